From an optimization exercise on the open Yosys and OpenROAD flow, aimed at small area, a short achievable clock period and few clock cycles; shortcuts taken in it are not production practice. RTL that was checked went through simulation tests only; none was proved equivalent to the original. The runs stand in the order in which they began. Some may have run side by side, so a run need not build on the results above it, and the first need not be the original design. Some runs may be left out. An edit can pass the tests and still lose a function that they never use. Function not checked in runs 5 to 12, 14, 15 and 21 to 23: the RTL went through the layout flow alone. Power and IR drop assume default switching activity.

$ cat config.mk
export PLATFORM = sky130hd
export DESIGN_NAME = ufs_core
export DESIGN_NICKNAME = ufs_core
export VERILOG_FILES = /design/flow/design.v
export SDC_FILE = /design/flow/constraint.sdc
export NUM_CORES = 4
export LEC_CHECK = 0
export CAP_MARGIN = 20
export CORE_MARGIN = 2
export CORE_UTILIZATION = 40
export SLEW_MARGIN = 20
$ cat design.v
module ufs_core (
    input  wire        clk,
    input  wire        rst,
    input  wire        rx_valid,
    input  wire [7:0]  rx_data,
    output wire        rx_ready,
    output wire        tx_valid,
    output wire [7:0]  tx_data,
    input  wire        tx_ready,
    output reg         mem_clr,
    output reg         buf_we,
    output reg  [13:0] buf_addr,
    output reg  [7:0]  buf_wdata,
    output reg         name_we,
    output reg  [5:0]  name_addr,
    output reg  [7:0]  name_wdata,
    output reg         st_valid,
    input  wire        st_ready,
    output wire [5:0]  st_name_len,
    output wire [13:0] st_length
);
    localparam [7:0] HEADER         = 8'h81;
    localparam [7:0] CMD_FILE_START = 8'h90;
    localparam [7:0] CMD_FILE_DATA  = 8'h91;
    localparam [7:0] CMD_FILE_END   = 8'h92;
    localparam [7:0] CMD_ACK        = 8'h93;
    localparam [7:0] CMD_NACK       = 8'h94;
    localparam [7:0] CMD_READY      = 8'h95;
    localparam        MAX_FRAME = 256;
    localparam [31:0] MAX_FILE  = 32'd10240;
    localparam [3:0] S_IDLE     = 4'd0,    
                     S_DISPATCH = 4'd1,    
                     S_NAME     = 4'd2,    
                     S_START_CS = 4'd3,    
                     S_DATA     = 4'd4,    
                     S_STORE    = 4'd5,    
                     S_CLEAR    = 4'd6,    
                     S_RESP     = 4'd7;    
    reg [3:0] state;
    reg        accumulating;
    reg [8:0]  frame_len;            
    reg [7:0]  scratch [0:MAX_FRAME-1];
    reg [7:0]  csum;                 
    reg [7:0]  cmd;                  
    reg [7:0]  len_field;            
    reg [15:0] seq;                  
    reg [31:0] size;                 
    reg        cs_ok;                
    reg        active;
    reg [5:0]  name_len;
    reg [13:0] declared_size;
    reg [7:0]  copy_idx;             
    reg [7:0]  copy_left;            
    reg [13:0] copy_addr;            
    reg [7:0]  resp_cmd;             
    reg        clear_then_resp;      
    reg [1:0]  tx_count;             
    reg [23:0] tx_shift;
    assign tx_valid    = (tx_count != 2'd0);
    assign tx_data     = tx_shift[23:16];
    assign rx_ready    = (state == S_IDLE);
    assign st_name_len = name_len;
    assign st_length   = declared_size;
    wire       rx_fire  = rx_valid && rx_ready;
    wire [8:0] next_len = frame_len + 9'd1;
    reg        exp_known;
    reg [8:0]  exp_len;
    always @(*) begin
        exp_known = 1'b0;
        exp_len   = 9'd0;
        case (cmd)
            CMD_FILE_START: if (frame_len >= 9'd3) begin
                exp_known = 1'b1;
                exp_len   = {1'b0, len_field} + 9'd8;
            end
            CMD_FILE_DATA: if (frame_len >= 9'd5) begin
                exp_known = 1'b1;
                exp_len   = {1'b0, len_field} + 9'd6;
            end
            CMD_FILE_END: if (frame_len >= 9'd2) begin
                exp_known = 1'b1;
                exp_len   = 9'd5;
            end
            default: ;
        endcase
    end
    wire frame_done = exp_known && (next_len == exp_len);
    wire [31:0] data_offset = ({16'd0, seq} - 32'd1) << 8;
    wire [31:0] data_end    = data_offset + {24'd0, len_field};
    wire tx_free = (tx_count == 2'd0) || (tx_count == 2'd1 && tx_ready);
    always @(posedge clk) begin
        if (rst) begin
            state           <= S_IDLE;
            accumulating    <= 1'b0;
            frame_len       <= 9'd0;
            csum            <= 8'd0;
            cmd             <= 8'd0;
            len_field       <= 8'd0;
            seq             <= 16'd0;
            size            <= 32'd0;
            cs_ok           <= 1'b0;
            active          <= 1'b0;
            name_len        <= 6'd0;
            declared_size   <= 14'd0;
            copy_idx        <= 8'd0;
            copy_left       <= 8'd0;
            copy_addr       <= 14'd0;
            resp_cmd        <= 8'd0;
            clear_then_resp <= 1'b0;
            tx_count        <= 2'd0;
            tx_shift        <= 24'd0;
            mem_clr         <= 1'b0;
            buf_we          <= 1'b0;
            buf_addr        <= 14'd0;
            buf_wdata       <= 8'd0;
            name_we         <= 1'b0;
            name_addr       <= 6'd0;
            name_wdata      <= 8'd0;
            st_valid        <= 1'b0;
        end else begin
            mem_clr <= 1'b0;
            buf_we  <= 1'b0;
            name_we <= 1'b0;
            if (tx_valid && tx_ready) begin
                tx_count <= tx_count - 2'd1;
                tx_shift <= {tx_shift[15:0], 8'd0};
            end
            case (state)
            S_IDLE: if (rx_fire) begin
                if (!accumulating) begin
                    if (rx_data == HEADER) begin
                        accumulating <= 1'b1;
                        scratch[0]   <= rx_data;
                        frame_len    <= 9'd1;
                        csum         <= rx_data;
                        cmd          <= 8'd0;
                    end
                end else if (frame_len == MAX_FRAME) begin
                    accumulating <= 1'b0;
                    frame_len    <= 9'd0;
                end else begin
                    scratch[frame_len[7:0]] <= rx_data;
                    frame_len <= next_len;
                    csum      <= csum + rx_data;
                    if (frame_len == 9'd1)
                        cmd <= rx_data;
                    if ((cmd == CMD_FILE_START && frame_len == 9'd2) ||
                        (cmd == CMD_FILE_DATA  && frame_len == 9'd4))
                        len_field <= rx_data;
                    if (frame_len == 9'd2 || frame_len == 9'd3)
                        seq <= {seq[7:0], rx_data};
                    if (cmd == CMD_FILE_START && frame_len >= 9'd3 &&
                        frame_len >= {1'b0, len_field} + 9'd3 &&
                        frame_len <= {1'b0, len_field} + 9'd6)
                        size <= {size[23:0], rx_data};
                    if (frame_done) begin
                        cs_ok        <= (csum == rx_data);
                        accumulating <= 1'b0;
                        frame_len    <= 9'd0;
                        state        <= S_DISPATCH;
                    end
                end
            end
            S_DISPATCH: begin
                case (cmd)
                CMD_FILE_START: begin
                    if (len_field > 8'd63) begin
                        resp_cmd <= CMD_NACK;
                        state    <= S_RESP;
                    end else if (size > MAX_FILE) begin
                        resp_cmd <= CMD_NACK;
                        state    <= S_RESP;
                    end else begin
                        mem_clr       <= 1'b1;
                        active        <= 1'b1;
                        name_len      <= len_field[5:0];
                        declared_size <= size[13:0];
                        copy_idx      <= 8'd3;
                        copy_left     <= len_field;
                        copy_addr     <= 14'd0;
                        state         <= S_NAME;
                    end
                end
                CMD_FILE_DATA: begin
                    if (!active) begin
                        resp_cmd <= CMD_NACK;
                        state    <= S_RESP;
                    end else if (seq == 16'd0) begin
                        resp_cmd <= CMD_NACK;
                        state    <= S_RESP;
                    end else if (data_end > MAX_FILE) begin
                        resp_cmd <= CMD_NACK;
                        state    <= S_RESP;
                    end else begin
                        copy_idx  <= 8'd5;
                        copy_left <= len_field;
                        copy_addr <= data_offset[13:0];
                        state     <= S_DATA;
                    end
                end
                CMD_FILE_END: begin
                    if (!active) begin
                        resp_cmd <= CMD_NACK;
                        state    <= S_RESP;
                    end else if (!cs_ok) begin
                        resp_cmd        <= CMD_NACK;
                        clear_then_resp <= 1'b1;
                        state           <= S_CLEAR;
                    end else begin
                        st_valid <= 1'b1;
                        state    <= S_STORE;
                    end
                end
                default: state <= S_IDLE;
                endcase
            end
            S_NAME: begin
                if (copy_left == 8'd0) begin
                    state <= S_START_CS;
                end else begin
                    name_we    <= 1'b1;
                    name_addr  <= copy_addr[5:0];
                    name_wdata <= scratch[copy_idx];
                    copy_idx   <= copy_idx + 8'd1;
                    copy_addr  <= copy_addr + 14'd1;
                    copy_left  <= copy_left - 8'd1;
                end
            end
            S_START_CS: begin
                if (cs_ok) begin
                    resp_cmd <= CMD_READY;
                    state    <= S_RESP;
                end else begin
                    resp_cmd        <= CMD_NACK;
                    clear_then_resp <= 1'b1;
                    state           <= S_CLEAR;
                end
            end
            S_DATA: begin
                if (copy_left == 8'd0) begin
                    resp_cmd <= cs_ok ? CMD_ACK : CMD_NACK;
                    state    <= S_RESP;
                end else begin
                    buf_we    <= 1'b1;
                    buf_addr  <= copy_addr;
                    buf_wdata <= scratch[copy_idx];
                    copy_idx  <= copy_idx + 8'd1;
                    copy_addr <= copy_addr + 14'd1;
                    copy_left <= copy_left - 8'd1;
                end
            end
            S_STORE: begin
                if (st_ready) begin
                    st_valid        <= 1'b0;
                    resp_cmd        <= CMD_ACK;
                    clear_then_resp <= 1'b1;
                    state           <= S_CLEAR;
                end
            end
            S_CLEAR: begin
                mem_clr         <= 1'b1;
                active          <= 1'b0;
                name_len        <= 6'd0;
                declared_size   <= 14'd0;
                clear_then_resp <= 1'b0;
                state           <= clear_then_resp ? S_RESP : S_IDLE;
            end
            S_RESP: begin
                if (tx_free) begin
                    tx_count <= 2'd3;
                    tx_shift <= {HEADER, resp_cmd, HEADER + resp_cmd};
                    state    <= S_IDLE;
                end
            end
            default: state <= S_IDLE;
            endcase
        end
    end
endmodule
$ cat run.sh
#!/bin/bash
# synth_recipe.tcl (not shown) runs the flow's synth.tcl, then flattens the netlist and writes it again
# the make line also repeats each setting of config.mk as NAME=value (left out here)
make -C /OpenROAD-flow-scripts/flow DESIGN_CONFIG=/design/flow/config.mk WORK_HOME=/design/flow/orfs CLKGATE_MAP_FILE= SYNTH_SCRIPT=/design/flow/synth_recipe.tcl finish
$ cat constraint.sdc
create_clock -name core_clock -period 8.0 [get_ports {clk}]
set_input_delay 1.6000 -clock core_clock [delete_from_list [all_inputs] [get_ports {clk}]]
set_output_delay 1.6000 -clock core_clock [all_outputs]
set_load 0.01 [all_outputs]
==> results of run 1 <==
-- registers in the layout (all words and copies together) (netlist names), 9 cells and up, named ones only --
signal,flops
buf_addr,14
seq,16
size,32
declared_size,14
copy_addr,14
frame_len,9
tx_shift,24
scratch,2048
-- worst max-delay path, cell delays in order --
cell	delay, ns
clkdlybuf4s50_1	0.64
and3_1	0.24
and2_1	0.39
nand2b_1	0.43
nor3b_1	0.90
nand2_1	0.73
nor2_1	0.83
-- per-layer routing --
metal | part of all wire, % | vias up | wire length, um | global-route usage [%]
met2 | 47 | 2066 | 107000 | 30.6
met1 | 43 | 24300 | 99000 | 29.2
met4 | 2.3 | 0 | 5330 | 5.20
li1 | - | 19200 | - | -
met5 | 0 | - | 0 | 0
met3 | 7.3 | 287 | 16600 | 3.28
-- through the flow --
| stage | cells | utilization [%] | instance area (um^2) | hold WS [ns] |
|---|---|---|---|---|
| 3_3_place_gp | 7515 | 42.2 | 94000 | 0.436 |
| 5_1_grt | 7924 | 45.6 | 101000 | 0.468 |
| 4_1_cts | 7923 | 45.6 | 101000 | 0.439 |
| 2_1_floorplan | 4673 | - | 89700 | 0.427 |
| 3_5_place_dp | 7515 | 42.2 | 94000 | 0.445 |
| 6_report | 7924 | 45.6 | 101000 | 0.450 |
-- cells in the final DEF, fill, tap and decap left out, types with 20 or more instances in the layout --
cell type / n
clkinv_1: 43
nand4_1: 52
clkinv_2: 40
mux2i_1: 48
nor2_1: 363
inv_1: 31
buf_4: 71
nor3_1: 28
a31oi_1: 22
nor2b_1: 20
bufinv_16: 33
clkbuf_1: 34
nand3_1: 50
nand2_1: 256
a21oi_1: 170
xor2_1: 24
ha_1: 45
mux4_2: 652
clkbuf_16: 219
nand2b_1: 21
xnor2_1: 20
edfxtp_1: 2048
a22oi_1: 30
o21ai_0: 74
clkdlybuf4s50_1: 73
dfxtp_1: 210
-- cells in the mapped netlist, drive strengths merged (13+ instances only) --
cell       n
xor2      24
xnor2     20
a31oi     22
mux2i     48
dfxtp    216
buf       94
clkbuf   208
ha        45
a21oi    171
a211oi    13
o21ai     76
nor3      30
nor2     363
and3      19
inv       31
mux4     652
a22oi     30
nand4     52
nand3     53
a21o      14
nor4      18
nor2b     20
or3       14
nand2b    21
nand2    257
edfxtp  2048
-- layout make-up --
class | count | area share, %
clock inverter | 155 | 1.80
clock buffer | 253 | 5.53
antenna | 1 | 0.00247
sequential | 2264 | 64.9
timing repair buffer | 169 | 1.69
tap | 2975 | 3.67
inverter | 31 | 0.115
multi-input combinational | 2076 | 22.3
-- report_power, final --
group | switching (mW) | internal, mW | total (mW)
Combinational | 0.263 | 0.0307 | 0.293
Clock | 4.53 | 6.12 | 10.7
Sequential | 0.00123 | 12.9 | 12.9
-- worst min-delay path by stage --
stage,from,end,cells past startpoint
after floorplan,tx_shift[5]$_SDFF_PP0_,tx_shift[13]$_SDFF_PP0_,2
after global placement,tx_shift[5]$_SDFF_PP0_,tx_shift[13]$_SDFF_PP0_,2
after detailed placement,tx_shift[14]$_SDFF_PP0_,tx_shift[22]$_SDFF_PP0_,2
after CTS,tx_shift[11]$_SDFF_PP0_,tx_shift[19]$_SDFF_PP0_,2
after global routing,buf_addr[3]$_SDFFE_PP0P_,buf_addr[3]$_SDFFE_PP0P_,2
final,tx_shift[11]$_SDFF_PP0_,tx_shift[19]$_SDFF_PP0_,2
-- cells by family (layout without fill, tap and decap cells) --
group | after synthesis | count (layout) | share of synthesized area, %
xor+xnor | 44 | 44 | 0.430
other cells | 0 | 1 | 0
mux | 702 | 702 | 16.9
compound gates | 387 | 387 | 2.58
flops | 2264 | 2264 | 73.4
fa+ha+maj | 46 | 46 | 0.650
simple gates | 897 | 897 | 4.51
buf+inv | 333 | 608 | 1.50
==> impl_metrics.env, run 1 <==
export IMPL_wire_per_inst_um=28.7
export IMPL_r2r_slack_ns=2.87
export IMPL_vias=45800
export IMPL_cts_setup_buffers=0
export IMPL_p_per_area_mw_per_mm2=235
export IMPL_critPathLaunchType="input port"
export IMPL_synth_edff_count=2048
export IMPL_ir_drop_uv=241
export IMPL_crit_type="input port to flip-flop"
export IMPL_worst_slack_ns=2.65
export IMPL_gp_congestion=0.841
export IMPL_netlist_instances=4673
export IMPL_synth_seq_cells=2264
export IMPL_drtIter0Drc=5844
export IMPL_finalCritPeriodShare_pct=66.8
export IMPL_synth_area_leaders="edfxtp_1 (69%), mux4_2 (16%), dfxtp_1 (4.8%), nor2_1 (1.5%), nand2_1 (1.1%)"
export IMPL_fillCellCount=18600
export IMPL_drc=0
export IMPL_grt_pass1_wl_um=332000
export IMPL_path_max_fanout=16
export IMPL_core_mm2=0.223
export IMPL_insertion_delay_ns=0.88
export IMPL_cellLeakagePower_nw=30.0
export IMPL_finalPower_mw=23.8
export IMPL_synth_top_area_share_pct=68.6
export IMPL_drive_gt1_share_pct=22.5
export IMPL_cts_tree="built"
export IMPL_worst_pin_slew_ns=1.17
export IMPL_slew_viol_final=0
export IMPL_critPathRequiredTime_ns=8.46
export IMPL_hold_path_class="flip-flop to flip-flop"
export IMPL_ios=83
export IMPL_area_growth_synth_to_final_pct=13.1
export IMPL_post_cts_resized=0
export IMPL_multiInputGateArea_mm2=0.0226
export IMPL_cts_hold_buf=0
export IMPL_synth_area_leader_cell="edfxtp_1"
export IMPL_end_kind="flip-flop"
export IMPL_ctsHtreeMaxLevel=4
export IMPL_grt_pass1_vias=45200
export IMPL_ys_seq_area_share_pct=73.4
export IMPL_start_util_pct=40.3
export IMPL_maxCapViolCount=0
export IMPL_nets=4819
export IMPL_antenna_left=0
export IMPL_fin_setup_tns_ns=0
export IMPL_portBuffers=82
export IMPL_dieArea_mm2=0.228
export IMPL_fp_dieH_um=478
export IMPL_crit_end="scratch[20][4]$_DFFE_PP_"
export IMPL_finalCriticalPeriod_ns=5.35
export IMPL_r2r_cells=8
export IMPL_grt_ovfl_total=0
export IMPL_finalWirelength_um=228000
export IMPL_fp_row_count=173
export IMPL_avgSynthCellArea_um2=19.2
export IMPL_hold_violations=0
export IMPL_grtUsageTotal_pct=19.8
export IMPL_ctsRootBufferMaster="clkbuf_16"
export IMPL_finalSetupViolCount=0
export IMPL_regArea_mm2=0.0658
export IMPL_fin_worst_skew_ns=0.0529
export IMPL_yosys_most_used_dff="edfxtp_1"
export IMPL_clockBufferDepth=3
export IMPL_cp_data_arrival_time_ns=5.81
export IMPL_yosys_warnings=1
export IMPL_clk_pin_slew_ns=0.06
export IMPL_rsz0062_at_grt="no"
export IMPL_timing_rr_end="scratch[20][4]$_DFFE_PP_"
export IMPL_setup_worst_path_start="rx_valid"
export IMPL_drtPass1Iterations=6
export IMPL_synthArstFlopShare_pct=0
export IMPL_dieWidth_um=478
export IMPL_antenna_found_initial=6
export IMPL_fmax_mhz=187
export IMPL_dpl_worst_slack_ns=1.70
export IMPL_synth_area_mm2=0.0897
export IMPL_grt_max_degree=136
export IMPL_r2r_start="frame_len[0]$_SDFFE_PP0P_"
export IMPL_hpwl_um=139000
export IMPL_maxSlewHeadroom_pct=21.1
export IMPL_status="finished clean"
export IMPL_cts_sinks=2264
export IMPL_numCtsBuffers=218
export IMPL_synthDistinctLibCells=71
export IMPL_vias_per_cell=5.78
Testbench counts, summed over its fixed seeds: cycles 137,596.
==> run 2: changes to the inputs <==
==> design.v (replaced) <==
module ufs_core (
    input  wire        clk,
    input  wire        rst,
    input  wire        rx_valid,
    input  wire [7:0]  rx_data,
    output wire        rx_ready,
    output reg         tx_valid,
    output reg  [7:0]  tx_data,
    input  wire        tx_ready,
    output reg         mem_clr,
    output reg         buf_we,
    output reg  [13:0] buf_addr,
    output reg  [7:0]  buf_wdata,
    output reg         name_we,
    output reg  [5:0]  name_addr,
    output reg  [7:0]  name_wdata,
    output reg         st_valid,
    input  wire        st_ready,
    output wire [5:0]  st_name_len,
    output wire [13:0] st_length
);
    reg        rdy;
    reg        v1;
    reg  [7:0] d1;
    wire       fire = rx_valid & rdy;
    assign rx_ready = rdy;
    reg s_seek, s_cmd, s_n, s_name, s_tail, s_dsh, s_dsl, s_dlen, s_ddata, s_cs, s_skip;
    reg        is_s, is_e;       
    reg  [7:0] csum;
    reg  [7:0] rem;              
    reg  [1:0] sc;               
    reg        nbig;             
    reg        sbig;             
    reg        eq28;             
    reg        seqh0, seqlo, seq41;
    reg        fok;              
    reg        dv, good;         
    reg        active;
    reg  [5:0] name_len;
    reg [13:0] declared_size;
    assign st_name_len = name_len;
    assign st_length   = declared_size;
    reg [511:0] ring;
    reg  [5:0] ph;
    reg        drn1, drn2;
    wire [7:0] r63 = ring[511:504];
    reg  [1:0] tx_n;             
    reg  [1:0] tx_c;             
    reg        pv;
    reg  [1:0] pc;
    wire [7:0] b    = d1;
    wire       hdr  = (b == 8'h81);
    wire       rem1 = (rem == 8'd1);
    wire p_cmd   = v1 & s_cmd;
    wire p_n     = v1 & s_n;
    wire p_name  = v1 & s_name;
    wire p_tail  = v1 & s_tail;
    wire p_dlen  = v1 & s_dlen;
    wire p_ddata = v1 & s_ddata;
    wire n_ok    = (b[7:6] == 2'b00) & (b != 8'd0);        
    wire size_ok = ~sbig & ~(eq28 & (b != 8'd0));
    wire commit  = p_tail & (sc == 2'd3) & is_s & ~nbig & size_ok;
    wire ins     = p_name & active & ~nbig;
    wire [1:0] ncode  = {is_s & good, ~good};    
    wire       st_set = dv & is_e & good;
    wire       st_nxt = st_set | (st_valid & ~st_ready);
    wire       drn_nxt = (dv & is_s & fok & good & active) | drn1 | (drn2 & (ph != 6'd63));
    wire xfer     = tx_valid & tx_ready;
    wire cur_free = ~tx_valid | (xfer & (tx_n == 2'd0));
    wire cmd_start   = p_cmd & (b == 8'h90);
    wire sn_next     = cmd_start | (s_n & ~v1);
    wire enter_align = p_n & active & n_ok;
    wire in_align    = s_name & active & ~nbig & ~(v1 & rem1);
    wire align_ok    = enter_align ? (ph == 6'd62) :
                       (fire | (v1 ? (ph == name_addr) : (ph + 6'd1 == name_addr)));
    wire stall       = pv | st_nxt | drn_nxt;
    wire rdy_nxt     = ~stall & ~(sn_next & active & fire) &
                       (~(enter_align | in_align) | align_ok);
    always @(posedge clk) begin
        d1   <= rx_data;
        ring <= {ring[503:0], ins ? b : r63};
    end
    always @(posedge clk) begin
        if (rst) begin
            rdy     <= 1'b1;
            v1      <= 1'b0;
            s_seek  <= 1'b1;
            s_cmd   <= 1'b0;  s_n    <= 1'b0;  s_name  <= 1'b0;  s_tail <= 1'b0;
            s_dsh   <= 1'b0;  s_dsl  <= 1'b0;  s_dlen  <= 1'b0;  s_ddata <= 1'b0;
            s_cs    <= 1'b0;  s_skip <= 1'b0;
            dv      <= 1'b0;
            active  <= 1'b0;
            mem_clr <= 1'b0;
            buf_we  <= 1'b0;
            name_we <= 1'b0;
            st_valid <= 1'b0;
            tx_valid <= 1'b0;
            pv      <= 1'b0;
            ph      <= 6'd0;
            drn1    <= 1'b0;
            drn2    <= 1'b0;
        end else begin
            rdy     <= rdy_nxt;
            v1      <= fire;
            ph      <= ph + 6'd1;
            dv      <= 1'b0;
            mem_clr <= 1'b0;
            buf_we  <= 1'b0;
            name_we <= 1'b0;
            if (v1) begin
                if (s_seek) begin
                    if (hdr) begin s_seek <= 1'b0; s_cmd <= 1'b1; end
                end
                if (s_cmd) begin
                    s_cmd <= 1'b0;
                    if (b == 8'h90)      s_n   <= 1'b1;
                    else if (b == 8'h91) s_dsh <= 1'b1;
                    else if (b == 8'h92) s_tail <= 1'b1;
                    else                 s_skip <= 1'b1;
                end
                if (s_n) begin
                    s_n <= 1'b0;
                    if (b >= 8'd249)     s_skip <= 1'b1;
                    else if (b == 8'd0)  s_tail <= 1'b1;
                    else                 s_name <= 1'b1;
                    mem_clr <= ~active & (b[7:6] == 2'b00);
                end
                if (s_name) begin
                    name_we <= ~active & ~nbig;
                    if (rem1) begin s_name <= 1'b0; s_tail <= 1'b1; end
                end
                if (s_tail) begin
                    if (sc == 2'd3) begin s_tail <= 1'b0; s_cs <= 1'b1; end
                end
                if (s_dsh) begin s_dsh <= 1'b0; s_dsl <= 1'b1; end
                if (s_dsl) begin s_dsl <= 1'b0; s_dlen <= 1'b1; end
                if (s_dlen) begin
                    s_dlen <= 1'b0;
                    if (b >= 8'd251)     s_skip  <= 1'b1;
                    else if (b == 8'd0)  s_cs    <= 1'b1;
                    else                 s_ddata <= 1'b1;
                end
                if (s_ddata) begin
                    buf_we <= fok;
                    if (rem1) begin s_ddata <= 1'b0; s_cs <= 1'b1; end
                end
                if (s_cs) begin
                    s_cs <= 1'b0; s_seek <= 1'b1;
                    dv   <= 1'b1;
                end
                if (s_skip) begin
                    if (rem1) begin s_skip <= 1'b0; s_seek <= 1'b1; end
                end
            end
            if (dv) begin
                if (is_s) begin
                    if (fok) begin
                        active <= good;
                        if (active) mem_clr <= 1'b1;
                    end
                end else if (is_e) begin
                    active <= 1'b0;
                end
            end
            if (st_set) st_valid <= 1'b1;
            else if (st_ready) st_valid <= 1'b0;
            if (dv & is_s & fok & good & active) drn1 <= 1'b1;
            if (drn1 & (ph == 6'd63)) begin drn1 <= 1'b0; drn2 <= 1'b1; end
            if (drn2) begin
                name_we <= (ph < name_len);
                if (ph == 6'd63) drn2 <= 1'b0;
            end
            if (cur_free) begin
                if (pv | dv) tx_valid <= 1'b1;
                else         tx_valid <= 1'b0;
                pv <= pv & dv;
            end else if (dv) begin
                pv <= 1'b1;
            end
        end
    end
    always @(posedge clk) begin
        if (v1) begin
            if (s_seek) csum <= 8'h81;
            else        csum <= csum + b;
        end
        if (p_cmd) begin
            is_s <= (b == 8'h90);
            is_e <= (b == 8'h92);
            fok  <= active;                  
            sc   <= 2'd2;
            rem  <= 8'd255;                  
        end
        if (p_n) begin
            nbig <= (b[7:6] != 2'b00);
            sbig <= 1'b0;
            sc   <= 2'd0;
            name_addr <= 6'h3f;
            rem  <= (b >= 8'd249) ? 8'd254 : b;
        end
        if (p_name) begin
            rem        <= rem - 8'd1;
            name_addr  <= name_addr + 6'd1;
            name_wdata <= b;
        end
        if (p_tail) begin
            sc <= sc + 2'd1;
            if (sc == 2'd0 || sc == 2'd1) sbig <= sbig | (b != 8'd0);
            if (sc == 2'd2) begin
                sbig <= sbig | (b > 8'h28);
                eq28 <= (b == 8'h28);
                buf_addr[13:8] <= b[5:0];    
            end
            if (sc == 2'd3 && is_s) fok <= commit;
        end
        if (commit) begin
            name_len      <= name_addr + 6'd1;
            declared_size <= {buf_addr[13:8], b};
        end
        if (v1 & s_dsh) seqh0 <= (b == 8'd0);
        if (v1 & s_dsl) begin
            seqlo <= seqh0 & (b != 8'd0) & (b <= 8'd40);
            seq41 <= seqh0 & (b == 8'd41);
            buf_addr[13:8] <= b[5:0] - 6'd1;
        end
        if (p_dlen) begin
            fok  <= active & (seqlo | (seq41 & (b == 8'd0)));
            rem  <= (b >= 8'd251) ? 8'd252 : b;
            buf_addr[7:0] <= 8'hff;
        end
        if (p_ddata) begin
            rem           <= rem - 8'd1;
            buf_addr[7:0] <= buf_addr[7:0] + 8'd1;
            buf_wdata     <= b;
        end
        if (v1 & s_skip) rem <= rem - 8'd1;
        if (v1 & s_cs) good <= (csum == b) & fok;
        if (drn2) begin
            name_addr  <= ph;
            name_wdata <= r63;
        end
        if (xfer & (tx_n != 2'd0)) begin
            tx_n    <= tx_n - 2'd1;
            tx_data <= (tx_n == 2'd2) ? (8'h93 + {6'd0, tx_c}) : (8'h14 + {6'd0, tx_c});
        end else if (cur_free & (pv | dv)) begin
            tx_n    <= 2'd2;
            tx_data <= 8'h81;
            tx_c    <= pv ? pc : ncode;
        end
        if (dv & ~(cur_free & ~pv)) pc <= ncode;
    end
endmodule
==> run 2 against run 1 <==
Compared with the run above: still clean on timing, DRC and antenna; hold slack worse by 0.14 ns; global-route usage shrank 8.0 points; synthesized cell count is 77% lower; largest cell class unchanged.
==> impl_metrics.env, run 2 <==
export IMPL_r2r_cells=4
export IMPL_placed_area_mm2=0.0180
export IMPL_grtUsageTotal_pct=11.8
export IMPL_synth_edff_count=93
export IMPL_grt_max_degree=44
export IMPL_critPathLaunchType="flip-flop"
export IMPL_grt_pass1_wl_um=41300
export IMPL_vias_per_cell=4.36
export IMPL_fin_area_mm2=0.0199
export IMPL_dieArea_mm2=0.0432
export IMPL_drc=0
export IMPL_crit_end="name_addr[2]"
export IMPL_drtPass1Iterations=4
export IMPL_r2r_start="d1[3]$_DFF_P_"
export IMPL_fmax_mhz=298
export IMPL_worst_pin_slew_ns=0.927
export IMPL_maxCapViolCount=0
export IMPL_nets=1256
export IMPL_dieWidth_um=208
export IMPL_muxShareOfSynthArea_pct=1.02
export IMPL_fillCellCount=3500
export IMPL_post_cts_resized=0
export IMPL_ios=83
export IMPL_fp_dieH_um=208
export IMPL_holdWs_ns=0.306
export IMPL_wire_per_inst_um=13.9
export IMPL_finalCriticalPeriod_ns=3.35
export IMPL_critPathRequiredTime_ns=6.40
export IMPL_synth_xor_area_share_pct=1.90
export IMPL_highest_layer="met4"
export IMPL_cp_data_arrival_time_ns=1.75
export IMPL_yosys_most_used_dff="dfxtp_1"
export IMPL_ir_drop_uv=187
export IMPL_ys_seq_area_share_pct=83.2
export IMPL_clk_pin_slew_ns=0.06
export IMPL_ctsRootBufferMaster="clkbuf_16"
export IMPL_vias=7820
export IMPL_slowest_delay_ns=0.61
export IMPL_cellLeakagePower_nw=7.66
export IMPL_timing_rr_end="declared_size[11]$_DFFE_PP_"
export IMPL_wl_met2_um=10500
export IMPL_numCtsBuffers=59
export IMPL_portBuffers=79
export IMPL_synthDistinctLibCells=60
export IMPL_gp_congestion=0.857
export IMPL_area_growth_synth_to_final_pct=19.9
export IMPL_insertion_delay_ns=0.61
export IMPL_final_common_cell="dfxtp_1"
export IMPL_wl_met1_um=12500
export IMPL_synth_comb_area_leader="simple AND/OR/NAND/NOR gates"
export IMPL_cts_setup_buffers=0
export IMPL_status="finished clean"
export IMPL_crit_family="buffers and inverters"
export IMPL_path_max_fanout=8
export IMPL_cts_sinks=644
export IMPL_synth_most_common_cell="dfxtp_1"
export IMPL_antenna_left=0
export IMPL_netlist_instances=1092
export IMPL_fin_setup_tns_ns=0
export IMPL_multiInputGateArea_mm2=0.00251
export IMPL_finalCritPeriodShare_pct=41.9
export IMPL_final_cell_mix="dfxtp_1 (551), edfxtp_1 (93), clkdlybuf4s50_1 (79)"
export IMPL_reg_top3="ring x512, buf_addr x14, declared_size x14"
export IMPL_finalSetupViolCount=0
export IMPL_yosys_warnings=1
export IMPL_cp_cell_sequence="clkdlybuf4s50_1"
export IMPL_cts_hold_buf=0
export IMPL_synth_top_area_share_pct=66.4
export IMPL_largest_reg_flops=512
export IMPL_clockBufferDepth=3
export IMPL_hold_path_class="flip-flop to flip-flop"
export IMPL_wl_met3_um=1220
export IMPL_grt_ovfl_total=0
export IMPL_start_util_pct=40.6
export IMPL_antenna_found_initial=0
export IMPL_synth_area_leader_cell="dfxtp_1"
export IMPL_maxSlewHeadroom_pct=38.1
export IMPL_worstSetupPathDepth=1
export IMPL_ys_top_cells_by_count="dfxtp_1 (551), edfxtp_1 (93), nor2_1 (52), nand2_1 (48), inv_1 (36)"
export IMPL_antennaDiodeCount=0
export IMPL_slew_viol_final=0
export IMPL_synth_simple_gate_area_share_pct=6.18
export IMPL_slowest_stage="clkdlybuf4s50_1"
export IMPL_core_mm2=0.0409
export IMPL_synth_area_mm2=0.0166
export IMPL_crit_type="flip-flop to output pin"
export IMPL_grt_pass1_vias=7819
export IMPL_regArea_mm2=0.0138
export IMPL_synth_adder_area_share_pct=2.38
export IMPL_p_per_area_mw_per_mm2=304
export IMPL_finalWirelength_um=24900
export IMPL_drtIter0Drc=460
export IMPL_finalPower_mw=6.06
export IMPL_synth_seq_cells=644
export IMPL_rsz0062_at_grt="no"
export IMPL_drive_gt1_share_pct=9.66
export IMPL_fin_worst_skew_ns=0.0364
export IMPL_cts_tree="built"
export IMPL_avgSynthCellArea_um2=15.2
export IMPL_fin_util_pct=48.7
export IMPL_setup_worst_path_start="name_addr[2]$_DFFE_PP_"
export IMPL_path_buf_inv=1
export IMPL_end_kind="output pin"
export IMPL_ctsHtreeMaxLevel=2
export IMPL_synth_compound_area_share_pct=3.59
export IMPL_hold_violations=0
export IMPL_r2r_slack_ns=4.83
export IMPL_hpwl_um=14800
export IMPL_synth_area_leaders="dfxtp_1 (66%), edfxtp_1 (17%), ha_1 (2.3%), nor2_1 (1.2%), nand2_1 (1.1%)"
export IMPL_fp_row_count=74
export IMPL_synthArstFlopShare_pct=0
export IMPL_largest_register="ring"
## run 2: cell count changes after synthesis, sizes merged, moves of 137 or more
cell,previous run,this run
a21oi,171,34
clkbuf,208,19
dfxtp,216,551
edfxtp,2048,93
mux4,652,0
nand2,257,49
nor2,363,52
## run 2: logic make-up after synthesis
kind of cell	Yosys count
mux	15
buf+inv	66
fa+ha+maj	31
simple gates	203
other cells	1
xor+xnor	36
compound gates	96
flops	644
## run 2: cell type report
type                            instances  share of cell area, %
Multi-Input combinational cell        384                   12.6
Sequential cell                       644                   69.4
Clock inverter                         29                   1.24
Clock buffer                           83                   8.53
Tap cell                              532                   3.34
Inverter                               38                  0.716
Timing Repair Buffer                   85                   4.19
## run 2: through the flow
stage	std cells	setup WS, ns
5_1_grt	1795	4.58
6_report	1795	4.65
4_1_cts	1795	4.60
3_5_place_dp	1683	4.56
3_3_place_gp	1683	4.63
2_1_floorplan	1094	5.25
## run 2: worst reg2reg max path, stage by stage, from the launching register on
cell,delay [ns]
dfxtp_1,0.47
or4_4,0.57
or4b_4,0.56
a2111o_1,0.47
inv_1,0.69
## run 2: per-layer routing
metal  GRT usage [%]  vias to the layer above
met5               0                        -
met4            5.77                        0
met3            2.75                       52
met2            17.0                      175
met1            16.7                     3695
li1                -                     3898
## run 2: power breakdown
group / switching (mW) / internal, mW / leakage, nW
sequential: 0.00985 / 3.28 / 5.28
combinational: 0.0304 / 0.0246 / 1.43
clock: 1.16 / 1.56 / 0.950
total: 1.20 / 4.86 / 7.66
## run 2: how the worst min path moves through the flow
stage                            startpoint                 to  slack, ns  depth (start not counted)
after floorplan            ring[92]$_DFF_P_  ring[100]$_DFF_P_       0.31                          0
after global placement    ring[356]$_DFF_P_  ring[364]$_DFF_P_       0.31                          0
after detailed placement   ring[97]$_DFF_P_  ring[105]$_DFF_P_       0.31                          0
after CTS                 ring[449]$_DFF_P_  ring[457]$_DFF_P_       0.29                          0
after global routing      ring[449]$_DFF_P_  ring[457]$_DFF_P_       0.29                          0
final                     ring[449]$_DFF_P_  ring[457]$_DFF_P_       0.31                          0
Testbench counts for the RTL of run 2, summed over its fixed seeds: cycles 69,361.
==> run 3: changes to the inputs <==
--- a/config.mk
+++ b/config.mk
@@ -9,3 +9,4 @@
 export CORE_MARGIN = 2
 export CORE_UTILIZATION = 40
+export SETUP_SLACK_MARGIN = 5
 export SLEW_MARGIN = 20
==> run 3 against run 2 <==
Compared with the run above: still clean; setup slack improved by 0.41 ns; area after synthesis did not move; clock power is essentially flat; sequential share of layout area about the same; via count rose by 0.64%; global-route usage increased by 0.062 points; sequential power hardly changed; non-clock buffer count rose by 10; die area is the same; hold slack lost 0.00058 ns; first-iteration DRC count grew 5.4%; critical endpoint is now buf_addr[1]; largest cell class unchanged.
==> impl_metrics.env, run 3 <==
export IMPL_ctsHtreeMaxLevel=2
export IMPL_fp_dieH_um=208
export IMPL_cts_sinks=644
export IMPL_grt_max_degree=44
export IMPL_maxCapViolCount=0
export IMPL_drtPass1Iterations=4
export IMPL_synth_adder_area_share_pct=2.38
export IMPL_reg_top3="ring x512, buf_addr x14, declared_size x14"
export IMPL_clk_pin_slew_ns=0.06
export IMPL_insertion_delay_ns=0.61
export IMPL_largest_reg_flops=512
export IMPL_synthArstFlopShare_pct=0
export IMPL_muxShareOfSynthArea_pct=1.02
export IMPL_critPathRequiredTime_ns=6.40
export IMPL_hpwl_um=14800
export IMPL_ys_seq_area_share_pct=83.2
export IMPL_fin_setup_tns_ns=0
export IMPL_antennaDiodeCount=0
export IMPL_ys_top_cells_by_count="dfxtp_1 (551), edfxtp_1 (93), nor2_1 (52), nand2_1 (48), inv_1 (36)"
export IMPL_core_mm2=0.0409
export IMPL_cp_cell_sequence="dlygate4sd2_1"
export IMPL_synthDistinctLibCells=60
export IMPL_ctsRootBufferMaster="clkbuf_16"
export IMPL_r2r_cells=4
export IMPL_end_kind="output pin"
export IMPL_nets=1266
export IMPL_timing_rr_end="declared_size[11]$_DFFE_PP_"
export IMPL_netlist_instances=1092
export IMPL_cellLeakagePower_nw=7.81
export IMPL_slowest_delay_ns=0.42
export IMPL_antenna_found_initial=0
export IMPL_clockBufferDepth=3
export IMPL_ios=83
export IMPL_fp_row_count=74
export IMPL_drtIter0Drc=485
export IMPL_finalPower_mw=6.07
export IMPL_synth_edff_count=93
export IMPL_area_growth_synth_to_final_pct=19.9
export IMPL_min_to="ring[457]$_DFF_P_"
export IMPL_hold_path_class="flip-flop to flip-flop"
export IMPL_fin_worst_skew_ns=0.0361
export IMPL_cts_hold_buf=0
export IMPL_hold_violations=0
export IMPL_synth_xor_area_share_pct=1.90
export IMPL_finalCritPeriodShare_pct=36.7
export IMPL_worst_pin_slew_ns=0.888
export IMPL_crit_family="flip-flops"
export IMPL_antenna_left=0
export IMPL_rsz0062_at_grt="yes"
export IMPL_synth_most_common_cell="dfxtp_1"
export IMPL_vias_per_cell=4.36
export IMPL_synth_simple_gate_area_share_pct=6.18
export IMPL_slew_viol_final=0
export IMPL_worstSetupPathDepth=1
export IMPL_cts_tree="built"
export IMPL_fin_util_pct=48.7
export IMPL_path_max_fanout=3
export IMPL_final_common_cell="dfxtp_1"
export IMPL_fillCellCount=3528
export IMPL_p_per_area_mw_per_mm2=304
export IMPL_yosys_most_used_dff="dfxtp_1"
export IMPL_placed_area_mm2=0.0180
export IMPL_wire_per_inst_um=14.0
export IMPL_slowest_stage="edfxtp_1"
export IMPL_cp_data_arrival_time_ns=1.34
export IMPL_final_cell_mix="dfxtp_1 (551), edfxtp_1 (93), dlygate4sd2_1 (62)"
export IMPL_ir_drop_uv=186
export IMPL_numCtsBuffers=59
export IMPL_synth_comb_area_leader="simple AND/OR/NAND/NOR gates"
export IMPL_dieWidth_um=208
export IMPL_dieArea_mm2=0.0432
export IMPL_fin_area_mm2=0.0199
export IMPL_finalCriticalPeriod_ns=2.94
export IMPL_r2r_start="d1[3]$_DFF_P_"
export IMPL_vias=7870
export IMPL_synth_area_mm2=0.0166
export IMPL_grt_pass1_wl_um=41500
export IMPL_gp_congestion=0.857
export IMPL_crit_type="flip-flop to output pin"
export IMPL_fmax_mhz=341
export IMPL_critPathLaunchType="flip-flop"
export IMPL_drc=0
export IMPL_yosys_warnings=1
export IMPL_path_buf_inv=1
export IMPL_maxSlewHeadroom_pct=40.1
export IMPL_synth_top_area_share_pct=66.4
export IMPL_grtUsageTotal_pct=11.9
export IMPL_synth_area_leaders="dfxtp_1 (66%), edfxtp_1 (17%), ha_1 (2.3%), nor2_1 (1.2%), nand2_1 (1.1%)"
export IMPL_finalWirelength_um=25200
export IMPL_portBuffers=79
export IMPL_avgSynthCellArea_um2=15.2
export IMPL_synth_area_leader_cell="dfxtp_1"
export IMPL_min_delay_path_depth=0
export IMPL_hp_start="ring[449]$_DFF_P_"
export IMPL_r2r_slack_ns=5.10
export IMPL_largest_register="ring"
export IMPL_grt_pass1_vias=7864
export IMPL_finalSetupViolCount=0
export IMPL_status="finished clean"
export IMPL_synth_seq_cells=644
export IMPL_grt_ovfl_total=0
export IMPL_synth_compound_area_share_pct=3.59
export IMPL_start_util_pct=40.6
export IMPL_drive_gt1_share_pct=10.4
-- run 3: power by group --
part           switching [mW]  internal [mW]  total, mW
sequential            0.00995           3.28       3.29
clock                    1.16           1.56       2.72
combinational          0.0304         0.0246     0.0550
total                    1.20           4.86       6.07
-- run 3: what timing repair did --
action	in CTS	in global routing
pin swaps	0	0
endpoints found under the setup margin	87	14
resized for setup	69	3
setup buffers	8	2
-- run 3: layout make-up --
cell class              instances  area [um^2]  area share (%)
well taps                     532          666            3.34
clock inverters                29          246            1.24
inverters                      38          146           0.734
flip-flops and latches        644        13800            69.4
multi-input cells             384         2510            12.6
clock buffers                  83         1700            8.52
repair buffers                 95          836            4.19
-- run 3: logic make-up after synthesis --
logic type,count (synthesis)
AO/OA/AOI/OAI,96
buffers and inverters,66
AND/OR/NAND/NOR,203
flip-flops,644
multiplexers,15
XOR/XNOR,36
adder cells (fa/ha/maj),31
other,1
-- run 3: per-stage QoR --
| stage | cells | worst slack, ns | hold slack (ns) |
|---|---|---|---|
| 3_3_place_gp | 1683 | 4.63 | 0.310 |
| 3_5_place_dp | 1683 | 4.56 | 0.312 |
| 6_report | 1805 | 5.06 | 0.305 |
| 2_1_floorplan | 1094 | 5.25 | 0.310 |
| 4_1_cts | 1803 | 4.82 | 0.293 |
| 5_1_grt | 1805 | 4.96 | 0.290 |
-- run 3: worst max path at each step --
stage / start / end / slack (ns)
final: buf_addr[1]$_SDFFCE_PN1P_ / buf_addr[1] / 5.06
after floorplan: rx_valid / rdy$_SDFF_PP1_ / 5.25
after CTS: name_addr[2]$_DFFE_PP_ / name_addr[2] / 4.82
after global placement: tx_ready / tx_data[1]$_SDFFCE_PN0P_ / 4.63
after detailed placement: tx_ready / tx_data[1]$_SDFFCE_PN0P_ / 4.56
after global routing: d1[3]$_DFF_P_ / declared_size[9]$_DFFE_PP_ / 4.96
-- run 3: layer usage --
metal,track usage (%),vias to the layer above,share of wire [%],wire length (um)
met3,2.78,55,4.6,1160
li1,-,3922,-,-
met5,0,-,0,0
met2,17.1,169,42,10500
met1,16.7,3724,50,12700
met4,6.02,0,3.4,850
-- run 3: worst register-to-register path: cells and delay by family, from the launching register on --
| family | cells | cell delay, ns |
|---|---|---|
| AND/OR/NAND/NOR | 2 | 1.13 |
| flip-flops | 1 | 0.47 |
| AO/OA/AOI/OAI | 1 | 0.50 |
| buffers and inverters | 1 | 0.41 |
==> run 4: changes to the inputs <==
--- a/config.mk
+++ b/config.mk
@@ -9,4 +9,4 @@
 export CORE_MARGIN = 2
 export CORE_UTILIZATION = 40
-export SETUP_SLACK_MARGIN = 5
+export SETUP_SLACK_MARGIN = 4
 export SLEW_MARGIN = 20
==> run 4 against run 3 <==
Compared with the run above: critical endpoint is now name_addr[2]; fmax down 12%; utilization about the same; register-to-register slack worse by 0.27 ns; critical path depth unchanged; clock power about the same.
==> impl_metrics.env, run 4 <==
export IMPL_status="finished clean"
export IMPL_gp_congestion=0.857
export IMPL_wire_per_inst_um=13.9
export IMPL_nets=1256
export IMPL_core_mm2=0.0409
export IMPL_final_common_cell="dfxtp_1"
export IMPL_regArea_mm2=0.0138
export IMPL_critPathLaunchType="flip-flop"
export IMPL_p_switching_mw=1.20
export IMPL_fmax_mhz=298
export IMPL_antenna_found_initial=0
export IMPL_area_growth_synth_to_final_pct=19.9
export IMPL_finalCriticalPeriod_ns=3.35
export IMPL_drc=0
export IMPL_synth_area_leaders="dfxtp_1 (66%), edfxtp_1 (17%), ha_1 (2.3%), nor2_1 (1.2%), nand2_1 (1.1%)"
export IMPL_numCtsBuffers=59
export IMPL_fin_setup_tns_ns=0
export IMPL_antenna_left=0
export IMPL_p_int_mw=4.86
export IMPL_slowest_stage="clkdlybuf4s50_1"
export IMPL_synth_seq_cells=644
export IMPL_dieArea_mm2=0.0432
export IMPL_finalSetupViolCount=0
export IMPL_p_per_area_mw_per_mm2=304
export IMPL_drtIter0Drc=460
export IMPL_path_buf_inv=1
export IMPL_clockBufferDepth=3
export IMPL_critPathRequiredTime_ns=6.40
export IMPL_crit_type="flip-flop to output pin"
export IMPL_seqPwrFrac_pct=54.3
export IMPL_finalWirelength_um=24900
export IMPL_netlist_instances=1092
export IMPL_grt_ovfl_total=0
export IMPL_fillCellCount=3500
export IMPL_maxSlewHeadroom_pct=38.1
export IMPL_ys_seq_area_share_pct=83.2
export IMPL_cp_cell_sequence="clkdlybuf4s50_1"
export IMPL_grtUsageTotal_pct=11.8
export IMPL_antennaDiodeCount=0
export IMPL_crit_end="name_addr[2]"
export IMPL_worstSetupPathDepth=1
export IMPL_post_cts_resized=0
export IMPL_hold_violations=0
export IMPL_maxCapViolCount=0
export IMPL_cts_sinks=644
export IMPL_synth_top_area_share_pct=66.4
export IMPL_cts_tree="built"
export IMPL_synth_most_common_cell="dfxtp_1"
export IMPL_grt_pass1_wl_um=41300
export IMPL_rsz0062_at_grt="no"
export IMPL_dieWidth_um=208
export IMPL_start_util_pct=40.6
export IMPL_crit_family="buffers and inverters"
export IMPL_synth_area_leader_cell="dfxtp_1"
export IMPL_synthDistinctLibCells=60
export IMPL_switching_share_pct=19.8
export IMPL_use_met1_pct=16.7
export IMPL_clk_pin_slew_ns=0.06
export IMPL_hpwl_um=14800
export IMPL_final_cell_mix="dfxtp_1 (551), edfxtp_1 (93), clkdlybuf4s50_1 (79)"
export IMPL_ys_top_cells_by_count="dfxtp_1 (551), edfxtp_1 (93), nor2_1 (52), nand2_1 (48), inv_1 (36)"
export IMPL_clkPwrFrac_pct=44.8
export IMPL_grt_use_met3_pct=2.75
export IMPL_reg_top3="ring x512, buf_addr x14, declared_size x14"
export IMPL_largest_reg_flops=512
export IMPL_r2r_cells=4
export IMPL_r2r_slack_ns=4.83
export IMPL_synth_edff_count=93
export IMPL_ctsRootBufferMaster="clkbuf_16"
export IMPL_multiInputGateArea_mm2=0.00251
export IMPL_yosys_warnings=1
export IMPL_fin_util_pct=48.7
export IMPL_grt_use_met2_pct=17.0
export IMPL_fin_worst_skew_ns=0.0364
export IMPL_comb_power_share_pct=0.9
export IMPL_cellLeakagePower_nw=7.66
export IMPL_drive_gt1_share_pct=9.66
export IMPL_drtPass1Iterations=4
export IMPL_holdWs_ns=0.306
export IMPL_avgSynthCellArea_um2=15.2
export IMPL_finalPower_mw=6.06
export IMPL_largest_register="ring"
export IMPL_timing_rr_end="declared_size[11]$_DFFE_PP_"
export IMPL_yosys_most_used_dff="dfxtp_1"
export IMPL_ir_drop_uv=187
export IMPL_insertion_delay_ns=0.61
export IMPL_slowest_delay_ns=0.61
export IMPL_slew_viol_final=0
export IMPL_grt_max_degree=44
export IMPL_synth_area_mm2=0.0166
export IMPL_worst_pin_slew_ns=0.927
export IMPL_r2r_start="d1[3]$_DFF_P_"
export IMPL_vias=7820
export IMPL_top_usage_layer="met2"
export IMPL_synthArstFlopShare_pct=0
export IMPL_finalCritPeriodShare_pct=41.9
export IMPL_fp_row_count=74
export IMPL_ios=83
export IMPL_cts_hold_buf=0
export IMPL_vias_per_cell=4.36
export IMPL_cp_data_arrival_time_ns=1.75
export IMPL_portBuffers=79
export IMPL_path_max_fanout=8
export IMPL_setup_worst_path_start="name_addr[2]$_DFFE_PP_"
export IMPL_end_kind="output pin"
export IMPL_grt_pass1_vias=7819
export IMPL_fp_dieH_um=208
export IMPL_cts_setup_buffers=0
export IMPL_hold_path_class="flip-flop to flip-flop"
export IMPL_ctsHtreeMaxLevel=2
==> run 4: worst reg2reg max path: cells and delay by family, from the launching register on <==
kind / cells / cell delay, ns
DFF: 1 / 0.47
and+or+nand+nor: 2 / 1.13
buffers and inverters: 1 / 0.69
AOI/OAI and AO/OA: 1 / 0.47
==> run 4: worst min path at each step <==
| stage | to | slack (ns) | from | depth (start not counted) |
|---|---|---|---|---|
| 2_1_floorplan | ring[100]$_DFF_P_ | 0.31 | ring[92]$_DFF_P_ | 0 |
| 3_3_place_gp | ring[364]$_DFF_P_ | 0.31 | ring[356]$_DFF_P_ | 0 |
| 3_5_place_dp | ring[105]$_DFF_P_ | 0.31 | ring[97]$_DFF_P_ | 0 |
| 4_1_cts | ring[457]$_DFF_P_ | 0.29 | ring[449]$_DFF_P_ | 0 |
| 5_1_grt | ring[457]$_DFF_P_ | 0.29 | ring[449]$_DFF_P_ | 0 |
| 6_report | ring[457]$_DFF_P_ | 0.31 | ring[449]$_DFF_P_ | 0 |
==> run 4: per-stage QoR <==
step                cells  setup slack (ns)  area, um^2
floorplan            1094              5.25       16600
global placement     1683              4.63       18000
detailed placement   1683              4.56       18000
CTS                  1795              4.60       19900
global route         1795              4.58       19900
finish               1795              4.65       19900
==> run 4: cell families (layout without fill, tap and decap cells) <==
kind of cell    after synthesis  in the layout  share of synthesized area [%]
xor+xnor                     36             36                           1.90
simple gates                203            203                           6.18
mux                          15             15                           1.02
flops                       644            644                           83.2
compound gates               96             96                           3.59
other cells                   1              3                         0.0226
buf+inv                      66            235                           1.75
fa+ha+maj                    31             31                           2.38
==> run 4: cell type report <==
| class | instances | share of cell area [%] |
|---|---|---|
| Multi-Input combinational cell | 384 | 12.6 |
| Clock inverter | 29 | 1.24 |
| Timing Repair Buffer | 85 | 4.19 |
| Tap cell | 532 | 3.34 |
| Sequential cell | 644 | 69.4 |
| Clock buffer | 83 | 8.53 |
| Inverter | 38 | 0.716 |
==> run 4: power groups by stage <==
stage | Combinational, mW | Sequential, mW | Clock, mW
final | 0.0551 | 3.29 | 2.72
after global placement | 0.0547 | 3.36 | 0
after CTS | 0.0556 | 3.29 | 2.80
after detailed placement | 0.0548 | 3.36 | 0
after global routing | 0.0615 | 3.29 | 2.93
after floorplan | 0.0400 | 3.36 | 0
==> run 4: layer usage <==
layer / up-vias / wire length, um
li1: 3898 / -
met4: 0 / 769
met5: - / 0
met2: 175 / 10500
met3: 52 / 1220
met1: 3695 / 12500
==> run 5: changes to the inputs <==
--- a/design.v
+++ b/design.v
@@ -6,13 +6,13 @@
     output wire        rx_ready,
     output reg         tx_valid,
-    output reg  [7:0]  tx_data,
+    output wire [7:0]  tx_data,
     input  wire        tx_ready,
     output reg         mem_clr,
     output reg         buf_we,
-    output reg  [13:0] buf_addr,
-    output reg  [7:0]  buf_wdata,
+    output wire [13:0] buf_addr,
+    output wire [7:0]  buf_wdata,
     output reg         name_we,
-    output reg  [5:0]  name_addr,
-    output reg  [7:0]  name_wdata,
+    output wire [5:0]  name_addr,
+    output wire [7:0]  name_wdata,
     output reg         st_valid,
     input  wire        st_ready,
@@ -45,4 +45,13 @@
     reg        drn1, drn2;
     wire [7:0] r63 = ring[511:504];
+    reg [13:0] ad;
+    reg  [7:0] wd;
+    assign buf_addr   = ad;
+    assign name_addr  = ad[5:0];
+    assign buf_wdata  = wd;
+    assign name_wdata = wd;
+    reg        txd7;
+    reg  [4:0] txd;
+    assign tx_data = {txd7, 2'b00, txd};
     reg  [1:0] tx_n;             
     reg  [1:0] tx_c;             
@@ -73,5 +82,5 @@
     wire in_align    = s_name & active & ~nbig & ~(v1 & rem1);
     wire align_ok    = enter_align ? (ph == 6'd62) :
-                       (fire | (v1 ? (ph == name_addr) : (ph + 6'd1 == name_addr)));
+                       (fire | (v1 ? (ph == ad[5:0]) : (ph + 6'd1 == ad[5:0])));
     wire stall       = pv | st_nxt | drn_nxt;
     wire rdy_nxt     = ~stall & ~(sn_next & active & fire) &
@@ -79,4 +88,5 @@
     always @(posedge clk) begin
         d1   <= rx_data;
+        wd   <= drn2 ? r63 : d1;
         ring <= {ring[503:0], ins ? b : r63};
     end
@@ -196,11 +206,10 @@
             sbig <= 1'b0;
             sc   <= 2'd0;
-            name_addr <= 6'h3f;
+            ad[7:0] <= 8'hff;
             rem  <= (b >= 8'd249) ? 8'd254 : b;
         end
         if (p_name) begin
             rem        <= rem - 8'd1;
-            name_addr  <= name_addr + 6'd1;
-            name_wdata <= b;
+            ad[7:0]    <= ad[7:0] + 8'd1;
         end
         if (p_tail) begin
@@ -210,11 +219,11 @@
                 sbig <= sbig | (b > 8'h28);
                 eq28 <= (b == 8'h28);
-                buf_addr[13:8] <= b[5:0];    
+                ad[13:8] <= b[5:0];          
             end
             if (sc == 2'd3 && is_s) fok <= commit;
         end
         if (commit) begin
-            name_len      <= name_addr + 6'd1;
-            declared_size <= {buf_addr[13:8], b};
+            name_len      <= ad[5:0] + 6'd1;
+            declared_size <= {ad[13:8], b};
         end
         if (v1 & s_dsh) seqh0 <= (b == 8'd0);
@@ -222,28 +231,24 @@
             seqlo <= seqh0 & (b != 8'd0) & (b <= 8'd40);
             seq41 <= seqh0 & (b == 8'd41);
-            buf_addr[13:8] <= b[5:0] - 6'd1;
+            ad[13:8] <= b[5:0] - 6'd1;
         end
         if (p_dlen) begin
             fok  <= active & (seqlo | (seq41 & (b == 8'd0)));
             rem  <= (b >= 8'd251) ? 8'd252 : b;
-            buf_addr[7:0] <= 8'hff;
+            ad[7:0] <= 8'hff;
         end
         if (p_ddata) begin
             rem           <= rem - 8'd1;
-            buf_addr[7:0] <= buf_addr[7:0] + 8'd1;
-            buf_wdata     <= b;
+            ad[7:0]       <= ad[7:0] + 8'd1;
         end
         if (v1 & s_skip) rem <= rem - 8'd1;
         if (v1 & s_cs) good <= (csum == b) & fok;
-        if (drn2) begin
-            name_addr  <= ph;
-            name_wdata <= r63;
-        end
+        if (drn2) ad[5:0] <= ph;
         if (xfer & (tx_n != 2'd0)) begin
             tx_n    <= tx_n - 2'd1;
-            tx_data <= (tx_n == 2'd2) ? (8'h93 + {6'd0, tx_c}) : (8'h14 + {6'd0, tx_c});
+            {txd7, txd} <= (tx_n == 2'd2) ? {1'b1, 5'h13 + {3'd0, tx_c}} : {1'b0, 5'h14 + {3'd0, tx_c}};
         end else if (cur_free & (pv | dv)) begin
             tx_n    <= 2'd2;
-            tx_data <= 8'h81;
+            {txd7, txd} <= 6'h21;
             tx_c    <= pv ? pc : ncode;
         end
==> flow/run.sh (new file) <==
#!/bin/bash
set -euo pipefail
export BUFFER_PORTS_ARGS="-buffer_cell sky130_fd_sc_hd__buf_2"
export SETUP_SLACK_MARGIN=5
bash standard.sh > standard.log 2>&1
==> standard.sh (new file) <==
#!/bin/bash
# synth_recipe.tcl (not shown) runs the flow's synth.tcl, then flattens the netlist and writes it again
# the make line also repeats each setting of config.mk as NAME=value (left out here)
make -C /OpenROAD-flow-scripts/flow DESIGN_CONFIG=/design/flow/config.mk WORK_HOME=/design/flow/orfs CLKGATE_MAP_FILE= SYNTH_SCRIPT=/design/flow/synth_recipe.tcl "${@:-finish}"
--- a/config.mk
+++ b/config.mk
@@ -9,4 +9,3 @@
 export CORE_MARGIN = 2
 export CORE_UTILIZATION = 40
-export SETUP_SLACK_MARGIN = 4
 export SLEW_MARGIN = 20
removed: run.sh
==> run 5 against run 4 <==
Compared with the run above: area after synthesis shrank 2.9%; first-iteration DRC count shrank 2.4%; still clean on timing, DRC and antenna; cell count shrank 2.3%; total power shrank 1.1%; hold slack gained 0.011 ns; non-clock buffer count shrank 2; clock skew shrank 0.018 ns; routed wire length shrank 0.18%; global-route usage grew 0.39 points.
==> impl_metrics.env, run 5 <==
export IMPL_status="finished clean"
export IMPL_fin_util_pct=47.7
export IMPL_vias=7575
export IMPL_slowest_delay_ns=0.54
export IMPL_p_switching_mw=1.18
export IMPL_clk_pin_slew_ns=0.06
export IMPL_clockBufferDepth=3
export IMPL_insertion_delay_ns=0.60
export IMPL_netlist_instances=1077
export IMPL_wire_per_inst_um=14.2
export IMPL_cts_tree="built"
export IMPL_drive_gt1_share_pct=16.6
export IMPL_hpwl_um=15100
export IMPL_dieWidth_um=205
export IMPL_final_cell_mix="dfxtp_1 (559), buf_2 (79), edfxtp_1 (71)"
export IMPL_largest_reg_flops=512
export IMPL_maxSlewHeadroom_pct=31.2
export IMPL_seqPwrFrac_pct=53.5
export IMPL_slowest_stage="edfxtp_1"
export IMPL_dpl_worst_slack_ns=4.90
export IMPL_final_common_cell="dfxtp_1"
export IMPL_crit_type="flip-flop to output pin"
export IMPL_avgSynthCellArea_um2=15.0
export IMPL_highest_layer="met4"
export IMPL_worst_slack_ns=5.07
export IMPL_core_mm2=0.0397
export IMPL_cellLeakagePower_nw=7.54
export IMPL_ys_seq_area_share_pct=82.6
export IMPL_wl_met3_um=1260
export IMPL_antenna_found_initial=0
export IMPL_p_int_mw=4.81
export IMPL_worst_pin_slew_ns=1.02
export IMPL_comb_power_share_pct=0.9
export IMPL_cp_cell_sequence="buf_2"
export IMPL_synth_area_mm2=0.0161
export IMPL_hold_path_class="flip-flop to flip-flop"
export IMPL_critPathLaunchType="flip-flop"
export IMPL_synthDistinctLibCells=61
export IMPL_numCtsBuffers=57
export IMPL_finalWirelength_um=24900
export IMPL_yosys_most_used_dff="dfxtp_1"
export IMPL_dieArea_mm2=0.0420
export IMPL_fillCellCount=3445
export IMPL_fmax_mhz=341
export IMPL_end_kind="output pin"
export IMPL_multiInputGateArea_mm2=0.00245
export IMPL_synth_seq_cells=630
export IMPL_slew_viol_final=0
export IMPL_reg_top3="ring x512, ad x14, declared_size x14"
export IMPL_ctsRootBufferMaster="clkbuf_16"
export IMPL_synth_area_leaders="dfxtp_1 (69%), edfxtp_1 (13%), ha_1 (2.2%), xnor2_1 (1.4%), nand2_1 (1.1%)"
export IMPL_ys_top_cells_by_count="dfxtp_1 (559), edfxtp_1 (71), nand2_1 (48), nor2_1 (48), inv_1 (38)"
export IMPL_p_per_area_mw_per_mm2=316
export IMPL_start_util_pct=40.6
export IMPL_fp_dieH_um=205
export IMPL_synth_area_leader_cell="dfxtp_1"
export IMPL_cts_sinks=630
export IMPL_cts_hold_buf=0
export IMPL_wl_met2_um=10800
export IMPL_drtPass1Iterations=5
export IMPL_finalCritPeriodShare_pct=36.7
export IMPL_ctsHtreeMaxLevel=2
export IMPL_fp_row_count=73
export IMPL_clkPwrFrac_pct=45.6
export IMPL_antennaDiodeCount=0
export IMPL_grtUsageTotal_pct=12.2
export IMPL_switching_share_pct=19.7
export IMPL_grt_max_degree=46
export IMPL_drc=0
export IMPL_placed_area_mm2=0.0170
export IMPL_ios=83
export IMPL_nets=1224
export IMPL_grt_pass1_vias=7408
export IMPL_largest_register="ring"
export IMPL_fin_area_mm2=0.0190
export IMPL_finalSetupViolCount=0
export IMPL_drtIter0Drc=449
export IMPL_path_buf_inv=1
export IMPL_regArea_mm2=0.0133
export IMPL_area_growth_synth_to_final_pct=17.5
export IMPL_maxCapViolCount=0
export IMPL_portBuffers=79
export IMPL_finalCriticalPeriod_ns=2.93
export IMPL_crit_family="flip-flops"
export IMPL_antenna_left=0
export IMPL_vias_per_cell=4.32
export IMPL_grt_ovfl_total=0
export IMPL_hold_violations=0
export IMPL_synth_edff_count=71
export IMPL_grt_pass1_wl_um=40000
export IMPL_fin_setup_tns_ns=0
export IMPL_yosys_warnings=1
export IMPL_critPathRequiredTime_ns=6.40
export IMPL_synthArstFlopShare_pct=0
export IMPL_synth_top_area_share_pct=69.3
export IMPL_wl_met1_um=12200
export IMPL_ir_drop_uv=168
export IMPL_fin_worst_skew_ns=0.0187
export IMPL_cp_data_arrival_time_ns=1.33
export IMPL_gp_congestion=0.862
export IMPL_synth_most_common_cell="dfxtp_1"
export IMPL_rsz0062_at_grt="no"
export IMPL_path_max_fanout=8
## run 5: cell types whose count changed after synthesis, moves of 5 or more
cell      change
edfxtp_1     -22
dfxtp_1       +8
o21ai_0       +5
xor2_1        -7
a21oi_1       -6
xnor2_1       +5
clkbuf_1      -6
nor3b_1       -5
buf_4        +16
## run 5: per-layer routing
layer	GRT usage, %	vias to the layer above
met5	0	-
met4	4.80	0
met3	3.26	54
met2	18.2	174
met1	16.9	3576
li1	-	3771
## run 5: per-stage QoR
stage	instances	total power [mW]	hold slack, ns
floorplan	1079	3.32	0.310
global placement	1646	3.33	0.310
detailed placement	1646	3.33	0.312
CTS	1753	6.07	0.316
global route	1753	6.21	0.325
finish	1753	6.00	0.316
## run 5: worst reg2reg max path: cells and delay by family, from the launching register on
family,cells,cell delay [ns]
adder cells (fa/ha/maj),1,0.36
flip-flops,1,0.42
AO/OA/AOI/OAI,1,0.80
buffers and inverters,2,0.60
AND/OR/NAND/NOR,1,0.30
## run 5: logic make-up after synthesis
group / share of synthesized area (%)
adders and majority gates: 2.37
DFF: 82.6
and+or+nand+nor: 5.99
xor gates and xnor gates: 1.85
muxes: 0.907
buffers and inverters: 2.39
AOI/OAI and AO/OA: 3.92
other: 0.0232
## run 5: power groups by stage
stage	sequential (mW)	combinational [mW]	clock, mW
2_1_floorplan	3.27	0.0449	0
3_3_place_gp	3.28	0.0555	0
3_5_place_dp	3.28	0.0560	0
4_1_cts	3.21	0.0564	2.81
5_1_grt	3.21	0.0630	2.94
6_report	3.21	0.0559	2.73
## run 5: path summary, 6_finish.rpt
path	start	end	slack [ns]	cells past startpoint
worst max register to register	d1[1]$_DFF_P_	declared_size[5]$_DFFE_PP_	5.20	5
worst min register to register	ring[497]$_DFF_P_	ring[505]$_DFF_P_	0.32	0
worst min-delay path	ring[497]$_DFF_P_	ring[505]$_DFF_P_	0.32	0
worst max-delay path	ad[1]$_DFFE_PP_	buf_addr[1]	5.07	1
## run 5: cell type report
class / instances / share of cell area [%]
Timing Repair Buffer: 83 / 2.24
Clock inverter: 28 / 1.58
Tap cell: 525 / 3.47
Clock buffer: 78 / 8.76
Multi-Input combinational cell: 371 / 12.9
Sequential cell: 630 / 70.3
Inverter: 38 / 0.752
## run 5: repair_timing
action | in CTS | in global routing
gates resized for setup | 0 | 0
setup endpoints to repair | 1 | 14
setup buffers | 1 | 0
pin swaps | 0 | 1
==> run 6: changes to the inputs <==
==> flow/run.sh (replaced) <==
#!/bin/bash
set -euo pipefail
export BUFFER_PORTS_ARGS="-buffer_cell sky130_fd_sc_hd__buf_2"
export SETUP_SLACK_MARGIN=6
bash standard.sh > standard.log 2>&1
==> run 6 against run 5 <==
Compared with the run above: still clean; cell count increased by 2.1%; clock-buffer cell count decreased by 3; register-to-register slack improved by 0.80 ns; non-clock buffer count increased by 34; flip-flop and latch count unchanged; routed wire length increased by 4.9%; synthesized cell count unchanged; hold slack got worse by 0.0057 ns; utilization increased by 2.1 points; area after synthesis unchanged; global-route usage increased by 0.45 points; sequential power about the same.
==> impl_metrics.env, run 6 <==
export IMPL_status="finished clean"
export IMPL_fp_dieH_um=205
export IMPL_finalWirelength_um=26100
export IMPL_finalPower_mw=6.17
export IMPL_synth_top_area_share_pct=69.3
export IMPL_core_mm2=0.0397
export IMPL_yosys_warnings=1
export IMPL_drtIter0Drc=366
export IMPL_dpl_worst_slack_ns=5.19
export IMPL_fin_util_pct=49.8
export IMPL_end_kind="output pin"
export IMPL_fillCellCount=3360
export IMPL_ctsRootBufferMaster="clkbuf_16"
export IMPL_crit_type="flip-flop to output pin"
export IMPL_start_util_pct=40.6
export IMPL_synth_area_mm2=0.0161
export IMPL_clkPwrFrac_pct=46.7
export IMPL_synthArstFlopShare_pct=0
export IMPL_final_common_cell="dfxtp_1"
export IMPL_critPathRequiredTime_ns=6.40
export IMPL_yosys_most_used_dff="dfxtp_1"
export IMPL_regArea_mm2=0.0134
export IMPL_dieWidth_um=205
export IMPL_slowest_delay_ns=0.49
export IMPL_final_cell_mix="dfxtp_1 (535), edfxtp_1 (71), clkbuf_16 (60)"
export IMPL_ys_top_cells_by_count="dfxtp_1 (559), edfxtp_1 (71), nand2_1 (48), nor2_1 (48), inv_1 (38)"
export IMPL_fin_worst_skew_ns=0.0248
export IMPL_grt_max_degree=30
export IMPL_synth_area_leader_cell="dfxtp_1"
export IMPL_antenna_left=0
export IMPL_maxCapViolCount=0
export IMPL_largest_reg_flops=512
export IMPL_area_growth_synth_to_final_pct=22.6
export IMPL_finalSetupViolCount=0
export IMPL_fin_setup_tns_ns=0
export IMPL_comb_power_share_pct=1.2
export IMPL_drtPass1Iterations=5
export IMPL_antennaDiodeCount=0
export IMPL_synthDistinctLibCells=61
export IMPL_path_buf_inv=1
export IMPL_hold_path_class="flip-flop to flip-flop"
export IMPL_drc=0
export IMPL_portBuffers=79
export IMPL_netlist_instances=1077
export IMPL_synth_area_leaders="dfxtp_1 (69%), edfxtp_1 (13%), ha_1 (2.2%), xnor2_1 (1.4%), nand2_1 (1.1%)"
export IMPL_reg_top3="ring x512, ad x14, declared_size x14"
export IMPL_hpwl_um=15500
export IMPL_multiInputGateArea_mm2=0.00269
export IMPL_p_switching_mw=1.21
export IMPL_gp_congestion=0.800
export IMPL_clockBufferDepth=3
export IMPL_slowest_stage="edfxtp_1"
export IMPL_grtUsageTotal_pct=12.7
export IMPL_hold_violations=0
export IMPL_ys_seq_area_share_pct=82.6
export IMPL_grt_pass1_wl_um=41100
export IMPL_rsz0062_at_grt="yes"
export IMPL_p_int_mw=4.96
export IMPL_slew_viol_final=0
export IMPL_grt_ovfl_total=0
export IMPL_insertion_delay_ns=0.61
export IMPL_wire_per_inst_um=14.6
export IMPL_nets=1259
export IMPL_holdWs_ns=0.311
export IMPL_worst_pin_slew_ns=0.641
export IMPL_antenna_found_initial=1
export IMPL_fmax_mhz=346
export IMPL_switching_share_pct=19.7
export IMPL_vias=7672
export IMPL_cts_tree="built"
export IMPL_ir_drop_uv=225
export IMPL_drive_gt1_share_pct=23.8
export IMPL_synth_seq_cells=630
export IMPL_finalCriticalPeriod_ns=2.89
export IMPL_vias_per_cell=4.29
export IMPL_maxSlewHeadroom_pct=56.7
export IMPL_cellLeakagePower_nw=7.86
export IMPL_avgSynthCellArea_um2=15.0
export IMPL_finalCritPeriodShare_pct=36.2
export IMPL_largest_register="ring"
export IMPL_numCtsBuffers=58
export IMPL_cts_hold_buf=0
export IMPL_critPathLaunchType="flip-flop"
export IMPL_p_per_area_mw_per_mm2=312
export IMPL_crit_family="flip-flops"
export IMPL_cp_data_arrival_time_ns=1.29
export IMPL_path_max_fanout=1
export IMPL_seqPwrFrac_pct=52.0
export IMPL_synth_most_common_cell="dfxtp_1"
export IMPL_ctsHtreeMaxLevel=2
export IMPL_dieArea_mm2=0.0420
export IMPL_synth_edff_count=71
export IMPL_grt_pass1_vias=7689
export IMPL_fp_row_count=73
export IMPL_cts_sinks=630
export IMPL_worst_slack_ns=5.11
export IMPL_clk_pin_slew_ns=0.06
export IMPL_ios=83
export IMPL_cp_cell_sequence="buf_2"
run 6: changes by cell type in the layout (fill, tap and decap cells not counted), sizes merged:
cell | before | now
buf | 83 | 117
bufinv | 4 | 8
clkbuf | 78 | 75
clkinv | 17 | 19
run 6: power groups by stage:
stage	clock network (mW)	registers, mW	logic (mW)
4_1_cts	2.96	3.21	0.0684
2_1_floorplan	0	3.27	0.0487
6_report	2.89	3.21	0.0767
5_1_grt	3.10	3.21	0.0843
3_5_place_dp	0	3.28	0.0543
3_3_place_gp	0	3.28	0.0544
run 6: path summary, 6_finish.rpt:
| check | end | depth (start not counted) | from | slack [ns] |
|---|---|---|---|---|
| max | st_length[2] | 1 | declared_size[2]$_DFFE_PP_ | 5.11 |
| min | ring[207]$_DFF_P_ | 0 | ring[199]$_DFF_P_ | 0.31 |
| max reg2reg | rdy$_SDFF_PP1_ | 8 | ad[4]$_DFFE_PP_ | 6.00 |
| min reg2reg | ring[207]$_DFF_P_ | 0 | ring[199]$_DFF_P_ | 0.31 |
run 6: through the flow:
| step | area (um^2) | instances |
|---|---|---|
| 2_1_floorplan | 16300 | 1079 |
| 3_3_place_gp | 17100 | 1645 |
| 3_5_place_dp | 17100 | 1645 |
| 4_1_cts | 19600 | 1778 |
| 5_1_grt | 19800 | 1790 |
| 6_report | 19800 | 1790 |
run 6: cells by family (layout without fill, tap and decap cells):
family	Yosys count	in the layout	share of synthesized area [%]
XOR/XNOR	34	34	1.85
flip-flops	630	630	82.6
AO/OA/AOI/OAI	99	99	3.92
other	1	3	0.0232
AND/OR/NAND/NOR	192	192	5.99
multiplexers	13	13	0.907
adder cells (fa/ha/maj)	30	30	2.37
buffers and inverters	78	264	2.39
run 6: layer usage:
layer,vias up,routed length [um],global-route usage [%]
met5,-,0,0
met4,0,682,6.27
met2,139,11900,19.4
met3,41,1110,2.59
met1,3640,12400,17.1
li1,3852,-,-
run 6: what timing repair did:
item / CTS / global route
gates cloned: 1 / 0
pin swaps: 5 / 17
endpoints found under the setup margin: 136 / 115
setup buffers: 23 / 12
gates resized for setup: 60 / 27
run 6: cell type report:
type                    count  area share, %
clock buffers              75           8.33
flip-flops and latches    630           67.6
clock inverters            34           2.22
multi-input cells         371           13.6
repair buffers            117           4.27
inverters                  38          0.733
well taps                 525           3.32
==> run 7: changes to the inputs <==
==> flow/run.sh (replaced) <==
#!/bin/bash
# Standard ORFS layout, with the port buffers made from plain buffers and
# repair_timing asked for more setup margin.
set -euo pipefail
export BUFFER_PORTS_ARGS="-buffer_cell sky130_fd_sc_hd__buf_2"
export SETUP_SLACK_MARGIN=5
bash standard.sh > standard.log 2>&1
--- a/config.mk
+++ b/config.mk
@@ -9,3 +9,5 @@
 export CORE_MARGIN = 2
 export CORE_UTILIZATION = 40
+export CTS_BUF_LIST = sky130_fd_sc_hd__clkbuf_8
+export CTS_CLUSTER_SIZE = 30
 export SLEW_MARGIN = 20
==> run 7 against run 6 <==
Compared with the run above: sequential power about the same; global-route usage is 0.15 points lower; critical path type unchanged; cell count is 1.3% higher.
==> impl_metrics.env, run 7 <==
export IMPL_status="finished clean"
export IMPL_insertion_delay_ns=0.64
export IMPL_largest_reg_flops=512
export IMPL_synth_seq_cells=630
export IMPL_ir_drop_uv=136
export IMPL_finalCritPeriodShare_pct=36.4
export IMPL_ctsRootBufferMaster="clkbuf_8"
export IMPL_grt_pass1_vias=7769
export IMPL_fillCellCount=3476
export IMPL_synth_adder_area_share_pct=2.37
export IMPL_synthArstFlopShare_pct=0
export IMPL_grtUsageTotal_pct=12.5
export IMPL_slowest_delay_ns=0.48
export IMPL_netlist_instances=1077
export IMPL_path_max_fanout=5
export IMPL_synth_top_area_share_pct=69.3
export IMPL_antenna_left=0
export IMPL_final_common_cell="dfxtp_1"
export IMPL_antennaDiodeCount=0
export IMPL_worst_pin_slew_ns=1.03
export IMPL_dpl_worst_slack_ns=4.90
export IMPL_dieArea_mm2=0.0420
export IMPL_fp_row_count=73
export IMPL_area_growth_synth_to_final_pct=17.6
export IMPL_synthDistinctLibCells=61
export IMPL_grt_pass1_wl_um=40900
export IMPL_clk_pin_slew_ns=0.06
export IMPL_finalSetupViolCount=0
export IMPL_synth_comb_area_leader="simple AND/OR/NAND/NOR gates"
export IMPL_synth_simple_gate_area_share_pct=5.99
export IMPL_synth_xor_area_share_pct=1.85
export IMPL_rsz0062_at_grt="no"
export IMPL_dieWidth_um=205
export IMPL_holdWs_ns=0.290
export IMPL_clkPwrFrac_pct=44.1
export IMPL_vias_per_cell=4.30
export IMPL_path_buf_inv=1
export IMPL_portBuffers=79
export IMPL_crit_family="flip-flops"
export IMPL_regArea_mm2=0.0133
export IMPL_avgSynthCellArea_um2=15.0
export IMPL_core_mm2=0.0397
export IMPL_drtIter0Drc=467
export IMPL_fp_dieH_um=205
export IMPL_drc=0
export IMPL_switching_share_pct=19.7
export IMPL_fin_util_pct=47.8
export IMPL_comb_power_share_pct=1.0
export IMPL_reg_top3="ring x512, ad x14, declared_size x14"
export IMPL_nets=1265
export IMPL_vias=7803
export IMPL_yosys_most_used_dff="dfxtp_1"
export IMPL_ys_top_cells_by_count="dfxtp_1 (559), edfxtp_1 (71), nand2_1 (48), nor2_1 (48), inv_1 (38)"
export IMPL_synth_area_mm2=0.0161
export IMPL_post_cts_resized=0
export IMPL_ys_seq_area_share_pct=82.6
export IMPL_crit_type="flip-flop to output pin"
export IMPL_maxSlewHeadroom_pct=30.5
export IMPL_hold_path_class="flip-flop to flip-flop"
export IMPL_cts_sinks=630
export IMPL_synth_area_leaders="dfxtp_1 (69%), edfxtp_1 (13%), ha_1 (2.2%), xnor2_1 (1.4%), nand2_1 (1.1%)"
export IMPL_hold_violations=0
export IMPL_maxCapViolCount=0
export IMPL_worst_slack_ns=5.09
export IMPL_hpwl_um=15100
export IMPL_antenna_found_initial=0
export IMPL_finalWirelength_um=25400
export IMPL_wire_per_inst_um=14.0
export IMPL_ios=83
export IMPL_end_kind="output pin"
export IMPL_finalPower_mw=5.84
export IMPL_clockBufferDepth=3
export IMPL_synth_most_common_cell="dfxtp_1"
export IMPL_grt_max_degree=46
export IMPL_fin_worst_skew_ns=0.0405
export IMPL_p_per_area_mw_per_mm2=308
export IMPL_largest_register="ring"
export IMPL_drive_gt1_share_pct=19.3
export IMPL_p_switching_mw=1.15
export IMPL_multiInputGateArea_mm2=0.00245
export IMPL_synth_compound_area_share_pct=3.92
export IMPL_cp_data_arrival_time_ns=1.31
export IMPL_cts_tree="built"
export IMPL_yosys_warnings=1
export IMPL_critPathRequiredTime_ns=6.40
export IMPL_grt_ovfl_total=0
export IMPL_p_int_mw=4.69
export IMPL_cts_hold_buf=0
export IMPL_critPathLaunchType="flip-flop"
export IMPL_fin_setup_tns_ns=0
export IMPL_fmax_mhz=344
export IMPL_slowest_stage="edfxtp_1"
export IMPL_finalCriticalPeriod_ns=2.91
export IMPL_slew_viol_final=0
export IMPL_seqPwrFrac_pct=55.0
export IMPL_numCtsBuffers=91
export IMPL_cp_cell_sequence="buf_2"
export IMPL_muxShareOfSynthArea_pct=0.907
export IMPL_start_util_pct=40.6
export IMPL_gp_congestion=0.862
export IMPL_synth_area_leader_cell="dfxtp_1"
export IMPL_cellLeakagePower_nw=7.70
export IMPL_drtPass1Iterations=5
export IMPL_final_cell_mix="dfxtp_1 (559), clkbuf_8 (124), buf_2 (79)"
export IMPL_ctsHtreeMaxLevel=3
export IMPL_synth_edff_count=71
run 7: cell types whose count changed in the layout (fill, tap and decap cells not counted), sizes merged:
| cell | before | now |
|---|---|---|
| clkinv | 19 | 5 |
| buf | 117 | 90 |
| clkinvlp | 3 | 2 |
| bufinv | 8 | 3 |
| inv | 42 | 63 |
| clkbuf | 75 | 124 |
run 7: worst paths after layout:
check             slack, ns               from  cells after the start                          to
setup / recovery       5.09    ad[4]$_DFFE_PP_                      1                 buf_addr[4]
hold / removal         0.29  ring[497]$_DFF_P_                      0           ring[505]$_DFF_P_
setup reg to reg       5.22      d1[1]$_DFF_P_                      5  declared_size[3]$_DFFE_PP_
hold reg to reg        0.29  ring[497]$_DFF_P_                      0           ring[505]$_DFF_P_
run 7: what timing repair did:
item                                    4_1_cts  5_1_grt
endpoints found under the setup margin        6       16
setup buffers                                 3        5
pin swaps                                     0        1
run 7: cell type report:
| class | count | area share, % |
|---|---|---|
| clock buffer | 124 | 8.99 |
| clock inverter | 35 | 1.18 |
| inverter | 38 | 0.752 |
| multi-input combinational | 371 | 12.9 |
| sequential | 630 | 70.2 |
| tap | 525 | 3.46 |
| timing repair buffer | 90 | 2.52 |
run 7: cells by family after synthesis:
group                    after synthesis
flip-flops                           630
multiplexers                          13
adder cells (fa/ha/maj)               30
AND/OR/NAND/NOR                      192
buffers and inverters                 78
AO/OA/AOI/OAI                         99
XOR/XNOR                              34
other                                  1
run 7: power by group through the flow:
stage / sequential [mW] / clock [mW] / combinational [mW]
final: 3.21 / 2.57 / 0.0560
after global routing: 3.21 / 2.81 / 0.0629
after CTS: 3.21 / 2.67 / 0.0564
after detailed placement: 3.28 / 0 / 0.0560
after global placement: 3.28 / 0 / 0.0555
after floorplan: 3.27 / 0 / 0.0449
run 7: per-stage QoR:
step,instance area (um^2),cells
6_report,19000,1813
5_1_grt,19000,1813
4_1_cts,18900,1808
3_5_place_dp,17000,1646
3_3_place_gp,17000,1646
2_1_floorplan,16200,1079
run 7: routing by layer:
| layer | global-route usage [%] | vias to the layer above | wire length, um |
|---|---|---|---|
| li1 | - | 3862 | - |
| met1 | 17.0 | 3692 | 12400 |
| met2 | 18.4 | 191 | 11100 |
| met3 | 3.56 | 58 | 1200 |
| met4 | 6.14 | 0 | 728 |
| met5 | 0 | - | 0 |
==> run 8: changes to the inputs <==
--- a/config.mk
+++ b/config.mk
@@ -9,5 +9,5 @@
 export CORE_MARGIN = 2
 export CORE_UTILIZATION = 40
-export CTS_BUF_LIST = sky130_fd_sc_hd__clkbuf_8
-export CTS_CLUSTER_SIZE = 30
+export CTS_BUF_LIST = sky130_fd_sc_hd__clkbuf_4
+export CTS_CLUSTER_SIZE = 20
 export SLEW_MARGIN = 20
==> run 8 against run 7 <==
Compared with the run above: fmax down 4.1%; still clean; first-iteration DRC count down 8.1%; register-to-register slack better by 0.14 ns; hold slack worse by 0.0022 ns; largest cell class unchanged; highest routed layer unchanged.
==> impl_metrics.env, run 8 <==
export IMPL_status="finished clean"
export IMPL_wire_per_inst_um=13.4
export IMPL_grt_pass1_vias=8314
export IMPL_reg_top3="ring x512, ad x14, declared_size x14"
export IMPL_dpl_worst_slack_ns=4.90
export IMPL_fp_dieH_um=205
export IMPL_fin_setup_tns_ns=0
export IMPL_path_buf_inv=1
export IMPL_finalSetupViolCount=0
export IMPL_synth_area_mm2=0.0161
export IMPL_fin_area_mm2=0.0191
export IMPL_drive_gt1_share_pct=26.2
export IMPL_cp_cell_sequence="buf_2"
export IMPL_largest_reg_flops=512
export IMPL_synth_seq_cells=630
export IMPL_avgSynthCellArea_um2=15.0
export IMPL_drtPass1Iterations=5
export IMPL_antenna_found_initial=1
export IMPL_path_max_fanout=1
export IMPL_cp_data_arrival_time_ns=1.44
export IMPL_synth_top_area_share_pct=69.3
export IMPL_gp_congestion=0.862
export IMPL_start_util_pct=40.6
export IMPL_hold_violations=0
export IMPL_hold_path_class="flip-flop to flip-flop"
export IMPL_ctsHtreeMaxLevel=4
export IMPL_vias=8171
export IMPL_final_cell_mix="dfxtp_1 (558), clkbuf_4 (228), buf_2 (75)"
export IMPL_grt_pass1_wl_um=41900
export IMPL_finalWirelength_um=25900
export IMPL_slowest_stage="edfxtp_1"
export IMPL_numCtsBuffers=149
export IMPL_drc=0
export IMPL_fp_row_count=73
export IMPL_grt_ovfl_total=0
export IMPL_area_growth_synth_to_final_pct=18.7
export IMPL_vias_per_cell=4.24
export IMPL_netlist_instances=1077
export IMPL_critPathRequiredTime_ns=6.40
export IMPL_synthArstFlopShare_pct=0
export IMPL_synthDistinctLibCells=61
export IMPL_grt_max_degree=46
export IMPL_slew_viol_final=0
export IMPL_fmax_mhz=329
export IMPL_dieArea_mm2=0.0420
export IMPL_insertion_delay_ns=0.78
export IMPL_clockBufferDepth=3
export IMPL_cts_tree="built"
export IMPL_clk_pin_slew_ns=0.07
export IMPL_rsz0062_at_grt="yes"
export IMPL_grtUsageTotal_pct=12.8
export IMPL_core_mm2=0.0397
export IMPL_portBuffers=79
export IMPL_ir_drop_uv=114
export IMPL_ys_seq_area_share_pct=82.6
export IMPL_p_per_area_mw_per_mm2=307
export IMPL_ys_top_cells_by_count="dfxtp_1 (559), edfxtp_1 (71), nand2_1 (48), nor2_1 (48), inv_1 (38)"
export IMPL_ctsRootBufferMaster="clkbuf_4"
export IMPL_worst_slack_ns=4.96
export IMPL_critPathLaunchType="flip-flop"
export IMPL_finalCritPeriodShare_pct=37.9
export IMPL_hpwl_um=15100
export IMPL_nets=1333
export IMPL_slowest_delay_ns=0.47
export IMPL_crit_family="flip-flops"
export IMPL_cellLeakagePower_nw=7.85
export IMPL_synth_area_leaders="dfxtp_1 (69%), edfxtp_1 (13%), ha_1 (2.2%), xnor2_1 (1.4%), nand2_1 (1.1%)"
export IMPL_cts_sinks=630
export IMPL_dieWidth_um=205
export IMPL_maxCapViolCount=0
export IMPL_maxSlewHeadroom_pct=28.9
export IMPL_yosys_most_used_dff="dfxtp_1"
export IMPL_antenna_left=0
export IMPL_fin_worst_skew_ns=0.0551
export IMPL_synth_edff_count=71
export IMPL_synth_area_leader_cell="dfxtp_1"
export IMPL_placed_area_mm2=0.0170
export IMPL_finalCriticalPeriod_ns=3.04
export IMPL_drtIter0Drc=429
export IMPL_ios=83
export IMPL_yosys_warnings=1
export IMPL_synth_most_common_cell="dfxtp_1"
export IMPL_largest_register="ring"
export IMPL_worst_pin_slew_ns=1.06
export IMPL_final_common_cell="dfxtp_1"
export IMPL_crit_type="flip-flop to output pin"
export IMPL_end_kind="output pin"
-- run 8: cell counts after synthesis --
Identical to the previous run, type by type.
-- run 8: area by class of cell --
cell class	count	area [um^2]
Inverter	38	143
Clock buffer	228	1710
Tap cell	525	657
Clock inverter	36	285
Sequential cell	630	13300
Antenna cell	1	2.50
Multi-Input combinational cell	371	2450
Timing Repair Buffer	100	578
Fill cell	3547	20600
-- run 8: what timing repair did --
item	CTS	global route
hold buffers	0	0
setup buffers	12	6
gates cloned	0	0
endpoints found under the setup margin	36	54
pin swaps	0	1
gates resized for setup	8	1
-- run 8: routing by layer --
metal / vias up / track usage, % / share of wire [%]
li1: 4079 / - / -
met1: 3869 / 16.7 / 48
met2: 186 / 19.1 / 45
met3: 37 / 4.58 / 5.1
met4: 0 / 5.65 / 1.7
met5: - / 0 / 0
-- run 8: worst paths after layout --
kind	cells after the start	startpoint	endpoint	slack, ns
max	1	declared_size[4]$_DFFE_PP_	st_length[4]	4.96
min	0	ring[497]$_DFF_P_	ring[505]$_DFF_P_	0.29
max reg2reg	6	v1$_SDFF_PP0_	rem[4]$_DFFE_PP_	5.36
min reg2reg	0	ring[497]$_DFF_P_	ring[505]$_DFF_P_	0.29
-- run 8: logic make-up (layout without fill, tap and decap cells) --
| group | count (synthesis) | after routing | synth area share, % |
|---|---|---|---|
| AO/OA/AOI/OAI | 99 | 99 | 3.92 |
| XOR/XNOR | 34 | 34 | 1.85 |
| adder cells (fa/ha/maj) | 30 | 30 | 2.37 |
| buffers and inverters | 78 | 402 | 2.39 |
| flip-flops | 630 | 630 | 82.6 |
| multiplexers | 13 | 13 | 0.907 |
| other | 1 | 4 | 0.0232 |
| AND/OR/NAND/NOR | 192 | 192 | 5.99 |
-- run 8: power breakdown --
part / leakage [nW] / internal, mW / total [mW] / switching, mW
Clock: 1.18 / 1.46 / 2.61 / 1.15
Sequential: 5.15 / 3.19 / 3.21 / 0.0129
Combinational: 1.52 / 0.0232 / 0.0561 / 0.0329
-- run 8: through the flow --
stage	std cells	total power [mW]	hold WS [ns]	util, %
2_1_floorplan	1079	3.32	0.310	-
3_3_place_gp	1646	3.33	0.310	42.8
4_1_cts	1922	5.98	0.293	48.1
6_report	1929	5.87	0.287	48.2
3_5_place_dp	1646	3.33	0.312	42.8
5_1_grt	1929	6.17	0.296	48.2
==> run 9: changes to the inputs <==
--- a/config.mk
+++ b/config.mk
@@ -8,6 +8,4 @@
 export CAP_MARGIN = 20
 export CORE_MARGIN = 2
-export CORE_UTILIZATION = 40
-export CTS_BUF_LIST = sky130_fd_sc_hd__clkbuf_4
-export CTS_CLUSTER_SIZE = 20
+export CORE_UTILIZATION = 70
 export SLEW_MARGIN = 20
==> run 9 against run 8 <==
Compared with the run above: sequential share of layout area is 1.8 points higher; still clean on timing, DRC and antenna; cell count is 22% lower; utilization is 34 points higher; register-to-register slack worse by 0.11 ns; cell area is 2.5% lower; flip-flop and latch count stayed put; setup slack better by 0.10 ns; die area is 42% lower; fmax is 3.5% higher; clock skew is 0.017 ns lower; largest power group unchanged; total power is 3.8% higher.
==> impl_metrics.env, run 9 <==
export IMPL_dieArea_mm2=0.0243
export IMPL_r2r_start="d1[2]$_DFF_P_"
export IMPL_path_max_fanout=8
export IMPL_cp_data_arrival_time_ns=1.33
export IMPL_antenna_left=0
export IMPL_hp_start="ring[480]$_DFF_P_"
export IMPL_timing_rr_end="csum[6]$_SDFFCE_PP0P_"
export IMPL_drive_gt1_share_pct=16.3
export IMPL_fmax_mhz=341
export IMPL_clk_pin_slew_ns=0.07
export IMPL_r2r_slack_ns=5.25
export IMPL_largest_reg_flops=512
export IMPL_yosys_most_used_dff="dfxtp_1"
export IMPL_synth_most_common_cell="dfxtp_1"
export IMPL_drc=0
export IMPL_ios=83
export IMPL_min_delay_path_depth=0
export IMPL_slowest_delay_ns=0.54
export IMPL_end_kind="output pin"
export IMPL_synth_area_leaders="dfxtp_1 (69%), edfxtp_1 (13%), ha_1 (2.2%), xnor2_1 (1.4%), nand2_1 (1.1%)"
export IMPL_synthDistinctLibCells=61
export IMPL_dp_cells=1406
export IMPL_hpwl_um=15300
export IMPL_gp_congestion=0.890
export IMPL_fp_row_count=55
export IMPL_rsz0062_at_grt="no"
export IMPL_maxCapViolCount=0
export IMPL_synth_top_area_share_pct=69.3
export IMPL_crit_type="flip-flop to output pin"
export IMPL_vias=7983
export IMPL_synth_edff_count=71
export IMPL_avgSynthCellArea_um2=15.0
export IMPL_area_growth_synth_to_final_pct=15.7
export IMPL_fp_dieH_um=156
export IMPL_fillCellCount=1008
export IMPL_critPathLaunchType="flip-flop"
export IMPL_hold_path_class="flip-flop to flip-flop"
export IMPL_grt_ovfl_total=0
export IMPL_min_to="ring[488]$_DFF_P_"
export IMPL_crit_family="flip-flops"
export IMPL_slowest_stage="edfxtp_1"
export IMPL_finalSetupViolCount=0
export IMPL_stdcell_count=1508
export IMPL_p_per_area_mw_per_mm2=327
export IMPL_status="finished clean"
export IMPL_netlist_instances=1077
export IMPL_synth_seq_cells=630
export IMPL_ys_top_cells_by_count="dfxtp_1 (559), edfxtp_1 (71), nand2_1 (48), nor2_1 (48), inv_1 (38)"
export IMPL_grt_pass1_vias=8425
export IMPL_maxSlewHeadroom_pct=38.3
export IMPL_ctsHtreeMaxLevel=2
export IMPL_insertion_delay_ns=0.58
export IMPL_cts_sinks=630
export IMPL_antenna_found_initial=1
export IMPL_fin_worst_skew_ns=0.0377
export IMPL_fin_area_mm2=0.0187
export IMPL_hold_violations=0
export IMPL_ctsRootBufferMaster="clkbuf_16"
export IMPL_synth_area_mm2=0.0161
export IMPL_dieWidth_um=156
export IMPL_slew_viol_final=0
export IMPL_clockBufferDepth=3
export IMPL_finalPower_mw=6.10
export IMPL_drtIter0Drc=708
export IMPL_cts_tree="built"
export IMPL_wire_per_inst_um=20.4
export IMPL_final_common_cell="dfxtp_1"
export IMPL_fin_setup_tns_ns=0
export IMPL_synthArstFlopShare_pct=0
export IMPL_cts_hold_buf=0
export IMPL_cellLeakagePower_nw=7.55
export IMPL_yosys_warnings=1
export IMPL_grtUsageTotal_pct=26.2
export IMPL_worst_pin_slew_ns=0.915
export IMPL_placed_area_mm2=0.0167
export IMPL_critPathRequiredTime_ns=6.40
export IMPL_portBuffers=79
export IMPL_path_buf_inv=1
export IMPL_vias_per_cell=5.29
export IMPL_finalCriticalPeriod_ns=2.93
export IMPL_nets=1220
export IMPL_finalCritPeriodShare_pct=36.7
export IMPL_grt_pass1_wl_um=48300
export IMPL_largest_register="ring"
export IMPL_holdWs_ns=0.301
export IMPL_finalWirelength_um=30700
export IMPL_core_mm2=0.0226
export IMPL_ys_seq_area_share_pct=82.6
export IMPL_ir_drop_uv=258
export IMPL_r2r_cells=7
export IMPL_synth_area_leader_cell="dfxtp_1"
export IMPL_final_cell_mix="dfxtp_1 (559), buf_2 (79), edfxtp_1 (71)"
export IMPL_reg_top3="ring x512, ad x14, declared_size x14"
export IMPL_drtPass1Iterations=6
export IMPL_grt_max_degree=46
export IMPL_numCtsBuffers=53
export IMPL_start_util_pct=71.3
export IMPL_cp_cell_sequence="buf_2"
==> run 9: worst max path at each step <==
stage          depth (start not counted)                    end            start  slack (ns)
5_1_grt                                1           name_addr[0]  ad[0]$_DFFE_PP_        5.01
4_1_cts                                1            buf_addr[1]  ad[1]$_DFFE_PP_        5.05
3_3_place_gp                           3  tx_n[1]$_SDFFCE_PN1P_         tx_ready        5.04
6_report                               1           name_addr[1]  ad[1]$_DFFE_PP_        5.07
2_1_floorplan                          2  tx_n[0]$_SDFFCE_PN0P_         tx_ready        5.25
3_5_place_dp                           3     txd7$_SDFFCE_PN1P_         tx_ready        4.98
==> run 9: cells by family (layout without fill, tap and decap cells) <==
| family | after synthesis | in the layout | share of synthesized area (%) |
|---|---|---|---|
| AO/OA/AOI/OAI | 99 | 99 | 3.92 |
| adder cells (fa/ha/maj) | 30 | 30 | 2.37 |
| multiplexers | 13 | 13 | 0.907 |
| flip-flops | 630 | 630 | 82.6 |
| buffers and inverters | 78 | 221 | 2.39 |
| other | 1 | 4 | 0.0232 |
| AND/OR/NAND/NOR | 192 | 192 | 5.99 |
| XOR/XNOR | 34 | 34 | 1.85 |
==> run 9: per-stage QoR <==
| stage | worst slack, ns | util, % |
|---|---|---|
| floorplan | 5.25 | - |
| global placement | 5.04 | 73.7 |
| detailed placement | 4.98 | 73.7 |
| CTS | 5.05 | 82.4 |
| global route | 5.01 | 82.4 |
| finish | 5.07 | 82.5 |
==> run 9: layer usage <==
layer / part of all wire (%) / routed length (um) / track usage [%] / up-vias
met5: 0 / 0 / 0 / -
met1: 43 / 13200 / 35.0 / 3821
met4: 3.4 / 1040 / 10.1 / 0
met2: 48 / 14800 / 43.3 / 309
li1: - / - / - / 3769
met3: 5.6 / 1730 / 4.67 / 84
==> run 9: cell type report <==
cell class	instances	area (um^2)	share of cell area, %
sequential	630	13300	71.4
multi-input combinational	371	2450	13.1
clock buffer	73	1590	8.51
timing repair buffer	83	425	2.28
clock inverter	27	382	2.04
tap	285	357	1.91
inverter	38	143	0.764
antenna	1	2.50	0.0134
==> run 9: timing repair <==
item                       in CTS  in global routing
setup buffers                   0                  1
resized for setup               0                  0
setup endpoints to repair       0                 14
==> run 9: worst reg2reg max path, cell delays in order (launching register included) <==
cell and delay [ns]:
dfxtp_1 0.73, ha_1 0.40, nor2b_1 0.18, o21ai_0 0.18, nand2b_1 0.17, a21o_1 0.24, a21oi_1 0.24, mux2_2 0.37
==> run 9: power by group <==
group	leakage (nW)	internal, mW	switching [mW]
Sequential	5.15	3.19	0.0136
Clock	0.967	1.66	1.16
Combinational	1.43	0.0240	0.0414
==> run 10: changes to the inputs <==
--- a/config.mk
+++ b/config.mk
@@ -9,3 +9,4 @@
 export CORE_MARGIN = 2
 export CORE_UTILIZATION = 70
+export CTS_BUF_LIST = sky130_fd_sc_hd__clkbuf_8
 export SLEW_MARGIN = 20
==> run 10 against run 9 <==
Compared with the run above: critical endpoint is now name_addr[0]; register-to-register slack worse by 0.04 ns; clock-buffer cell count up 39; die area did not move; flip-flop and latch count unchanged; largest power group unchanged; fmax rose by 0.18%; highest routed layer is now met5; largest cell class unchanged; critical path depth unchanged.
==> impl_metrics.env, run 10 <==
export IMPL_hold_violations=0
export IMPL_drive_gt1_share_pct=18.9
export IMPL_clockBufferDepth=3
export IMPL_yosys_warnings=1
export IMPL_finalSetupViolCount=0
export IMPL_grt_pass1_wl_um=44000
export IMPL_placed_area_mm2=0.0167
export IMPL_rsz0062_at_grt="no"
export IMPL_drtIter0Drc=540
export IMPL_grt_max_degree=46
export IMPL_cts_tree="built"
export IMPL_post_cts_resized=0
export IMPL_critPathRequiredTime_ns=6.40
export IMPL_dieArea_mm2=0.0243
export IMPL_grtUsageTotal_pct=23.8
export IMPL_insertion_delay_ns=0.62
export IMPL_avgSynthCellArea_um2=15.0
export IMPL_ctsHtreeMaxLevel=3
export IMPL_cts_sinks=630
export IMPL_core_mm2=0.0226
export IMPL_grt_pass1_vias=8321
export IMPL_dieWidth_um=156
export IMPL_synth_edff_count=71
export IMPL_ctsRootBufferMaster="clkbuf_8"
export IMPL_cts_hold_buf=0
export IMPL_cp_data_arrival_time_ns=1.33
export IMPL_vias=7863
export IMPL_fp_dieH_um=156
export IMPL_drc=0
export IMPL_area_growth_synth_to_final_pct=15.3
export IMPL_path_max_fanout=7
export IMPL_slowest_delay_ns=0.51
export IMPL_multiInputGateArea_mm2=0.00245
export IMPL_cellLeakagePower_nw=7.67
export IMPL_numCtsBuffers=87
export IMPL_regArea_mm2=0.0133
export IMPL_hold_path_class="flip-flop to flip-flop"
export IMPL_cp_cell_sequence="buf_2"
export IMPL_finalCritPeriodShare_pct=36.6
export IMPL_status="finished clean"
export IMPL_synth_area_leaders="dfxtp_1 (69%), edfxtp_1 (13%), ha_1 (2.2%), xnor2_1 (1.4%), nand2_1 (1.1%)"
export IMPL_slowest_stage="edfxtp_1"
export IMPL_largest_register="ring"
export IMPL_p_per_area_mw_per_mm2=311
export IMPL_synth_top_area_share_pct=69.3
export IMPL_ios=83
export IMPL_fin_area_mm2=0.0186
export IMPL_largest_reg_flops=512
export IMPL_nets=1260
export IMPL_fin_worst_skew_ns=0.0271
export IMPL_finalCriticalPeriod_ns=2.93
export IMPL_fillCellCount=1055
export IMPL_maxSlewHeadroom_pct=33.6
export IMPL_path_buf_inv=1
export IMPL_synth_most_common_cell="dfxtp_1"
export IMPL_final_cell_mix="dfxtp_1 (559), clkbuf_8 (112), buf_2 (79)"
export IMPL_final_common_cell="dfxtp_1"
export IMPL_crit_type="flip-flop to output pin"
export IMPL_synthArstFlopShare_pct=0
export IMPL_portBuffers=79
export IMPL_antenna_left=0
export IMPL_ys_top_cells_by_count="dfxtp_1 (559), edfxtp_1 (71), nand2_1 (48), nor2_1 (48), inv_1 (38)"
export IMPL_antenna_found_initial=2
export IMPL_grt_ovfl_total=0
export IMPL_fin_setup_tns_ns=0
export IMPL_synth_area_mm2=0.0161
export IMPL_synth_area_leader_cell="dfxtp_1"
export IMPL_finalWirelength_um=27600
export IMPL_netlist_instances=1077
export IMPL_crit_family="flip-flops"
export IMPL_wire_per_inst_um=17.5
export IMPL_hpwl_um=15300
export IMPL_gp_congestion=0.890
export IMPL_end_kind="output pin"
export IMPL_start_util_pct=71.3
export IMPL_ys_seq_area_share_pct=82.6
export IMPL_fmax_mhz=341
export IMPL_clk_pin_slew_ns=0.07
export IMPL_critPathLaunchType="flip-flop"
export IMPL_vias_per_cell=5.00
export IMPL_fp_row_count=55
export IMPL_synthDistinctLibCells=61
export IMPL_reg_top3="ring x512, ad x14, declared_size x14"
export IMPL_worst_pin_slew_ns=0.985
export IMPL_ir_drop_uv=232
export IMPL_yosys_most_used_dff="dfxtp_1"
export IMPL_drtPass1Iterations=5
export IMPL_slew_viol_final=0
export IMPL_maxCapViolCount=0
export IMPL_synth_seq_cells=630
run 10: repair_timing:
item,4_1_cts,5_1_grt
endpoints found under the setup margin,2,16
gates cloned,0,0
pin swaps,0,1
setup buffers,2,5
run 10: cells by family (layout without fill, tap and decap cells):
| family | Yosys count | count (layout) | share of synthesized area, % |
|---|---|---|---|
| adder cells (fa/ha/maj) | 30 | 30 | 2.37 |
| XOR/XNOR | 34 | 34 | 1.85 |
| AO/OA/AOI/OAI | 99 | 99 | 3.92 |
| other | 1 | 4 | 0.0232 |
| flip-flops | 630 | 630 | 82.6 |
| multiplexers | 13 | 13 | 0.907 |
| AND/OR/NAND/NOR | 192 | 192 | 5.99 |
| buffers and inverters | 78 | 287 | 2.39 |
run 10: routing by layer:
| layer | wire (um) | global-route usage, % | vias up | part of all wire, % |
|---|---|---|---|---|
| met5 | 7 | 0 | - | 0.025 |
| met4 | 601 | 9.92 | 2 | 2.2 |
| met3 | 1330 | 5.58 | 49 | 4.8 |
| met2 | 13400 | 38.5 | 219 | 49 |
| met1 | 12200 | 31.2 | 3733 | 44 |
| li1 | - | - | 3860 | - |
run 10: area by class of cell:
| class | instances | area share [%] |
|---|---|---|
| Timing Repair Buffer | 89 | 2.53 |
| Inverter | 38 | 0.767 |
| Sequential cell | 630 | 71.6 |
| Multi-Input combinational cell | 371 | 13.2 |
| Tap cell | 285 | 1.92 |
| Clock inverter | 48 | 1.71 |
| Antenna cell | 1 | 0.0135 |
| Clock buffer | 112 | 8.29 |
run 10: report_power, final:
part	internal (mW)	total (mW)	switching (mW)	leakage [nW]
registers	3.20	3.21	0.0125	5.15
clock network	1.37	2.53	1.16	1.06
logic	0.0235	0.0601	0.0366	1.46
run 10: worst paths after layout:
kind | from | to | slack, ns | cells past startpoint
worst min-delay path | ring[480]$_DFF_P_ | ring[488]$_DFF_P_ | 0.31 | 0
worst max register to register | d1[1]$_DFF_P_ | declared_size[7]$_DFFE_PP_ | 5.21 | 5
worst min register to register | ring[480]$_DFF_P_ | ring[488]$_DFF_P_ | 0.31 | 0
worst max-delay path | ad[0]$_DFFE_PP_ | name_addr[0] | 5.07 | 1
run 10: per-stage QoR:
| step | instances | total power [mW] | worst slack (ns) | hold slack [ns] | utilization [%] |
|---|---|---|---|---|---|
| floorplan | 1079 | 3.32 | 5.25 | 0.310 | - |
| global placement | 1406 | 3.33 | 5.04 | 0.311 | 73.7 |
| detailed placement | 1406 | 3.33 | 4.98 | 0.312 | 73.7 |
| CTS | 1568 | 5.85 | 5.01 | 0.305 | 82.0 |
| global route | 1573 | 5.98 | 5.02 | 0.309 | 82.2 |
| finish | 1574 | 5.80 | 5.07 | 0.308 | 82.2 |
==> run 11: changes to the inputs <==
--- a/design.v
+++ b/design.v
@@ -41,8 +41,10 @@
     assign st_name_len = name_len;
     assign st_length   = declared_size;
-    reg [511:0] ring;
+    reg [503:0] ring;
     reg  [5:0] ph;
     reg        drn1, drn2;
-    wire [7:0] r63 = ring[511:504];
+    wire [7:0] r63 = ring[503:496];
+    wire       ph_end = (ph == 6'd62);
+    wire [5:0] ph_inc = ph_end ? 6'd0 : ph + 6'd1;
     reg [13:0] ad;
     reg  [7:0] wd;
@@ -74,5 +76,5 @@
     wire       st_set = dv & is_e & good;
     wire       st_nxt = st_set | (st_valid & ~st_ready);
-    wire       drn_nxt = (dv & is_s & fok & good & active) | drn1 | (drn2 & (ph != 6'd63));
+    wire       drn_nxt = (dv & is_s & fok & good & active) | drn1 | (drn2 & ~ph_end);
     wire xfer     = tx_valid & tx_ready;
     wire cur_free = ~tx_valid | (xfer & (tx_n == 2'd0));
@@ -81,6 +83,7 @@
     wire enter_align = p_n & active & n_ok;
     wire in_align    = s_name & active & ~nbig & ~(v1 & rem1);
-    wire align_ok    = enter_align ? (ph == 6'd62) :
-                       (fire | (v1 ? (ph == ad[5:0]) : (ph + 6'd1 == ad[5:0])));
+    wire [5:0] k_m1      = v1 ? ad[5:0] + 6'd1 : ad[5:0];
+    wire       align_hit = (ph_inc == k_m1) | ((k_m1 == 6'd63) & (ph == 6'd61));
+    wire align_ok    = enter_align ? (ph == 6'd61) : (fire | align_hit);
     wire stall       = pv | st_nxt | drn_nxt;
     wire rdy_nxt     = ~stall & ~(sn_next & active & fire) &
@@ -89,5 +92,5 @@
         d1   <= rx_data;
         wd   <= drn2 ? r63 : d1;
-        ring <= {ring[503:0], ins ? b : r63};
+        ring <= {ring[495:0], ins ? b : r63};
     end
     always @(posedge clk) begin
@@ -113,5 +116,5 @@
             rdy     <= rdy_nxt;
             v1      <= fire;
-            ph      <= ph + 6'd1;
+            ph      <= ph_inc;
             dv      <= 1'b0;
             mem_clr <= 1'b0;
@@ -176,8 +179,8 @@
             else if (st_ready) st_valid <= 1'b0;
             if (dv & is_s & fok & good & active) drn1 <= 1'b1;
-            if (drn1 & (ph == 6'd63)) begin drn1 <= 1'b0; drn2 <= 1'b1; end
+            if (drn1 & ph_end) begin drn1 <= 1'b0; drn2 <= 1'b1; end
             if (drn2) begin
                 name_we <= (ph < name_len);
-                if (ph == 6'd63) drn2 <= 1'b0;
+                if (ph_end) drn2 <= 1'b0;
             end
             if (cur_free) begin
--- a/config.mk
+++ b/config.mk
@@ -8,5 +8,6 @@
 export CAP_MARGIN = 20
 export CORE_MARGIN = 2
-export CORE_UTILIZATION = 70
-export CTS_BUF_LIST = sky130_fd_sc_hd__clkbuf_8
+export CORE_UTILIZATION = 40
+export CTS_CLUSTER_DIAMETER = 120
+export CTS_CLUSTER_SIZE = 28
 export SLEW_MARGIN = 20
==> run 11 against run 10 <==
Compared with the run above: non-clock buffer count down 5; largest power group unchanged; clock-buffer cell count down 77; cell area down 4.7%; still clean; critical path type unchanged; largest cell class unchanged.
==> impl_metrics.env, run 11 <==
export IMPL_status="finished clean"
export IMPL_maxSlewHeadroom_pct=34.1
export IMPL_cts_sinks=622
export IMPL_synth_area_mm2=0.0161
export IMPL_ir_drop_uv=147
export IMPL_slowest_delay_ns=0.55
export IMPL_final_common_cell="dfxtp_1"
export IMPL_avgSynthCellArea_um2=14.8
export IMPL_min_to="ring[61]$_DFF_P_"
export IMPL_numCtsBuffers=26
export IMPL_fillCellCount=3563
export IMPL_p_per_area_mw_per_mm2=266
export IMPL_crit_type="flip-flop to output pin"
export IMPL_fp_dieH_um=205
export IMPL_hpwl_um=15600
export IMPL_holdWs_ns=0.311
export IMPL_ys_top_cells_by_count="dfxtp_1 (551), edfxtp_1 (71), nand2_1 (45), inv_1 (44)"
export IMPL_grt_pass1_wl_um=38900
export IMPL_cp_data_arrival_time_ns=1.33
export IMPL_vias_per_cell=4.41
export IMPL_reg_top3="ring x504, ad x14, declared_size x14"
export IMPL_synth_top_area_share_pct=68.5
export IMPL_antenna_left=0
export IMPL_muxShareOfSynthArea_pct=0.761
export IMPL_rsz0062_at_grt="no"
export IMPL_core_mm2=0.0397
export IMPL_placed_area_mm2=0.0170
export IMPL_timing_rr_end="declared_size[11]$_DFFE_PP_"
export IMPL_wire_per_inst_um=14.3
export IMPL_synthDistinctLibCells=70
export IMPL_r2r_start="d1[1]$_DFF_P_"
export IMPL_clk_pin_slew_ns=0.11
export IMPL_end_kind="output pin"
export IMPL_dieArea_mm2=0.0419
export IMPL_nets=1205
export IMPL_critPathRequiredTime_ns=6.40
export IMPL_synthArstFlopShare_pct=0
export IMPL_ctsRootBufferMaster="clkbuf_16"
export IMPL_fp_row_count=73
export IMPL_netlist_instances=1090
export IMPL_synth_area_leaders="dfxtp_1 (68%), edfxtp_1 (13%), ha_1 (2.3%), o21ai_0 (1.2%), nand2_1 (1.0%)"
export IMPL_portBuffers=79
export IMPL_antenna_found_initial=0
export IMPL_insertion_delay_ns=0.57
export IMPL_drtIter0Drc=455
export IMPL_synth_xor_area_share_pct=1.68
export IMPL_finalPower_mw=4.72
export IMPL_gp_congestion=0.830
export IMPL_ios=83
export IMPL_r2r_cells=6
export IMPL_hp_start="ring[53]$_DFF_P_"
export IMPL_synth_most_common_cell="dfxtp_1"
export IMPL_yosys_most_used_dff="dfxtp_1"
export IMPL_clockBufferDepth=3
export IMPL_drive_gt1_share_pct=11.7
export IMPL_synth_adder_area_share_pct=2.45
export IMPL_fmax_mhz=342
export IMPL_start_util_pct=40.6
export IMPL_vias=7475
export IMPL_grtUsageTotal_pct=11.5
export IMPL_largest_register="ring"
export IMPL_post_cts_resized=0
export IMPL_worst_pin_slew_ns=0.979
export IMPL_min_delay_path_depth=0
export IMPL_crit_family="flip-flops"
export IMPL_cts_setup_buffers=0
export IMPL_synth_edff_count=71
export IMPL_ctsHtreeMaxLevel=1
export IMPL_synth_simple_gate_area_share_pct=6.27
export IMPL_grt_ovfl_total=0
export IMPL_cts_tree="built"
export IMPL_grt_max_degree=50
export IMPL_r2r_slack_ns=5.51
export IMPL_finalWirelength_um=24200
export IMPL_ys_seq_area_share_pct=81.7
export IMPL_largest_reg_flops=504
export IMPL_drtPass1Iterations=5
export IMPL_area_growth_synth_to_final_pct=9.98
export IMPL_path_max_fanout=8
export IMPL_fin_setup_tns_ns=0
export IMPL_critPathLaunchType="flip-flop"
export IMPL_synth_compound_area_share_pct=4.60
export IMPL_slew_viol_final=0
export IMPL_slowest_stage="edfxtp_1"
export IMPL_antennaDiodeCount=0
export IMPL_cts_hold_buf=0
export IMPL_synth_comb_area_leader="simple AND/OR/NAND/NOR gates"
export IMPL_dieWidth_um=205
export IMPL_hold_path_class="flip-flop to flip-flop"
export IMPL_maxCapViolCount=0
export IMPL_synth_seq_cells=622
export IMPL_grt_pass1_vias=7188
export IMPL_final_cell_mix="dfxtp_1 (551), buf_2 (79), edfxtp_1 (71)"
export IMPL_fin_area_mm2=0.0177
export IMPL_worstSetupPathDepth=1
export IMPL_cp_cell_sequence="buf_2"
export IMPL_yosys_warnings=1
export IMPL_fin_worst_skew_ns=0.0291
export IMPL_drc=0
export IMPL_finalCritPeriodShare_pct=36.6
export IMPL_synth_area_leader_cell="dfxtp_1"
export IMPL_path_buf_inv=1
export IMPL_hold_violations=0
export IMPL_cellLeakagePower_nw=6.90
export IMPL_finalCriticalPeriod_ns=2.93
export IMPL_finalSetupViolCount=0
==> run 11: cell families (layout without fill, tap and decap cells) <==
group           after synthesis  after routing
compound gates              116            116
xor+xnor                     31             31
fa+ha+maj                    31             31
buf+inv                      88            165
flops                       622            622
mux                          11             11
other cells                   1              3
simple gates                190            190
==> run 11: cell type report <==
type / instances / area, um^2 / share of cell area (%)
clock buffer: 35 / 706 / 3.98
clock inverter: 1 / 30.0 / 0.169
inverter: 45 / 169 / 0.953
multi-input combinational: 382 / 2570 / 14.5
sequential: 622 / 13200 / 74.3
tap: 525 / 657 / 3.71
timing repair buffer: 84 / 433 / 2.44
==> run 11: stage by stage <==
stage,utilization [%],setup slack (ns),cells
floorplan,-,5.25,1092
global placement,42.7,4.99,1657
detailed placement,42.7,4.90,1657
CTS,44.6,5.01,1693
global route,44.6,5.01,1694
finish,44.6,5.07,1694
==> run 11: per-layer routing <==
layer  vias to the layer above  track usage [%]  routed length [um]
li1                       3736                -                   -
met1                      3555             16.7               12000
met2                       144             18.1               10800
met3                        40             1.78                 901
met4                         0             2.95                 490
met5                         -                0                   0
==> run 11: how the worst max path moves through the flow <==
stage,start,slack [ns],end
global route,ad[2]$_DFFE_PP_,5.01,name_addr[2]
CTS,d1[1]$_DFF_P_,5.01,declared_size[9]$_DFFE_PP_
finish,ad[2]$_DFFE_PP_,5.07,name_addr[2]
global placement,tx_ready,4.99,tx_n[1]$_SDFFCE_PN1P_
detailed placement,tx_ready,4.90,tx_n[1]$_SDFFCE_PN1P_
floorplan,tx_ready,5.25,tx_n[0]$_SDFFCE_PN0P_
==> run 11: report_power, final <==
part / leakage (nW) / switching, mW / internal, mW
sequential: 5.08 / 0.0119 / 3.15
clock: 0.354 / 0.865 / 0.627
combinational: 1.46 / 0.0365 / 0.0246
total: 6.90 / 0.914 / 3.80
==> run 12: changes to the inputs <==
--- a/config.mk
+++ b/config.mk
@@ -10,4 +10,4 @@
 export CORE_UTILIZATION = 40
 export CTS_CLUSTER_DIAMETER = 120
-export CTS_CLUSTER_SIZE = 28
+export CTS_CLUSTER_SIZE = 32
 export SLEW_MARGIN = 20
==> run 12 against run 11 <==
Compared with the run above: still clean; area after synthesis did not move; die area did not move; critical path depth did not move; first-iteration DRC count fell by 1.5%; register-to-register slack improved by 0.03 ns; global-route usage barely moved; via count fell by 1.1%; critical endpoint is now name_addr[5].
==> impl_metrics.env, run 12 <==
export IMPL_reg_top3="ring x504, ad x14, declared_size x14"
export IMPL_area_growth_synth_to_final_pct=9.37
export IMPL_synth_seq_cells=622
export IMPL_critPathLaunchType="flip-flop"
export IMPL_nets=1202
export IMPL_insertion_delay_ns=0.57
export IMPL_highest_layer="met4"
export IMPL_cp_data_arrival_time_ns=1.32
export IMPL_worst_pin_slew_ns=0.960
export IMPL_fp_row_count=73
export IMPL_ir_drop_uv=131
export IMPL_dieWidth_um=205
export IMPL_clk_pin_slew_ns=0.12
export IMPL_core_mm2=0.0397
export IMPL_largest_register="ring"
export IMPL_antennaDiodeCount=0
export IMPL_seqPwrFrac_pct=68.4
export IMPL_wl_met2_um=10800
export IMPL_antenna_found_initial=0
export IMPL_antenna_left=0
export IMPL_synthArstFlopShare_pct=0
export IMPL_fmax_mhz=342
export IMPL_grt_max_degree=50
export IMPL_dieArea_mm2=0.0419
export IMPL_synth_most_common_cell="dfxtp_1"
export IMPL_grt_ovfl_total=0
export IMPL_p_per_area_mw_per_mm2=263
export IMPL_drtPass1Iterations=5
export IMPL_maxSlewHeadroom_pct=35.3
export IMPL_synthDistinctLibCells=70
export IMPL_worstSetupPathDepth=1
export IMPL_finalPower_mw=4.63
export IMPL_cts_tree="built"
export IMPL_wire_per_inst_um=14.3
export IMPL_vias_per_cell=4.38
export IMPL_netlist_instances=1090
export IMPL_wl_met3_um=966
export IMPL_synth_area_leaders="dfxtp_1 (68%), edfxtp_1 (13%), ha_1 (2.3%), o21ai_0 (1.2%), nand2_1 (1.0%)"
export IMPL_drc=0
export IMPL_grtUsageTotal_pct=11.5
export IMPL_critPathRequiredTime_ns=6.40
export IMPL_drtIter0Drc=448
export IMPL_gp_congestion=0.830
export IMPL_ys_seq_area_share_pct=81.7
export IMPL_ios=83
export IMPL_grt_pass1_vias=7138
export IMPL_switching_share_pct=19.4
export IMPL_start_util_pct=40.6
export IMPL_synth_edff_count=71
export IMPL_vias=7395
export IMPL_status="finished clean"
export IMPL_finalWirelength_um=24200
export IMPL_path_buf_inv=1
export IMPL_finalCriticalPeriod_ns=2.92
export IMPL_comb_power_share_pct=1.3
export IMPL_hold_violations=0
export IMPL_p_switching_uw=899
export IMPL_yosys_most_used_dff="dfxtp_1"
export IMPL_ctsRootBufferMaster="clkbuf_16"
export IMPL_avgSynthCellArea_um2=14.8
export IMPL_path_max_fanout=7
export IMPL_clkPwrFrac_pct=30.3
export IMPL_maxCapViolCount=0
export IMPL_synth_area_leader_cell="dfxtp_1"
export IMPL_min_delay_path_depth=0
export IMPL_p_int_mw=3.73
export IMPL_rsz0062_at_grt="no"
export IMPL_fillCellCount=3580
export IMPL_portBuffers=79
export IMPL_slew_viol_final=0
export IMPL_finalCritPeriodShare_pct=36.6
export IMPL_slowest_stage="edfxtp_1"
export IMPL_hpwl_um=15600
export IMPL_cellLeakagePower_nw=6.85
export IMPL_ctsHtreeMaxLevel=1
export IMPL_grt_pass1_wl_um=38800
export IMPL_finalSetupViolCount=0
export IMPL_synth_area_mm2=0.0161
export IMPL_largest_reg_flops=504
export IMPL_hold_path_class="flip-flop to flip-flop"
export IMPL_numCtsBuffers=23
export IMPL_fin_worst_skew_ns=0.0288
export IMPL_cp_cell_sequence="buf_2"
export IMPL_synth_top_area_share_pct=68.5
export IMPL_cts_sinks=622
export IMPL_r2r_cells=6
export IMPL_fp_dieH_um=205
export IMPL_ys_top_cells_by_count="dfxtp_1 (551), edfxtp_1 (71), nand2_1 (45), inv_1 (44)"
export IMPL_fin_setup_tns_ns=0
export IMPL_drive_gt1_share_pct=11.6
export IMPL_wl_met1_um=11900
export IMPL_crit_family="flip-flops"
export IMPL_final_common_cell="dfxtp_1"
export IMPL_slowest_delay_ns=0.55
export IMPL_crit_type="flip-flop to output pin"
export IMPL_cts_hold_buf=0
export IMPL_clockBufferDepth=3
export IMPL_end_kind="output pin"
export IMPL_yosys_warnings=1
export IMPL_final_cell_mix="dfxtp_1 (551), buf_2 (79), edfxtp_1 (71)"
## run 12: routing by layer
layer  GRT usage, %  vias to the layer above
li1               -                     3721
met1           16.6                     3504
met2           18.0                      132
met3           1.86                       38
met4           3.00                        0
met5              0                        -
## run 12: final timing paths
check,startpoint,to,slack (ns)
worst max-delay path,ad[5]$_DFFE_PP_,name_addr[5],5.08
worst max register to register,d1[1]$_DFF_P_,declared_size[10]$_DFFE_PP_,5.54
worst min register to register,ring[330]$_DFF_P_,ring[338]$_DFF_P_,0.31
worst min-delay path,ring[330]$_DFF_P_,ring[338]$_DFF_P_,0.31
## run 12: cells by family after synthesis
kind of cell	Yosys count	synth area share [%]
buf+inv	88	2.52
xor+xnor	31	1.68
flops	622	81.7
other cells	1	0.0233
fa+ha+maj	31	2.45
compound gates	116	4.60
mux	11	0.761
simple gates	190	6.27
## run 12: metrics by stage
stage               std cells  worst slack (ns)  hold slack, ns  utilization (%)  area (um^2)
CTS                      1689              5.02           0.325             44.3        17600
global route             1690              5.02           0.319             44.4        17600
detailed placement       1657              4.90           0.312             42.7        17000
global placement         1657              4.99           0.310             42.7        17000
finish                   1690              5.08           0.315             44.4        17600
floorplan                1092              5.25           0.310                -        16100
## run 12: area by class of cell
| type | count | area [um^2] | share of cell area, % |
|---|---|---|---|
| Clock buffer | 30 | 612 | 3.47 |
| Timing Repair Buffer | 84 | 433 | 2.46 |
| Multi-Input combinational cell | 382 | 2570 | 14.6 |
| Inverter | 45 | 169 | 0.958 |
| Sequential cell | 622 | 13200 | 74.7 |
| Tap cell | 525 | 657 | 3.73 |
| Clock inverter | 2 | 25.0 | 0.142 |
## run 12: what timing repair did
action,4_1_cts,5_1_grt
gates resized for setup,0,0
setup buffers,0,1
setup endpoints to repair,0,13
## run 12: power groups by stage
stage	sequential, mW	clock [mW]	combinational, mW
global placement	3.24	0	0.0607
floorplan	3.23	0	0.0453
finish	3.17	1.40	0.0606
global route	3.17	1.57	0.0675
CTS	3.17	1.46	0.0614
detailed placement	3.24	0	0.0611
==> run 13: changes to the inputs <==
==> design.v (replaced) <==
module ufs_core (
    input  wire        clk,
    input  wire        rst,
    input  wire        rx_valid,
    input  wire [7:0]  rx_data,
    output wire        rx_ready,
    output reg         tx_valid,
    output wire [7:0]  tx_data,
    input  wire        tx_ready,
    output reg         mem_clr,
    output reg         buf_we,
    output wire [13:0] buf_addr,
    output wire [7:0]  buf_wdata,
    output reg         name_we,
    output wire [5:0]  name_addr,
    output wire [7:0]  name_wdata,
    output reg         st_valid,
    input  wire        st_ready,
    output wire [5:0]  st_name_len,
    output wire [13:0] st_length
);
    reg        rdy;
    reg        v1;
    reg  [7:0] d1;
    wire       fire = rx_valid & rdy;
    assign rx_ready = rdy;
    reg s_seek, s_cmd, s_n, s_name, s_tail, s_dsh, s_dsl, s_dlen, s_ddata, s_cs, s_skip;
    reg        is_s, is_e;       
    reg  [7:0] csum;
    reg  [7:0] rem;              
    reg  [1:0] sc;               
    reg        nbig;             
    reg        sbig;             
    reg        eq28;             
    reg        seqh0, seqlo, seq41;
    reg        fok;              
    reg        dv, good;         
    reg        active;
    reg  [5:0] name_len;
    reg [13:0] declared_size;
    assign st_name_len = name_len;
    assign st_length   = declared_size;
    reg [13:0] ad;
    assign buf_addr   = ad;
    assign name_addr  = ad[5:0];
    assign buf_wdata  = d1;
    assign name_wdata = d1;
    reg [503:0] ring;
    reg  [5:0] ph;
    reg        drn1, drn2;
    wire [7:0] r63 = ring[503:496];
    wire       ph_end = (ph == 6'd62);
    wire [5:0] ph_inc = ph_end ? 6'd0 : ph + 6'd1;
    reg        txd7;
    reg  [4:0] txd;
    assign tx_data = {txd7, 2'b00, txd};
    reg  [1:0] tx_n;             
    reg  [1:0] tx_c;             
    reg        pv;
    reg  [1:0] pc;
    wire [7:0] b    = d1;
    wire       hdr  = (b == 8'h81);
    wire       b0   = (b == 8'd0);
    wire       rem1 = (rem == 8'd1);
    wire       sc3  = (sc == 2'd3);
    wire p_seek  = v1 & s_seek;
    wire p_cmd   = v1 & s_cmd;
    wire p_n     = v1 & s_n;
    wire p_name  = v1 & s_name;
    wire p_tail  = v1 & s_tail;
    wire p_dsh   = v1 & s_dsh;
    wire p_dsl   = v1 & s_dsl;
    wire p_dlen  = v1 & s_dlen;
    wire p_ddata = v1 & s_ddata;
    wire p_cs    = v1 & s_cs;
    wire p_skip  = v1 & s_skip;
    wire c90 = (b == 8'h90);
    wire c91 = (b == 8'h91);
    wire c92 = (b == 8'h92);
    wire n_skip = (b >= 8'd249);
    wire d_skip = (b >= 8'd251);
    wire ns_seek  = (s_seek & ~(v1 & hdr)) | p_cs | (p_skip & rem1);
    wire ns_cmd   = (p_seek & hdr) | (s_cmd & ~v1);
    wire ns_n     = (p_cmd & c90) | (s_n & ~v1);
    wire ns_name  = (p_n & ~n_skip & ~b0) | (s_name & ~(v1 & rem1));
    wire ns_tail  = (p_cmd & c92) | (p_n & b0) | (p_name & rem1) | (s_tail & ~(v1 & sc3));
    wire ns_dsh   = (p_cmd & c91) | (s_dsh & ~v1);
    wire ns_dsl   = p_dsh | (s_dsl & ~v1);
    wire ns_dlen  = p_dsl | (s_dlen & ~v1);
    wire ns_ddata = (p_dlen & ~d_skip & ~b0) | (s_ddata & ~(v1 & rem1));
    wire ns_cs    = (p_tail & sc3) | (p_dlen & b0) | (p_ddata & rem1) | (s_cs & ~v1);
    wire ns_skip  = (p_cmd & ~c90 & ~c91 & ~c92) | (p_n & n_skip) | (p_dlen & d_skip) |
                    (s_skip & ~(v1 & rem1));
    wire n_ok     = (b[7:6] == 2'b00) & ~b0;               
    wire size_ok  = ~sbig & ~(eq28 & ~b0);
    wire commit   = p_tail & sc3 & is_s & ~nbig & size_ok;
    wire fok_dlen = active & (seqlo | (seq41 & b0));
    wire nbig_nx  = p_n ? (b[7:6] != 2'b00) : nbig;
    wire fok_nx   = p_dlen ? fok_dlen : fok;
    wire ins     = p_name & active & ~nbig;
    wire take_name = fire & ns_name;
    wire take_data = fire & ns_ddata;
    wire [1:0] ncode   = {is_s & good, ~good};   
    wire       st_set  = dv & is_e & good;
    wire       st_nxt  = st_set | (st_valid & ~st_ready);
    wire       drn_set = dv & is_s & fok & good & active;
    wire       drn_nxt = drn_set | drn1 | (drn2 & ~ph_end);
    wire xfer     = tx_valid & tx_ready;
    wire cur_free = ~tx_valid | (xfer & (tx_n == 2'd0));
    wire enter_align = p_n & active & n_ok;
    wire in_align    = ns_name & active & ~nbig_nx;
    wire align_hit   = (ph_inc == ad[5:0]) | ((ad[5:0] == 6'd63) & (ph == 6'd61));
    wire align_ok    = enter_align ? (ph == 6'd61) : (fire | align_hit);
    wire stall       = pv | st_nxt | drn_nxt;
    wire rdy_nxt     = ~stall & ~(ns_n & active & fire) &
                       (~(enter_align | in_align) | align_ok);
    always @(posedge clk) begin
        d1   <= drn2 ? r63 : rx_data;
        ring <= {ring[495:0], ins ? b : r63};
    end
    always @(posedge clk) begin
        if (rst) begin
            rdy     <= 1'b1;
            v1      <= 1'b0;
            s_seek  <= 1'b1;
            s_cmd   <= 1'b0;  s_n    <= 1'b0;  s_name  <= 1'b0;  s_tail <= 1'b0;
            s_dsh   <= 1'b0;  s_dsl  <= 1'b0;  s_dlen  <= 1'b0;  s_ddata <= 1'b0;
            s_cs    <= 1'b0;  s_skip <= 1'b0;
            dv      <= 1'b0;
            active  <= 1'b0;
            mem_clr <= 1'b0;
            buf_we  <= 1'b0;
            name_we <= 1'b0;
            st_valid <= 1'b0;
            tx_valid <= 1'b0;
            pv      <= 1'b0;
            ph      <= 6'd0;
            drn1    <= 1'b0;
            drn2    <= 1'b0;
        end else begin
            rdy     <= rdy_nxt;
            v1      <= fire;
            ph      <= ph_inc;
            s_seek  <= ns_seek;  s_cmd <= ns_cmd;  s_n <= ns_n;  s_name <= ns_name;
            s_tail  <= ns_tail;  s_dsh <= ns_dsh;  s_dsl <= ns_dsl;  s_dlen <= ns_dlen;
            s_ddata <= ns_ddata; s_cs <= ns_cs;    s_skip <= ns_skip;
            dv      <= p_cs;
            mem_clr <= (p_n & ~active & (b[7:6] == 2'b00)) | (dv & is_s & fok & active);
            buf_we  <= take_data & fok_nx;
            name_we <= (take_name & ~active & ~nbig_nx) | (drn2 & (ph < name_len));
            if (dv) begin
                if (is_s) begin
                    if (fok) active <= good;
                end else if (is_e) begin
                    active <= 1'b0;
                end
            end
            if (st_set) st_valid <= 1'b1;
            else if (st_ready) st_valid <= 1'b0;
            if (drn_set) drn1 <= 1'b1;
            if (drn1 & ph_end) begin drn1 <= 1'b0; drn2 <= 1'b1; end
            if (drn2 & ph_end) drn2 <= 1'b0;
            if (cur_free) begin
                tx_valid <= pv | dv;
                pv <= pv & dv;
            end else if (dv) begin
                pv <= 1'b1;
            end
        end
    end
    wire [7:0] ad_base = (p_n | p_dlen) ? 8'hff : ad[7:0];
    always @(posedge clk) begin
        if (v1) begin
            if (s_seek) csum <= 8'h81;
            else        csum <= csum + b;
        end
        if (p_cmd) begin
            is_s <= c90;
            is_e <= c92;
            fok  <= active;                  
            sc   <= 2'd2;
            rem  <= 8'd255;                  
        end
        if (p_n) begin
            nbig <= (b[7:6] != 2'b00);
            sbig <= 1'b0;
            sc   <= 2'd0;
            rem  <= n_skip ? 8'd254 : b;
        end
        if (p_name)  rem <= rem - 8'd1;
        if (p_tail) begin
            sc <= sc + 2'd1;
            if (sc == 2'd0 || sc == 2'd1) sbig <= sbig | ~b0;
            if (sc == 2'd2) begin
                sbig <= sbig | (b > 8'h28);
                eq28 <= (b == 8'h28);
            end
            if (sc3 && is_s) fok <= commit;
        end
        if (commit) begin
            name_len      <= ad[5:0] + 6'd1;
            declared_size <= {ad[13:8], b};
        end
        if (p_dsh) seqh0 <= b0;
        if (p_dsl) begin
            seqlo <= seqh0 & ~b0 & (b <= 8'd40);
            seq41 <= seqh0 & (b == 8'd41);
        end
        if (p_dlen) begin
            fok  <= fok_dlen;
            rem  <= d_skip ? 8'd252 : b;
        end
        if (p_ddata) rem <= rem - 8'd1;
        if (p_skip)  rem <= rem - 8'd1;
        if (p_cs)    good <= (csum == b) & fok;
        if (take_name | take_data) ad[7:0] <= ad_base + 8'd1;
        else                       ad[7:0] <= ad_base;
        if (p_tail & (sc == 2'd2)) ad[13:8] <= b[5:0];
        if (p_dsl)                 ad[13:8] <= b[5:0] - 6'd1;
        if (drn2)                  ad[5:0]  <= ph;
        if (xfer & (tx_n != 2'd0)) begin
            tx_n <= tx_n - 2'd1;
            {txd7, txd} <= (tx_n == 2'd2) ? {1'b1, 5'h13 + {3'd0, tx_c}} : {1'b0, 5'h14 + {3'd0, tx_c}};
        end else if (cur_free & (pv | dv)) begin
            tx_n <= 2'd2;
            {txd7, txd} <= 6'h21;
            tx_c <= pv ? pc : ncode;
        end
        if (dv & ~(cur_free & ~pv)) pc <= ncode;
    end
endmodule
--- a/config.mk
+++ b/config.mk
@@ -10,4 +10,4 @@
 export CORE_UTILIZATION = 40
 export CTS_CLUSTER_DIAMETER = 120
-export CTS_CLUSTER_SIZE = 32
+export CTS_CLUSTER_SIZE = 28
 export SLEW_MARGIN = 20
==> run 13 against run 12 <==
Compared with the run above: fmax shrank 0.92%; setup slack got worse by 0.027 ns; first-iteration DRC count is 13% lower; non-clock buffer count fell by 1; sequential share of layout area down 1.0 points; cell count up 0.47%; critical path depth did not move; die area fell by 0.80%; global-route usage is 0.29 points higher.
==> impl_metrics.env, run 13 <==
export IMPL_worst_pin_slew_ns=0.955
export IMPL_synth_area_leaders="dfxtp_1 (69%), edfxtp_1 (12%), ha_1 (2.4%), nor2_1 (1.3%), a21oi_1 (1.1%)"
export IMPL_slowest_delay_ns=0.59
export IMPL_hold_violations=0
export IMPL_cellLeakagePower_nw=6.87
export IMPL_start_util_pct=40.4
export IMPL_grt_ovfl_total=0
export IMPL_r2r_start="d1[0]$_DFF_P_"
export IMPL_drtIter0Drc=391
export IMPL_ios=83
export IMPL_synth_area_mm2=0.0160
export IMPL_netlist_instances=1092
export IMPL_nets=1208
export IMPL_final_cell_mix="dfxtp_1 (542), buf_2 (79), edfxtp_1 (62)"
export IMPL_synth_xor_area_share_pct=1.37
export IMPL_status="finished clean"
export IMPL_area_growth_synth_to_final_pct=9.86
export IMPL_synth_comb_area_leader="simple AND/OR/NAND/NOR gates"
export IMPL_finalCriticalPeriod_ns=2.95
export IMPL_synth_compound_area_share_pct=5.14
export IMPL_synth_adder_area_share_pct=2.55
export IMPL_slowest_stage="dfxtp_2"
export IMPL_fp_dieH_um=204
export IMPL_synthDistinctLibCells=69
export IMPL_crit_family="flip-flops"
export IMPL_synth_area_leader_cell="dfxtp_1"
export IMPL_path_buf_inv=1
export IMPL_clockBufferDepth=3
export IMPL_synth_simple_gate_area_share_pct=6.55
export IMPL_portBuffers=79
export IMPL_antennaDiodeCount=0
export IMPL_fp_row_count=73
export IMPL_insertion_delay_ns=0.58
export IMPL_r2r_slack_ns=5.53
export IMPL_cts_sinks=614
export IMPL_critPathLaunchType="flip-flop"
export IMPL_synth_seq_cells=614
export IMPL_grt_pass1_vias=7268
export IMPL_fin_setup_tns_ns=0
export IMPL_core_mm2=0.0395
export IMPL_hp_start="ring[262]$_DFF_P_"
export IMPL_r2r_cells=8
export IMPL_numCtsBuffers=25
export IMPL_wire_per_inst_um=14.2
export IMPL_largest_register="ring"
export IMPL_drtPass1Iterations=4
export IMPL_largest_reg_flops=504
export IMPL_grtUsageTotal_pct=11.8
export IMPL_avgSynthCellArea_um2=14.6
export IMPL_hold_path_class="flip-flop to flip-flop"
export IMPL_dieArea_mm2=0.0416
export IMPL_finalWirelength_um=24200
export IMPL_crit_type="flip-flop to output pin"
export IMPL_muxShareOfSynthArea_pct=1.24
export IMPL_yosys_warnings=1
export IMPL_dieWidth_um=204
export IMPL_vias_per_cell=4.37
export IMPL_fmax_mhz=339
export IMPL_ctsRootBufferMaster="clkbuf_16"
export IMPL_antenna_found_initial=0
export IMPL_maxCapViolCount=0
export IMPL_reg_top3="ring x504, ad x14, declared_size x14"
export IMPL_yosys_most_used_dff="dfxtp_1"
export IMPL_ctsHtreeMaxLevel=1
export IMPL_drive_gt1_share_pct=12.9
export IMPL_cp_cell_sequence="buf_2"
export IMPL_vias=7418
export IMPL_synth_top_area_share_pct=69.1
export IMPL_slew_viol_final=0
export IMPL_ys_seq_area_share_pct=80.8
export IMPL_clk_pin_slew_ns=0.11
export IMPL_synth_edff_count=62
export IMPL_gp_congestion=0.830
export IMPL_p_per_area_mw_per_mm2=269
export IMPL_holdWs_ns=0.305
export IMPL_synth_most_common_cell="dfxtp_1"
export IMPL_grt_max_degree=35
export IMPL_final_common_cell="dfxtp_1"
export IMPL_finalCritPeriodShare_pct=36.9
export IMPL_end_kind="output pin"
export IMPL_min_delay_path_depth=0
export IMPL_setup_worst_path_start="d1[7]$_DFF_P_"
export IMPL_cts_tree="built"
export IMPL_grt_pass1_wl_um=39300
export IMPL_maxSlewHeadroom_pct=36.0
export IMPL_ir_drop_uv=145
export IMPL_rsz0062_at_grt="no"
export IMPL_ys_top_cells_by_count="dfxtp_1 (552), edfxtp_1 (62), nor2_1 (57), nand2_1 (42), inv_1 (38)"
export IMPL_path_max_fanout=12
export IMPL_synthArstFlopShare_pct=0
export IMPL_critPathRequiredTime_ns=6.40
export IMPL_hpwl_um=15200
export IMPL_cp_data_arrival_time_ns=1.35
export IMPL_antenna_left=0
export IMPL_worstSetupPathDepth=1
export IMPL_drc=0
export IMPL_fillCellCount=3526
export IMPL_finalSetupViolCount=0
export IMPL_fin_worst_skew_ns=0.0346
[run 13: changes by cell type after synthesis, moves of 6 or more]
cell / delta
and3_1: +6
nor2_1: +19
nor3_1: -9
inv_1: -6
o21ai_0: -13
edfxtp_1: -9
a21oi_1: +9
[run 13: cell type report]
type                       instances  area [um^2]  share of cell area (%)
clock buffer                      36          677                    3.86
clock inverter                     1         8.76                  0.0499
sequential                       614        12900                    73.6
multi-input combinational        401         2720                    15.5
tap                              525          657                    3.74
inverter                          38          143                   0.812
timing repair buffer              83          425                    2.42
[run 13: metal layers]
layer	vias up	routed length, um	GRT usage (%)
li1	3747	-	-
met1	3497	12200	17.4
met3	45	1220	2.07
met5	-	0	0
met4	0	760	4.12
met2	129	9990	17.4
[run 13: repair_timing]
action / 4_1_cts / 5_1_grt
endpoints found under the setup margin: 20 / 2
setup buffers: 0 / 0
pin swaps: 0 / 0
hold buffers: 0 / 0
gates resized for setup: 11 / 1
[run 13: report_power, final]
| group | switching (mW) | internal (mW) |
|---|---|---|
| clock network | 0.853 | 0.594 |
| logic | 0.0699 | 0.0571 |
| registers | 0.0388 | 3.12 |
| total | 0.962 | 3.77 |
[run 13: path summary, 6_finish.rpt]
path / to
min reg2reg: ring[270]$_DFF_P_
max reg2reg: ad[4]$_DFF_P_
max: name_wdata[7]
min: ring[270]$_DFF_P_
[run 13: stage by stage]
stage | power, mW | utilization (%) | setup WS (ns) | std cells | instance area (um^2)
2_1_floorplan | 3.31 | - | 5.00 | 1094 | 16000
3_3_place_gp | 3.35 | 42.6 | 5.01 | 1661 | 16900
3_5_place_dp | 3.36 | 42.6 | 4.89 | 1661 | 16900
4_1_cts | 4.79 | 44.4 | 5.02 | 1698 | 17600
5_1_grt | 4.91 | 44.4 | 5.01 | 1698 | 17600
6_report | 4.73 | 44.4 | 5.05 | 1698 | 17600
[run 13: logic make-up after synthesis]
logic type	Yosys count
flops	614
fa+ha+maj	32
buf+inv	79
mux	18
simple gates	203
xor+xnor	25
compound gates	120
other cells	1
Testbench counts for the RTL of run 13, summed over its fixed seeds: cycles 69,361.
==> run 14: changes to the inputs <==
--- a/design.v
+++ b/design.v
@@ -169,4 +169,15 @@
         end
     end
+    wire [5:0]  nl_new  = ad[5:0] + 6'd1;
+    wire [13:0] ds_new  = {ad[13:8], b};
+    wire        tx_adv  = xfer & (tx_n != 2'd0);
+    wire        tx_load = ~tx_adv & cur_free & (pv | dv);
+    wire        tx_hold = ~tx_adv & ~tx_load;
+    wire [5:0]  tx_nb   = (tx_n == 2'd2) ? {1'b1, 5'h13 + {3'd0, tx_c}} : {1'b0, 5'h14 + {3'd0, tx_c}};
+    always @(posedge clk) begin
+        name_len      <= ({6{commit}}  & nl_new) | ({6{~commit}}  & name_len);
+        declared_size <= ({14{commit}} & ds_new) | ({14{~commit}} & declared_size);
+        {txd7, txd}   <= ({6{tx_adv}} & tx_nb) | ({6{tx_load}} & 6'h21) | ({6{tx_hold}} & {txd7, txd});
+    end
     wire [7:0] ad_base = (p_n | p_dlen) ? 8'hff : ad[7:0];
     always @(posedge clk) begin
@@ -197,8 +208,4 @@
             end
             if (sc3 && is_s) fok <= commit;
-        end
-        if (commit) begin
-            name_len      <= ad[5:0] + 6'd1;
-            declared_size <= {ad[13:8], b};
         end
         if (p_dsh) seqh0 <= b0;
@@ -221,8 +228,6 @@
         if (xfer & (tx_n != 2'd0)) begin
             tx_n <= tx_n - 2'd1;
-            {txd7, txd} <= (tx_n == 2'd2) ? {1'b1, 5'h13 + {3'd0, tx_c}} : {1'b0, 5'h14 + {3'd0, tx_c}};
         end else if (cur_free & (pv | dv)) begin
             tx_n <= 2'd2;
-            {txd7, txd} <= 6'h21;
             tx_c <= pv ? pc : ncode;
         end
--- a/flow/run.sh
+++ b/flow/run.sh
@@ -4,4 +4,4 @@
 set -euo pipefail
 export BUFFER_PORTS_ARGS="-buffer_cell sky130_fd_sc_hd__buf_2"
-export SETUP_SLACK_MARGIN=5
+export SETUP_SLACK_MARGIN=5.6
 bash standard.sh > standard.log 2>&1
==> run 14 against run 13 <==
Compared with the run above: critical path type unchanged; still clean on timing, DRC and antenna; fmax rose by 3.5%; largest power group unchanged; via count rose by 6.0%; register-to-register slack improved by 0.03 ns.
==> impl_metrics.env, run 14 <==
export IMPL_status="finished clean"
export IMPL_ys_seq_area_share_pct=80.7
export IMPL_final_common_cell="dfxtp_1"
export IMPL_synth_seq_cells=615
export IMPL_drc=0
export IMPL_drtIter0Drc=512
export IMPL_grt_use_met2_pct=18.5
export IMPL_end_kind="output pin"
export IMPL_synth_area_leader_cell="dfxtp_1"
export IMPL_yosys_warnings=1
export IMPL_portBuffers=80
export IMPL_top_usage_layer="met1"
export IMPL_path_buf_inv=1
export IMPL_cp_data_arrival_time_ns=1.25
export IMPL_drive_gt1_share_pct=19.8
export IMPL_maxSlewHeadroom_pct=43.9
export IMPL_area_growth_synth_to_final_pct=15.3
export IMPL_nets=1260
export IMPL_synth_edff_count=57
export IMPL_dieArea_mm2=0.0415
export IMPL_ctsRootBufferMaster="clkbuf_16"
export IMPL_critPathRequiredTime_ns=6.40
export IMPL_cts_hold_buf=0
export IMPL_grt_pass1_vias=7607
export IMPL_largest_register="ring"
export IMPL_placed_area_mm2=0.0169
export IMPL_fp_dieH_um=204
export IMPL_crit_family="flip-flops"
export IMPL_clockBufferDepth=3
export IMPL_insertion_delay_ns=0.57
export IMPL_slowest_delay_ns=0.49
export IMPL_slew_viol_final=0
export IMPL_finalCritPeriodShare_pct=35.7
export IMPL_synth_top_area_share_pct=70.0
export IMPL_crit_type="flip-flop to output pin"
export IMPL_fin_area_mm2=0.0184
export IMPL_antenna_found_initial=2
export IMPL_start_util_pct=40.3
export IMPL_grt_pass1_wl_um=42000
export IMPL_vias_per_cell=4.50
export IMPL_grt_max_degree=34
export IMPL_hold_path_class="flip-flop to flip-flop"
export IMPL_avgSynthCellArea_um2=14.5
export IMPL_core_mm2=0.0395
export IMPL_netlist_instances=1101
export IMPL_fin_worst_skew_ns=0.0320
export IMPL_p_per_area_mw_per_mm2=262
export IMPL_finalWirelength_um=26200
export IMPL_grt_ovfl_total=0
export IMPL_ir_drop_uv=153
export IMPL_rsz0062_at_grt="yes"
export IMPL_numCtsBuffers=25
export IMPL_path_max_fanout=1
export IMPL_cp_cell_sequence="buf_2"
export IMPL_fin_setup_tns_ns=0
export IMPL_hpwl_um=16000
export IMPL_synth_area_mm2=0.0160
export IMPL_ios=83
export IMPL_finalCriticalPeriod_ns=2.85
export IMPL_fp_row_count=73
export IMPL_slowest_stage="edfxtp_1"
export IMPL_cellLeakagePower_nw=7.25
export IMPL_ys_top_cells_by_count="dfxtp_1 (558), edfxtp_1 (57), nor2_1 (53), nand2_1 (49), a21oi_1 (42)"
export IMPL_largest_reg_flops=504
export IMPL_synth_area_leaders="dfxtp_1 (70%), edfxtp_1 (11%), ha_1 (2.4%), a21oi_1 (1.3%), nor2_1 (1.2%)"
export IMPL_grtUsageTotal_pct=12.7
export IMPL_cts_sinks=615
export IMPL_fmax_mhz=351
export IMPL_grt_use_met3_pct=2.76
export IMPL_critPathLaunchType="flip-flop"
export IMPL_reg_top3="ring x504, ad x14"
export IMPL_dieWidth_um=204
export IMPL_yosys_most_used_dff="dfxtp_1"
export IMPL_use_met1_pct=19.0
export IMPL_finalSetupViolCount=0
export IMPL_vias=7866
export IMPL_synth_most_common_cell="dfxtp_1"
export IMPL_maxCapViolCount=0
export IMPL_final_cell_mix="dfxtp_1 (531), edfxtp_1 (57), nor2_1 (53)"
export IMPL_ctsHtreeMaxLevel=1
export IMPL_hold_violations=0
export IMPL_wire_per_inst_um=15.0
export IMPL_clk_pin_slew_ns=0.12
export IMPL_gp_congestion=0.833
export IMPL_synthArstFlopShare_pct=0
export IMPL_cts_tree="built"
export IMPL_finalPower_mw=4.82
export IMPL_worst_pin_slew_ns=0.837
export IMPL_synthDistinctLibCells=69
export IMPL_drtPass1Iterations=5
export IMPL_antenna_left=0
==> run 14: cell types whose count changed after synthesis, moves of 4 or more <==
| cell | before | now |
|---|---|---|
| nand2b_1 | 5 | 10 |
| nand2_1 | 42 | 49 |
| clkbuf_1 | 16 | 24 |
| o21ai_0 | 25 | 21 |
| a21oi_1 | 35 | 42 |
| dfxtp_1 | 552 | 558 |
| inv_1 | 38 | 31 |
| nand3_1 | 19 | 15 |
| nor2_1 | 57 | 53 |
| edfxtp_1 | 62 | 57 |
==> run 14: area by class of cell <==
type                       instances  area (um^2)
antenna                            1         2.50
clock buffer                      34          659
clock inverter                     1         8.76
fill                            3438        21200
inverter                          32          138
multi-input combinational        412         2920
sequential                       615        12900
tap                              525          657
timing repair buffer             129         1070
==> run 14: worst paths after layout <==
check | startpoint | endpoint | slack, ns | cells past startpoint
setup / recovery | flip-flop | st_length[1] | 5.15 | 1
hold reg to reg | ring[217]$_DFF_P_ | ring[225]$_DFF_P_ | 0.31 | 0
hold / removal | ring[217]$_DFF_P_ | ring[225]$_DFF_P_ | 0.31 | 0
setup reg to reg | d1[1]$_DFF_P_ | flip-flop | 5.56 | 7
==> run 14: power breakdown <==
| part | leakage, nW | internal [mW] | switching, mW | total, mW |
|---|---|---|---|---|
| clock | 0.323 | 0.582 | 0.848 | 1.43 |
| combinational | 1.90 | 0.122 | 0.117 | 0.240 |
| sequential | 5.03 | 3.13 | 0.0239 | 3.15 |
| total | 7.25 | 3.84 | 0.989 | 4.82 |
==> run 14: worst register-to-register path, delay by kind of cell (launching register included) <==
kind	cells	cell delay, ns
AOI/OAI and AO/OA	1	0.39
adders and majority gates	1	0.15
and+or+nand+nor	2	0.77
buffers and inverters	3	0.45
DFF	1	0.39
==> run 14: what timing repair did <==
item	CTS	global route
pin swaps	1	14
setup buffers	28	13
endpoints found under the setup margin	89	96
hold endpoints to repair	0	0
resized for setup	88	43
cloned	0	1
==> run 14: logic make-up after synthesis <==
group,share of synthesized area [%]
mux,1.25
fa+ha+maj,2.56
flops,80.7
other cells,0.0235
simple gates,6.57
buf+inv,2.25
xor+xnor,1.37
compound gates,5.25
==> run 14: through the flow <==
stage	setup slack [ns]	hold slack [ns]	utilization, %	std cells
after floorplan	5.24	0.310	-	1102
after global routing	5.09	0.331	46.5	1748
after detailed placement	5.18	0.312	42.8	1671
after CTS	5.09	0.319	45.8	1734
final	5.15	0.309	46.5	1749
after global placement	5.17	0.310	42.8	1671
==> run 14: layer usage <==
| metal | vias to the layer above | wire length [um] |
|---|---|---|
| li1 | 3882 | - |
| met5 | - | 13 |
| met3 | 56 | 1790 |
| met1 | 3718 | 12900 |
| met2 | 208 | 10600 |
| met4 | 2 | 858 |
==> run 15: changes to the inputs <==
--- a/flow/run.sh
+++ b/flow/run.sh
@@ -4,4 +4,4 @@
 set -euo pipefail
 export BUFFER_PORTS_ARGS="-buffer_cell sky130_fd_sc_hd__buf_2"
-export SETUP_SLACK_MARGIN=5.6
+export SETUP_SLACK_MARGIN=5.3
 bash standard.sh > standard.log 2>&1
==> run 15 against run 14 <==
Compared with the run above: sequential power barely moved; cell count fell by 1.4%; critical path depth is the same; utilization down 1.1 points; clock skew down 0.0083 ns; highest routed layer is now met4.
==> impl_metrics.env, run 15 <==
export IMPL_finalCriticalPeriod_ns=2.90
export IMPL_fin_util_pct=45.4
export IMPL_synth_most_common_cell="dfxtp_1"
export IMPL_p_switching_uw=985
export IMPL_area_growth_synth_to_final_pct=12.5
export IMPL_vias=7670
export IMPL_fillCellCount=3532
export IMPL_yosys_most_used_dff="dfxtp_1"
export IMPL_r2r_start="d1[0]$_DFF_P_"
export IMPL_drtIter0Drc=490
export IMPL_regArea_mm2=0.0129
export IMPL_status="finished clean"
export IMPL_p_int_mw=3.82
export IMPL_gp_congestion=0.837
export IMPL_antennaDiodeCount=0
export IMPL_reg_top3="ring x504, ad x14"
export IMPL_ys_seq_area_share_pct=80.7
export IMPL_avgSynthCellArea_um2=14.5
export IMPL_grt_ovfl_total=0
export IMPL_synth_area_mm2=0.0160
export IMPL_slowest_delay_ns=0.52
export IMPL_slew_viol_final=0
export IMPL_nets=1234
export IMPL_seqPwrFrac_pct=65.6
export IMPL_clkPwrFrac_pct=30.0
export IMPL_antenna_left=0
export IMPL_drtPass1Iterations=5
export IMPL_hold_violations=0
export IMPL_critPathLaunchType="flip-flop"
export IMPL_cp_data_arrival_time_ns=1.30
export IMPL_path_max_fanout=1
export IMPL_portBuffers=80
export IMPL_rsz0062_at_grt="yes"
export IMPL_r2r_cells=8
export IMPL_core_mm2=0.0395
export IMPL_final_cell_mix="dfxtp_1 (538), edfxtp_1 (57), nor2_1 (53)"
export IMPL_dieWidth_um=204
export IMPL_synth_top_area_share_pct=70.0
export IMPL_hpwl_um=15300
export IMPL_worst_pin_slew_ns=0.864
export IMPL_r2r_slack_ns=5.40
export IMPL_fin_setup_tns_ns=0
export IMPL_numCtsBuffers=25
export IMPL_drive_gt1_share_pct=15.2
export IMPL_insertion_delay_ns=0.58
export IMPL_synthArstFlopShare_pct=0
export IMPL_min_delay_path_depth=0
export IMPL_fin_area_mm2=0.0179
export IMPL_antenna_found_initial=0
export IMPL_min_to="ring[428]$_DFF_P_"
export IMPL_path_buf_inv=1
export IMPL_dieArea_mm2=0.0415
export IMPL_clockBufferDepth=3
export IMPL_ys_top_cells_by_count="dfxtp_1 (558), edfxtp_1 (57), nor2_1 (53), nand2_1 (49), a21oi_1 (42)"
export IMPL_grt_pass1_vias=7343
export IMPL_finalCritPeriodShare_pct=36.2
export IMPL_ctsHtreeMaxLevel=1
export IMPL_synth_area_leader_cell="dfxtp_1"
export IMPL_netlist_instances=1101
export IMPL_synth_edff_count=57
export IMPL_fmax_mhz=345
export IMPL_p_per_area_mw_per_mm2=268
export IMPL_cts_sinks=615
export IMPL_clk_pin_slew_ns=0.12
export IMPL_grtUsageTotal_pct=12.0
export IMPL_maxSlewHeadroom_pct=41.8
export IMPL_synth_seq_cells=615
export IMPL_ctsRootBufferMaster="clkbuf_16"
export IMPL_placed_area_mm2=0.0168
export IMPL_critPathRequiredTime_ns=6.40
export IMPL_drc=0
export IMPL_ios=83
export IMPL_grt_max_degree=34
export IMPL_holdWs_ns=0.311
export IMPL_largest_reg_flops=504
export IMPL_multiInputGateArea_mm2=0.00275
export IMPL_yosys_warnings=1
export IMPL_maxCapViolCount=0
export IMPL_fp_dieH_um=204
export IMPL_cp_cell_sequence="buf_2"
export IMPL_comb_power_share_pct=4.4
export IMPL_finalSetupViolCount=0
export IMPL_fp_row_count=73
export IMPL_vias_per_cell=4.45
export IMPL_synth_area_leaders="dfxtp_1 (70%), edfxtp_1 (11%), ha_1 (2.4%), a21oi_1 (1.3%), nor2_1 (1.2%)"
export IMPL_switching_share_pct=20.5
export IMPL_crit_type="flip-flop to output pin"
export IMPL_cts_tree="built"
export IMPL_synthDistinctLibCells=69
export IMPL_hold_path_class="flip-flop to flip-flop"
export IMPL_end_kind="output pin"
export IMPL_largest_register="ring"
export IMPL_ir_drop_uv=179
export IMPL_finalWirelength_um=24700
export IMPL_grt_pass1_wl_um=39700
export IMPL_start_util_pct=40.3
export IMPL_final_common_cell="dfxtp_1"
export IMPL_slowest_stage="edfxtp_1"
export IMPL_hp_start="ring[420]$_DFF_P_"
export IMPL_cellLeakagePower_nw=7.08
export IMPL_wire_per_inst_um=14.3
export IMPL_fin_worst_skew_ns=0.0237
export IMPL_crit_family="flip-flops"
-- run 15: logic make-up after synthesis --
logic type	share of synthesized area, %
fa+ha+maj	2.56
mux	1.25
flops	80.7
simple gates	6.57
buf+inv	2.25
compound gates	5.25
other cells	0.0235
xor+xnor	1.37
-- run 15: layout make-up --
cell class                 instances  area share [%]
tap                              525            3.66
multi-input combinational        412            15.3
timing repair buffer             103            4.34
clock inverter                     1           0.112
inverter                          32           0.711
clock buffer                      36            3.72
sequential                       615            72.1
-- run 15: layer usage --
metal  up-vias  track usage, %  routed length [um]
met2       171            17.1               10100
met5         -               0                   0
met3        41            2.27                1190
met4         0            3.96                 715
met1      3628            18.1               12700
li1       3830               -                   -
-- run 15: timing repair --
item / in CTS / in global routing
setup buffers: 18 / 1
endpoints found under the hold margin: 0 / 0
resized for setup: 54 / 15
cloned: 0 / 1
setup endpoints to repair: 52 / 82
hold buffers: 0 / 0
pin swaps: 0 / 1
-- run 15: stage by stage --
step	power [mW]	instances	setup WS [ns]
floorplan	3.34	1102	5.24
global placement	3.38	1667	5.16
detailed placement	3.38	1667	5.04
CTS	4.86	1722	5.08
global route	5.00	1724	5.07
finish	4.81	1724	5.10
-- run 15: worst max-delay path by stage --
stage | start | slack [ns] | to | cells after the start
floorplan | rx_valid | 5.24 | rdy$_SDFF_PP1_ | 6
global placement | tx_ready | 5.16 | tx_n[0]$_SDFFCE_PN0P_ | 4
detailed placement | tx_ready | 5.04 | tx_n[0]$_SDFFCE_PN0P_ | 4
CTS | flip-flop | 5.08 | st_length[2] | 1
global route | flip-flop | 5.07 | st_length[2] | 1
finish | flip-flop | 5.10 | st_length[2] | 1
-- run 15: power by group through the flow --
stage	clock [mW]	combinational [mW]	sequential, mW
4_1_cts	1.50	0.205	3.15
2_1_floorplan	0	0.114	3.22
6_report	1.44	0.212	3.15
5_1_grt	1.61	0.230	3.16
3_5_place_dp	0	0.142	3.24
3_3_place_gp	0	0.141	3.24
==> run 16: changes to the inputs <==
--- a/design.v
+++ b/design.v
@@ -169,15 +169,4 @@
         end
     end
-    wire [5:0]  nl_new  = ad[5:0] + 6'd1;
-    wire [13:0] ds_new  = {ad[13:8], b};
-    wire        tx_adv  = xfer & (tx_n != 2'd0);
-    wire        tx_load = ~tx_adv & cur_free & (pv | dv);
-    wire        tx_hold = ~tx_adv & ~tx_load;
-    wire [5:0]  tx_nb   = (tx_n == 2'd2) ? {1'b1, 5'h13 + {3'd0, tx_c}} : {1'b0, 5'h14 + {3'd0, tx_c}};
-    always @(posedge clk) begin
-        name_len      <= ({6{commit}}  & nl_new) | ({6{~commit}}  & name_len);
-        declared_size <= ({14{commit}} & ds_new) | ({14{~commit}} & declared_size);
-        {txd7, txd}   <= ({6{tx_adv}} & tx_nb) | ({6{tx_load}} & 6'h21) | ({6{tx_hold}} & {txd7, txd});
-    end
     wire [7:0] ad_base = (p_n | p_dlen) ? 8'hff : ad[7:0];
     always @(posedge clk) begin
@@ -208,4 +197,8 @@
             end
             if (sc3 && is_s) fok <= commit;
+        end
+        if (commit) begin
+            name_len      <= ad[5:0] + 6'd1;
+            declared_size <= {ad[13:8], b};
         end
         if (p_dsh) seqh0 <= b0;
@@ -228,6 +221,8 @@
         if (xfer & (tx_n != 2'd0)) begin
             tx_n <= tx_n - 2'd1;
+            {txd7, txd} <= (tx_n == 2'd2) ? {1'b1, 5'h13 + {3'd0, tx_c}} : {1'b0, 5'h14 + {3'd0, tx_c}};
         end else if (cur_free & (pv | dv)) begin
             tx_n <= 2'd2;
+            {txd7, txd} <= 6'h21;
             tx_c <= pv ? pc : ncode;
         end
==> run 16 against run 15 <==
Compared with the run above: still clean; total power is 0.68% lower; global-route usage rose by 0.17 points; largest cell class unchanged; first-iteration DRC count fell by 12%; combinational power down 11%; hold slack improved by 0.0020 ns; clock skew up 0.0093 ns.
==> impl_metrics.env, run 16 <==
export IMPL_status="finished clean"
export IMPL_synth_most_common_cell="dfxtp_1"
export IMPL_hpwl_um=15300
export IMPL_path_buf_inv=1
export IMPL_rsz0062_at_grt="yes"
export IMPL_hold_violations=0
export IMPL_use_met1_pct=17.5
export IMPL_insertion_delay_ns=0.58
export IMPL_cp_cell_sequence="buf_2"
export IMPL_dieArea_mm2=0.0416
export IMPL_finalCriticalPeriod_ns=2.84
export IMPL_end_kind="output pin"
export IMPL_largest_reg_flops=504
export IMPL_worstSetupPathDepth=1
export IMPL_synth_top_area_share_pct=69.1
export IMPL_grt_pass1_vias=7486
export IMPL_wire_per_inst_um=14.5
export IMPL_synthArstFlopShare_pct=0
export IMPL_drtIter0Drc=430
export IMPL_finalSetupViolCount=0
export IMPL_grt_ovfl_total=0
export IMPL_slowest_delay_ns=0.48
export IMPL_final_cell_mix="dfxtp_1 (533), edfxtp_1 (62), nor2_1 (57)"
export IMPL_ctsHtreeMaxLevel=1
export IMPL_grt_pass1_wl_um=40200
export IMPL_placed_area_mm2=0.0169
export IMPL_ios=83
export IMPL_dieWidth_um=204
export IMPL_portBuffers=79
export IMPL_clk_pin_slew_ns=0.12
export IMPL_cellLeakagePower_nw=7.04
export IMPL_stdcell_count=1721
export IMPL_holdWs_ns=0.313
export IMPL_fmax_mhz=352
export IMPL_ys_seq_area_share_pct=80.8
export IMPL_synth_area_mm2=0.0160
export IMPL_slowest_stage="edfxtp_1"
export IMPL_finalCritPeriodShare_pct=35.5
export IMPL_hold_path_class="flip-flop to flip-flop"
export IMPL_ir_drop_uv=142
export IMPL_start_util_pct=40.4
export IMPL_critPathLaunchType="flip-flop"
export IMPL_path_max_fanout=1
export IMPL_cts_sinks=614
export IMPL_dp_cells=1661
export IMPL_slew_viol_final=0
export IMPL_antenna_found_initial=1
export IMPL_finalWirelength_um=24900
export IMPL_maxSlewHeadroom_pct=36.5
export IMPL_fin_area_mm2=0.0179
export IMPL_fin_worst_skew_ns=0.0329
export IMPL_fin_util_pct=45.3
export IMPL_grt_use_met3_pct=2.28
export IMPL_final_common_cell="dfxtp_1"
export IMPL_netlist_instances=1092
export IMPL_fp_dieH_um=204
export IMPL_crit_type="flip-flop to output pin"
export IMPL_reg_top3="ring x504, ad x14, declared_size x14"
export IMPL_yosys_most_used_dff="dfxtp_1"
export IMPL_p_per_area_mw_per_mm2=266
export IMPL_drtPass1Iterations=5
export IMPL_vias_per_cell=4.41
export IMPL_yosys_warnings=1
export IMPL_cts_tree="built"
export IMPL_antenna_left=0
export IMPL_synthDistinctLibCells=69
export IMPL_critPathRequiredTime_ns=6.40
export IMPL_nets=1231
export IMPL_core_mm2=0.0395
export IMPL_gp_congestion=0.847
export IMPL_area_growth_synth_to_final_pct=12.1
export IMPL_ctsRootBufferMaster="clkbuf_16"
export IMPL_drive_gt1_share_pct=15.3
export IMPL_synth_area_leader_cell="dfxtp_1"
export IMPL_drc=0
export IMPL_grtUsageTotal_pct=12.1
export IMPL_clockBufferDepth=3
export IMPL_fin_setup_tns_ns=0
export IMPL_fp_row_count=73
export IMPL_cp_data_arrival_time_ns=1.24
export IMPL_top_usage_layer="met2"
export IMPL_vias=7591
export IMPL_largest_register="ring"
export IMPL_synth_seq_cells=614
export IMPL_synth_edff_count=62
export IMPL_grt_max_degree=35
export IMPL_crit_family="flip-flops"
export IMPL_numCtsBuffers=25
export IMPL_grt_use_met2_pct=18.1
export IMPL_worst_pin_slew_ns=0.948
export IMPL_maxCapViolCount=0
export IMPL_avgSynthCellArea_um2=14.6
export IMPL_r2r_cells=9
export IMPL_min_delay_path_depth=0
export IMPL_ys_top_cells_by_count="dfxtp_1 (552), edfxtp_1 (62), nor2_1 (57), nand2_1 (42), inv_1 (38)"
export IMPL_synth_area_leaders="dfxtp_1 (69%), edfxtp_1 (12%), ha_1 (2.4%), nor2_1 (1.3%), a21oi_1 (1.1%)"
-- run 16: changes by cell type after synthesis, sizes merged, moves of 5 or more --
cell,delta
dfxtp,-6
inv,+7
edfxtp,+5
a21oi,-6
nand2b,-5
buf,+6
nand2,-7
clkbuf,-8
-- run 16: power breakdown --
group	internal, mW	switching, mW	total [mW]
Combinational	0.0948	0.0945	0.189
Sequential	3.12	0.0245	3.14
Clock	0.592	0.848	1.44
Total	3.81	0.967	4.77
-- run 16: path summary, 6_finish.rpt --
| kind | from | endpoint | slack, ns |
|---|---|---|---|
| worst max-delay path | declared_size[7]$_DFFE_PP_ | st_length[7] | 5.16 |
| worst min-delay path | ring[100]$_DFF_P_ | ring[108]$_DFF_P_ | 0.31 |
| worst max register to register | d1[1]$_DFF_P_ | ad[3]$_DFF_P_ | 5.47 |
| worst min register to register | ring[100]$_DFF_P_ | ring[108]$_DFF_P_ | 0.31 |
-- run 16: cells by family after synthesis --
kind of cell,Yosys count,share of synthesized area [%]
AO/OA/AOI/OAI,120,5.14
XOR/XNOR,25,1.37
adder cells (fa/ha/maj),32,2.55
buffers and inverters,79,2.33
flip-flops,614,80.8
multiplexers,18,1.24
other,1,0.0235
AND/OR/NAND/NOR,203,6.55
-- run 16: layer usage --
| layer | part of all wire (%) | up-vias |
|---|---|---|
| li1 | - | 3790 |
| met1 | 50 | 3619 |
| met2 | 42 | 135 |
| met3 | 4.6 | 47 |
| met4 | 3.2 | 0 |
| met5 | 0 | - |
-- run 16: cell type report --
cell class / instances / area (um^2)
antenna: 1 / 2.50
clock buffer: 35 / 673
clock inverter: 1 / 8.76
fill: 3469 / 21600
inverter: 38 / 143
multi-input combinational: 401 / 2720
sequential: 614 / 13000
tap: 525 / 657
timing repair buffer: 106 / 748
-- run 16: timing repair --
item                       4_1_cts  5_1_grt
hold buffers                     0        0
setup endpoints to repair       57       69
gates resized for setup         49       12
setup buffers                   22        1
pin swaps                        0        1
-- run 16: per-stage QoR --
stage / power, mW / setup WS [ns]
2_1_floorplan: 3.31 / 5.38
3_3_place_gp: 3.35 / 5.15
3_5_place_dp: 3.35 / 5.05
4_1_cts: 4.82 / 5.13
5_1_grt: 4.96 / 5.10
6_report: 4.77 / 5.16
Testbench counts for the RTL of run 16, summed over its fixed seeds: cycles 69,361.
==> run 17: changes to the inputs <==
--- a/config.mk
+++ b/config.mk
@@ -8,6 +8,6 @@
 export CAP_MARGIN = 20
 export CORE_MARGIN = 2
-export CORE_UTILIZATION = 40
-export CTS_CLUSTER_DIAMETER = 120
+export CORE_UTILIZATION = 65
+export CTS_CLUSTER_DIAMETER = 100
 export CTS_CLUSTER_SIZE = 28
 export SLEW_MARGIN = 20
==> run 17 against run 16 <==
Compared with the run above: synthesized cell count did not move; sequential power barely moved; combinational power shrank 4%; setup slack improved by 0.077 ns; clock power is essentially flat; highest routed layer unchanged; utilization grew 28 points; cell area down 1.3%; still clean on timing, DRC and antenna; sequential share of layout area grew 0.96 points; largest cell class unchanged; hold slack better by 0.0088 ns; die area fell by 38%; cell count fell by 11%.
==> impl_metrics.env, run 17 <==
export IMPL_status="finished clean"
export IMPL_avgSynthCellArea_um2=14.6
export IMPL_ys_seq_area_share_pct=80.8
export IMPL_clk_pin_slew_ns=0.11
export IMPL_wire_per_inst_um=15.9
export IMPL_drive_gt1_share_pct=15.5
export IMPL_ctsRootBufferMaster="clkbuf_16"
export IMPL_slew_viol_final=0
export IMPL_placed_area_mm2=0.0166
export IMPL_fin_worst_skew_ns=0.0179
export IMPL_largest_reg_flops=504
export IMPL_worst_slack_ns=5.24
export IMPL_grt_pass1_vias=7324
export IMPL_antenna_left=0
export IMPL_cellLeakagePower_nw=7.05
export IMPL_drc=0
export IMPL_antennaDiodeCount=0
export IMPL_area_growth_synth_to_final_pct=10.7
export IMPL_hold_violations=0
export IMPL_fillCellCount=1598
export IMPL_end_kind="output pin"
export IMPL_numCtsBuffers=25
export IMPL_synth_most_common_cell="dfxtp_1"
export IMPL_hpwl_um=14800
export IMPL_synthDistinctLibCells=69
export IMPL_slowest_delay_ns=0.44
export IMPL_p_per_area_mw_per_mm2=270
export IMPL_clockBufferDepth=3
export IMPL_vias=7552
export IMPL_worst_pin_slew_ns=0.913
export IMPL_wl_met2_um=10200
export IMPL_finalWirelength_um=24300
export IMPL_final_common_cell="dfxtp_1"
export IMPL_core_mm2=0.0242
export IMPL_fin_util_pct=72.9
export IMPL_critPathLaunchType="flip-flop"
export IMPL_holdWs_ns=0.322
export IMPL_nets=1235
export IMPL_wl_met1_um=12300
export IMPL_synthArstFlopShare_pct=0
export IMPL_cts_tree="built"
export IMPL_reg_top3="ring x504, ad x14, declared_size x14"
export IMPL_ir_drop_uv=267
export IMPL_stdcell_count=1527
export IMPL_synth_seq_cells=614
export IMPL_fp_row_count=57
export IMPL_grt_pass1_wl_um=38800
export IMPL_drtIter0Drc=632
export IMPL_grt_ovfl_total=0
export IMPL_cts_sinks=614
export IMPL_finalCritPeriodShare_pct=34.5
export IMPL_finalSetupViolCount=0
export IMPL_synth_top_area_share_pct=69.1
export IMPL_crit_type="flip-flop to output pin"
export IMPL_yosys_most_used_dff="dfxtp_1"
export IMPL_crit_family="flip-flops"
export IMPL_ios=83
export IMPL_dpl_worst_slack_ns=5.11
export IMPL_netlist_instances=1092
export IMPL_maxSlewHeadroom_pct=38.9
export IMPL_path_buf_inv=1
export IMPL_synth_area_leaders="dfxtp_1 (69%), edfxtp_1 (12%), ha_1 (2.4%), nor2_1 (1.3%), a21oi_1 (1.1%)"
export IMPL_yosys_warnings=1
export IMPL_fmax_mhz=362
export IMPL_slowest_stage="edfxtp_1"
export IMPL_finalCriticalPeriod_ns=2.76
export IMPL_synth_area_leader_cell="dfxtp_1"
export IMPL_cp_cell_sequence="buf_2"
export IMPL_cts_hold_buf=0
export IMPL_dp_cells=1459
export IMPL_r2r_slack_ns=5.48
export IMPL_synth_area_mm2=0.0160
export IMPL_wl_met3_um=1140
export IMPL_synth_edff_count=62
export IMPL_dieArea_mm2=0.0259
export IMPL_grtUsageTotal_pct=18.9
export IMPL_highest_layer="met4"
export IMPL_start_util_pct=65.9
export IMPL_fin_setup_tns_ns=0
export IMPL_finalPower_mw=4.78
export IMPL_vias_per_cell=4.95
export IMPL_dieWidth_um=161
export IMPL_final_cell_mix="dfxtp_1 (533), edfxtp_1 (62), buf_2 (61)"
export IMPL_fin_area_mm2=0.0177
export IMPL_gp_congestion=0.812
export IMPL_antenna_found_initial=0
export IMPL_hold_path_class="flip-flop to flip-flop"
export IMPL_path_max_fanout=2
export IMPL_portBuffers=79
export IMPL_ys_top_cells_by_count="dfxtp_1 (552), edfxtp_1 (62), nor2_1 (57), nand2_1 (42), inv_1 (38)"
export IMPL_largest_register="ring"
export IMPL_critPathRequiredTime_ns=6.40
export IMPL_fp_dieH_um=161
export IMPL_grt_max_degree=35
export IMPL_insertion_delay_ns=0.57
export IMPL_ctsHtreeMaxLevel=1
export IMPL_drtPass1Iterations=5
export IMPL_maxCapViolCount=0
export IMPL_rsz0062_at_grt="yes"
export IMPL_cp_data_arrival_time_ns=1.16
## run 17: cell counts after synthesis
Identical to the previous run, type by type.
## run 17: cell families after synthesis
logic type | Yosys count | synth area share, %
other | 1 | 0.0235
and+or+nand+nor | 203 | 6.55
xor gates and xnor gates | 25 | 1.37
muxes | 18 | 1.24
buffers and inverters | 79 | 2.33
DFF | 614 | 80.8
AOI/OAI and AO/OA | 120 | 5.14
adders and majority gates | 32 | 2.55
## run 17: timing repair
item | 4_1_cts | 5_1_grt
setup buffers | 24 | 4
endpoints found under the setup margin | 54 | 48
endpoints found under the hold margin | 0 | 0
gates cloned | 0 | 0
gates resized for setup | 48 | 7
## run 17: routing by layer
metal | track usage (%) | vias to the layer above
li1 | - | 3811
met1 | 29.1 | 3541
met2 | 27.9 | 160
met3 | 3.05 | 40
met4 | 5.44 | 0
met5 | 0 | -
## run 17: final timing paths
kind | from | to | cells past startpoint
min reg2reg | ring[466]$_DFF_P_ | ring[474]$_DFF_P_ | 0
max reg2reg | d1[1]$_DFF_P_ | declared_size[10]$_DFFE_PP_ | 6
max | name_len[3]$_DFFE_PP_ | st_name_len[3] | 1
min | ring[466]$_DFF_P_ | ring[474]$_DFF_P_ | 0
## run 17: layout make-up
type / count / area [um^2] / area share, %
tap: 324 / 405 / 2.29
multi-input combinational: 401 / 2720 / 15.4
clock inverter: 1 / 20.0 / 0.113
sequential: 614 / 13000 / 73.3
clock buffer: 39 / 688 / 3.89
inverter: 38 / 143 / 0.807
timing repair buffer: 110 / 741 / 4.19
## run 17: power breakdown
group          switching [mW]  total [mW]  internal [mW]  leakage [nW]
sequential             0.0233        3.14           3.12          5.01
combinational          0.0931       0.182         0.0893          1.70
clock                   0.852        1.46          0.604         0.340
total                   0.969        4.78           3.81          7.05
==> run 18: changes to the inputs <==
--- a/flow/run.sh
+++ b/flow/run.sh
@@ -4,4 +4,4 @@
 set -euo pipefail
 export BUFFER_PORTS_ARGS="-buffer_cell sky130_fd_sc_hd__buf_2"
-export SETUP_SLACK_MARGIN=5.3
+export SETUP_SLACK_MARGIN=5.5
 bash standard.sh > standard.log 2>&1
==> run 18 against run 17 <==
Compared with the run above: utilization is 0.62 points higher; cell count is essentially flat; cell area up 0.85%; combinational power rose by 4%; critical path type unchanged; highest routed layer unchanged.
==> impl_metrics.env, run 18 <==
export IMPL_status="finished clean"
export IMPL_cts_tree="built"
export IMPL_vias=7662
export IMPL_yosys_warnings=1
export IMPL_cp_data_arrival_time_ns=1.17
export IMPL_antennaDiodeCount=0
export IMPL_finalCritPeriodShare_pct=34.7
export IMPL_finalCriticalPeriod_ns=2.77
export IMPL_dieWidth_um=161
export IMPL_final_common_cell="dfxtp_1"
export IMPL_p_switching_uw=960
export IMPL_cp_cell_sequence="buf_2"
export IMPL_vias_per_cell=5.01
export IMPL_grt_max_degree=35
export IMPL_grtUsageTotal_pct=19.5
export IMPL_drc=0
export IMPL_synth_area_leaders="dfxtp_1 (69%), edfxtp_1 (12%), ha_1 (2.4%), nor2_1 (1.3%), a21oi_1 (1.1%)"
export IMPL_rsz0062_at_grt="yes"
export IMPL_regArea_mm2=0.0130
export IMPL_gp_congestion=0.881
export IMPL_stdcell_count=1528
export IMPL_seqPwrFrac_pct=65.9
export IMPL_critPathLaunchType="flip-flop"
export IMPL_grt_pass1_vias=7521
export IMPL_r2r_slack_ns=5.60
export IMPL_avgSynthCellArea_um2=14.6
export IMPL_reg_top3="ring x504, ad x14, declared_size x14"
export IMPL_switching_share_pct=20.1
export IMPL_worst_slack_ns=5.23
export IMPL_portBuffers=79
export IMPL_dpl_worst_slack_ns=5.29
export IMPL_numCtsBuffers=25
export IMPL_finalSetupViolCount=0
export IMPL_p_int_mw=3.81
export IMPL_synth_most_common_cell="dfxtp_1"
export IMPL_grt_pass1_wl_um=40300
export IMPL_fin_worst_skew_ns=0.0145
export IMPL_antenna_found_initial=0
export IMPL_r2r_cells=9
export IMPL_synth_seq_cells=614
export IMPL_antenna_left=0
export IMPL_synth_edff_count=62
export IMPL_fillCellCount=1602
export IMPL_drtPass1Iterations=5
export IMPL_synth_top_area_share_pct=69.1
export IMPL_critPathRequiredTime_ns=6.40
export IMPL_dp_cells=1458
export IMPL_synth_area_leader_cell="dfxtp_1"
export IMPL_path_max_fanout=1
export IMPL_fin_setup_tns_ns=0
export IMPL_multiInputGateArea_mm2=0.00274
export IMPL_clkPwrFrac_pct=30.1
export IMPL_cellLeakagePower_nw=7.11
export IMPL_ys_top_cells_by_count="dfxtp_1 (552), edfxtp_1 (62), nor2_1 (57), nand2_1 (42), inv_1 (38)"
export IMPL_r2r_start="d1[0]$_DFF_P_"
export IMPL_ctsHtreeMaxLevel=1
export IMPL_cts_hold_buf=0
export IMPL_end_kind="output pin"
export IMPL_finalWirelength_um=24800
export IMPL_crit_family="flip-flops"
export IMPL_nets=1239
export IMPL_hold_path_class="flip-flop to flip-flop"
export IMPL_min_delay_path_depth=0
export IMPL_fmax_mhz=361
export IMPL_synthDistinctLibCells=69
export IMPL_wire_per_inst_um=16.3
export IMPL_ios=83
export IMPL_comb_power_share_pct=4.0
export IMPL_synth_area_mm2=0.0160
export IMPL_fp_dieH_um=161
export IMPL_largest_reg_flops=504
export IMPL_hpwl_um=15200
export IMPL_p_per_area_mw_per_mm2=268
export IMPL_min_to="ring[37]$_DFF_P_"
export IMPL_ys_seq_area_share_pct=80.8
export IMPL_synthArstFlopShare_pct=0
export IMPL_core_mm2=0.0242
export IMPL_clk_pin_slew_ns=0.11
export IMPL_hold_violations=0
export IMPL_ctsRootBufferMaster="clkbuf_16"
export IMPL_fp_row_count=57
export IMPL_hp_start="ring[29]$_DFF_P_"
export IMPL_largest_register="ring"
export IMPL_drtIter0Drc=633
export IMPL_timing_rr_end="ad[4]$_DFF_P_"
export IMPL_clockBufferDepth=3
export IMPL_ir_drop_uv=289
export IMPL_start_util_pct=65.9
export IMPL_yosys_most_used_dff="dfxtp_1"
export IMPL_area_growth_synth_to_final_pct=11.6
export IMPL_netlist_instances=1092
export IMPL_crit_type="flip-flop to output pin"
export IMPL_grt_ovfl_total=0
export IMPL_worst_pin_slew_ns=1.14
export IMPL_drive_gt1_share_pct=16.5
export IMPL_final_cell_mix="dfxtp_1 (531), edfxtp_1 (62), nor2_1 (57)"
export IMPL_path_buf_inv=1
export IMPL_cts_sinks=614
export IMPL_insertion_delay_ns=0.56
export IMPL_slowest_delay_ns=0.45
export IMPL_slew_viol_final=0
export IMPL_dieArea_mm2=0.0259
export IMPL_maxCapViolCount=0
export IMPL_slowest_stage="edfxtp_1"
export IMPL_maxSlewHeadroom_pct=23.7
run 18: cell counts after synthesis:
Identical to the previous run, type by type.
run 18: routing by layer:
layer | vias to the layer above | track usage [%] | wire (um)
li1 | 3822 | - | -
met1 | 3613 | 29.9 | 12400
met2 | 185 | 29.6 | 10700
met3 | 42 | 3.41 | 1310
met4 | 0 | 4.26 | 459
met5 | - | 0 | 0
run 18: worst max-delay path by stage:
stage	to	from	depth (start not counted)	slack (ns)
floorplan	ad[3]$_DFF_P_	rx_valid	4	5.50
global placement	ad[3]$_DFF_P_	rx_valid	5	5.32
detailed placement	ad[3]$_DFF_P_	rx_valid	5	5.29
CTS	st_length[6]	declared_size[6]$_DFFE_PP_	1	5.19
global route	st_length[6]	declared_size[6]$_DFFE_PP_	1	5.18
finish	st_length[6]	declared_size[6]$_DFFE_PP_	1	5.23
run 18: power groups by stage:
stage          Clock [mW]  Sequential [mW]  Combinational, mW
6_report             1.44             3.15              0.190
2_1_floorplan           0             3.21              0.102
4_1_cts              1.47             3.15              0.186
3_5_place_dp            0             3.23              0.124
3_3_place_gp            0             3.23              0.122
5_1_grt              1.59             3.15              0.209
run 18: area by class of cell:
| type | instances | share of cell area (%) |
|---|---|---|
| Timing Repair Buffer | 114 | 4.94 |
| Clock inverter | 1 | 0.0491 |
| Tap cell | 324 | 2.27 |
| Clock buffer | 36 | 3.80 |
| Inverter | 38 | 0.800 |
| Multi-Input combinational cell | 401 | 15.4 |
| Sequential cell | 614 | 72.8 |
run 18: repair_timing:
item	4_1_cts	5_1_grt
gates resized for setup	78	9
setup buffers	29	4
pin swaps	1	1
hold endpoints to repair	0	0
endpoints found under the setup margin	86	73
run 18: kinds of logic (layout without fill, tap and decap cells):
logic type,after synthesis,after routing,share of synthesized area (%)
flops,614,614,80.8
simple gates,203,203,6.55
compound gates,120,120,5.14
buf+inv,79,189,2.33
fa+ha+maj,32,32,2.55
xor+xnor,25,25,1.37
mux,18,18,1.24
other cells,1,3,0.0235
run 18: per-stage QoR:
| step | hold WS (ns) | area [um^2] | power, mW | utilization (%) |
|---|---|---|---|---|
| 2_1_floorplan | 0.310 | 16000 | 3.31 | - |
| 4_1_cts | 0.325 | 17800 | 4.81 | 73.3 |
| 3_5_place_dp | 0.312 | 16600 | 3.35 | 68.5 |
| 5_1_grt | 0.332 | 17800 | 4.94 | 73.6 |
| 6_report | 0.322 | 17800 | 4.77 | 73.6 |
| 3_3_place_gp | 0.311 | 16600 | 3.35 | 68.5 |
==> run 19: changes to the inputs <==
--- a/flow/run.sh
+++ b/flow/run.sh
@@ -4,4 +4,4 @@
 set -euo pipefail
 export BUFFER_PORTS_ARGS="-buffer_cell sky130_fd_sc_hd__buf_2"
-export SETUP_SLACK_MARGIN=5.5
+export SETUP_SLACK_MARGIN=5.3
 bash standard.sh > standard.log 2>&1
--- a/config.mk
+++ b/config.mk
@@ -8,5 +8,5 @@
 export CAP_MARGIN = 20
 export CORE_MARGIN = 2
-export CORE_UTILIZATION = 65
+export CORE_UTILIZATION = 75
 export CTS_CLUSTER_DIAMETER = 100
 export CTS_CLUSTER_SIZE = 28
==> run 19 against run 18 <==
Compared with the run above: synthesized cell count unchanged; hold slack better by 0.0049 ns; register-to-register slack worse by 0.47 ns; combinational power up 4%; clock-buffer cell count unchanged; total power up 1.5%; area after synthesis unchanged; global-route usage up 12 points; cell count down 3.3%; largest cell class unchanged; largest power group unchanged; highest routed layer is now met5.
==> impl_metrics.env, run 19 <==
export IMPL_cp_data_arrival_time_ns=3.18
export IMPL_largest_reg_flops=504
export IMPL_yosys_most_used_dff="dfxtp_1"
export IMPL_synth_most_common_cell="dfxtp_1"
export IMPL_ios=83
export IMPL_yosys_warnings=1
export IMPL_worst_pin_slew_ns=0.990
export IMPL_final_common_cell="dfxtp_1"
export IMPL_start_util_pct=76.3
export IMPL_clkPwrFrac_pct=30.9
export IMPL_grtUsageTotal_pct=31.4
export IMPL_drc=0
export IMPL_slowest_delay_ns=0.42
export IMPL_hold_violations=0
export IMPL_fin_setup_tns_ns=0
export IMPL_vias=8577
export IMPL_dieWidth_um=150
export IMPL_end_kind="flip-flop"
export IMPL_wire_per_inst_um=23.7
export IMPL_r2r_slack_ns=5.13
export IMPL_synth_edff_count=62
export IMPL_largest_register="ring"
export IMPL_ys_seq_area_share_pct=80.8
export IMPL_maxCapViolCount=0
export IMPL_r2r_start="d1[2]$_DFF_P_"
export IMPL_fp_row_count=53
export IMPL_grt_pass1_wl_um=52400
export IMPL_gp_congestion=0.859
export IMPL_finalSetupViolCount=0
export IMPL_critPathLaunchType="flip-flop"
export IMPL_grt_max_degree=35
export IMPL_holdWs_ns=0.327
export IMPL_finalWirelength_um=35000
export IMPL_drtPass1Iterations=5
export IMPL_synth_top_area_share_pct=69.1
export IMPL_ctsHtreeMaxLevel=1
export IMPL_synthArstFlopShare_pct=0
export IMPL_fin_worst_skew_ns=0.0148
export IMPL_cellLeakagePower_nw=7.06
export IMPL_p_switching_mw=1.03
export IMPL_crit_end="csum[6]$_SDFFCE_PP0P_"
export IMPL_reg_top3="ring x504, ad x14, declared_size x14"
export IMPL_clk_pin_slew_ns=0.11
export IMPL_finalCriticalPeriod_ns=2.87
export IMPL_timing_rr_end="csum[6]$_SDFFCE_PP0P_"
export IMPL_p_int_mw=3.81
export IMPL_status="finished clean"
export IMPL_nets=1236
export IMPL_placed_area_mm2=0.0165
export IMPL_finalCritPeriodShare_pct=35.9
export IMPL_path_buf_inv=1
export IMPL_ir_drop_uv=253
export IMPL_crit_family="compound AO/OA/AOI/OAI gates"
export IMPL_cp_cell_sequence="buf_4, ha_1, nor2b_1, o21ai_1, a21boi_1, o21ai_0, nor3b_1, nor3_1"
export IMPL_dieArea_mm2=0.0225
export IMPL_critPathRequiredTime_ns=8.30
export IMPL_slew_viol_final=0
export IMPL_p_per_area_mw_per_mm2=274
export IMPL_synth_area_mm2=0.0160
export IMPL_crit_type="flip-flop to flip-flop"
export IMPL_setup_worst_path_start="d1[2]$_DFF_P_"
export IMPL_insertion_delay_ns=0.57
export IMPL_netlist_instances=1092
export IMPL_synthDistinctLibCells=69
export IMPL_ctsRootBufferMaster="clkbuf_16"
export IMPL_synth_area_leader_cell="dfxtp_1"
export IMPL_portBuffers=79
export IMPL_maxSlewHeadroom_pct=33.7
export IMPL_worstSetupPathDepth=8
export IMPL_hold_path_class="flip-flop to flip-flop"
export IMPL_fp_dieH_um=150
export IMPL_vias_per_cell=5.81
export IMPL_antenna_left=0
export IMPL_comb_power_share_pct=4.1
export IMPL_cts_sinks=614
export IMPL_r2r_cells=8
export IMPL_final_cell_mix="dfxtp_1 (533), edfxtp_1 (62), nor2_1 (57)"
export IMPL_seqPwrFrac_pct=65.0
export IMPL_rsz0062_at_grt="yes"
export IMPL_drtIter0Drc=922
export IMPL_slowest_stage="ha_1"
export IMPL_synth_seq_cells=614
export IMPL_cts_hold_buf=0
export IMPL_path_max_fanout=9
export IMPL_grt_pass1_vias=8650
export IMPL_synth_area_leaders="dfxtp_1 (69%), edfxtp_1 (12%), ha_1 (2.4%), nor2_1 (1.3%), a21oi_1 (1.1%)"
export IMPL_area_growth_synth_to_final_pct=10.5
export IMPL_clockBufferDepth=3
export IMPL_numCtsBuffers=25
export IMPL_ys_top_cells_by_count="dfxtp_1 (552), edfxtp_1 (62), nor2_1 (57), nand2_1 (42), inv_1 (38)"
export IMPL_fmax_mhz=348
export IMPL_core_mm2=0.0210
export IMPL_antenna_found_initial=3
export IMPL_switching_share_pct=21.4
export IMPL_hpwl_um=18000
export IMPL_cts_tree="built"
export IMPL_fin_area_mm2=0.0177
export IMPL_avgSynthCellArea_um2=14.6
export IMPL_fin_util_pct=84.3
export IMPL_grt_ovfl_total=0
export IMPL_drive_gt1_share_pct=15.8
run 19: changes by cell type in the layout (fill, tap and decap cells not counted), sizes merged:
cell / change
diode: +1
buf: -3
run 19: per-stage QoR:
step                cells  worst slack, ns  power (mW)
finish               1477             5.13        4.84
global route         1477             5.17        4.95
CTS                  1470             5.21        4.80
detailed placement   1409             5.05        3.35
global placement     1409             5.17        3.35
floorplan            1094             5.38        3.31
run 19: worst min path at each step:
| stage | from | to | slack [ns] | cells after the start |
|---|---|---|---|---|
| after floorplan | ring[92]$_DFF_P_ | ring[100]$_DFF_P_ | 0.31 | 0 |
| after global placement | ring[494]$_DFF_P_ | ring[502]$_DFF_P_ | 0.31 | 0 |
| after detailed placement | ring[227]$_DFF_P_ | ring[235]$_DFF_P_ | 0.31 | 0 |
| after CTS | ring[178]$_DFF_P_ | ring[186]$_DFF_P_ | 0.32 | 0 |
| after global routing | ring[451]$_DFF_P_ | ring[459]$_DFF_P_ | 0.34 | 0 |
| final | ring[263]$_DFF_P_ | ring[271]$_DFF_P_ | 0.33 | 0 |
run 19: worst reg2reg max path, delay by kind of cell (launching register included):
kind,cells,cell delay (ns)
buffers and inverters,1,0.20
DFF,1,0.39
AOI/OAI and AO/OA,3,0.87
and+or+nand+nor,3,0.74
adders and majority gates,1,0.43
run 19: power by group through the flow:
stage | combinational [mW] | clock [mW] | sequential, mW
2_1_floorplan | 0.102 | 0 | 3.21
3_3_place_gp | 0.122 | 0 | 3.23
3_5_place_dp | 0.127 | 0 | 3.23
4_1_cts | 0.175 | 1.48 | 3.14
5_1_grt | 0.210 | 1.59 | 3.15
6_report | 0.198 | 1.50 | 3.15
run 19: kinds of logic after synthesis:
| group | synth area share (%) |
|---|---|
| other cells | 0.0235 |
| compound gates | 5.14 |
| mux | 1.24 |
| fa+ha+maj | 2.55 |
| xor+xnor | 1.37 |
| simple gates | 6.55 |
| buf+inv | 2.33 |
| flops | 80.8 |
run 19: layout make-up:
type | count | area [um^2]
Clock inverter | 1 | 8.76
Fill cell | 924 | 3300
Tap cell | 275 | 344
Sequential cell | 614 | 13000
Clock buffer | 36 | 677
Multi-Input combinational cell | 401 | 2730
Inverter | 38 | 143
Antenna cell | 1 | 2.50
Timing Repair Buffer | 111 | 779
run 19: routing by layer:
metal | vias to the layer above | wire length [um] | track usage, %
li1 | 3804 | - | -
met1 | 4069 | 13400 | 41.0
met2 | 545 | 16900 | 52.3
met3 | 157 | 2940 | 5.98
met4 | 2 | 1830 | 12.9
met5 | - | 13 | 0
run 19: repair_timing:
action,CTS,global route
resized for setup,47,24
endpoints found under the setup margin,72,77
endpoints found under the hold margin,0,0
setup buffers,24,6
pin swaps,0,1
==> run 20: changes to the inputs <==
--- a/design.v
+++ b/design.v
@@ -57,6 +57,4 @@
     reg  [1:0] tx_n;             
     reg  [1:0] tx_c;             
-    reg        pv;
-    reg  [1:0] pc;
     wire [7:0] b    = d1;
     wire       hdr  = (b == 8'h81);
@@ -107,10 +105,15 @@
     wire       drn_nxt = drn_set | drn1 | (drn2 & ~ph_end);
     wire xfer     = tx_valid & tx_ready;
-    wire cur_free = ~tx_valid | (xfer & (tx_n == 2'd0));
+    wire tx_last  = xfer & (tx_n == 2'd0);
+    wire tx_vnx   = dv | (tx_valid & ~tx_last);    
+    wire cs_after_take = (p_dlen & (b == 8'd1)) | (p_ddata & (rem == 8'd2)) |
+                         (s_ddata & ~v1 & rem1) |
+                         (p_tail & (sc == 2'd2)) | (s_tail & ~v1 & sc3) | ns_dlen;
+    wire may_cs        = fire ? cs_after_take : ns_cs;
     wire enter_align = p_n & active & n_ok;
     wire in_align    = ns_name & active & ~nbig_nx;
     wire align_hit   = (ph_inc == ad[5:0]) | ((ad[5:0] == 6'd63) & (ph == 6'd61));
     wire align_ok    = enter_align ? (ph == 6'd61) : (fire | align_hit);
-    wire stall       = pv | st_nxt | drn_nxt;
+    wire stall       = (may_cs & tx_vnx) | st_nxt | drn_nxt;
     wire rdy_nxt     = ~stall & ~(ns_n & active & fire) &
                        (~(enter_align | in_align) | align_ok);
@@ -134,5 +137,4 @@
             st_valid <= 1'b0;
             tx_valid <= 1'b0;
-            pv      <= 1'b0;
             ph      <= 6'd0;
             drn1    <= 1'b0;
@@ -161,10 +163,5 @@
             if (drn1 & ph_end) begin drn1 <= 1'b0; drn2 <= 1'b1; end
             if (drn2 & ph_end) drn2 <= 1'b0;
-            if (cur_free) begin
-                tx_valid <= pv | dv;
-                pv <= pv & dv;
-            end else if (dv) begin
-                pv <= 1'b1;
-            end
+            tx_valid <= tx_vnx;
         end
     end
@@ -222,10 +219,9 @@
             tx_n <= tx_n - 2'd1;
             {txd7, txd} <= (tx_n == 2'd2) ? {1'b1, 5'h13 + {3'd0, tx_c}} : {1'b0, 5'h14 + {3'd0, tx_c}};
-        end else if (cur_free & (pv | dv)) begin
+        end else if (dv) begin
             tx_n <= 2'd2;
             {txd7, txd} <= 6'h21;
-            tx_c <= pv ? pc : ncode;
-        end
-        if (dv & ~(cur_free & ~pv)) pc <= ncode;
+            tx_c <= ncode;
+        end
     end
 endmodule
--- a/config.mk
+++ b/config.mk
@@ -8,5 +8,5 @@
 export CAP_MARGIN = 20
 export CORE_MARGIN = 2
-export CORE_UTILIZATION = 75
+export CORE_UTILIZATION = 65
 export CTS_CLUSTER_DIAMETER = 100
 export CTS_CLUSTER_SIZE = 28
==> run 20 against run 19 <==
Compared with the run above: flip-flop and latch count decreased by 3; routed wire length is 34% lower; synthesized cell count decreased by 2.0%; non-clock buffer count down 8; combinational power fell by 22%; total power is 3.0% lower.
==> impl_metrics.env, run 20 <==
export IMPL_synthDistinctLibCells=70
export IMPL_grt_pass1_wl_um=37200
export IMPL_clk_pin_slew_ns=0.10
export IMPL_insertion_delay_ns=0.56
export IMPL_ir_drop_uv=237
export IMPL_critPathLaunchType="flip-flop"
export IMPL_ctsHtreeMaxLevel=1
export IMPL_wire_per_inst_um=15.5
export IMPL_drtPass1Iterations=7
export IMPL_vias_per_cell=4.93
export IMPL_dieArea_mm2=0.0257
export IMPL_fp_row_count=57
export IMPL_synth_area_mm2=0.0159
export IMPL_drc=0
export IMPL_rsz0062_at_grt="yes"
export IMPL_final_cell_mix="dfxtp_1 (532), buf_2 (70), edfxtp_1 (60)"
export IMPL_fin_area_mm2=0.0174
export IMPL_p_per_area_mw_per_mm2=270
export IMPL_finalCritPeriodShare_pct=34.7
export IMPL_crit_family="flip-flops"
export IMPL_end_kind="output pin"
export IMPL_start_util_pct=65.6
export IMPL_cp_cell_sequence="buf_6"
export IMPL_ctsRootBufferMaster="clkbuf_16"
export IMPL_finalSetupViolCount=0
export IMPL_synth_top_area_share_pct=69.5
export IMPL_yosys_warnings=1
export IMPL_slowest_stage="edfxtp_1"
export IMPL_numCtsBuffers=25
export IMPL_ys_top_cells_by_count="dfxtp_1 (551), edfxtp_1 (60), nor2_1 (50), nand2_1 (44), a21oi_1 (38)"
export IMPL_grt_max_degree=36
export IMPL_antenna_found_initial=0
export IMPL_synth_most_common_cell="dfxtp_1"
export IMPL_drive_gt1_share_pct=15.7
export IMPL_worst_pin_slew_ns=1.11
export IMPL_grt_ovfl_total=0
export IMPL_synth_edff_count=60
export IMPL_path_buf_inv=1
export IMPL_synth_area_leader_cell="dfxtp_1"
export IMPL_core_mm2=0.0242
export IMPL_ys_seq_area_share_pct=80.9
export IMPL_yosys_most_used_dff="dfxtp_1"
export IMPL_grtUsageTotal_pct=18.2
export IMPL_maxSlewHeadroom_pct=25.8
export IMPL_path_max_fanout=2
export IMPL_final_common_cell="dfxtp_1"
export IMPL_drtIter0Drc=470
export IMPL_fin_util_pct=71.9
export IMPL_fp_dieH_um=160
export IMPL_slowest_delay_ns=0.46
export IMPL_synth_seq_cells=611
export IMPL_hpwl_um=14400
export IMPL_reg_top3="ring x504, ad x14, declared_size x14"
export IMPL_fmax_mhz=360
export IMPL_largest_reg_flops=504
export IMPL_grt_pass1_vias=7063
export IMPL_slew_viol_final=0
export IMPL_critPathRequiredTime_ns=6.40
export IMPL_cts_tree="built"
export IMPL_largest_register="ring"
export IMPL_area_growth_synth_to_final_pct=9.59
export IMPL_nets=1206
export IMPL_crit_type="flip-flop to output pin"
export IMPL_gp_congestion=0.850
export IMPL_fin_worst_skew_ns=0.0183
export IMPL_ios=83
export IMPL_stdcell_count=1495
export IMPL_cp_data_arrival_time_ns=1.17
export IMPL_placed_area_mm2=0.0164
export IMPL_synth_area_leaders="dfxtp_1 (70%), edfxtp_1 (11%), ha_1 (2.5%), a21oi_1 (1.2%), nor2_1 (1.2%)"
export IMPL_antenna_left=0
export IMPL_hold_path_class="flip-flop to flip-flop"
export IMPL_avgSynthCellArea_um2=14.8
export IMPL_netlist_instances=1070
export IMPL_dieWidth_um=160
export IMPL_portBuffers=79
export IMPL_finalCriticalPeriod_ns=2.77
export IMPL_vias=7372
export IMPL_cts_sinks=611
export IMPL_dp_cells=1435
export IMPL_fin_setup_tns_ns=0
export IMPL_cts_hold_buf=0
export IMPL_synthArstFlopShare_pct=0
export IMPL_antennaDiodeCount=0
export IMPL_status="finished clean"
export IMPL_hold_violations=0
export IMPL_maxCapViolCount=0
export IMPL_cellLeakagePower_nw=6.89
export IMPL_finalWirelength_um=23200
export IMPL_clockBufferDepth=3
==> run 20: changes by cell type after synthesis, sizes merged, moves of 4 or more <==
cell    change
xor2        +4
nor2        -7
inv         -6
a211oi      +4
and3        -9
nor3        +7
a21boi      -4
o21ai       -5
nand3       -4
==> run 20: layer usage <==
layer	part of all wire, %	vias up	GRT usage [%]	routed length, um
met5	0	-	0	0
met4	2.2	0	4.87	506
met3	5.1	44	3.17	1170
met2	42	154	27.1	9630
met1	51	3461	27.8	11900
li1	-	3713	-	-
==> run 20: logic make-up (layout without fill, tap and decap cells) <==
logic type | Yosys count | count (layout) | synth area share (%)
AOI/OAI and AO/OA | 111 | 111 | 4.54
DFF | 611 | 611 | 80.9
muxes | 19 | 19 | 1.32
buffers and inverters | 75 | 174 | 2.69
adders and majority gates | 33 | 33 | 2.65
other | 1 | 3 | 0.0236
xor gates and xnor gates | 31 | 31 | 1.71
and+or+nand+nor | 189 | 189 | 6.20
==> run 20: worst paths after layout <==
kind,slack [ns],cells after the start,end,start
setup / recovery,5.23,1,buf_addr[11],ad[11]$_DFFE_PP_
hold / removal,0.32,0,ring[204]$_DFF_P_,ring[196]$_DFF_P_
setup reg to reg,5.36,10,ad[5]$_DFF_P_,d1[0]$_DFF_P_
hold reg to reg,0.32,0,ring[204]$_DFF_P_,ring[196]$_DFF_P_
==> run 20: per-stage QoR <==
step                hold slack [ns]  setup slack [ns]  power [mW]
CTS                           0.323              5.22        4.73
global route                  0.321              5.18        4.86
finish                        0.321              5.23        4.69
detailed placement            0.312              4.94        3.31
global placement              0.310              4.98        3.31
floorplan                     0.310              5.43        3.29
==> run 20: report_power, final <==
| group | total [mW] | switching (mW) | internal (mW) |
|---|---|---|---|
| registers | 3.11 | 0.0135 | 3.10 |
| logic | 0.155 | 0.0846 | 0.0705 |
| clock network | 1.43 | 0.839 | 0.587 |
| total | 4.69 | 0.937 | 3.76 |
==> run 20: layout make-up <==
cell class                      count  area [um^2]
Timing Repair Buffer              103          632
Sequential cell                   611        12900
Tap cell                          324          405
Inverter                           33          124
Clock buffer                       36          667
Fill cell                        1583         6790
Clock inverter                      2         16.3
Multi-Input combinational cell    386         2660
==> run 20: what timing repair did <==
action,in CTS,in global routing
resized for setup,42,9
hold endpoints to repair,0,0
setup endpoints to repair,55,57
pin swaps,0,1
setup buffers,19,3
Testbench counts for the RTL of run 20, summed over its fixed seeds: cycles 69,380.
==> run 21: changes to the inputs <==
--- a/design.v
+++ b/design.v
@@ -99,4 +99,5 @@
     wire take_name = fire & ns_name;
     wire take_data = fire & ns_ddata;
+    wire take_size0 = fire & ((p_n & b0) | (p_name & rem1) | (s_tail & ~v1 & (sc == 2'd0)));
     wire [1:0] ncode   = {is_s & good, ~good};   
     wire       st_set  = dv & is_e & good;
@@ -196,5 +197,5 @@
         end
         if (commit) begin
-            name_len      <= ad[5:0] + 6'd1;
+            name_len      <= ad[5:0];
             declared_size <= {ad[13:8], b};
         end
@@ -211,5 +212,5 @@
         if (p_skip)  rem <= rem - 8'd1;
         if (p_cs)    good <= (csum == b) & fok;
-        if (take_name | take_data) ad[7:0] <= ad_base + 8'd1;
+        if (take_name | take_data | take_size0) ad[7:0] <= ad_base + 8'd1;
         else                       ad[7:0] <= ad_base;
         if (p_tail & (sc == 2'd2)) ad[13:8] <= b[5:0];
==> run 21 against run 20 <==
Compared with the run above: clock power hardly changed; cell count shrank 0.27%; hold slack better by 0.00057 ns; clock skew decreased by 0.0016 ns; combinational power rose by 9%; clock-buffer cell count is 1 lower; setup slack better by 0.022 ns; still clean on timing, DRC and antenna; cell area grew 1.2%; register-to-register slack improved by 0.04 ns; routed wire length rose by 8.5%; largest power group unchanged; flip-flop and latch count stayed put; via count down 0.39%.
==> impl_metrics.env, run 21 <==
export IMPL_status="finished clean"
export IMPL_synth_area_leader_cell="dfxtp_1"
export IMPL_ctsRootBufferMaster="clkbuf_16"
export IMPL_slowest_stage="edfxtp_1"
export IMPL_maxCapViolCount=0
export IMPL_placed_area_mm2=0.0164
export IMPL_final_common_cell="dfxtp_1"
export IMPL_cp_cell_sequence="buf_2"
export IMPL_hold_path_class="flip-flop to flip-flop"
export IMPL_dieArea_mm2=0.0254
export IMPL_p_per_area_mw_per_mm2=269
export IMPL_critPathLaunchType="flip-flop"
export IMPL_comb_power_share_pct=3.6
export IMPL_synth_top_area_share_pct=70.2
export IMPL_path_buf_inv=1
export IMPL_insertion_delay_ns=0.56
export IMPL_rsz0062_at_grt="yes"
export IMPL_reg_top3="ring x504, ad x14, declared_size x14"
export IMPL_area_growth_synth_to_final_pct=12.0
export IMPL_switching_share_pct=20.1
export IMPL_synth_adder_area_share_pct=2.60
export IMPL_antenna_left=0
export IMPL_seqPwrFrac_pct=66.0
export IMPL_fin_util_pct=74.5
export IMPL_yosys_warnings=1
export IMPL_start_util_pct=66.5
export IMPL_synth_area_leaders="dfxtp_1 (70%), edfxtp_1 (11%), ha_1 (2.5%), nor2_1 (1.2%), nand2_1 (1.1%)"
export IMPL_p_int_mw=3.78
export IMPL_ctsHtreeMaxLevel=1
export IMPL_netlist_instances=1056
export IMPL_slew_viol_final=0
export IMPL_muxShareOfSynthArea_pct=1.20
export IMPL_hold_violations=0
export IMPL_drtIter0Drc=440
export IMPL_cellLeakagePower_nw=6.98
export IMPL_cts_sinks=611
export IMPL_synth_seq_cells=611
export IMPL_synth_most_common_cell="dfxtp_1"
export IMPL_final_cell_mix="dfxtp_1 (533), edfxtp_1 (60), buf_2 (56)"
export IMPL_grt_pass1_vias=7484
export IMPL_fmax_mhz=363
export IMPL_finalSetupViolCount=0
export IMPL_cts_hold_buf=0
export IMPL_finalCritPeriodShare_pct=34.4
export IMPL_synthArstFlopShare_pct=0
export IMPL_antennaDiodeCount=0
export IMPL_fp_row_count=56
export IMPL_grt_max_degree=35
export IMPL_critPathRequiredTime_ns=6.40
export IMPL_drive_gt1_share_pct=17.2
export IMPL_antenna_found_initial=1
export IMPL_avgSynthCellArea_um2=14.9
export IMPL_dp_cells=1422
export IMPL_drc=0
export IMPL_ir_drop_uv=274
export IMPL_grt_ovfl_total=0
export IMPL_wire_per_inst_um=16.9
export IMPL_crit_family="flip-flops"
export IMPL_synth_compound_area_share_pct=4.71
export IMPL_synth_xor_area_share_pct=1.51
export IMPL_worst_pin_slew_ns=0.803
export IMPL_ios=83
export IMPL_vias_per_cell=4.92
export IMPL_synth_comb_area_leader="simple AND/OR/NAND/NOR gates"
export IMPL_synthDistinctLibCells=71
export IMPL_p_switching_uw=951
export IMPL_synth_simple_gate_area_share_pct=6.15
export IMPL_dieWidth_um=159
export IMPL_fin_worst_skew_ns=0.0167
export IMPL_fp_dieH_um=159
export IMPL_synth_area_mm2=0.0157
export IMPL_finalPower_mw=4.73
export IMPL_ys_seq_area_share_pct=81.7
export IMPL_path_max_fanout=2
export IMPL_finalCriticalPeriod_ns=2.75
export IMPL_crit_type="flip-flop to output pin"
export IMPL_clkPwrFrac_pct=30.4
export IMPL_nets=1207
export IMPL_maxSlewHeadroom_pct=45.9
export IMPL_drtPass1Iterations=4
export IMPL_grt_pass1_wl_um=40600
export IMPL_fin_area_mm2=0.0176
export IMPL_hpwl_um=14900
export IMPL_slowest_delay_ns=0.43
export IMPL_cp_data_arrival_time_ns=1.15
export IMPL_ys_top_cells_by_count="dfxtp_1 (551), edfxtp_1 (60), nor2_1 (52), nand2_1 (46), inv_1 (34)"
export IMPL_clk_pin_slew_ns=0.11
export IMPL_largest_reg_flops=504
export IMPL_clockBufferDepth=3
export IMPL_core_mm2=0.0236
export IMPL_finalWirelength_um=25200
export IMPL_synth_edff_count=60
export IMPL_end_kind="output pin"
export IMPL_stdcell_count=1491
export IMPL_cts_tree="built"
export IMPL_grtUsageTotal_pct=20.1
export IMPL_portBuffers=79
export IMPL_gp_congestion=0.857
export IMPL_vias=7343
export IMPL_largest_register="ring"
export IMPL_fin_setup_tns_ns=0
export IMPL_numCtsBuffers=25
export IMPL_yosys_most_used_dff="dfxtp_1"
[run 21: cell types whose count changed in the layout (fill, tap and decap cells not counted), moves of 4 or more]
cell / delta
buf_2: -14
nand3_1: -5
a21oi_1: -7
buf_4: +11
a22oi_1: +5
and3_1: +4
xor2_1: -4
o21a_1: -4
buf_6: +14
and2_1: +5
[run 21: metal layers]
layer	wire (um)	GRT usage, %	vias up
met1	12300	29.4	3458
li1	-	-	3697
met4	501	5.25	2
met5	13	0	-
met3	1160	3.44	36
met2	11200	31.4	150
[run 21: worst paths after layout]
kind,startpoint,end,slack (ns),depth (start not counted)
setup / recovery,ad[11]$_DFFE_PP_,buf_addr[11],5.25,1
hold / removal,ring[230]$_DFF_P_,ring[238]$_DFF_P_,0.32,0
setup reg to reg,d1[1]$_DFF_P_,ad[4]$_DFF_P_,5.40,8
hold reg to reg,ring[230]$_DFF_P_,ring[238]$_DFF_P_,0.32,0
[run 21: power groups by stage]
stage / combinational (mW) / sequential (mW) / clock, mW
CTS: 0.147 / 3.12 / 1.47
floorplan: 0.0882 / 3.19 / 0
finish: 0.169 / 3.12 / 1.44
detailed placement: 0.114 / 3.20 / 0
global placement: 0.112 / 3.20 / 0
global route: 0.185 / 3.13 / 1.58
[run 21: cell type report]
cell class / count / area [um^2]
clock buffer: 35 / 673
clock inverter: 2 / 13.8
fill: 1445 / 6010
inverter: 34 / 135
multi-input combinational: 376 / 2680
sequential: 611 / 12900
tap: 319 / 399
timing repair buffer: 114 / 802
[run 21: stage by stage]
step / hold slack [ns] / setup WS [ns]
3_3_place_gp: 0.310 / 5.04
3_5_place_dp: 0.312 / 5.04
4_1_cts: 0.325 / 5.22
6_report: 0.322 / 5.25
2_1_floorplan: 0.310 / 5.24
5_1_grt: 0.333 / 5.19
[run 21: logic make-up (layout without fill, tap and decap cells)]
logic type	Yosys count	after routing
AOI/OAI and AO/OA	106	106
and+or+nand+nor	191	191
buffers and inverters	71	185
muxes	17	17
DFF	611	611
other	1	3
adders and majority gates	32	32
xor gates and xnor gates	27	27
[run 21: timing repair]
| action | CTS | global route |
|---|---|---|
| setup buffers | 21 | 11 |
| gates resized for setup | 45 | 31 |
| setup endpoints to repair | 56 | 73 |
| pin swaps | 0 | 6 |
==> run 22: changes to the inputs <==
--- a/config.mk
+++ b/config.mk
@@ -10,4 +10,4 @@
 export CORE_UTILIZATION = 65
 export CTS_CLUSTER_DIAMETER = 100
-export CTS_CLUSTER_SIZE = 28
+export CTS_CLUSTER_SIZE = 31
 export SLEW_MARGIN = 20
==> run 22 against run 21 <==
Compared with the run above: non-clock buffer count is 2 higher; largest power group unchanged; flip-flop and latch count did not move; cell count is the same; area after synthesis did not move; synthesized cell count unchanged; critical path type unchanged; combinational power grew 5%; setup slack worse by 0.0022 ns.
==> impl_metrics.env, run 22 <==
export IMPL_drtIter0Drc=498
export IMPL_portBuffers=79
export IMPL_hpwl_um=14900
export IMPL_cts_hold_buf=0
export IMPL_area_growth_synth_to_final_pct=11.9
export IMPL_synthArstFlopShare_pct=0
export IMPL_antenna_found_initial=1
export IMPL_worst_pin_slew_ns=0.797
export IMPL_fin_area_mm2=0.0176
export IMPL_final_common_cell="dfxtp_1"
export IMPL_cts_sinks=611
export IMPL_vias_per_cell=4.97
export IMPL_placed_area_mm2=0.0164
export IMPL_fp_dieH_um=159
export IMPL_wire_per_inst_um=16.9
export IMPL_yosys_most_used_dff="dfxtp_1"
export IMPL_finalCritPeriodShare_pct=34.4
export IMPL_synth_area_leader_cell="dfxtp_1"
export IMPL_fin_setup_tns_ns=0
export IMPL_path_max_fanout=2
export IMPL_slew_viol_final=0
export IMPL_status="finished clean"
export IMPL_finalPower_mw=4.70
export IMPL_cts_tree="built"
export IMPL_hold_path_class="flip-flop to flip-flop"
export IMPL_maxSlewHeadroom_pct=46.3
export IMPL_crit_type="flip-flop to output pin"
export IMPL_grt_ovfl_total=0
export IMPL_synthDistinctLibCells=71
export IMPL_antenna_left=0
export IMPL_critPathRequiredTime_ns=6.40
export IMPL_numCtsBuffers=23
export IMPL_grt_pass1_wl_um=40300
export IMPL_core_mm2=0.0236
export IMPL_start_util_pct=66.5
export IMPL_synth_edff_count=60
export IMPL_ctsHtreeMaxLevel=1
export IMPL_grt_use_met3_pct=3.13
export IMPL_dieArea_mm2=0.0254
export IMPL_ctsRootBufferMaster="clkbuf_16"
export IMPL_finalSetupViolCount=0
export IMPL_antennaDiodeCount=0
export IMPL_fin_worst_skew_ns=0.0170
export IMPL_synth_top_area_share_pct=70.2
export IMPL_nets=1207
export IMPL_largest_reg_flops=504
export IMPL_use_met1_pct=29.0
export IMPL_grt_pass1_vias=7433
export IMPL_path_buf_inv=1
export IMPL_final_cell_mix="dfxtp_1 (533), edfxtp_1 (60), nor2_1 (52)"
export IMPL_synth_seq_cells=611
export IMPL_finalWirelength_um=25300
export IMPL_cp_cell_sequence="buf_2"
export IMPL_end_kind="output pin"
export IMPL_p_per_area_mw_per_mm2=267
export IMPL_grt_max_degree=35
export IMPL_yosys_warnings=1
export IMPL_ir_drop_uv=247
export IMPL_synth_area_leaders="dfxtp_1 (70%), edfxtp_1 (11%), ha_1 (2.5%), nor2_1 (1.2%), nand2_1 (1.1%)"
export IMPL_dieWidth_um=159
export IMPL_avgSynthCellArea_um2=14.9
export IMPL_ys_seq_area_share_pct=81.7
export IMPL_holdWs_ns=0.328
export IMPL_netlist_instances=1056
export IMPL_maxCapViolCount=0
export IMPL_drive_gt1_share_pct=17.0
export IMPL_worst_slack_ns=5.25
export IMPL_grt_use_met2_pct=31.4
export IMPL_synth_area_mm2=0.0157
export IMPL_rsz0062_at_grt="yes"
export IMPL_gp_congestion=0.857
export IMPL_fmax_mhz=363
export IMPL_ys_top_cells_by_count="dfxtp_1 (551), edfxtp_1 (60), nor2_1 (52), nand2_1 (46), inv_1 (34)"
export IMPL_drc=0
export IMPL_crit_family="flip-flops"
export IMPL_clk_pin_slew_ns=0.11
export IMPL_cp_data_arrival_time_ns=1.15
export IMPL_slowest_stage="edfxtp_1"
export IMPL_insertion_delay_ns=0.57
export IMPL_ios=83
export IMPL_vias=7408
export IMPL_cellLeakagePower_nw=6.99
export IMPL_clockBufferDepth=3
export IMPL_dpl_worst_slack_ns=5.04
export IMPL_hold_violations=0
export IMPL_largest_register="ring"
export IMPL_grtUsageTotal_pct=19.9
export IMPL_top_usage_layer="met2"
export IMPL_reg_top3="ring x504, ad x14, declared_size x14"
export IMPL_finalCriticalPeriod_ns=2.75
export IMPL_slowest_delay_ns=0.43
export IMPL_critPathLaunchType="flip-flop"
export IMPL_fp_row_count=56
export IMPL_synth_most_common_cell="dfxtp_1"
export IMPL_drtPass1Iterations=6
run 22: what timing repair did:
action                                  4_1_cts  5_1_grt
resized for setup                            51       27
pin swaps                                     0        5
setup buffers                                24       10
endpoints found under the setup margin       56       75
run 22: area by class of cell:
class / instances / area (um^2)
inverters: 34 / 128
well taps: 319 / 399
flip-flops and latches: 611 / 12900
repair buffers: 116 / 848
clock buffers: 33 / 613
multi-input cells: 376 / 2670
clock inverters: 2 / 31.3
fillers: 1437 / 6030
run 22: where the power goes:
group          internal (mW)  switching, mW  total, mW
Sequential              3.10         0.0213       3.12
Combinational         0.0891         0.0886      0.178
Clock                  0.549          0.851       1.40
Total                   3.74          0.961       4.70
run 22: per-stage QoR:
stage	cells	util, %
2_1_floorplan	1058	-
3_3_place_gp	1422	69.4
3_5_place_dp	1422	69.4
4_1_cts	1481	73.5
5_1_grt	1491	74.5
6_report	1491	74.5
run 22: metal layers:
| metal | up-vias | share of wire [%] |
|---|---|---|
| met4 | 2 | 2.3 |
| li1 | 3695 | - |
| met3 | 34 | 4.2 |
| met2 | 152 | 45 |
| met1 | 3525 | 48 |
| met5 | - | 0.051 |
run 22: logic make-up after synthesis:
family / Yosys count / share of synthesized area [%]
flops: 611 / 81.7
simple gates: 191 / 6.15
xor+xnor: 27 / 1.50
mux: 17 / 1.20
compound gates: 106 / 4.71
buf+inv: 71 / 2.14
other cells: 1 / 0.0239
fa+ha+maj: 32 / 2.60
run 22: final timing paths:
path | to | cells after the start | slack, ns | start
setup / recovery | buf_addr[11] | 1 | 5.25 | ad[11]$_DFFE_PP_
hold / removal | ring[226]$_DFF_P_ | 0 | 0.33 | ring[218]$_DFF_P_
setup reg to reg | ad[4]$_DFF_P_ | 7 | 5.34 | rem[4]$_DFFE_PP_
hold reg to reg | ring[226]$_DFF_P_ | 0 | 0.33 | ring[218]$_DFF_P_
==> run 23: changes to the inputs <==
--- a/flow/run.sh
+++ b/flow/run.sh
@@ -4,4 +4,4 @@
 set -euo pipefail
 export BUFFER_PORTS_ARGS="-buffer_cell sky130_fd_sc_hd__buf_2"
-export SETUP_SLACK_MARGIN=5.3
+export SETUP_SLACK_MARGIN=5.2
 bash standard.sh > standard.log 2>&1
--- a/config.mk
+++ b/config.mk
@@ -10,4 +10,4 @@
 export CORE_UTILIZATION = 65
 export CTS_CLUSTER_DIAMETER = 100
-export CTS_CLUSTER_SIZE = 31
+export CTS_CLUSTER_SIZE = 28
 export SLEW_MARGIN = 20
==> run 23 against run 22 <==
Compared with the run above: still clean on timing, DRC and antenna; fmax shrank 0.59%; global-route usage is 0.33 points lower; routed wire length down 1.3%; register-to-register slack got worse by 0.08 ns; clock power up 4%; critical path depth is the same; sequential share of layout area is 1.5 points higher; non-clock buffer count is 23 lower; flip-flop and latch count unchanged; cell count is 1.5% lower; clock-buffer cell count is 1 higher; area after synthesis stayed put; largest cell class unchanged; largest power group unchanged.
==> impl_metrics.env, run 23 <==
export IMPL_worst_pin_slew_ns=0.780
export IMPL_p_per_area_mw_per_mm2=274
export IMPL_finalCriticalPeriod_ns=2.77
export IMPL_synth_area_mm2=0.0157
export IMPL_netlist_instances=1056
export IMPL_ctsRootBufferMaster="clkbuf_16"
export IMPL_numCtsBuffers=25
export IMPL_fp_dieH_um=159
export IMPL_ys_seq_area_share_pct=81.7
export IMPL_finalWirelength_um=24900
export IMPL_hold_path_class="flip-flop to flip-flop"
export IMPL_stdcell_count=1469
export IMPL_fmax_mhz=361
export IMPL_cts_hold_buf=0
export IMPL_finalCritPeriodShare_pct=34.6
export IMPL_reg_top3="ring x504, ad x14, declared_size x14"
export IMPL_clockBufferDepth=3
export IMPL_gp_congestion=0.830
export IMPL_dieArea_mm2=0.0254
export IMPL_synth_most_common_cell="dfxtp_1"
export IMPL_grt_use_met3_pct=3.20
export IMPL_crit_family="flip-flops"
export IMPL_yosys_warnings=1
export IMPL_drc=0
export IMPL_nets=1186
export IMPL_yosys_most_used_dff="dfxtp_1"
export IMPL_grt_use_met2_pct=30.6
export IMPL_synth_top_area_share_pct=70.2
export IMPL_path_buf_inv=1
export IMPL_status="finished clean"
export IMPL_wire_per_inst_um=17.0
export IMPL_avgSynthCellArea_um2=14.9
export IMPL_fillCellCount=1520
export IMPL_portBuffers=79
export IMPL_drtIter0Drc=488
export IMPL_dp_cells=1422
export IMPL_clk_pin_slew_ns=0.11
export IMPL_largest_reg_flops=504
export IMPL_critPathRequiredTime_ns=6.40
export IMPL_largest_register="ring"
export IMPL_drive_gt1_share_pct=14.7
export IMPL_grtUsageTotal_pct=19.6
export IMPL_hold_violations=0
export IMPL_use_met1_pct=28.9
export IMPL_core_mm2=0.0236
export IMPL_critPathLaunchType="flip-flop"
export IMPL_cp_cell_sequence="buf_6"
export IMPL_ys_top_cells_by_count="dfxtp_1 (551), edfxtp_1 (60), nor2_1 (52), nand2_1 (46), inv_1 (34)"
export IMPL_antenna_left=0
export IMPL_cts_tree="built"
export IMPL_fin_worst_skew_ns=0.0172
export IMPL_rsz0062_at_grt="yes"
export IMPL_ctsHtreeMaxLevel=1
export IMPL_antennaDiodeCount=0
export IMPL_fp_row_count=56
export IMPL_ir_drop_uv=244
export IMPL_vias_per_cell=5.01
export IMPL_maxCapViolCount=0
export IMPL_drtPass1Iterations=5
export IMPL_hpwl_um=14700
export IMPL_ios=83
export IMPL_cellLeakagePower_nw=6.83
export IMPL_start_util_pct=66.5
export IMPL_grt_ovfl_total=0
export IMPL_vias=7361
export IMPL_grt_pass1_vias=7332
export IMPL_cts_sinks=611
export IMPL_antenna_found_initial=1
export IMPL_slew_viol_final=0
export IMPL_end_kind="output pin"
export IMPL_top_usage_layer="met2"
export IMPL_crit_type="flip-flop to output pin"
export IMPL_slowest_delay_ns=0.44
export IMPL_synthDistinctLibCells=71
export IMPL_min_delay_path_depth=0
export IMPL_grt_max_degree=35
export IMPL_final_common_cell="dfxtp_1"
export IMPL_maxSlewHeadroom_pct=48.0
export IMPL_grt_pass1_wl_um=39800
export IMPL_synth_area_leader_cell="dfxtp_1"
export IMPL_synth_edff_count=60
export IMPL_r2r_cells=7
export IMPL_insertion_delay_ns=0.58
export IMPL_finalSetupViolCount=0
export IMPL_path_max_fanout=2
export IMPL_cp_data_arrival_time_ns=1.17
export IMPL_slowest_stage="edfxtp_1"
export IMPL_worstSetupPathDepth=1
export IMPL_synth_seq_cells=611
export IMPL_synthArstFlopShare_pct=0
export IMPL_synth_area_leaders="dfxtp_1 (70%), edfxtp_1 (11%), ha_1 (2.5%), nor2_1 (1.2%), nand2_1 (1.1%)"
export IMPL_fin_setup_tns_ns=0
export IMPL_dieWidth_um=159
export IMPL_final_cell_mix="dfxtp_1 (536), buf_2 (78), edfxtp_1 (60)"
export IMPL_finalPower_mw=4.71
export IMPL_area_growth_synth_to_final_pct=9.51
[run 23: cell families after synthesis]
family,after synthesis,synth area share (%)
compound gates,106,4.71
xor+xnor,27,1.50
fa+ha+maj,32,2.60
buf+inv,71,2.14
flops,611,81.7
mux,17,1.20
other cells,1,0.0239
simple gates,191,6.15
[run 23: cell type report]
cell class | instances | area, um^2 | area share [%]
clock buffer | 34 | 659 | 3.83
clock inverter | 2 | 27.5 | 0.160
inverter | 34 | 128 | 0.742
multi-input combinational | 376 | 2610 | 15.1
sequential | 611 | 12900 | 74.9
tap | 319 | 399 | 2.32
timing repair buffer | 93 | 504 | 2.93
[run 23: metal layers]
layer,up-vias,wire length (um)
li1,3673,-
met1,3469,12000
met2,175,11100
met3,44,1210
met4,0,643
met5,-,0
[run 23: power by group]
part	switching (mW)	total [mW]	internal [mW]
clock	0.875	1.46	0.587
sequential	0.0258	3.13	3.10
combinational	0.0695	0.124	0.0547
total	0.970	4.71	3.74
[run 23: final timing paths]
check,end,start,slack (ns)
max,buf_addr[12],ad[12]$_DFFE_PP_,5.23
min,ring[342]$_DFF_P_,ring[334]$_DFF_P_,0.32
max reg2reg,ad[4]$_DFF_P_,rem[4]$_DFFE_PP_,5.26
min reg2reg,ring[342]$_DFF_P_,ring[334]$_DFF_P_,0.32
[run 23: timing repair]
item                       CTS  global route
gates cloned                 0             0
setup buffers                7             4
setup endpoints to repair   29            20
resized for setup           22            10
[run 23: stage by stage]
stage                     cell area (um^2)  utilization (%)  hold slack [ns]  setup slack, ns
after floorplan                      15800                -            0.310             5.23
final                                17200             72.9            0.325             5.23
after global placement               16400             69.3            0.311             5.06
after global routing                 17200             72.9            0.335             5.17
after CTS                            17100             72.6            0.328             5.20
after detailed placement             16400             69.3            0.312             5.05
==> run 24: changes to the inputs <==
--- a/design.v
+++ b/design.v
@@ -99,5 +99,4 @@
     wire take_name = fire & ns_name;
     wire take_data = fire & ns_ddata;
-    wire take_size0 = fire & ((p_n & b0) | (p_name & rem1) | (s_tail & ~v1 & (sc == 2'd0)));
     wire [1:0] ncode   = {is_s & good, ~good};   
     wire       st_set  = dv & is_e & good;
@@ -197,5 +196,5 @@
         end
         if (commit) begin
-            name_len      <= ad[5:0];
+            name_len      <= ad[5:0] + 6'd1;
             declared_size <= {ad[13:8], b};
         end
@@ -212,5 +211,5 @@
         if (p_skip)  rem <= rem - 8'd1;
         if (p_cs)    good <= (csum == b) & fok;
-        if (take_name | take_data | take_size0) ad[7:0] <= ad_base + 8'd1;
+        if (take_name | take_data) ad[7:0] <= ad_base + 8'd1;
         else                       ad[7:0] <= ad_base;
         if (p_tail & (sc == 2'd2)) ad[13:8] <= b[5:0];
--- a/flow/run.sh
+++ b/flow/run.sh
@@ -4,4 +4,4 @@
 set -euo pipefail
 export BUFFER_PORTS_ARGS="-buffer_cell sky130_fd_sc_hd__buf_2"
-export SETUP_SLACK_MARGIN=5.2
+export SETUP_SLACK_MARGIN=5.1
 bash standard.sh > standard.log 2>&1
==> run 24 against run 23 <==
Compared with the run above: area after synthesis rose by 1.0%; setup slack got worse by 0.064 ns; combinational power fell by 7%; via count fell by 0.88%; clock power barely moved; highest routed layer unchanged; largest cell class unchanged; synthesized cell count rose by 1.3%; critical endpoint is now buf_addr[5]; still clean on timing, DRC and antenna.
==> impl_metrics.env, run 24 <==
export IMPL_status="finished clean"
export IMPL_fillCellCount=1602
export IMPL_ys_seq_area_share_pct=80.9
export IMPL_hold_path_class="flip-flop to flip-flop"
export IMPL_yosys_warnings=1
export IMPL_critPathLaunchType="flip-flop"
export IMPL_critPathRequiredTime_ns=6.40
export IMPL_crit_type="flip-flop to output pin"
export IMPL_fin_area_mm2=0.0171
export IMPL_yosys_most_used_dff="dfxtp_1"
export IMPL_finalCritPeriodShare_pct=35.4
export IMPL_final_common_cell="dfxtp_1"
export IMPL_slowest_delay_ns=0.49
export IMPL_finalSetupViolCount=0
export IMPL_synth_most_common_cell="dfxtp_1"
export IMPL_portBuffers=79
export IMPL_dieWidth_um=160
export IMPL_synthDistinctLibCells=70
export IMPL_cts_setup_buffers=0
export IMPL_setup_worst_path_start="ad[5]$_DFF_P_"
export IMPL_finalWirelength_um=22900
export IMPL_multiInputGateArea_mm2=0.00264
export IMPL_synth_area_leader_cell="dfxtp_1"
export IMPL_stdcell_count=1473
export IMPL_cp_cell_sequence="buf_2"
export IMPL_grt_ovfl_total=0
export IMPL_ctsRootBufferMaster="clkbuf_16"
export IMPL_clk_pin_slew_ns=0.11
export IMPL_synth_seq_cells=611
export IMPL_ios=83
export IMPL_antenna_found_initial=0
export IMPL_regArea_mm2=0.0129
export IMPL_cellLeakagePower_nw=6.76
export IMPL_hp_start="ring[181]$_DFF_P_"
export IMPL_synth_edff_count=60
export IMPL_maxSlewHeadroom_pct=29.3
export IMPL_end_kind="output pin"
export IMPL_area_growth_synth_to_final_pct=7.93
export IMPL_synth_area_leaders="dfxtp_1 (70%), edfxtp_1 (11%), ha_1 (2.5%), a21oi_1 (1.2%), nor2_1 (1.2%)"
export IMPL_reg_top3="ring x504, ad x14, declared_size x14"
export IMPL_cts_sinks=611
export IMPL_largest_register="ring"
export IMPL_placed_area_mm2=0.0164
export IMPL_rsz0062_at_grt="no"
export IMPL_fin_util_pct=70.8
export IMPL_drtIter0Drc=484
export IMPL_slowest_stage="dfxtp_1"
export IMPL_antenna_left=0
export IMPL_maxCapViolCount=0
export IMPL_worst_slack_ns=5.17
export IMPL_synth_top_area_share_pct=69.5
export IMPL_fp_dieH_um=160
export IMPL_drive_gt1_share_pct=13.4
export IMPL_final_cell_mix="dfxtp_1 (540), buf_2 (79), edfxtp_1 (60)"
export IMPL_path_max_fanout=7
export IMPL_dieArea_mm2=0.0257
export IMPL_largest_reg_flops=504
export IMPL_avgSynthCellArea_um2=14.8
export IMPL_finalPower_mw=4.67
export IMPL_hpwl_um=14400
export IMPL_clockBufferDepth=3
export IMPL_gp_congestion=0.850
export IMPL_ir_drop_uv=237
export IMPL_hold_violations=0
export IMPL_fin_setup_tns_ns=0
export IMPL_grt_pass1_wl_um=36900
export IMPL_fin_worst_skew_ns=0.0151
export IMPL_insertion_delay_ns=0.55
export IMPL_ctsHtreeMaxLevel=1
export IMPL_vias=7296
export IMPL_antennaDiodeCount=0
export IMPL_dp_cells=1435
export IMPL_wire_per_inst_um=15.6
export IMPL_netlist_instances=1070
export IMPL_worst_pin_slew_ns=1.06
export IMPL_slew_viol_final=0
export IMPL_crit_family="flip-flops"
export IMPL_p_per_area_mw_per_mm2=273
export IMPL_vias_per_cell=4.95
export IMPL_fmax_mhz=353
export IMPL_cp_data_arrival_time_ns=1.23
export IMPL_fp_row_count=57
export IMPL_holdWs_ns=0.319
export IMPL_grt_pass1_vias=6966
export IMPL_grt_max_degree=36
export IMPL_synthArstFlopShare_pct=0
export IMPL_path_buf_inv=1
export IMPL_cts_hold_buf=0
export IMPL_finalCriticalPeriod_ns=2.83
export IMPL_drtPass1Iterations=5
export IMPL_numCtsBuffers=25
export IMPL_ys_top_cells_by_count="dfxtp_1 (551), edfxtp_1 (60), nor2_1 (50), nand2_1 (44), a21oi_1 (38)"
export IMPL_dpl_worst_slack_ns=4.94
export IMPL_start_util_pct=65.6
export IMPL_cts_tree="built"
export IMPL_core_mm2=0.0242
export IMPL_r2r_start="d1[1]$_DFF_P_"
export IMPL_grtUsageTotal_pct=18.0
export IMPL_synth_area_mm2=0.0159
export IMPL_nets=1184
export IMPL_drc=0
## run 24: path summary, 6_finish.rpt
check / end / slack (ns) / depth (start not counted)
worst max register to register: ad[5]$_DFF_P_ / 5.40 / 9
worst max-delay path: buf_addr[5] / 5.17 / 1
worst min-delay path: ring[189]$_DFF_P_ / 0.32 / 0
worst min register to register: ring[189]$_DFF_P_ / 0.32 / 0
## run 24: layout make-up
class | instances | area share (%)
flip-flops and latches | 611 | 75.1
multi-input cells | 386 | 15.4
clock buffers | 36 | 3.89
repair buffers | 81 | 2.40
well taps | 324 | 2.37
inverters | 33 | 0.723
clock inverters | 2 | 0.0950
## run 24: repair_timing
| item | in CTS | in global routing |
|---|---|---|
| gates resized for setup | 16 | 3 |
| endpoints found under the setup margin | 21 | 5 |
| pin swaps | 0 | 0 |
## run 24: metal layers
layer	part of all wire, %	track usage, %
met5	0	0
met4	2.2	4.87
met3	5.4	3.17
met2	41	26.5
met1	52	27.8
## run 24: cell families (layout without fill, tap and decap cells)
group	Yosys count	after routing	share of synthesized area (%)
compound gates	111	111	4.54
xor+xnor	31	31	1.71
fa+ha+maj	33	33	2.65
buf+inv	75	152	2.69
flops	611	611	80.9
mux	19	19	1.32
other cells	1	3	0.0236
simple gates	189	189	6.20
## run 24: where the power goes
| part | switching (mW) | leakage [nW] | total, mW | internal [mW] |
|---|---|---|---|---|
| registers | 0.0309 | 5.01 | 3.13 | 3.10 |
| logic | 0.0630 | 1.43 | 0.115 | 0.0518 |
| clock network | 0.840 | 0.326 | 1.43 | 0.587 |
| total | 0.934 | 6.76 | 4.67 | 3.74 |
Testbench counts for the RTL of run 24, summed over its fixed seeds: cycles 69,380.
==> run 25: changes to the inputs <==
--- a/flow/run.sh
+++ b/flow/run.sh
@@ -4,4 +4,4 @@
 set -euo pipefail
 export BUFFER_PORTS_ARGS="-buffer_cell sky130_fd_sc_hd__buf_2"
-export SETUP_SLACK_MARGIN=5.1
+export SETUP_SLACK_MARGIN=5.2
 bash standard.sh > standard.log 2>&1
==> run 25 against run 24 <==
Compared with the run above: setup slack improved by 0.064 ns; still clean; synthesized cell count is the same; clock-buffer cell count did not move; sequential share of layout area decreased by 0.30 points.
==> impl_metrics.env, run 25 <==
export IMPL_critPathLaunchType="flip-flop"
export IMPL_portBuffers=79
export IMPL_ys_seq_area_share_pct=80.9
export IMPL_nets=1193
export IMPL_critPathRequiredTime_ns=6.40
export IMPL_cellLeakagePower_nw=6.81
export IMPL_end_kind="output pin"
export IMPL_dieWidth_um=160
export IMPL_fp_row_count=57
export IMPL_grt_max_degree=36
export IMPL_antenna_found_initial=0
export IMPL_grt_pass1_wl_um=37000
export IMPL_synthDistinctLibCells=70
export IMPL_insertion_delay_ns=0.56
export IMPL_r2r_slack_ns=5.43
export IMPL_status="finished clean"
export IMPL_maxSlewHeadroom_pct=28.8
export IMPL_antennaDiodeCount=0
export IMPL_fillCellCount=1600
export IMPL_antenna_left=0
export IMPL_synth_seq_cells=611
export IMPL_yosys_most_used_dff="dfxtp_1"
export IMPL_grtUsageTotal_pct=18.1
export IMPL_synth_area_mm2=0.0159
export IMPL_wl_met1_um=11800
export IMPL_slowest_delay_ns=0.46
export IMPL_avgSynthCellArea_um2=14.8
export IMPL_synth_area_leader_cell="dfxtp_1"
export IMPL_largest_reg_flops=504
export IMPL_crit_end="buf_addr[11]"
export IMPL_cp_cell_sequence="buf_6"
export IMPL_fmax_mhz=361
export IMPL_drtIter0Drc=482
export IMPL_fin_util_pct=71.2
export IMPL_synth_edff_count=60
export IMPL_synth_area_leaders="dfxtp_1 (70%), edfxtp_1 (11%), ha_1 (2.5%), a21oi_1 (1.2%), nor2_1 (1.2%)"
export IMPL_clockBufferDepth=3
export IMPL_area_growth_synth_to_final_pct=8.48
export IMPL_highest_layer="met4"
export IMPL_regArea_mm2=0.0129
export IMPL_start_util_pct=65.6
export IMPL_slew_viol_final=0
export IMPL_setup_worst_path_start="ad[11]$_DFFE_PP_"
export IMPL_core_mm2=0.0242
export IMPL_ir_drop_uv=236
export IMPL_timing_rr_end="declared_size[11]$_DFFE_PP_"
export IMPL_numCtsBuffers=25
export IMPL_netlist_instances=1070
export IMPL_finalCriticalPeriod_ns=2.77
export IMPL_finalWirelength_um=23000
export IMPL_final_common_cell="dfxtp_1"
export IMPL_grt_pass1_vias=7015
export IMPL_cts_tree="built"
export IMPL_grt_ovfl_total=0
export IMPL_drtPass1Iterations=5
export IMPL_ios=83
export IMPL_finalCritPeriodShare_pct=34.6
export IMPL_cp_data_arrival_time_ns=1.17
export IMPL_ctsRootBufferMaster="clkbuf_16"
export IMPL_fin_setup_tns_ns=0
export IMPL_reg_top3="ring x504, ad x14, declared_size x14"
export IMPL_synth_top_area_share_pct=69.5
export IMPL_r2r_start="d1[1]$_DFF_P_"
export IMPL_wire_per_inst_um=15.5
export IMPL_cts_sinks=611
export IMPL_dieArea_mm2=0.0257
export IMPL_finalSetupViolCount=0
export IMPL_wl_met2_um=9520
export IMPL_vias=7326
export IMPL_dpl_worst_slack_ns=4.94
export IMPL_worst_pin_slew_ns=1.07
export IMPL_multiInputGateArea_mm2=0.00264
export IMPL_rsz0062_at_grt="yes"
export IMPL_crit_type="flip-flop to output pin"
export IMPL_path_max_fanout=2
export IMPL_fp_dieH_um=160
export IMPL_ctsHtreeMaxLevel=1
export IMPL_drive_gt1_share_pct=14.3
export IMPL_vias_per_cell=4.94
export IMPL_gp_congestion=0.850
export IMPL_r2r_cells=5
export IMPL_worstSetupPathDepth=1
export IMPL_path_buf_inv=1
export IMPL_wl_met3_um=1170
export IMPL_hpwl_um=14400
export IMPL_drc=0
export IMPL_final_cell_mix="dfxtp_1 (537), buf_2 (78), edfxtp_1 (60)"
export IMPL_hold_violations=0
export IMPL_clk_pin_slew_ns=0.11
export IMPL_p_per_area_mw_per_mm2=271
export IMPL_fin_worst_skew_ns=0.0151
export IMPL_synthArstFlopShare_pct=0
export IMPL_hold_path_class="flip-flop to flip-flop"
export IMPL_largest_register="ring"
export IMPL_yosys_warnings=1
export IMPL_maxCapViolCount=0
export IMPL_slowest_stage="edfxtp_1"
export IMPL_worst_slack_ns=5.23
export IMPL_synth_most_common_cell="dfxtp_1"
export IMPL_crit_family="flip-flops"
export IMPL_ys_top_cells_by_count="dfxtp_1 (551), edfxtp_1 (60), nor2_1 (50), nand2_1 (44), a21oi_1 (38)"
==> run 25: kinds of logic after synthesis <==
kind of cell	after synthesis	share of synthesized area (%)
DFF	611	80.9
and+or+nand+nor	189	6.20
AOI/OAI and AO/OA	111	4.54
buffers and inverters	75	2.69
adders and majority gates	33	2.65
xor gates and xnor gates	31	1.71
muxes	19	1.32
other	1	0.0236
==> run 25: per-stage QoR <==
stage	hold WS (ns)	cell area, um^2	power (mW)	std cells
2_1_floorplan	0.310	15900	3.29	1072
3_3_place_gp	0.310	16400	3.31	1435
3_5_place_dp	0.312	16400	3.31	1435
4_1_cts	0.323	17200	4.71	1479
5_1_grt	0.322	17200	4.83	1482
6_report	0.323	17200	4.67	1482
==> run 25: how the worst min path moves through the flow <==
| stage | from | end | slack [ns] | cells after the start |
|---|---|---|---|---|
| final | ring[181]$_DFF_P_ | ring[189]$_DFF_P_ | 0.32 | 0 |
| after global routing | ring[117]$_DFF_P_ | ring[125]$_DFF_P_ | 0.32 | 0 |
| after detailed placement | ring[15]$_DFF_P_ | ring[23]$_DFF_P_ | 0.31 | 0 |
| after CTS | ring[117]$_DFF_P_ | ring[125]$_DFF_P_ | 0.32 | 0 |
| after global placement | ring[45]$_DFF_P_ | ring[53]$_DFF_P_ | 0.31 | 0 |
| after floorplan | ring[92]$_DFF_P_ | ring[100]$_DFF_P_ | 0.31 | 0 |
==> run 25: final cells by class <==
class,instances,share of cell area [%]
clock inverters,2,0.0945
clock buffers,36,3.87
inverters,33,0.720
well taps,324,2.35
repair buffers,90,2.81
flip-flops and latches,611,74.8
multi-input cells,386,15.4
==> run 25: timing repair <==
| action | in CTS | in global routing |
|---|---|---|
| resized for setup | 24 | 3 |
| setup endpoints to repair | 29 | 8 |
| hold buffers | 0 | 0 |
| setup buffers | 6 | 3 |
==> run 25: power breakdown <==
group,internal (mW),total (mW),switching [mW]
logic,0.0550,0.126,0.0709
clock network,0.587,1.42,0.835
registers,3.10,3.12,0.0231
==> run 25: layer usage <==
layer	vias up	GRT usage [%]
li1	3687	-
met5	-	0
met2	168	26.7
met4	0	4.87
met3	44	3.17
met1	3427	27.8
==> run 26: changes to the inputs <==
==> flow/run.sh (replaced) <==
#!/bin/bash
# Standard ORFS layout, with the port buffers made from plain buffers and
# repair_timing asked for more setup margin.
set -euo pipefail
export BUFFER_PORTS_ARGS="-buffer_cell sky130_fd_sc_hd__buf_1"
export SETUP_SLACK_MARGIN=5.2
bash standard.sh > standard.log 2>&1
==> run 26 against run 25 <==
Compared with the run above: die area unchanged; cell area hardly changed; still clean on timing, DRC and antenna; critical path depth did not move; critical path type unchanged; largest power group unchanged.
==> impl_metrics.env, run 26 <==
export IMPL_status="finished clean"
export IMPL_finalCriticalPeriod_ns=2.76
export IMPL_final_common_cell="dfxtp_1"
export IMPL_yosys_most_used_dff="dfxtp_1"
export IMPL_area_growth_synth_to_final_pct=8.38
export IMPL_fin_area_mm2=0.0172
export IMPL_critPathLaunchType="flip-flop"
export IMPL_r2r_cells=9
export IMPL_hold_violations=0
export IMPL_critPathRequiredTime_ns=6.40
export IMPL_fin_setup_tns_ns=0
export IMPL_slowest_delay_ns=0.45
export IMPL_cp_cell_sequence="buf_1"
export IMPL_synth_most_common_cell="dfxtp_1"
export IMPL_worstSetupPathDepth=1
export IMPL_vias_per_cell=4.91
export IMPL_path_buf_inv=1
export IMPL_grt_ovfl_total=0
export IMPL_synth_seq_cells=611
export IMPL_portBuffers=79
export IMPL_clk_pin_slew_ns=0.11
export IMPL_crit_family="flip-flops"
export IMPL_dieWidth_um=160
export IMPL_ys_top_cells_by_count="dfxtp_1 (551), edfxtp_1 (60), nor2_1 (50), nand2_1 (44), a21oi_1 (38)"
export IMPL_reg_top3="ring x504, ad x14, declared_size x14"
export IMPL_synth_area_leaders="dfxtp_1 (70%), edfxtp_1 (11%), ha_1 (2.5%), a21oi_1 (1.2%), nor2_1 (1.2%)"
export IMPL_largest_reg_flops=504
export IMPL_dieArea_mm2=0.0257
export IMPL_drc=0
export IMPL_cellLeakagePower_nw=6.64
export IMPL_vias=7320
export IMPL_slowest_stage="edfxtp_1"
export IMPL_placed_area_mm2=0.0163
export IMPL_hpwl_um=14200
export IMPL_fp_row_count=57
export IMPL_grt_max_degree=36
export IMPL_synth_area_mm2=0.0159
export IMPL_cts_hold_buf=0
export IMPL_crit_type="flip-flop to output pin"
export IMPL_ir_drop_uv=295
export IMPL_nets=1200
export IMPL_insertion_delay_ns=0.56
export IMPL_wire_per_inst_um=15.4
export IMPL_gp_congestion=0.843
export IMPL_finalCritPeriodShare_pct=34.5
export IMPL_drive_gt1_share_pct=8.76
export IMPL_cts_tree="built"
export IMPL_synthArstFlopShare_pct=0
export IMPL_finalSetupViolCount=0
export IMPL_antenna_left=0
export IMPL_finalPower_mw=4.70
export IMPL_worst_pin_slew_ns=0.807
export IMPL_core_mm2=0.0242
export IMPL_ctsHtreeMaxLevel=1
export IMPL_drtIter0Drc=508
export IMPL_grt_pass1_vias=6847
export IMPL_netlist_instances=1070
export IMPL_fin_worst_skew_ns=0.0156
export IMPL_p_per_area_mw_per_mm2=273
export IMPL_avgSynthCellArea_um2=14.8
export IMPL_finalWirelength_um=22900
export IMPL_largest_register="ring"
export IMPL_synth_top_area_share_pct=69.5
export IMPL_antenna_found_initial=1
export IMPL_ctsRootBufferMaster="clkbuf_16"
export IMPL_grtUsageTotal_pct=17.9
export IMPL_synthDistinctLibCells=70
export IMPL_final_cell_mix="dfxtp_1 (536), buf_1 (72), edfxtp_1 (60)"
export IMPL_clockBufferDepth=3
export IMPL_start_util_pct=65.6
export IMPL_cts_sinks=611
export IMPL_numCtsBuffers=25
export IMPL_drtPass1Iterations=7
export IMPL_min_delay_path_depth=0
export IMPL_path_max_fanout=2
export IMPL_rsz0062_at_grt="yes"
export IMPL_ios=83
export IMPL_ys_seq_area_share_pct=80.9
export IMPL_maxCapViolCount=0
export IMPL_grt_pass1_wl_um=36500
export IMPL_slew_viol_final=0
export IMPL_hold_path_class="flip-flop to flip-flop"
export IMPL_synth_area_leader_cell="dfxtp_1"
export IMPL_synth_edff_count=60
export IMPL_maxSlewHeadroom_pct=45.6
export IMPL_fp_dieH_um=160
export IMPL_fin_util_pct=71.1
export IMPL_fmax_mhz=362
export IMPL_end_kind="output pin"
export IMPL_cp_data_arrival_time_ns=1.16
export IMPL_yosys_warnings=1
-- run 26: cell counts after synthesis --
Identical to the previous run, type by type.
-- run 26: final cells by class --
cell class	instances	area, um^2
repair buffers	97	440
clock inverters	2	38.8
clock buffers	36	667
flip-flops and latches	611	12900
diodes	1	2.50
multi-input cells	386	2640
fillers	1663	6980
inverters	33	124
well taps	324	405
-- run 26: path summary, 6_finish.rpt --
path | startpoint | slack, ns | to
worst max-delay path | name_len[5]$_DFFE_PP_ | 5.24 | st_name_len[5]
worst min-delay path | ring[132]$_DFF_P_ | 0.32 | ring[140]$_DFF_P_
worst max register to register | d1[1]$_DFF_P_ | 5.46 | ad[5]$_DFF_P_
worst min register to register | ring[132]$_DFF_P_ | 0.32 | ring[140]$_DFF_P_
-- run 26: repair_timing --
| action | CTS | global route |
|---|---|---|
| setup endpoints to repair | 30 | 17 |
| resized for setup | 30 | 5 |
| gates cloned | 0 | 0 |
| setup buffers | 5 | 10 |
-- run 26: layer usage --
metal	up-vias	GRT usage [%]	part of all wire, %
met5	-	0	0
met3	37	3.38	5.9
met4	0	4.67	1.8
met2	203	25.6	41
li1	3687	-	-
met1	3393	28.1	51
-- run 26: worst register-to-register path: stages, from the launching register on --
cell and delay, ns:
dfxtp_4 0.42, inv_1 0.13, ha_1 0.22, nor3b_2 0.17, nand3b_2 0.26, a32oi_2 0.31, a21o_2 0.34, mux2_2 0.37
o22ai_1 0.13, o21ai_0 0.08
-- run 26: cell families after synthesis --
logic type / count (synthesis) / synth area share (%)
flops: 611 / 80.9
simple gates: 189 / 6.20
compound gates: 111 / 4.54
buf+inv: 75 / 2.69
fa+ha+maj: 33 / 2.65
xor+xnor: 31 / 1.71
mux: 19 / 1.32
other cells: 1 / 0.0236
-- run 26: metrics by stage --
stage,hold WS [ns],setup WS [ns],cells
4_1_cts,0.322,5.20,1479
3_5_place_dp,0.312,4.95,1436
3_3_place_gp,0.311,4.98,1436
6_report,0.320,5.24,1490
5_1_grt,0.331,5.19,1489
2_1_floorplan,0.310,5.43,1072
-- run 26: where the power goes --
| part | internal [mW] | switching, mW |
|---|---|---|
| registers | 3.10 | 0.0211 |
| logic | 0.0555 | 0.0750 |
| clock network | 0.618 | 0.830 |
| total | 3.77 | 0.926 |
==> run 27: changes to the inputs <==
==> flow/run.sh (replaced) <==
#!/bin/bash
# Standard ORFS layout, with the port buffers made from plain buffers,
# repair_timing asked for more setup margin, and CTS without dummy loads.
set -euo pipefail
export BUFFER_PORTS_ARGS="-buffer_cell sky130_fd_sc_hd__buf_2"
export SETUP_SLACK_MARGIN=5.2
export CTS_ARGS="-sink_clustering_enable -repair_clock_nets -sink_clustering_size 28 -sink_clustering_max_diameter 100 -dont_use_dummy_load"
bash standard.sh > standard.log 2>&1
==> run 27 against run 26 <==
Compared with the run above: still clean; combinational power decreased by 3%; non-clock buffer count decreased by 7; hold slack got worse by 0.00084 ns; total power decreased by 1.5%; largest cell class unchanged; sequential power about the same.
==> impl_metrics.env, run 27 <==
export IMPL_yosys_most_used_dff="dfxtp_1"
export IMPL_finalSetupViolCount=0
export IMPL_clk_pin_slew_ns=0.10
export IMPL_numCtsBuffers=25
export IMPL_ctsRootBufferMaster="clkbuf_16"
export IMPL_synth_area_mm2=0.0159
export IMPL_worst_pin_slew_ns=1.07
export IMPL_grt_pass1_wl_um=36900
export IMPL_netlist_instances=1070
export IMPL_vias_per_cell=4.97
export IMPL_ys_top_cells_by_count="dfxtp_1 (551), edfxtp_1 (60), nor2_1 (50), nand2_1 (44), a21oi_1 (38)"
export IMPL_antenna_found_initial=0
export IMPL_dieWidth_um=160
export IMPL_final_common_cell="dfxtp_1"
export IMPL_path_buf_inv=1
export IMPL_portBuffers=79
export IMPL_core_mm2=0.0242
export IMPL_synth_area_leader_cell="dfxtp_1"
export IMPL_slowest_stage="edfxtp_1"
export IMPL_seqPwrFrac_pct=67.5
export IMPL_insertion_delay_ns=0.55
export IMPL_gp_congestion=0.850
export IMPL_crit_end="buf_addr[11]"
export IMPL_finalWirelength_um=22900
export IMPL_setup_worst_path_start="ad[11]$_DFFE_PP_"
export IMPL_synth_comb_area_leader="simple AND/OR/NAND/NOR gates"
export IMPL_wire_per_inst_um=15.6
export IMPL_finalCritPeriodShare_pct=34.7
export IMPL_stdcell_count=1469
export IMPL_crit_family="flip-flops"
export IMPL_synth_xor_area_share_pct=1.71
export IMPL_largest_register="ring"
export IMPL_crit_type="flip-flop to output pin"
export IMPL_synth_adder_area_share_pct=2.65
export IMPL_fmax_mhz=360
export IMPL_rsz0062_at_grt="yes"
export IMPL_grt_pass1_vias=6976
export IMPL_fin_worst_skew_ns=0.0280
export IMPL_worstSetupPathDepth=1
export IMPL_cellLeakagePower_nw=6.79
export IMPL_final_cell_mix="dfxtp_1 (537), buf_2 (78), edfxtp_1 (60)"
export IMPL_maxSlewHeadroom_pct=28.6
export IMPL_clkPwrFrac_pct=29.8
export IMPL_p_int_mw=3.72
export IMPL_start_util_pct=65.6
export IMPL_synth_seq_cells=611
export IMPL_cts_sinks=611
export IMPL_drtIter0Drc=546
export IMPL_p_per_area_mw_per_mm2=270
export IMPL_p_switching_uw=911
export IMPL_synthDistinctLibCells=70
export IMPL_yosys_warnings=1
export IMPL_antenna_left=0
export IMPL_cts_hold_buf=0
export IMPL_critPathLaunchType="flip-flop"
export IMPL_timing_rr_end="name_len[2]$_DFFE_PP_"
export IMPL_nets=1193
export IMPL_synth_area_leaders="dfxtp_1 (70%), edfxtp_1 (11%), ha_1 (2.5%), a21oi_1 (1.2%), nor2_1 (1.2%)"
export IMPL_antennaDiodeCount=0
export IMPL_grtUsageTotal_pct=18.0
export IMPL_clockBufferDepth=3
export IMPL_drive_gt1_share_pct=14.3
export IMPL_maxCapViolCount=0
export IMPL_slew_viol_final=0
export IMPL_grt_ovfl_total=0
export IMPL_drtPass1Iterations=6
export IMPL_ios=83
export IMPL_worst_slack_ns=5.22
export IMPL_status="finished clean"
export IMPL_holdWs_ns=0.319
export IMPL_comb_power_share_pct=2.7
export IMPL_synth_most_common_cell="dfxtp_1"
export IMPL_grt_max_degree=36
export IMPL_r2r_slack_ns=5.43
export IMPL_avgSynthCellArea_um2=14.8
export IMPL_vias=7305
export IMPL_switching_share_pct=19.7
export IMPL_reg_top3="ring x504, ad x14, declared_size x14"
export IMPL_ir_drop_uv=224
export IMPL_cts_tree="built"
export IMPL_hold_violations=0
export IMPL_drc=0
export IMPL_fin_setup_tns_ns=0
export IMPL_end_kind="output pin"
export IMPL_synthArstFlopShare_pct=0
export IMPL_fp_row_count=57
export IMPL_ctsHtreeMaxLevel=1
export IMPL_dp_cells=1435
export IMPL_synth_compound_area_share_pct=4.54
export IMPL_dpl_worst_slack_ns=4.94
export IMPL_cp_cell_sequence="buf_6"
export IMPL_synth_top_area_share_pct=69.5
export IMPL_largest_reg_flops=504
export IMPL_critPathRequiredTime_ns=6.40
export IMPL_synth_edff_count=60
export IMPL_fp_dieH_um=160
export IMPL_hpwl_um=14400
export IMPL_path_max_fanout=2
export IMPL_r2r_cells=5
export IMPL_r2r_start="d1[1]$_DFF_P_"
export IMPL_slowest_delay_ns=0.46
export IMPL_ys_seq_area_share_pct=80.9
export IMPL_area_growth_synth_to_final_pct=8.12
export IMPL_muxShareOfSynthArea_pct=1.32
export IMPL_cp_data_arrival_time_ns=1.18
export IMPL_synth_simple_gate_area_share_pct=6.20
export IMPL_dieArea_mm2=0.0257
export IMPL_finalCriticalPeriod_ns=2.78
export IMPL_hold_path_class="flip-flop to flip-flop"
==> run 27: power by group through the flow <==
stage	Sequential, mW	Clock [mW]	Combinational, mW
floorplan	3.19	0	0.101
global placement	3.20	0	0.113
detailed placement	3.20	0	0.115
CTS	3.12	1.42	0.124
global route	3.13	1.52	0.140
finish	3.12	1.38	0.126
==> run 27: logic make-up (layout without fill, tap and decap cells) <==
kind of cell | Yosys count | in the layout
compound gates | 111 | 111
flops | 611 | 611
other cells | 1 | 3
xor+xnor | 31 | 31
buf+inv | 75 | 148
fa+ha+maj | 33 | 33
mux | 19 | 19
simple gates | 189 | 189
==> run 27: how the worst min path moves through the flow <==
stage,start,end,slack (ns),depth (start not counted)
2_1_floorplan,ring[92]$_DFF_P_,ring[100]$_DFF_P_,0.31,0
3_3_place_gp,ring[45]$_DFF_P_,ring[53]$_DFF_P_,0.31,0
3_5_place_dp,ring[15]$_DFF_P_,ring[23]$_DFF_P_,0.31,0
4_1_cts,ring[274]$_DFF_P_,ring[282]$_DFF_P_,0.32,0
5_1_grt,ring[274]$_DFF_P_,ring[282]$_DFF_P_,0.32,0
6_report,ring[274]$_DFF_P_,ring[282]$_DFF_P_,0.32,0
==> run 27: layout make-up <==
class                   instances  area, um^2
well taps                     324         405
inverters                      33         124
flip-flops and latches        611       12900
clock buffers                  25         626
repair buffers                 90         484
fillers                      1600        7020
multi-input cells             386        2640
==> run 27: timing repair <==
item / CTS / global route
cloned: 0 / 0
setup buffers: 6 / 3
setup endpoints to repair: 29 / 8
pin swaps: 0 / 0
resized for setup: 24 / 3
==> run 27: routing by layer <==
layer | GRT usage, % | up-vias | part of all wire, % | wire, um
met4 | 4.83 | 0 | 2.1 | 491
met2 | 26.7 | 184 | 41 | 9430
met3 | 3.04 | 44 | 5.4 | 1230
met1 | 27.8 | 3405 | 51 | 11700
met5 | 0 | - | 0 | 0
li1 | - | 3672 | - | -
==> run 27: stage by stage <==
stage / area [um^2] / power (mW) / utilization, %
after floorplan: 15900 / 3.29 / -
after global placement: 16400 / 3.31 / 67.9
after detailed placement: 16400 / 3.31 / 67.9
after CTS: 17100 / 4.66 / 70.8
after global routing: 17200 / 4.78 / 71.0
final: 17200 / 4.63 / 71.0
==> run 28: changes to the inputs <==
==> flow/run.sh (replaced) <==
#!/bin/bash
# Standard ORFS layout, with the port buffers made from plain buffers and
# repair_timing asked for more setup margin.
set -euo pipefail
export BUFFER_PORTS_ARGS="-buffer_cell sky130_fd_sc_hd__buf_2"
export SETUP_SLACK_MARGIN=5.2
bash standard.sh > standard.log 2>&1
--- a/config.mk
+++ b/config.mk
@@ -6,4 +6,5 @@
 export NUM_CORES = 4
 export LEC_CHECK = 0
+export ABC_AREA = 1
 export CAP_MARGIN = 20
 export CORE_MARGIN = 2
==> run 28 against run 27 <==
Compared with the run above: still clean; die area grew 0.53%; global-route usage grew 1.9 points; via count grew 9.4%; first-iteration DRC count grew 10%; flip-flop and latch count is the same; critical endpoint is now buf_addr[9].
==> impl_metrics.env, run 28 <==
export IMPL_grtUsageTotal_pct=19.9
export IMPL_fmax_mhz=357
export IMPL_synth_comb_area_leader="simple AND/OR/NAND/NOR gates"
export IMPL_drive_gt1_share_pct=13.5
export IMPL_cts_hold_buf=0
export IMPL_antenna_left=0
export IMPL_finalWirelength_um=25400
export IMPL_final_cell_mix="dfxtp_1 (536), nand2_1 (160), inv_1 (94)"
export IMPL_ys_top_cells_by_count="dfxtp_1 (551), nand2_1 (160), inv_1 (94), nor2_1 (65), edfxtp_1 (60)"
export IMPL_slowest_stage="edfxtp_1"
export IMPL_comb_power_share_pct=3.2
export IMPL_vias=7995
export IMPL_crit_family="flip-flops"
export IMPL_synth_xor_area_share_pct=0.933
export IMPL_status="finished clean"
export IMPL_switching_share_pct=20.6
export IMPL_ios=83
export IMPL_dp_cells=1589
export IMPL_path_max_fanout=2
export IMPL_wire_per_inst_um=15.4
export IMPL_fp_row_count=57
export IMPL_drtIter0Drc=603
export IMPL_hold_path_class="flip-flop to flip-flop"
export IMPL_core_mm2=0.0242
export IMPL_ys_seq_area_share_pct=80.4
export IMPL_synth_adder_area_share_pct=2.63
export IMPL_portBuffers=79
export IMPL_grt_max_degree=30
export IMPL_end_kind="output pin"
export IMPL_grt_pass1_wl_um=40700
export IMPL_clkPwrFrac_pct=30.5
export IMPL_muxShareOfSynthArea_pct=0.0706
export IMPL_p_switching_uw=975
export IMPL_cts_sinks=611
export IMPL_final_common_cell="dfxtp_1"
export IMPL_clockBufferDepth=3
export IMPL_reg_top3="ring x504, ad x14, declared_size x14"
export IMPL_synth_edff_count=60
export IMPL_yosys_most_used_dff="dfxtp_1"
export IMPL_fp_dieH_um=161
export IMPL_synth_most_common_cell="dfxtp_1"
export IMPL_grt_pass1_vias=7704
export IMPL_antenna_found_initial=0
export IMPL_p_per_area_mw_per_mm2=271
export IMPL_cellLeakagePower_nw=7.33
export IMPL_path_buf_inv=1
export IMPL_fillCellCount=1660
export IMPL_top_usage_layer="met1"
export IMPL_hpwl_um=15700
export IMPL_gp_congestion=0.895
export IMPL_numCtsBuffers=25
export IMPL_grt_use_met3_pct=3.13
export IMPL_regArea_mm2=0.0129
export IMPL_largest_register="ring"
export IMPL_seqPwrFrac_pct=66.3
export IMPL_synth_area_leaders="dfxtp_1 (69%), edfxtp_1 (11%), nand2_1 (3.8%), ha_1 (2.5%), inv_1 (2.2%)"
export IMPL_rsz0062_at_grt="yes"
export IMPL_crit_type="flip-flop to output pin"
export IMPL_antennaDiodeCount=0
export IMPL_synthArstFlopShare_pct=0
export IMPL_clk_pin_slew_ns=0.11
export IMPL_slowest_delay_ns=0.46
export IMPL_drtPass1Iterations=5
export IMPL_stdcell_count=1646
export IMPL_synth_simple_gate_area_share_pct=8.73
export IMPL_largest_reg_flops=504
export IMPL_ctsRootBufferMaster="clkbuf_16"
export IMPL_area_growth_synth_to_final_pct=9.58
export IMPL_maxSlewHeadroom_pct=46.1
export IMPL_synth_area_mm2=0.0160
export IMPL_fin_setup_tns_ns=0
export IMPL_p_int_mw=3.76
export IMPL_avgSynthCellArea_um2=13.2
export IMPL_finalCriticalPeriod_ns=2.80
export IMPL_synth_area_leader_cell="dfxtp_1"
export IMPL_ir_drop_uv=257
export IMPL_vias_per_cell=4.86
export IMPL_synthDistinctLibCells=42
export IMPL_fin_area_mm2=0.0175
export IMPL_cts_tree="built"
export IMPL_dieArea_mm2=0.0258
export IMPL_finalPower_mw=4.73
export IMPL_cp_data_arrival_time_ns=1.20
export IMPL_slew_viol_final=0
export IMPL_finalCritPeriodShare_pct=35.0
export IMPL_grt_ovfl_total=0
export IMPL_placed_area_mm2=0.0166
export IMPL_yosys_warnings=1
export IMPL_use_met1_pct=30.6
export IMPL_dieWidth_um=161
export IMPL_multiInputGateArea_mm2=0.00258
export IMPL_critPathRequiredTime_ns=6.40
export IMPL_netlist_instances=1212
export IMPL_grt_use_met2_pct=29.6
export IMPL_hold_violations=0
export IMPL_nets=1356
export IMPL_synth_top_area_share_pct=69.1
export IMPL_fin_util_pct=72.3
export IMPL_maxCapViolCount=0
export IMPL_ctsHtreeMaxLevel=1
export IMPL_insertion_delay_ns=0.57
export IMPL_start_util_pct=66.0
export IMPL_synth_compound_area_share_pct=3.53
export IMPL_cp_cell_sequence="buf_2"
export IMPL_worst_pin_slew_ns=0.806
export IMPL_critPathLaunchType="flip-flop"
export IMPL_fin_worst_skew_ns=0.0255
export IMPL_finalSetupViolCount=0
export IMPL_synth_seq_cells=611
export IMPL_drc=0
run 28: cell count changes in the layout (fill, tap and decap cells not counted), sizes merged, moves of 8 or more:
cell,change
nand2,+127
inv,+73
nand3,+34
nor2,+20
o21ai,+17
mux2,-15
nor3,-15
xnor2,-15
clkbuf,+12
nor2b,-8
run 28: logic make-up (layout without fill, tap and decap cells):
group | after synthesis | after routing
compound gates | 100 | 101
xor+xnor | 17 | 17
fa+ha+maj | 33 | 33
buf+inv | 133 | 240
flops | 611 | 611
mux | 1 | 1
other cells | 1 | 3
simple gates | 316 | 316
run 28: final timing paths:
check | startpoint | end | slack, ns | cells after the start
worst max register to register | v1$_SDFF_PP0_ | name_len[2]$_DFFE_PP_ | 5.50 | 4
worst min-delay path | ring[493]$_DFF_P_ | ring[501]$_DFF_P_ | 0.33 | 0
worst min register to register | ring[493]$_DFF_P_ | ring[501]$_DFF_P_ | 0.33 | 0
worst max-delay path | ad[9]$_DFFE_PP_ | buf_addr[9] | 5.20 | 1
run 28: timing repair:
item,in CTS,in global routing
resized for setup,23,4
gates cloned,1,0
setup buffers,8,9
endpoints found under the hold margin,0,0
pin swaps,1,0
setup endpoints to repair,51,21
run 28: final cells by class:
type	instances	area share, %
flip-flops and latches	611	73.6
clock buffers	37	3.84
repair buffers	97	3.06
well taps	324	2.32
inverters	104	2.23
multi-input cells	471	14.8
clock inverters	2	0.157
run 28: metrics by stage:
step,hold WS (ns),setup slack [ns]
global placement,0.310,5.11
finish,0.327,5.20
detailed placement,0.312,5.01
global route,0.332,5.15
CTS,0.327,5.16
floorplan,0.310,5.55
run 28: per-layer routing:
layer	wire length (um)	vias up
met5	0	-
met1	12700	3711
met2	10600	205
met3	1320	42
li1	-	4037
met4	685	0
run 28: power by group through the flow:
stage               logic [mW]  clock network, mW  registers [mW]
floorplan                0.107                  0            3.20
CTS                      0.147               1.47            3.14
global placement         0.139                  0            3.21
detailed placement       0.142                  0            3.21
global route             0.174               1.58            3.14
finish                   0.153               1.44            3.14

## port drivers added, routing unchanged
The flow's constraints put no driver on any port. The routed layouts listed below were extracted and timed again, unchanged, in two steps.
Step 1 assumes that a clkbuf_16 drives the clock port and a buf_2 every other input.
Step 2 moves the port delays by t, midway between the first and last clock arrival at a register: inputs arrive t later, outputs are due t later. That takes back most of the time a late clock gives input paths.
a / b / c = ideal / step 1 / step 2; a / b = the first two.
run | shift t [ns] | slack for setup (ns) | latest minus earliest clock arrival (ns)
run 1 | 0.940 | 2.653 / 2.708 / 1.769 | 0.053 / 0.053
run 2 | 0.638 | 4.649 / 4.601 / 4.558 | 0.038 / 0.038
run 3 | 0.637 | 5.064 / 5.015 / 4.550 | 0.039 / 0.038
run 4 | 0.638 | 4.649 / 4.601 / 4.558 | 0.038 / 0.038
run 5 | 0.639 | 5.068 / 5.017 / 4.917 | 0.022 / 0.021
run 6 | 0.649 | 5.107 / 5.053 / 5.394 | 0.030 / 0.030
run 7 | 0.667 | 5.090 / 5.045 / 4.907 | 0.040 / 0.041
run 8 | 0.795 | 4.965 / 4.920 / 4.863 | 0.061 / 0.061
run 9 | 0.611 | 5.066 / 5.020 / 4.927 | 0.038 / 0.038
run 10 | 0.651 | 5.071 / 5.027 / 4.964 | 0.029 / 0.029
run 11 | 0.596 | 5.075 / 5.030 / 4.920 | 0.042 / 0.042
run 12 | 0.597 | 5.075 / 5.028 / 4.923 | 0.039 / 0.039
run 13 | 0.613 | 5.048 / 4.995 / 4.954 | 0.040 / 0.039
run 14 | 0.608 | 5.148 / 5.098 / 5.150 | 0.032 / 0.032
run 15 | 0.619 | 5.104 / 5.051 / 5.045 | 0.028 / 0.028
run 16 | 0.611 | 5.161 / 5.108 / 5.066 | 0.034 / 0.034
run 17 | 0.605 | 5.238 / 5.192 / 5.108 | 0.024 / 0.024
run 18 | 0.599 | 5.226 / 5.177 / 5.240 | 0.016 / 0.016
run 19 | 0.606 | 5.127 / 5.127 / 5.077 | 0.017 / 0.016
run 20 | 0.595 | 5.226 / 5.180 / 5.171 | 0.019 / 0.019
run 21 | 0.599 | 5.248 / 5.199 / 5.033 | 0.022 / 0.022
run 22 | 0.609 | 5.246 / 5.197 / 5.038 | 0.022 / 0.023
run 23 | 0.615 | 5.230 / 5.183 / 4.952 | 0.020 / 0.019
run 24 | 0.594 | 5.166 / 5.120 / 5.173 | 0.019 / 0.018
run 25 | 0.594 | 5.230 / 5.184 / 5.181 | 0.018 / 0.018
run 26 | 0.601 | 5.238 / 5.189 / 5.110 | 0.019 / 0.019
run 27 | 0.587 | 5.224 / 5.178 / 5.163 | 0.031 / 0.031
run 28 | 0.609 | 5.197 / 5.145 / 5.316 | 0.033 / 0.033
After both steps setup and hold are still met in every run listed. The setup slack of run 1, which loses most, moves by +0.055 ns with the drivers and by -0.884 ns with both steps.
